Context: an optimization exercise on an open-source flow, tuned for small area, a short achievable clock period and few clock cycles. The choices shown serve that exercise and are no tape-out recipe.
Where RTL was checked, it was by simulation tests only, not by an equivalence proof against the original.
Runs are listed by start time; runs that overlapped did not see each other's results, and the first one shown may already differ from the original design.
Some runs may be left out. An edit can pass the tests and still lose a function that they never use.
No functional check of the RTL was part of runs 3 and 4.

$ cat flow/config.mk
export PLATFORM = sky130hd
export DESIGN_NAME = sscs_core
export DESIGN_NICKNAME = sscs_core
export VERILOG_FILES = /design/flow/design.v
export SDC_FILE = /design/flow/constraint.sdc
export NUM_CORES = 4
export LEC_CHECK = 0
export CAP_MARGIN = 20
export CORE_MARGIN = 2
export CORE_UTILIZATION = 30
export SLEW_MARGIN = 20
$ cat flow/constraint.sdc
create_clock -name core_clock -period 12.0 [get_ports {clk}]
set_input_delay 2.4000 -clock core_clock [delete_from_list [all_inputs] [get_ports {clk}]]
set_output_delay 2.4000 -clock core_clock [all_outputs]
set_load 0.01 [all_outputs]
$ cat flow/design.v
module sscs_core (
    input  wire        clk,
    input  wire        rst,
    input  wire        cmd_valid,
    input  wire [2:0]  cmd_op,
    input  wire [3:0]  cmd_idx,
    input  wire [15:0] cmd_data,
    output wire        cmd_ready,
    input  wire        intr,
    input  wire [3:0]  dbg_idx,
    output wire [15:0] dbg_rdata,
    output reg         halted,
    output reg         running,
    output reg  [2:0]  stop,
    output reg  [2:0]  stop_kind,
    output reg         mem_req,
    output reg         mem_we,
    output reg  [11:0] mem_addr,
    output reg  [15:0] mem_wdata,
    input  wire [15:0] mem_rdata,
    input  wire        mem_ack,
    output reg         trace_valid,
    output reg  [15:0] trace_pc,
    output reg  [15:0] trace_word,
    output reg  [2:0]  trace_fault,
    output reg         out_valid,
    output reg         out_end,
    output reg  [7:0]  out_data
);
    localparam CMD_STEP = 3'd1, CMD_RUN = 3'd2, CMD_CLEAR = 3'd3, CMD_SETREG = 3'd4;
    localparam STOP_NONE = 3'd0, STOP_HLT = 3'd1, STOP_HCF = 3'd2, STOP_INTR = 3'd3,
               STOP_RESET = 3'd4, STOP_FAULT = 3'd5;
    localparam F_NONE = 3'd0, F_SEG = 3'd1, F_ARITH = 3'd4, F_DIV0 = 3'd5, F_UNK = 3'd6;
    localparam S_IDLE = 3'd0, S_FETCH = 3'd1, S_EXEC = 3'd2, S_MEM = 3'd3,
               S_DIV = 3'd4, S_PRN = 3'd5, S_END = 3'd6;
    localparam OP_HLT = 6'd0,  OP_HCF = 6'd1,  OP_ADD = 6'd2,  OP_ADDI = 6'd3,
               OP_SUB = 6'd4,  OP_SUBI = 6'd5, OP_MUL = 6'd6,  OP_MULI = 6'd7,
               OP_DIV = 6'd8,  OP_DIVI = 6'd9, OP_MOD = 6'd10, OP_MODI = 6'd11,
               OP_AND = 6'd15, OP_ANDI = 6'd16, OP_OR = 6'd17, OP_ORI = 6'd18,
               OP_XOR = 6'd19, OP_XORI = 6'd20, OP_NOT = 6'd23, OP_SL = 6'd24,
               OP_SLI = 6'd25, OP_SR = 6'd26, OP_SRI = 6'd27, OP_TEQ = 6'd30,
               OP_TLT = 6'd31, OP_TGT = 6'd33, OP_B = 6'd40, OP_BAL = 6'd41,
               OP_BR = 6'd42, OP_BEQZ = 6'd43, OP_BNEZ = 6'd44, OP_LD = 6'd50,
               OP_LDL = 6'd51, OP_ST = 6'd52, OP_STL = 6'd53, OP_CPY = 6'd55,
               OP_CPYM = 6'd56, OP_RET = 6'd61, OP_PRN = 6'd62, OP_NOP = 6'd63;
    reg [15:0] x [0:10];           
    reg [2:0]  state;
    reg [15:0] ir;                 
    reg [15:0] ir_pc;              
    reg        intr_pend;
    reg [12:0] prn_addr;
    reg [4:0]  div_cnt;
    reg [16:0] div_rem;
    reg [15:0] div_quo;
    reg [15:0] div_dsr;
    reg        div_mod;
    wire [15:0] pc = x[10];
    wire [5:0]  opcode = ir[5:0];
    wire [2:0]  op1    = ir[8:6];
    wire [2:0]  op2    = ir[11:9];
    wire [15:0] imm7   = {9'd0, ir[15:9]};
    wire [15:0] imm10  = {6'd0, ir[15:6]};
    wire [15:0] ra_val = x[op1];
    wire [15:0] rb_val = x[op2];
    wire [16:0] sum_rr  = {1'b0, ra_val} + {1'b0, rb_val};
    wire [16:0] sum_ri  = {1'b0, ra_val} + {1'b0, imm7};
    wire [31:0] prod_rr = ra_val * rb_val;
    wire [31:0] prod_ri = ra_val * imm7;
    wire [15:0] shl_rr  = (rb_val >= 16'd16) ? 16'd0 : (ra_val << rb_val[3:0]);
    wire [15:0] shr_rr  = (rb_val >= 16'd16) ? 16'd0 : (ra_val >> rb_val[3:0]);
    wire [15:0] shl_ri  = (imm7 >= 16'd16) ? 16'd0 : (ra_val << imm7[3:0]);
    wire [15:0] shr_ri  = (imm7 >= 16'd16) ? 16'd0 : (ra_val >> imm7[3:0]);
    wire [16:0] div_shift = {div_rem[15:0], div_quo[15]};
    wire [16:0] div_diff  = div_shift - {1'b0, div_dsr};
    assign cmd_ready = (state == S_IDLE) && !running;
    assign dbg_rdata = (dbg_idx <= 4'd10) ? x[dbg_idx] : 16'd0;
    integer i;
    task finish_step;
        input [2:0] fault;
        begin
            trace_valid <= 1'b1;
            trace_pc    <= ir_pc;
            trace_word  <= (fault == F_SEG && state == S_FETCH) ? 16'd0 : ir;
            trace_fault <= fault;
            if (fault != F_NONE) begin
                halted    <= 1'b1;
                stop      <= STOP_FAULT;
                stop_kind <= fault;
            end
            state <= S_END;
        end
    endtask
    always @(posedge clk) begin
        if (rst) begin
            for (i = 0; i <= 10; i = i + 1) x[i] <= 16'd0;
            state       <= S_IDLE;
            halted      <= 1'b1;
            running     <= 1'b0;
            stop        <= STOP_RESET;
            stop_kind   <= F_NONE;
            intr_pend   <= 1'b0;
            mem_req     <= 1'b0;
            mem_we      <= 1'b0;
            mem_addr    <= 12'd0;
            mem_wdata   <= 16'd0;
            trace_valid <= 1'b0;
            trace_pc    <= 16'd0;
            trace_word  <= 16'd0;
            trace_fault <= 3'd0;
            out_valid   <= 1'b0;
            out_end     <= 1'b0;
            out_data    <= 8'd0;
            ir          <= 16'd0;
            ir_pc       <= 16'd0;
            prn_addr    <= 13'd0;
            div_cnt     <= 5'd0;
            div_rem     <= 17'd0;
            div_quo     <= 16'd0;
            div_dsr     <= 16'd0;
            div_mod     <= 1'b0;
        end else begin
            trace_valid <= 1'b0;
            out_valid   <= 1'b0;
            out_end     <= 1'b0;
            if (intr && state != S_IDLE && state != S_END) intr_pend <= 1'b1;
            case (state)
            S_IDLE: begin
                if (intr) begin
                    if (!halted) stop <= STOP_INTR;
                    halted <= 1'b1;
                end
                if (cmd_valid) begin
                    case (cmd_op)
                    CMD_STEP: begin
                        ir_pc <= pc;
                        state <= S_FETCH;
                    end
                    CMD_RUN: begin
                        running <= 1'b1;
                        ir_pc   <= pc;
                        state   <= S_FETCH;
                    end
                    CMD_CLEAR: begin
                        halted    <= 1'b0;
                        stop      <= STOP_NONE;
                        stop_kind <= F_NONE;
                    end
                    CMD_SETREG: begin
                        if (cmd_idx <= 4'd10) x[cmd_idx] <= cmd_data;
                    end
                    default: ;
                    endcase
                end
            end
            S_FETCH: begin
                if (pc >= 16'd4095) begin
                    finish_step(F_SEG);
                end else if (!mem_req) begin
                    mem_req  <= 1'b1;
                    mem_we   <= 1'b0;
                    mem_addr <= pc[11:0];
                end else if (mem_ack) begin
                    mem_req <= 1'b0;
                    ir      <= mem_rdata;
                    x[10]   <= pc + 16'd2;
                    state   <= S_EXEC;
                end
            end
            S_EXEC: begin
                case (opcode)
                OP_HLT: begin
                    halted <= 1'b1; stop <= STOP_HLT; stop_kind <= F_NONE;
                    finish_step(F_NONE);
                end
                OP_HCF: begin
                    halted <= 1'b1; stop <= STOP_HCF; stop_kind <= F_NONE;
                    finish_step(F_NONE);
                end
                OP_NOP: finish_step(F_NONE);
                OP_ADD: begin
                    if (sum_rr[16]) finish_step(F_ARITH);
                    else begin x[0] <= sum_rr[15:0]; finish_step(F_NONE); end
                end
                OP_ADDI: begin
                    if (sum_ri[16]) finish_step(F_ARITH);
                    else begin x[0] <= sum_ri[15:0]; finish_step(F_NONE); end
                end
                OP_SUB: begin
                    if (ra_val < rb_val) x[0] <= 16'd0;
                    else x[op1] <= ra_val - rb_val;
                    finish_step(F_NONE);
                end
                OP_SUBI: begin
                    if (ra_val < imm7) x[0] <= 16'd0;
                    else x[0] <= ra_val - imm7;
                    finish_step(F_NONE);
                end
                OP_MUL: begin
                    if (prod_rr[31:16] != 16'd0) finish_step(F_ARITH);
                    else begin x[0] <= prod_rr[15:0]; finish_step(F_NONE); end
                end
                OP_MULI: begin
                    if (prod_ri[31:16] != 16'd0) finish_step(F_ARITH);
                    else begin x[0] <= prod_ri[15:0]; finish_step(F_NONE); end
                end
                OP_DIV, OP_MOD, OP_DIVI, OP_MODI: begin
                    if ((opcode == OP_DIV || opcode == OP_MOD) ? (rb_val == 16'd0) : (imm7 == 16'd0)) begin
                        finish_step(F_DIV0);
                    end else begin
                        div_dsr <= (opcode == OP_DIV || opcode == OP_MOD) ? rb_val : imm7;
                        div_quo <= ra_val;
                        div_rem <= 17'd0;
                        div_cnt <= 5'd16;
                        div_mod <= (opcode == OP_MOD || opcode == OP_MODI);
                        state   <= S_DIV;
                    end
                end
                OP_AND:  begin x[0] <= ra_val & rb_val; finish_step(F_NONE); end
                OP_ANDI: begin x[0] <= ra_val & imm7;   finish_step(F_NONE); end
                OP_OR:   begin x[0] <= ra_val | rb_val; finish_step(F_NONE); end
                OP_ORI:  begin x[0] <= ra_val | imm7;   finish_step(F_NONE); end
                OP_XOR:  begin x[0] <= ra_val ^ rb_val; finish_step(F_NONE); end
                OP_XORI: begin x[0] <= ra_val ^ imm7;   finish_step(F_NONE); end
                OP_NOT:  begin x[0] <= ~ra_val;         finish_step(F_NONE); end
                OP_SL:   begin x[0] <= shl_rr;          finish_step(F_NONE); end
                OP_SLI:  begin x[0] <= shl_ri;          finish_step(F_NONE); end
                OP_SR:   begin x[0] <= shr_rr;          finish_step(F_NONE); end
                OP_SRI:  begin x[0] <= shr_ri;          finish_step(F_NONE); end
                OP_TEQ:  begin x[7] <= {15'd0, ra_val == rb_val}; finish_step(F_NONE); end
                OP_TLT:  begin x[7] <= {15'd0, ra_val <  rb_val}; finish_step(F_NONE); end
                OP_TGT:  begin x[7] <= {15'd0, ra_val >  rb_val}; finish_step(F_NONE); end
                OP_B:    begin x[10] <= imm10; finish_step(F_NONE); end
                OP_BAL:  begin x[9] <= pc; x[10] <= imm10; finish_step(F_NONE); end
                OP_BR:   begin x[10] <= ra_val; finish_step(F_NONE); end
                OP_BEQZ: begin
                    if (x[7] == 16'd0) x[10] <= imm10;
                    finish_step(F_NONE);
                end
                OP_BNEZ: begin
                    if (x[7] != 16'd0) x[10] <= imm10;
                    finish_step(F_NONE);
                end
                OP_RET:  begin x[10] <= x[9]; finish_step(F_NONE); end
                OP_LDL:  begin x[0] <= imm10; finish_step(F_NONE); end
                OP_CPY:  begin x[op1] <= rb_val; finish_step(F_NONE); end
                OP_LD, OP_ST: begin
                    if (rb_val >= 16'd4095) begin
                        finish_step(F_SEG);
                    end else begin
                        mem_req   <= 1'b1;
                        mem_we    <= (opcode == OP_ST);
                        mem_addr  <= rb_val[11:0];
                        mem_wdata <= ra_val;
                        state     <= S_MEM;
                    end
                end
                OP_STL, OP_CPYM: begin
                    mem_req   <= 1'b1;
                    mem_we    <= (opcode == OP_STL);
                    mem_addr  <= imm7[11:0];
                    mem_wdata <= ra_val;
                    state     <= S_MEM;
                end
                OP_PRN: begin
                    prn_addr <= imm10[12:0];
                    state    <= S_PRN;
                end
                default: finish_step(F_UNK);
                endcase
            end
            S_MEM: begin
                if (mem_ack) begin
                    mem_req <= 1'b0;
                    mem_we  <= 1'b0;
                    if (!mem_we) x[op1] <= mem_rdata;
                    finish_step(F_NONE);
                end
            end
            S_DIV: begin
                if (div_cnt == 5'd0) begin
                    x[0] <= div_mod ? div_rem[15:0] : div_quo;
                    finish_step(F_NONE);
                end else begin
                    if (div_diff[16]) begin
                        div_rem <= div_shift;
                        div_quo <= {div_quo[14:0], 1'b0};
                    end else begin
                        div_rem <= div_diff;
                        div_quo <= {div_quo[14:0], 1'b1};
                    end
                    div_cnt <= div_cnt - 5'd1;
                end
            end
            S_PRN: begin
                if (prn_addr >= 13'd4096) begin
                    finish_step(F_SEG);
                end else if (!mem_req) begin
                    mem_req  <= 1'b1;
                    mem_we   <= 1'b0;
                    mem_addr <= prn_addr[11:0];
                end else if (mem_ack) begin
                    mem_req <= 1'b0;
                    if (mem_rdata[15:8] == 8'd0) begin
                        out_valid <= 1'b1;
                        out_end   <= 1'b1;
                        out_data  <= 8'd0;
                        finish_step(F_NONE);
                    end else begin
                        out_valid <= 1'b1;
                        out_data  <= mem_rdata[15:8];
                        prn_addr  <= prn_addr + 13'd1;
                    end
                end
            end
            S_END: begin
                if (intr || intr_pend) begin
                    if (!halted) stop <= STOP_INTR;
                    halted    <= 1'b1;
                    intr_pend <= 1'b0;
                end
                if (running && !halted && !intr && !intr_pend) begin
                    ir_pc <= pc;
                    state <= S_FETCH;
                end else begin
                    running <= 1'b0;
                    state   <= S_IDLE;
                end
            end
            default: state <= S_IDLE;
            endcase
        end
    end
endmodule
$ cat flow/run.sh
#!/bin/bash
# synth_recipe.tcl (not shown) runs the flow's synth.tcl, then flattens the netlist and writes it again
# the make line also repeats each setting of config.mk as NAME=value (left out here)
make -C /OpenROAD-flow-scripts/flow DESIGN_CONFIG=/design/flow/config.mk WORK_HOME=/design/flow/orfs CLKGATE_MAP_FILE= SYNTH_SCRIPT=/design/flow/synth_recipe.tcl finish
==> key figures, run 1 <==
Status
  • Status: no timing/DRC/antenna violations

Logic synthesis
  • Ys Warns: 1
  • Synthesized Nets: around 5400
  • Yosys reg bits: approximately 370
  • Synth Instances: between 4000 and 5000
  • Asr flop ratio synth: 0%
  • Syn avg cell area: slightly above 8 µm²
  • Post-synthesis cell type count: approximately 110
  • Post-synth EDFFs: ~180
  • Post-synthesis sequential area ratio: 22.9%
  • Top FF cell, synth: dfxtp_1
  • Synthesized cell area: between 30000 and 40000 µm²

Detailed routing
  • Vias: between 40000 and 50000
  • Post-route ant nets: 0
  • Vias/cell: between 6 and 7
  • DRC: 0
  • WL per Instance: between 30 and 40 µm
  • Met1 wire length: around 79000 µm
  • Met2 wire len: approximately 85000 µm
  • DRT iter0 DRCs: between 5000 and 6000
  • Top sig layer: met5
  • Met3 wire len: 25100 µm
  • DR pass1 iterations: 10
  • Total Routed Length: between 200000 and 250000 µm

Floorplan
  • Initial Util: between 30% and 40%
  • Die height: around 370 µm
  • Core area: 132000 µm²
  • Num rows: roughly 130
  • Die width: between 300 and 400 µm
  • Die footprint: 136000 µm²
  • Io pins: between 100 and 150

Critical path
  • Reg2reg end: x[10][2]
  • Crit-path max cell delay: 0.99 ns
  • WS Path Type: reg2reg
  • CP Launch Type: flip-flop
  • CP Buf/Inv Count: 5
  • Critical path data required time: 12.30 ns
  • Reg2reg setup slack: 0.61 ns
  • Crit path DAT: about 12 ns
  • Cell with the largest stage delay on the worst path: a21boi_1
  • Reg2Reg Depth: 27
  • CP Capture Type: flip-flop
  • Crit path max-delay family: adder cells
  • CP Max Fanout: 19
  • Critical Path Most Common Cell: fa_1

Place
  • I/O Buffers: ~150
  • Routability cong.: roughly 1.1
  • Post-DP HPWL: 155000 µm
  • Post-DP Area: 43700 µm²
  • Inst Count DP: ~6600

STA
  • Final Setup Violations: 0
  • Tcrit/Tclk final: approximately 95%
  • Fmax: 0.0878 GHz
  • Max-slew headroom at the worst pin: 11.7%
  • Fin Setup TNS: 0 ns
  • Least-Margin Pin Slew: about 1.3 ns
  • Slew Limit Fails: 0
  • Minimum clock period: 11.39 ns
  • Unrepaired setup endpoints after global routing: no
  • Final hold viol count: 0
  • Final hold slack: roughly 0.45 ns
  • Final Skew: between 0.02 and 0.025 ns

Final layout
  • Post-route cell area: 44900 µm²
  • Layout Cells excl Fill: between 6000 and 7000
  • Most frequent cells in the layout: nand2_1 (658), nor2_1 (625), inv_1 (383), a21oi_1 (317), fa_1 (268)
  • Area grow syn2layout: 12.4%
  • Layout cell share with drive strength beyond 1: a little under a tenth
  • Layout Nets: 5414
  • Most common cell after layout, fill and taps aside: nand2_1
  • Antenna diodes: 0
  • Fillcell total: 13800

Clock network
  • Clock sink total: approximately 370
  • Setup Buffers After CTS: 0
  • Hold-fix buffers, CTS: 0
  • Total CTS buffers: 39
  • Clk Latency, worst-skew pair: ~0.60 ns
  • Clock root cell: clkbuf_16
  • CTS tree: done
  • Clock-pin slew on the worst setup and hold paths: 0.07 ns
  • Resized Gates After CTS: 0
  • Clk buf depth: 3
  • H-tree depth: 2

Worst hold path
  • Sink of the worst hold path: div_dsr[13]
  • HP Start: div_dsr[13]
  • WHS Path Cells: 2
  • Hold Crit Class: reg2reg

Global routing
  • Global route overflow: 0
  • Gr usage total: between 20% and 30%
  • Largest net degree at the start of global routing: 69
  • First-pass GRT wire length: approximately 280000 µm
  • Initial antenna violation count: 6
  • Vias in the first global route: just under 40000

Job
  • MaxCap Viol Count: 0
==> state kept, by name, indices dropped and copies added, names as in the netlist, 3 cells and up, named ones only <==
signal       count
out_data         8
div_cnt          5
mem_wdata       16
mem_addr        12
ir_pc           16
ir              16
trace_word      16
trace_pc        16
x              176
state            3
trace_fault      3
stop_kind        3
stop             3
prn_addr        13
div_rem         16
div_dsr         16
div_quo         16
==> tightest hold or removal path: stages, from the launching register on <==
cell     delay (ns)
dfxtp_1        0.31
nand2_1        0.05
a21oi_1        0.05
==> metrics by stage <==
| stage | setup WS [ns] | utilization, % |
|---|---|---|
| 6_report | 0.607 | 34.1 |
| 5_1_grt | 0.247 | 34.1 |
| 4_1_cts | 1.01 | 34.1 |
| 3_5_place_dp | 1.07 | 33.2 |
| 3_3_place_gp | 1.26 | 33.2 |
| 2_1_floorplan | 2.72 | - |
==> final cells by class <==
| class | instances | area (µm²) | share of cell area (%) |
|---|---|---|---|
| clock buffers | 57 | 1110 | 2.46 |
| clock inverters | 14 | 140 | 0.312 |
| inverters | 412 | 1550 | 3.44 |
| multi-input cells | 3713 | 28000 | 62.2 |
| flip-flops and latches | 369 | 9160 | 20.4 |
| well taps | 1755 | 2200 | 4.89 |
| repair buffers | 325 | 2830 | 6.29 |
==> cell families (layout without fill, tap and decap cells) <==
family	count (synthesis)	after routing	share of synthesized area (%)
flip-flops	369	369	22.9
buffers and inverters	752	808	7.42
adder cells (fa/ha/maj)	506	506	20.9
XOR/XNOR	99	99	2.17
AO/OA/AOI/OAI	1149	1149	19.0
AND/OR/NAND/NOR	1729	1729	18.7
multiplexers	230	230	8.97
==> worst max path at each step <==
stage          startpoint        to  slack, ns  cells past startpoint
4_1_cts         flip-flop  x[10][2]       1.01                     27
2_1_floorplan   flip-flop   x[0][0]       2.72                     34
5_1_grt         flip-flop  x[10][2]       0.25                     27
3_3_place_gp    flip-flop  x[10][2]       1.26                     27
6_report        flip-flop  x[10][2]       0.61                     27
3_5_place_dp    flip-flop  x[10][2]       1.07                     27
==> routing by layer <==
layer,vias up,track usage (%)
li1,17100,-
met5,-,0
met3,534,8.97
met2,2654,42.0
met4,8,13.9
met1,20000,37.6
==> synthesized netlist by cell type (all sizes together), types with 37 or more instances <==
cell type  number  area (µm²)
o22ai          38         244
nand2         660        2480
o21ai         260        1310
mux4           93        2100
clkbuf        231         868
a21oi         322        1630
dfxtp         193        3860
a21o           37         278
mux2i         119        1280
a31oi          39         244
o211ai         65         488
xnor2          68         596
a221oi         47         418
nand3         114         576
a211oi         71         548
nor3           86         435
ha            238        2980
fa            268        5370
buf           109         552
inv           401        1510
edfxtp        176        5290
nor2          639        2430
Testbench counts, summed over its fixed seeds: cycles 192,563.
Power of run 1 is not shown: the default activity estimate is doubtful for this run.
==> run 2: changes to the inputs <==
==> flow/design.v (replaced) <==
module sscs_core (
    input  wire        clk,
    input  wire        rst,
    input  wire        cmd_valid,
    input  wire [2:0]  cmd_op,
    input  wire [3:0]  cmd_idx,
    input  wire [15:0] cmd_data,
    output wire        cmd_ready,
    input  wire        intr,
    input  wire [3:0]  dbg_idx,
    output wire [15:0] dbg_rdata,
    output reg         halted,
    output reg         running,
    output reg  [2:0]  stop,
    output reg  [2:0]  stop_kind,
    output wire        mem_req,
    output wire        mem_we,
    output wire [11:0] mem_addr,
    output wire [15:0] mem_wdata,
    input  wire [15:0] mem_rdata,
    input  wire        mem_ack,
    output wire        trace_valid,
    output wire [15:0] trace_pc,
    output wire [15:0] trace_word,
    output wire [2:0]  trace_fault,
    output wire        out_valid,
    output wire        out_end,
    output wire [7:0]  out_data
);
    localparam CMD_STEP = 3'd1, CMD_RUN = 3'd2, CMD_CLEAR = 3'd3, CMD_SETREG = 3'd4;
    localparam STOP_NONE = 3'd0, STOP_HLT = 3'd1, STOP_HCF = 3'd2, STOP_INTR = 3'd3,
               STOP_RESET = 3'd4, STOP_FAULT = 3'd5;
    localparam F_NONE = 3'd0, F_SEG = 3'd1, F_ARITH = 3'd4, F_DIV0 = 3'd5, F_UNK = 3'd6;
    localparam S_IDLE = 3'd0, S_FETCH = 3'd1, S_EXEC = 3'd2, S_ITER = 3'd3, S_PRN = 3'd4;
    localparam OP_HLT = 6'd0,  OP_HCF = 6'd1,  OP_ADD = 6'd2,  OP_ADDI = 6'd3,
               OP_SUB = 6'd4,  OP_SUBI = 6'd5, OP_MUL = 6'd6,  OP_MULI = 6'd7,
               OP_DIV = 6'd8,  OP_DIVI = 6'd9, OP_MOD = 6'd10, OP_MODI = 6'd11,
               OP_AND = 6'd15, OP_ANDI = 6'd16, OP_OR = 6'd17, OP_ORI = 6'd18,
               OP_XOR = 6'd19, OP_XORI = 6'd20, OP_NOT = 6'd23, OP_SL = 6'd24,
               OP_SLI = 6'd25, OP_SR = 6'd26, OP_SRI = 6'd27, OP_TEQ = 6'd30,
               OP_TLT = 6'd31, OP_TGT = 6'd33, OP_B = 6'd40, OP_BAL = 6'd41,
               OP_BR = 6'd42, OP_BEQZ = 6'd43, OP_BNEZ = 6'd44, OP_LD = 6'd50,
               OP_LDL = 6'd51, OP_ST = 6'd52, OP_STL = 6'd53, OP_CPY = 6'd55,
               OP_CPYM = 6'd56, OP_RET = 6'd61, OP_PRN = 6'd62, OP_NOP = 6'd63;
    localparam R_ADD = 4'd0, R_SUB = 4'd1, R_AND = 4'd2, R_OR = 4'd3, R_XOR = 4'd4,
               R_NOT = 4'd5, R_SHL = 4'd6, R_SHR = 4'd7, R_CMP = 4'd8, R_IMM = 4'd9,
               R_B = 4'd10, R_MEM = 4'd11, R_PC2 = 4'd12;
    function [4:0] bitlen;
        input [15:0] v;
        integer k;
        begin
            bitlen = 5'd0;
            for (k = 0; k < 16; k = k + 1)
                if (v[k]) bitlen = k + 1;
        end
    endfunction
    reg [15:0] x [0:10];           
    reg [2:0]  state;
    reg [15:0] ir;                 
    reg        intr_pend;
    reg [15:0] acc;                
    reg [15:0] quo;                
    reg [3:0]  cnt;                
    wire [15:0] pc = x[10];
    wire [5:0]  opcode = ir[5:0];
    wire [2:0]  op1    = ir[8:6];
    wire [2:0]  op2    = ir[11:9];
    wire [15:0] imm7   = {9'd0, ir[15:9]};
    wire [15:0] imm10  = {6'd0, ir[15:6]};
    wire [15:0] ra_val = x[op1];
    wire [15:0] rb_val = x[op2];
    reg        d_known, d_imm, d_sub, d_wr, d_mul, d_div, d_mod, d_prn, d_ld, d_st,
               d_stl, d_cpym, d_hlt, d_hcf;
    reg [3:0]  d_res;
    reg [1:0]  d_dst;              
    always @(*) begin
        d_known = 1'b1; d_imm = 1'b0; d_sub = 1'b1; d_wr = 1'b1; d_res = R_ADD; d_dst = 2'd0;
        d_mul = 1'b0; d_div = 1'b0; d_mod = 1'b0; d_prn = 1'b0; d_ld = 1'b0; d_st = 1'b0;
        d_stl = 1'b0; d_cpym = 1'b0; d_hlt = 1'b0; d_hcf = 1'b0;
        case (opcode)
        OP_HLT:  begin d_wr = 1'b0; d_hlt = 1'b1; end
        OP_HCF:  begin d_wr = 1'b0; d_hcf = 1'b1; end
        OP_ADD:  begin d_sub = 1'b0; end
        OP_ADDI: begin d_sub = 1'b0; d_imm = 1'b1; end
        OP_SUB:  begin d_res = R_SUB; end
        OP_SUBI: begin d_res = R_SUB; d_imm = 1'b1; end
        OP_MUL:  begin d_wr = 1'b0; d_mul = 1'b1; end
        OP_MULI: begin d_wr = 1'b0; d_mul = 1'b1; d_imm = 1'b1; end
        OP_DIV:  begin d_wr = 1'b0; d_div = 1'b1; end
        OP_DIVI: begin d_wr = 1'b0; d_div = 1'b1; d_imm = 1'b1; end
        OP_MOD:  begin d_wr = 1'b0; d_div = 1'b1; d_mod = 1'b1; end
        OP_MODI: begin d_wr = 1'b0; d_div = 1'b1; d_mod = 1'b1; d_imm = 1'b1; end
        OP_AND:  begin d_res = R_AND; end
        OP_ANDI: begin d_res = R_AND; d_imm = 1'b1; end
        OP_OR:   begin d_res = R_OR; end
        OP_ORI:  begin d_res = R_OR; d_imm = 1'b1; end
        OP_XOR:  begin d_res = R_XOR; end
        OP_XORI: begin d_res = R_XOR; d_imm = 1'b1; end
        OP_NOT:  begin d_res = R_NOT; end
        OP_SL:   begin d_res = R_SHL; end
        OP_SLI:  begin d_res = R_SHL; d_imm = 1'b1; end
        OP_SR:   begin d_res = R_SHR; end
        OP_SRI:  begin d_res = R_SHR; d_imm = 1'b1; end
        OP_TEQ, OP_TLT, OP_TGT: begin d_res = R_CMP; d_dst = 2'd2; end
        OP_B, OP_BR, OP_BEQZ, OP_BNEZ, OP_RET, OP_NOP: d_wr = 1'b0;
        OP_BAL:  begin d_res = R_PC2; d_dst = 2'd3; end
        OP_LD:   begin d_res = R_MEM; d_dst = 2'd1; d_ld = 1'b1; end
        OP_LDL:  begin d_res = R_IMM; end
        OP_ST:   begin d_wr = 1'b0; d_st = 1'b1; end
        OP_STL:  begin d_wr = 1'b0; d_stl = 1'b1; d_imm = 1'b1; end
        OP_CPY:  begin d_res = R_B; d_dst = 2'd1; end
        OP_CPYM: begin d_res = R_MEM; d_dst = 2'd1; d_cpym = 1'b1; d_imm = 1'b1; end
        OP_PRN:  begin d_wr = 1'b0; d_prn = 1'b1; end
        default: begin d_wr = 1'b0; d_known = 1'b0; end
        endcase
    end
    wire        st_idle  = (state == S_IDLE);
    wire        st_fetch = (state == S_FETCH);
    wire        st_exec  = (state == S_EXEC);
    wire        st_iter  = (state == S_ITER);
    wire        st_prn   = (state == S_PRN);
    wire [15:0] opb   = d_imm ? imm7 : rb_val;
    wire        big_n = |opb[15:4];
    wire [15:0] pc2   = {pc[15:1] + 15'd1, pc[0]};
    wire        ffault = (pc >= 16'd4095);
    wire [16:0] addsub = {1'b0, ra_val} + {1'b0, opb ^ {16{d_sub}}} + {16'd0, d_sub};
    wire        borrow = !addsub[16];
    wire        a_eq_b = (ra_val == rb_val);
    wire        cmp    = (opcode == OP_TEQ) ? a_eq_b :
                         (opcode == OP_TLT) ? borrow : (!borrow && !a_eq_b);
    wire [15:0] shr    = big_n ? 16'd0 : (ra_val >> opb[3:0]);
    wire [15:0] sh_in   = (st_iter && d_div) ? opb : ra_val;
    wire [3:0]  sh_amt  = st_iter ? cnt : opb[3:0];
    wire        sh_zero = st_exec ? big_n : st_prn;
    wire [15:0] shl     = sh_zero ? 16'd0 : (sh_in << sh_amt);
    wire        u_sub  = d_div;
    wire [16:0] u_sum  = {1'b0, acc} + {1'b0, shl ^ {16{u_sub}}} + {16'd0, u_sub | st_prn};
    wire [4:0]  bl_a   = bitlen(ra_val);
    wire [4:0]  bl_b   = bitlen(opb);
    wire [5:0]  d_sh   = {1'b0, bl_a} - {1'b0, bl_b};
    wire        m_bit  = opb[cnt];
    wire        m_over = ({1'b0, bl_a} + {2'b0, cnt}) > 6'd16;
    wire        m_done = ({1'b0, cnt} + 5'd1) >= bl_b;
    wire        m_flt  = m_bit && (u_sum[16] || m_over);
    wire        q_bit  = u_sum[16];
    wire [15:0] acc_nx = d_div ? (q_bit ? u_sum[15:0] : acc) : (m_bit ? u_sum[15:0] : acc);
    wire [15:0] quo_nx = {quo[14:0], q_bit};
    wire        u_done = d_div ? (cnt == 4'd0) : (m_done || m_flt);
    wire [15:0] u_res  = (d_div && !d_mod) ? quo_nx : acc_nx;
    wire        x7z = (x[7] == 16'd0);
    reg  [15:0] npc;
    always @(*) begin
        case (opcode)
        OP_B, OP_BAL: npc = imm10;
        OP_BR:        npc = ra_val;
        OP_BEQZ:      npc = x7z ? imm10 : pc2;
        OP_BNEZ:      npc = x7z ? pc2 : imm10;
        OP_RET:       npc = x[9];
        default:      npc = pc2;
        endcase
    end
    wire        seg_b  = (rb_val >= 16'd4095);
    wire        prn_end = (mem_rdata[15:8] == 8'd0);
    reg  [2:0]  fault;
    reg         done;
    reg         fetched;           
    always @(*) begin
        fault = F_NONE; done = 1'b0; fetched = 1'b0;
        if (st_exec) begin
            done = 1'b1;
            fetched = !(d_ld || d_st || d_stl || d_cpym);
            if (ffault) fault = F_SEG;
            else if (!d_known) fault = F_UNK;
            else if (opcode == OP_ADD || opcode == OP_ADDI) fault = addsub[16] ? F_ARITH : F_NONE;
            else if (d_div && opb == 16'd0) fault = F_DIV0;
            else if ((d_ld || d_st) && seg_b) fault = F_SEG;
            else if (d_mul || d_div || d_prn) done = 1'b0;
        end else if (st_iter) begin
            done = u_done;
            fetched = 1'b1;
            if (!d_div && m_flt) fault = F_ARITH;
        end else if (st_prn) begin
            done = acc[12] || prn_end;
            if (acc[12]) fault = F_SEG;
        end
    end
    wire        adv      = mem_ack;                     
    wire        complete = !st_idle && adv && done;
    wire        sets_h   = (fault != F_NONE) || (st_exec && (d_hlt || d_hcf));
    wire        h_after  = halted || sets_h;
    wire        intr_any = intr || intr_pend;
    wire        cont     = running && !h_after && !intr_any;
    reg  [15:0] res;
    always @(*) begin
        case (d_res)
        R_ADD:   res = addsub[15:0];
        R_SUB:   res = borrow ? 16'd0 : addsub[15:0];
        R_AND:   res = ra_val & opb;
        R_OR:    res = ra_val | opb;
        R_XOR:   res = ra_val ^ opb;
        R_NOT:   res = ~ra_val;
        R_SHL:   res = shl;
        R_SHR:   res = shr;
        R_CMP:   res = {15'd0, cmp};
        R_IMM:   res = imm10;
        R_B:     res = rb_val;
        R_MEM:   res = mem_rdata;
        default: res = pc2;
        endcase
    end
    wire        setreg = st_idle && cmd_valid && (cmd_op == CMD_SETREG);
    wire        wr_ok  = complete && (fault == F_NONE);
    reg  [3:0]  dst;
    reg         wen;
    always @(*) begin
        dst = 4'd0; wen = 1'b0;
        if (st_idle) begin
            dst = cmd_idx; wen = setreg;
        end else if (st_iter) begin
            wen = wr_ok;
        end else if (st_exec) begin
            wen = wr_ok && d_wr;
            case (d_dst)
            2'd0: dst = 4'd0;
            2'd1: dst = (opcode == OP_SUB && borrow) ? 4'd0 : {1'b0, op1};
            2'd2: dst = 4'd7;
            default: dst = 4'd9;
            endcase
            if (opcode == OP_SUB && !borrow) dst = {1'b0, op1};
        end
    end
    wire [15:0] wd   = rst ? 16'd0 : st_idle ? cmd_data : st_iter ? u_res : res;
    wire        pc_we = rst || (setreg && cmd_idx == 4'd10) || (complete && !(st_exec && ffault));
    wire [15:0] pc_wd = rst ? 16'd0 : st_idle ? cmd_data : npc;
    integer i;
    always @(posedge clk) begin
        for (i = 0; i < 10; i = i + 1)
            if (rst || (wen && dst == i)) x[i] <= wd;
        if (pc_we) x[10] <= pc_wd;
    end
    always @(posedge clk)
        if (adv && (st_fetch || (complete && fetched))) ir <= mem_rdata;
    always @(posedge clk) begin
        if (st_exec) begin
            acc <= d_prn ? imm10 : d_div ? ra_val : 16'd0;
            quo <= 16'd0;
            cnt <= (d_div && !d_sh[5]) ? d_sh[3:0] : 4'd0;
        end else if (adv && st_iter) begin
            acc <= acc_nx;
            quo <= quo_nx;
            cnt <= d_div ? cnt - 4'd1 : cnt + 4'd1;
        end else if (adv && st_prn) begin
            acc <= u_sum[15:0];
        end
    end
    always @(posedge clk) begin
        if (rst) begin
            state     <= S_IDLE;
            halted    <= 1'b1;
            running   <= 1'b0;
            stop      <= STOP_RESET;
            stop_kind <= F_NONE;
            intr_pend <= 1'b0;
        end else if (st_idle) begin
            if (intr) begin
                if (!halted) stop <= STOP_INTR;
                halted <= 1'b1;
            end
            if (cmd_valid) begin
                case (cmd_op)
                CMD_STEP: state <= S_FETCH;
                CMD_RUN: begin
                    running <= 1'b1;
                    state   <= S_FETCH;
                end
                CMD_CLEAR: begin
                    halted    <= 1'b0;
                    stop      <= STOP_NONE;
                    stop_kind <= F_NONE;
                end
                default: ;
                endcase
            end
        end else begin
            if (complete) begin
                intr_pend <= 1'b0;
                if (fault != F_NONE) begin
                    stop      <= STOP_FAULT;
                    stop_kind <= fault;
                end else if (st_exec && d_hlt) begin
                    stop      <= STOP_HLT;
                    stop_kind <= F_NONE;
                end else if (st_exec && d_hcf) begin
                    stop      <= STOP_HCF;
                    stop_kind <= F_NONE;
                end else if (intr_any && !halted) begin
                    stop      <= STOP_INTR;
                end
                halted <= h_after || intr_any;
                if (!cont) begin
                    running <= 1'b0;
                    state   <= S_IDLE;
                end else begin
                    state   <= fetched ? S_EXEC : S_FETCH;
                end
            end else begin
                if (intr) intr_pend <= 1'b1;
                if (adv) begin
                    if (st_fetch) state <= S_EXEC;
                    else if (st_exec) state <= d_prn ? S_PRN : S_ITER;
                end
            end
        end
    end
    assign cmd_ready  = st_idle;
    assign dbg_rdata  = (dbg_idx <= 4'd10) ? x[dbg_idx] : 16'd0;
    assign mem_req    = !st_idle;
    assign mem_we     = st_exec && !ffault && ((d_st && !seg_b) || d_stl);
    assign mem_addr   = st_prn   ? acc[11:0] :
                        st_fetch ? pc[11:0] :
                        (st_exec && (d_ld || d_st)) ? rb_val[11:0] :
                        (st_exec && (d_stl || d_cpym)) ? imm7[11:0] : npc[11:0];
    assign mem_wdata  = ra_val;
    assign trace_valid = complete;
    assign trace_pc    = pc;
    assign trace_word  = (st_exec && ffault) ? 16'd0 : ir;
    assign trace_fault = fault;
    assign out_valid   = st_prn && adv && !acc[12];
    assign out_end     = prn_end;
    assign out_data    = mem_rdata[15:8];
endmodule
==> key figures, run 2 <==
Clock network
  • Clock-pin slew on the worst setup and hold paths: 0.07 ns (about the same)
  • Hold-fix buffers, CTS: 0 (unchanged)
  • Total CTS buffers: 29 (-26%)
  • Clk buf depth: 3 (unchanged)
  • Clk Latency, worst-skew pair: 0.62 ns (+0.02 ns)
  • H-tree depth: 1 (-1)
  • Setup Buffers After CTS: 0 (unchanged)
  • CTS tree: done
  • Clock sink total: 259 (-30%)
  • Clock root cell: clkbuf_16
  • Resized Gates After CTS: 0 (unchanged)

Critical path
  • CP Max Fanout: 46 (+27)
  • WS Path Type: reg2out
  • Crit. Startpoint: ir[10]
  • RR Startpoint: ir[10]
  • Reg2Reg Depth: 30 (+11%)
  • Reg2reg setup slack: 1.79 ns (+1.18 ns)
  • CP Launch Type: flip-flop
  • Crit path DAT: 8.85 ns (-2.84 ns)
  • Critical path data required time: 9.60 ns (-2.70 ns)
  • CP Capture Type: output pin

STA
  • Final hold slack: 0.474 ns (+0.0243 ns)
  • Fin Setup TNS: 0 ns (unchanged)
  • Minimum clock period: 11.25 ns (-0.141 ns)
  • Final hold viol count: 0 (unchanged)
  • Final Skew: 0.0418 ns (+0.0176 ns)
  • Slew Limit Fails: 0 (unchanged)
  • Unrepaired setup endpoints after global routing: no
  • Least-Margin Pin Slew: 1.22 ns (-0.0944 ns)
  • Tcrit/Tclk final: 93.8% (-1.2 points)
  • Max-slew headroom at the worst pin: 18.4% (+6.7 points)
  • Final Setup Violations: 0 (unchanged)
  • Fmax: 0.0889 GHz (+1.3%)

Final layout
  • Most common cell after layout, fill and taps aside: nand2_1
  • Most frequent cells in the layout: nand2_1 (259), edfxtp_1 (212), o21ai_0 (164), nor2_1 (160), clkdlybuf4s50_1 (148)
  • Top flop regs: x: 176 flops, acc: 16 flops, ir: 16 flops
  • Biggest register: x
  • Max reg flops: 176 (unchanged)
  • Layout Nets: 2626 (-51%)
  • Area grow syn2layout: 17.9%
  • Layout cell share with drive strength beyond 1: 10.5% (+1.2 points)

Worst hold path
  • Hold Crit Class: reg2reg
  • WHS Path Cells: 2 (unchanged)
  • HP Start: quo[2]

Logic synthesis
  • Yosys top cell by area: edfxtp_1
  • Post-synth EDFFs: 212 (+20%)
  • Post-synth top area share: 29.9% (+16 points)
  • Count leader, synth: nand2_1
  • Ys Warns: 2 (+1)
  • Synthesized cell area: 21300 µm² (-47%)
  • Synth area leaders: edfxtp_1 (30%), ha_1 (5.5%), nand2_1 (4.6%), dfxtp_1 (4.4%), mux2i_1 (4.1%)
  • Post-synthesis cell type count: 101 (-11%)
  • Yosys reg bits: 259 (-30%)
  • Synthesized Nets: 2522 (-53%)
  • Asr flop ratio synth: 0% (unchanged)
  • Commonest cells in the netlist: nand2_1 (259), edfxtp_1 (212), o21ai_0 (168), nor2_1 (166), a21oi_1 (139)
  • Syn avg cell area: 8.97 µm² (+8.4%)
  • Synth Instances: 2375 (-51%)
  • Post-synthesis sequential area ratio: 34.3% (+11 points)
  • Top FF cell, synth: edfxtp_1

Detailed routing
  • Total Routed Length: 114000 µm (-43%)
  • Vias: 22300 (-45%)
  • Post-route ant nets: 0 (unchanged)
  • DR pass1 iterations: 6 (-4)
  • WL per Instance: 33.0 µm (+9.5%)
  • Vias/cell: 6.46 (+6.7%)
  • DRC: 0 (unchanged)
  • DRT iter0 DRCs: 3381 (-42%)

Global routing
  • Vias in the first global route: 20900 (-46%)
  • Largest net degree at the start of global routing: 55 (-20%)
  • Initial antenna violation count: 3 (-3)
  • First-pass GRT wire length: 159000 µm (-44%)
  • Gr usage total: 29.8% (+1.3 points)
  • Global route overflow: 0 (unchanged)

Floorplan
  • Die height: 270 µm (-27%)
  • Initial Util: 30.4% (+0.031 points)
  • Die width: 270 µm (-27%)
  • Die footprint: 73200 µm² (-46%)
  • Io pins: 149 (unchanged)
  • Num rows: 97 (-27%)
  • Core area: 70100 µm² (-47%)

Place
  • I/O Buffers: 148 (unchanged)
  • Post-DP HPWL: 84400 µm (-45%)
  • Routability cong.: 1.04 (-2.7%)

Status
  • Status: no timing/DRC/antenna violations

Job
  • MaxCap Viol Count: 0 (unchanged)
-- run 2: stage by stage --
step	instances	area [µm²]	setup WS, ns	util [%]
after floorplan	2375	21300	3.99	-
after global placement	3388	24000	1.78	34.3
after detailed placement	3388	24000	1.56	34.3
after CTS	3442	25100	0.880	35.7
after global routing	3442	25100	0.401	35.8
final	3444	25100	0.748	35.8
-- run 2: cell type report --
class | count | area, µm²
clock inverters | 18 | 226
fillers | 7185 | 45000
flip-flops and latches | 259 | 7310
inverters | 86 | 330
repair buffers | 233 | 2120
well taps | 940 | 1180
clock buffers | 36 | 803
diodes | 2 | 5.00
multi-input cells | 1870 | 13100
-- run 2: final timing paths --
check,endpoint
min,quo[3]
max reg2reg,d_res[1]
min reg2reg,quo[3]
max,trace_fault[2]
-- run 2: cells by family (layout without fill, tap and decap cells) --
| family | count (synthesis) | in the layout | share of synthesized area, % |
|---|---|---|---|
| compound gates | 810 | 810 | 26.8 |
| mux | 135 | 135 | 7.66 |
| buf+inv | 246 | 373 | 4.80 |
| flops | 259 | 259 | 34.3 |
| simple gates | 728 | 728 | 16.4 |
| xor+xnor | 98 | 98 | 4.03 |
| fa+ha+maj | 99 | 99 | 6.03 |
| other cells | 0 | 2 | 0 |
-- run 2: worst max-delay path, cell delays in order (launching register included) --
cell and delay, ns:
edfxtp_1 0.72, buf_4 0.60, mux2i_1 0.25, o2bb2ai_1 0.10
o311ai_2 0.85, a21boi_1 0.31, nand4_1 0.24, or2_2 0.43
a21o_1 0.29, nor2_1 0.34, nand2_1 0.14, xnor2_1 0.22
fa_1 0.27, fa_1 0.23, a21oi_1 0.09, o31ai_1 0.38
a21boi_0 0.26, a211oi_1 0.45, o21ai_0 0.34, nand2_1 0.17
nand3_2 0.13, o32ai_1 0.70, clkdlybuf4s50_1 0.68
-- run 2: layer usage --
metal / share of wire, % / GRT usage [%]
met5: 0.011 / 0
met4: 7.1 / 17.6
met3: 12 / 6.83
met2: 41 / 43.9
met1: 40 / 39.8
Testbench counts for the RTL of run 2, summed over its fixed seeds: cycles 51,965.
Power of run 2 is not shown: the default activity estimate is doubtful for this run.
==> run 3: changes to the inputs <==
--- a/flow/design.v
+++ b/flow/design.v
@@ -42,9 +42,9 @@
                OP_BR = 6'd42, OP_BEQZ = 6'd43, OP_BNEZ = 6'd44, OP_LD = 6'd50,
                OP_LDL = 6'd51, OP_ST = 6'd52, OP_STL = 6'd53, OP_CPY = 6'd55,
                OP_CPYM = 6'd56, OP_RET = 6'd61, OP_PRN = 6'd62, OP_NOP = 6'd63;
-    localparam R_ADD = 4'd0, R_SUB = 4'd1, R_AND = 4'd2, R_OR = 4'd3, R_XOR = 4'd4,
-               R_NOT = 4'd5, R_SHL = 4'd6, R_SHR = 4'd7, R_CMP = 4'd8, R_IMM = 4'd9,
-               R_B = 4'd10, R_MEM = 4'd11, R_PC2 = 4'd12;
+    localparam R_ADD = 3'd0, R_AND = 3'd1, R_OR = 3'd2, R_XOR = 3'd3, R_SHL = 3'd4,
+               R_SHR = 3'd5, R_CMP = 3'd6, R_OTH = 3'd7;
+    localparam B_REG = 2'd0, B_IMM7 = 2'd1, B_IMM10 = 2'd2, B_ONES = 2'd3;
     function [4:0] bitlen;
         input [15:0] v;
         integer k;
@@ -54,82 +54,128 @@
                 if (v[k]) bitlen = k + 1;
         end
     endfunction
-    reg [15:0] x [0:10];           
+    function [15:0] rev16;
+        input [15:0] v;
+        integer k;
+        begin
+            for (k = 0; k < 16; k = k + 1)
+                rev16[k] = v[15 - k];
+        end
+    endfunction
+    reg [15:0] x0, x1, x2, x3, x4, x5, x6, x7, x8, x9, x10;
     reg [2:0]  state;
     reg [15:0] ir;                 
     reg        intr_pend;
     reg [15:0] acc;                
     reg [15:0] quo;                
     reg [3:0]  cnt;                
-    wire [15:0] pc = x[10];
+    wire [15:0] pc = x10;
+    function [15:0] rd8;
+        input [2:0] s;
+        begin
+            case (s)
+            3'd0: rd8 = x0;
+            3'd1: rd8 = x1;
+            3'd2: rd8 = x2;
+            3'd3: rd8 = x3;
+            3'd4: rd8 = x4;
+            3'd5: rd8 = x5;
+            3'd6: rd8 = x6;
+            default: rd8 = x7;
+            endcase
+        end
+    endfunction
+    function [15:0] rd16;
+        input [3:0] s;
+        begin
+            case (s)
+            4'd0: rd16 = x0;
+            4'd1: rd16 = x1;
+            4'd2: rd16 = x2;
+            4'd3: rd16 = x3;
+            4'd4: rd16 = x4;
+            4'd5: rd16 = x5;
+            4'd6: rd16 = x6;
+            4'd7: rd16 = x7;
+            4'd8: rd16 = x8;
+            4'd9: rd16 = x9;
+            4'd10: rd16 = x10;
+            default: rd16 = 16'd0;
+            endcase
+        end
+    endfunction
     wire [5:0]  opcode = ir[5:0];
     wire [2:0]  op1    = ir[8:6];
     wire [2:0]  op2    = ir[11:9];
     wire [15:0] imm7   = {9'd0, ir[15:9]};
     wire [15:0] imm10  = {6'd0, ir[15:6]};
-    wire [15:0] ra_val = x[op1];
-    wire [15:0] rb_val = x[op2];
-    reg        d_known, d_imm, d_sub, d_wr, d_mul, d_div, d_mod, d_prn, d_ld, d_st,
-               d_stl, d_cpym, d_hlt, d_hcf;
-    reg [3:0]  d_res;
-    reg [1:0]  d_dst;              
-    always @(*) begin
-        d_known = 1'b1; d_imm = 1'b0; d_sub = 1'b1; d_wr = 1'b1; d_res = R_ADD; d_dst = 2'd0;
-        d_mul = 1'b0; d_div = 1'b0; d_mod = 1'b0; d_prn = 1'b0; d_ld = 1'b0; d_st = 1'b0;
-        d_stl = 1'b0; d_cpym = 1'b0; d_hlt = 1'b0; d_hcf = 1'b0;
-        case (opcode)
-        OP_HLT:  begin d_wr = 1'b0; d_hlt = 1'b1; end
-        OP_HCF:  begin d_wr = 1'b0; d_hcf = 1'b1; end
-        OP_ADD:  begin d_sub = 1'b0; end
-        OP_ADDI: begin d_sub = 1'b0; d_imm = 1'b1; end
-        OP_SUB:  begin d_res = R_SUB; end
-        OP_SUBI: begin d_res = R_SUB; d_imm = 1'b1; end
-        OP_MUL:  begin d_wr = 1'b0; d_mul = 1'b1; end
-        OP_MULI: begin d_wr = 1'b0; d_mul = 1'b1; d_imm = 1'b1; end
-        OP_DIV:  begin d_wr = 1'b0; d_div = 1'b1; end
-        OP_DIVI: begin d_wr = 1'b0; d_div = 1'b1; d_imm = 1'b1; end
-        OP_MOD:  begin d_wr = 1'b0; d_div = 1'b1; d_mod = 1'b1; end
-        OP_MODI: begin d_wr = 1'b0; d_div = 1'b1; d_mod = 1'b1; d_imm = 1'b1; end
-        OP_AND:  begin d_res = R_AND; end
-        OP_ANDI: begin d_res = R_AND; d_imm = 1'b1; end
-        OP_OR:   begin d_res = R_OR; end
-        OP_ORI:  begin d_res = R_OR; d_imm = 1'b1; end
-        OP_XOR:  begin d_res = R_XOR; end
-        OP_XORI: begin d_res = R_XOR; d_imm = 1'b1; end
-        OP_NOT:  begin d_res = R_NOT; end
-        OP_SL:   begin d_res = R_SHL; end
-        OP_SLI:  begin d_res = R_SHL; d_imm = 1'b1; end
-        OP_SR:   begin d_res = R_SHR; end
-        OP_SRI:  begin d_res = R_SHR; d_imm = 1'b1; end
-        OP_TEQ, OP_TLT, OP_TGT: begin d_res = R_CMP; d_dst = 2'd2; end
-        OP_B, OP_BR, OP_BEQZ, OP_BNEZ, OP_RET, OP_NOP: d_wr = 1'b0;
-        OP_BAL:  begin d_res = R_PC2; d_dst = 2'd3; end
-        OP_LD:   begin d_res = R_MEM; d_dst = 2'd1; d_ld = 1'b1; end
-        OP_LDL:  begin d_res = R_IMM; end
-        OP_ST:   begin d_wr = 1'b0; d_st = 1'b1; end
-        OP_STL:  begin d_wr = 1'b0; d_stl = 1'b1; d_imm = 1'b1; end
-        OP_CPY:  begin d_res = R_B; d_dst = 2'd1; end
-        OP_CPYM: begin d_res = R_MEM; d_dst = 2'd1; d_cpym = 1'b1; d_imm = 1'b1; end
-        OP_PRN:  begin d_wr = 1'b0; d_prn = 1'b1; end
-        default: begin d_wr = 1'b0; d_known = 1'b0; end
-        endcase
-    end
+    wire [15:0] ra_val = rd8(op1);
+    wire [15:0] rb_val = rd8(op2);
+    function is;                   
+        input [5:0] o;
+        input [5:0] a, b, c, d;
+        is = (o == a) || (o == b) || (o == c) || (o == d);
+    endfunction
+    wire       d_hlt  = (opcode == OP_HLT);
+    wire       d_hcf  = (opcode == OP_HCF);
+    wire       d_mul  = is(opcode, OP_MUL, OP_MULI, OP_MUL, OP_MUL);
+    wire       d_div  = is(opcode, OP_DIV, OP_DIVI, OP_MOD, OP_MODI);
+    wire       d_mod  = is(opcode, OP_MOD, OP_MODI, OP_MOD, OP_MOD);
+    wire       d_prn  = (opcode == OP_PRN);
+    wire       d_st   = (opcode == OP_ST);
+    wire       d_stl  = (opcode == OP_STL);
+    wire       d_mem  = is(opcode, OP_LD, OP_ST, OP_STL, OP_CPYM);
+    wire       d_cmp  = is(opcode, OP_TEQ, OP_TLT, OP_TGT, OP_TGT);
+    wire       d_zsub = is(opcode, OP_SUB, OP_SUBI, OP_SUB, OP_SUB);
+    wire       d_sub  = d_zsub || d_div || d_cmp;
+    wire       d_imm7 = is(opcode, OP_ADDI, OP_SUBI, OP_MULI, OP_DIVI) ||
+                        is(opcode, OP_MODI, OP_ANDI, OP_ORI, OP_XORI) ||
+                        is(opcode, OP_SLI, OP_SRI, OP_STL, OP_CPYM);
+    wire [1:0] d_opb  = d_imm7 ? B_IMM7 : (opcode == OP_LDL) ? B_IMM10 :
+                        (opcode == OP_NOT) ? B_ONES : B_REG;
+    wire [2:0] d_res  = is(opcode, OP_AND, OP_ANDI, OP_AND, OP_AND) ? R_AND :
+                        is(opcode, OP_OR, OP_ORI, OP_OR, OP_OR) ? R_OR :
+                        is(opcode, OP_XOR, OP_XORI, OP_NOT, OP_NOT) ? R_XOR :
+                        is(opcode, OP_SL, OP_SLI, OP_SL, OP_SL) ? R_SHL :
+                        is(opcode, OP_SR, OP_SRI, OP_SR, OP_SR) ? R_SHR :
+                        d_cmp ? R_CMP :
+                        is(opcode, OP_BAL, OP_LD, OP_LDL, OP_CPY) || (opcode == OP_CPYM) ? R_OTH :
+                        R_ADD;
+    wire [1:0] d_oth  = is(opcode, OP_LD, OP_CPYM, OP_LD, OP_LD) ? 2'd1 :
+                        (opcode == OP_BAL) ? 2'd2 : 2'd0;
+    wire [1:0] d_dst  = is(opcode, OP_LD, OP_CPYM, OP_CPY, OP_CPY) ? 2'd1 :
+                        d_cmp ? 2'd2 : (opcode == OP_BAL) ? 2'd3 : 2'd0;
+    wire       d_alu  = (opcode >= OP_ADD && opcode <= OP_SUBI) ||
+                        (opcode >= OP_AND && opcode <= OP_XORI) ||
+                        (opcode >= OP_NOT && opcode <= OP_SRI);
+    wire       d_wr   = d_alu || d_cmp || is(opcode, OP_BAL, OP_LD, OP_LDL, OP_CPY) ||
+                        (opcode == OP_CPYM);
+    wire       d_known = d_wr || d_mul || d_div || d_prn || d_hlt || d_hcf || d_st || d_stl ||
+                        is(opcode, OP_B, OP_BR, OP_BEQZ, OP_BNEZ) || is(opcode, OP_RET, OP_NOP, OP_NOP, OP_NOP);
     wire        st_idle  = (state == S_IDLE);
     wire        st_fetch = (state == S_FETCH);
     wire        st_exec  = (state == S_EXEC);
     wire        st_iter  = (state == S_ITER);
     wire        st_prn   = (state == S_PRN);
-    wire [15:0] opb   = d_imm ? imm7 : rb_val;
+    reg  [15:0] opb;
+    always @(*) begin
+        case (d_opb)
+        B_REG:   opb = rb_val;
+        B_IMM7:  opb = imm7;
+        B_IMM10: opb = imm10;
+        default: opb = 16'hffff;
+        endcase
+    end
     wire        big_n = |opb[15:4];
     wire [15:0] pc2   = {pc[15:1] + 15'd1, pc[0]};
-    wire        ffault = (pc >= 16'd4095);
+    wire        ffault = (|pc[15:12]) || (&pc[11:0]);
     wire [16:0] addsub = {1'b0, ra_val} + {1'b0, opb ^ {16{d_sub}}} + {16'd0, d_sub};
     wire        borrow = !addsub[16];
-    wire        a_eq_b = (ra_val == rb_val);
+    wire        a_eq_b = (addsub[15:0] == 16'd0);
     wire        cmp    = (opcode == OP_TEQ) ? a_eq_b :
                          (opcode == OP_TLT) ? borrow : (!borrow && !a_eq_b);
-    wire [15:0] shr    = big_n ? 16'd0 : (ra_val >> opb[3:0]);
-    wire [15:0] sh_in   = (st_iter && d_div) ? opb : ra_val;
+    wire        sh_rev  = (d_res == R_SHR);
+    wire [15:0] sh_in   = (st_iter && d_div) ? opb : sh_rev ? rev16(ra_val) : ra_val;
     wire [3:0]  sh_amt  = st_iter ? cnt : opb[3:0];
     wire        sh_zero = st_exec ? big_n : st_prn;
     wire [15:0] shl     = sh_zero ? 16'd0 : (sh_in << sh_amt);
@@ -143,11 +189,12 @@
     wire        m_done = ({1'b0, cnt} + 5'd1) >= bl_b;
     wire        m_flt  = m_bit && (u_sum[16] || m_over);
     wire        q_bit  = u_sum[16];
-    wire [15:0] acc_nx = d_div ? (q_bit ? u_sum[15:0] : acc) : (m_bit ? u_sum[15:0] : acc);
+    wire        u_take = d_div ? q_bit : m_bit;
+    wire [15:0] acc_nx = u_take ? u_sum[15:0] : acc;
     wire [15:0] quo_nx = {quo[14:0], q_bit};
     wire        u_done = d_div ? (cnt == 4'd0) : (m_done || m_flt);
     wire [15:0] u_res  = (d_div && !d_mod) ? quo_nx : acc_nx;
-    wire        x7z = (x[7] == 16'd0);
+    wire        x7z = (x7 == 16'd0);
     reg  [15:0] npc;
     always @(*) begin
         case (opcode)
@@ -155,35 +202,33 @@
         OP_BR:        npc = ra_val;
         OP_BEQZ:      npc = x7z ? imm10 : pc2;
         OP_BNEZ:      npc = x7z ? pc2 : imm10;
-        OP_RET:       npc = x[9];
+        OP_RET:       npc = x9;
         default:      npc = pc2;
         endcase
     end
-    wire        seg_b  = (rb_val >= 16'd4095);
+    wire        seg_b   = (|rb_val[15:12]) || (&rb_val[11:0]);
     wire        prn_end = (mem_rdata[15:8] == 8'd0);
+    wire        div0    = (opb == 16'd0);
+    wire        is_add  = (opcode == OP_ADD) || (opcode == OP_ADDI);
     reg  [2:0]  fault;
-    reg         done;
-    reg         fetched;           
     always @(*) begin
-        fault = F_NONE; done = 1'b0; fetched = 1'b0;
+        fault = F_NONE;
         if (st_exec) begin
-            done = 1'b1;
-            fetched = !(d_ld || d_st || d_stl || d_cpym);
             if (ffault) fault = F_SEG;
             else if (!d_known) fault = F_UNK;
-            else if (opcode == OP_ADD || opcode == OP_ADDI) fault = addsub[16] ? F_ARITH : F_NONE;
-            else if (d_div && opb == 16'd0) fault = F_DIV0;
-            else if ((d_ld || d_st) && seg_b) fault = F_SEG;
-            else if (d_mul || d_div || d_prn) done = 1'b0;
+            else if (is_add && addsub[16]) fault = F_ARITH;
+            else if (d_div && div0) fault = F_DIV0;
+            else if (d_mem && !d_stl && !d_opb[0] && seg_b) fault = F_SEG;
         end else if (st_iter) begin
-            done = u_done;
-            fetched = 1'b1;
             if (!d_div && m_flt) fault = F_ARITH;
         end else if (st_prn) begin
-            done = acc[12] || prn_end;
             if (acc[12]) fault = F_SEG;
         end
     end
+    wire        done = st_exec ? (ffault || !(d_mul || d_prn || (d_div && !div0))) :
+                       st_iter ? u_done :
+                       st_prn  ? (acc[12] || prn_end) : 1'b0;
+    wire        fetched = st_iter || (st_exec && !d_mem);
     wire        adv      = mem_ack;                     
     wire        complete = !st_idle && adv && done;
     wire        sets_h   = (fault != F_NONE) || (st_exec && (d_hlt || d_hcf));
@@ -193,19 +238,14 @@
     reg  [15:0] res;
     always @(*) begin
         case (d_res)
-        R_ADD:   res = addsub[15:0];
-        R_SUB:   res = borrow ? 16'd0 : addsub[15:0];
+        R_ADD:   res = (d_zsub && borrow) ? 16'd0 : addsub[15:0];
         R_AND:   res = ra_val & opb;
         R_OR:    res = ra_val | opb;
         R_XOR:   res = ra_val ^ opb;
-        R_NOT:   res = ~ra_val;
         R_SHL:   res = shl;
-        R_SHR:   res = shr;
+        R_SHR:   res = rev16(shl);
         R_CMP:   res = {15'd0, cmp};
-        R_IMM:   res = imm10;
-        R_B:     res = rb_val;
-        R_MEM:   res = mem_rdata;
-        default: res = pc2;
+        default: res = (d_oth == 2'd1) ? mem_rdata : (d_oth == 2'd2) ? pc2 : opb;
         endcase
     end
     wire        setreg = st_idle && cmd_valid && (cmd_op == CMD_SETREG);
@@ -221,22 +261,28 @@
         end else if (st_exec) begin
             wen = wr_ok && d_wr;
             case (d_dst)
-            2'd0: dst = 4'd0;
-            2'd1: dst = (opcode == OP_SUB && borrow) ? 4'd0 : {1'b0, op1};
+            2'd0: dst = (opcode == OP_SUB && !borrow) ? {1'b0, op1} : 4'd0;
+            2'd1: dst = {1'b0, op1};
             2'd2: dst = 4'd7;
             default: dst = 4'd9;
             endcase
-            if (opcode == OP_SUB && !borrow) dst = {1'b0, op1};
         end
     end
-    wire [15:0] wd   = rst ? 16'd0 : st_idle ? cmd_data : st_iter ? u_res : res;
+    wire [15:0] wd    = rst ? 16'd0 : st_idle ? cmd_data : st_iter ? u_res : res;
     wire        pc_we = rst || (setreg && cmd_idx == 4'd10) || (complete && !(st_exec && ffault));
     wire [15:0] pc_wd = rst ? 16'd0 : st_idle ? cmd_data : npc;
-    integer i;
     always @(posedge clk) begin
-        for (i = 0; i < 10; i = i + 1)
-            if (rst || (wen && dst == i)) x[i] <= wd;
-        if (pc_we) x[10] <= pc_wd;
+        if (rst || (wen && dst == 4'd0)) x0 <= wd;
+        if (rst || (wen && dst == 4'd1)) x1 <= wd;
+        if (rst || (wen && dst == 4'd2)) x2 <= wd;
+        if (rst || (wen && dst == 4'd3)) x3 <= wd;
+        if (rst || (wen && dst == 4'd4)) x4 <= wd;
+        if (rst || (wen && dst == 4'd5)) x5 <= wd;
+        if (rst || (wen && dst == 4'd6)) x6 <= wd;
+        if (rst || (wen && dst == 4'd7)) x7 <= wd;
+        if (rst || (wen && dst == 4'd8)) x8 <= wd;
+        if (rst || (wen && dst == 4'd9)) x9 <= wd;
+        if (pc_we) x10 <= pc_wd;
     end
     always @(posedge clk)
         if (adv && (st_fetch || (complete && fetched))) ir <= mem_rdata;
@@ -313,13 +359,12 @@
         end
     end
     assign cmd_ready  = st_idle;
-    assign dbg_rdata  = (dbg_idx <= 4'd10) ? x[dbg_idx] : 16'd0;
+    assign dbg_rdata  = rd16(dbg_idx);
     assign mem_req    = !st_idle;
     assign mem_we     = st_exec && !ffault && ((d_st && !seg_b) || d_stl);
     assign mem_addr   = st_prn   ? acc[11:0] :
                         st_fetch ? pc[11:0] :
-                        (st_exec && (d_ld || d_st)) ? rb_val[11:0] :
-                        (st_exec && (d_stl || d_cpym)) ? imm7[11:0] : npc[11:0];
+                        (st_exec && d_mem) ? (d_opb[0] ? imm7[11:0] : rb_val[11:0]) : npc[11:0];
     assign mem_wdata  = ra_val;
     assign trace_valid = complete;
     assign trace_pc    = pc;
--- a/flow/config.mk
+++ b/flow/config.mk
@@ -8,4 +8,5 @@
 export CAP_MARGIN = 20
 export CORE_MARGIN = 2
 export CORE_UTILIZATION = 30
+export SETUP_SLACK_MARGIN = 5
 export SLEW_MARGIN = 20
==> key figures, run 3 <==
Logic synthesis
  • Asr flop ratio synth: 0% (unchanged)
  • Synth area leaders: edfxtp_1 (31%), ha_1 (5.1%), nor2_1 (4.1%), mux2i_1 (4.1%), a21oi_1 (3.7%)
  • Ys Warns: 1 (-1)
  • Top FF cell, synth: edfxtp_1
  • Post-synthesis sequential area ratio: 33.3% (-1.0 points)
  • Synth Instances: 2312 (-2.7%)
  • Count leader, synth: nor2_1
  • Post-synth EDFFs: 212 (unchanged)
  • Post-synth top area share: 30.7% (+0.79 points)
  • Commonest cells in the netlist: nor2_1 (227), edfxtp_1 (212), nand2_1 (176), a21oi_1 (152), o21ai_0 (121)
  • Yosys top cell by area: edfxtp_1
  • Syn avg cell area: 8.98 µm² (about the same)
  • Synthesized Nets: 2451 (-2.8%)
  • Synthesized cell area: 20800 µm² (-2.6%)
  • Yosys reg bits: 239 (-7.7%)
  • Post-synthesis cell type count: 111 (+9.9%)

Final layout
  • Layout Nets: 2755 (+4.9%)
  • Layout Utilization: 40.3% (+4.5 points)
  • Layout cell share with drive strength beyond 1: 23.9% (+13 points)
  • Most frequent cells in the layout: buf_4 (219), edfxtp_1 (212), nor2_1 (208), nand2_1 (168), a21oi_1 (140)
  • Fillcell total: 6823 (-5.0%)
  • Most common cell after layout, fill and taps aside: buf_4
  • Area grow syn2layout: 33.2%

Clock network
  • Clock root cell: clkbuf_16
  • Total CTS buffers: 31 (+6.9%)
  • Hold-fix buffers, CTS: 0 (unchanged)
  • Clock sink total: 239 (-7.7%)
  • H-tree depth: 1 (unchanged)
  • Clk buf depth: 3 (unchanged)
  • CTS tree: done
  • Clock-pin slew on the worst setup and hold paths: 0.06 ns (about the same)
  • Clk Latency, worst-skew pair: 0.64 ns (+0.02 ns)

Critical path
  • CP Max Fanout: 43 (-6.5%)
  • CP Launch Type: flip-flop
  • Crit. Startpoint: ir[11]
  • RR Startpoint: ir[11]
  • CP Capture Type: output pin
  • WS Path Type: reg2out
  • Crit path DAT: 6.39 ns (-2.46 ns)
  • Critical path data required time: 9.60 ns (about the same)

STA
  • Slew Limit Fails: 0 (unchanged)
  • Final Skew: 0.0321 ns (-0.00973 ns)
  • Fin Setup TNS: 0 ns (unchanged)
  • Max-slew headroom at the worst pin: 28.7% (+10 points)
  • Fmax: 0.114 GHz (+28%)
  • Final hold viol count: 0 (unchanged)
  • Least-Margin Pin Slew: 1.04 ns (-0.176 ns)
  • Unrepaired setup endpoints after global routing: yes
  • Final Setup Violations: 0 (unchanged)
  • Minimum clock period: 8.79 ns (-2.46 ns)
  • Tcrit/Tclk final: 73.3% (-20 points)

Detailed routing
  • Post-route ant nets: 0 (unchanged)
  • DRT iter0 DRCs: 3933 (+16%)
  • Vias/cell: 6.57 (+1.7%)
  • DR pass1 iterations: 8 (+2)
  • Total Routed Length: 129000 µm (+14%)
  • WL per Instance: 36.1 µm (+9.5%)
  • DRC: 0 (unchanged)
  • Vias: 23500 (+5.6%)

Floorplan
  • Initial Util: 30.3% (-0.10 points)
  • Die height: 267 µm (-1.3%)
  • Num rows: 96 (-1.0%)
  • Die width: 267 µm (-1.3%)
  • Core area: 68600 µm² (-2.2%)
  • Die footprint: 71300 µm² (-2.5%)
  • Io pins: 149 (unchanged)

Job
  • MaxCap Viol Count: 0 (unchanged)

Global routing
  • Largest net degree at the start of global routing: 50 (-9.1%)
  • Initial antenna violation count: 12 (+9)
  • Gr usage total: 34.9% (+5.0 points)
  • Global route overflow: 0 (unchanged)
  • First-pass GRT wire length: 175000 µm (+9.9%)
  • Vias in the first global route: 22100 (+5.9%)

Place
  • I/O Buffers: 148 (unchanged)
  • Post-DP HPWL: 94000 µm (+11%)
  • Routability cong.: 1.10 (+6.2%)

Worst hold path
  • Hold Crit Class: reg2reg
  • HP Start: quo[14]

Status
  • Status: no timing/DRC/antenna violations
run 3: what timing repair did:
action,in CTS,in global routing
endpoints found under the setup margin,414,389
gates cloned,3,4
setup buffers,144,39
gates resized for setup,202,117
pin swaps,55,36
run 3: kinds of logic (layout without fill, tap and decap cells):
kind of cell	after synthesis	count (layout)	share of synthesized area (%)
adders and majority gates	91	91	5.70
buffers and inverters	242	568	5.19
AOI/OAI and AO/OA	807	809	28.3
muxes	139	139	7.69
DFF	239	239	33.3
other	0	4	0
xor gates and xnor gates	84	84	3.54
and+or+nand+nor	710	710	16.3
run 3: metal layers:
metal  vias to the layer above  routed length, µm  global-route usage (%)
met1                     11500              49100                    45.0
met3                       485              16400                    9.85
li1                       9615                  -                       -
met2                      1868              53500                    51.8
met4                        12              10000                    20.4
met5                         -                 85                       0
run 3: worst max-delay path: stages (launching register included):
cell and delay, ns:
edfxtp_1 0.36, buf_8 0.32, nor2b_1 0.57, a221oi_1 0.22, o22ai_2 0.37, nand2_1 0.16
nand2_2 0.14, inv_2 0.07, mux2i_2 0.31, mux2i_1 0.18, mux2_2 0.32, o22a_4 0.24
nand2b_4 0.16, xnor2_2 0.15, ha_1 0.32, o21a_1 0.18, o21ai_1 0.11, nand2b_1 0.09
a311oi_2 0.33, o2111ai_2 0.18, a211oi_4 0.25, buf_4 0.16, a221o_1 0.15, a21oi_4 0.08
buf_12 0.15, buf_6 0.11
run 3: final cells by class:
cell class | count | area (µm²) | share of cell area, %
Multi-Input combinational cell | 1833 | 14000 | 50.7
Antenna cell | 4 | 10.0 | 0.0362
Clock inverter | 23 | 209 | 0.756
Inverter | 80 | 344 | 1.24
Tap cell | 931 | 1160 | 4.21
Clock buffer | 34 | 787 | 2.85
Timing Repair Buffer | 431 | 4210 | 15.2
Sequential cell | 239 | 6910 | 25.0
run 3: through the flow:
step           cells  hold slack, ns  worst slack (ns)  instance area [µm²]
6_report        3575           0.474              3.21                27600
3_3_place_gp    3323           0.449              1.86                23600
3_5_place_dp    3323           0.465              1.78                23600
4_1_cts         3527           0.481              3.17                26700
2_1_floorplan   2312           0.433              3.98                21000
5_1_grt         3573           0.497              3.04                27600
run 3: worst paths after layout:
path | to | cells after the start | slack (ns)
worst max-delay path | trace_valid | 25 | 3.21
worst max register to register | x7[10] | 26 | 4.45
worst min-delay path | quo[14] | 2 | 0.47
worst min register to register | quo[14] | 2 | 0.47
Power of run 3 is not shown: the default activity estimate is doubtful for this run.
==> run 4: changes to the inputs <==
--- a/flow/design.v
+++ b/flow/design.v
@@ -19,10 +19,10 @@
     output wire [15:0] mem_wdata,
     input  wire [15:0] mem_rdata,
     input  wire        mem_ack,
-    output wire        trace_valid,
-    output wire [15:0] trace_pc,
-    output wire [15:0] trace_word,
-    output wire [2:0]  trace_fault,
+    output reg         trace_valid,
+    output reg  [15:0] trace_pc,
+    output reg  [15:0] trace_word,
+    output reg  [2:0]  trace_fault,
     output wire        out_valid,
     output wire        out_end,
     output wire [7:0]  out_data
@@ -45,13 +45,19 @@
     localparam R_ADD = 3'd0, R_AND = 3'd1, R_OR = 3'd2, R_XOR = 3'd3, R_SHL = 3'd4,
                R_SHR = 3'd5, R_CMP = 3'd6, R_OTH = 3'd7;
     localparam B_REG = 2'd0, B_IMM7 = 2'd1, B_IMM10 = 2'd2, B_ONES = 2'd3;
-    function [4:0] bitlen;
+    function [3:0] msb;
         input [15:0] v;
-        integer k;
+        reg [7:0] v8;
+        reg [3:0] v4;
+        reg [1:0] v2;
         begin
-            bitlen = 5'd0;
-            for (k = 0; k < 16; k = k + 1)
-                if (v[k]) bitlen = k + 1;
+            msb[3] = |v[15:8];
+            v8     = msb[3] ? v[15:8] : v[7:0];
+            msb[2] = |v8[7:4];
+            v4     = msb[2] ? v8[7:4] : v8[3:0];
+            msb[1] = |v4[3:2];
+            v2     = msb[1] ? v4[3:2] : v4[1:0];
+            msb[0] = v2[1];
         end
     endfunction
     function [15:0] rev16;
@@ -68,7 +74,8 @@
     reg        intr_pend;
     reg [15:0] acc;                
     reg [15:0] quo;                
-    reg [3:0]  cnt;                
+    reg [4:0]  cnt;                
+    reg        movf;               
     wire [15:0] pc = x10;
     function [15:0] rd8;
         input [2:0] s;
@@ -176,24 +183,24 @@
                          (opcode == OP_TLT) ? borrow : (!borrow && !a_eq_b);
     wire        sh_rev  = (d_res == R_SHR);
     wire [15:0] sh_in   = (st_iter && d_div) ? opb : sh_rev ? rev16(ra_val) : ra_val;
-    wire [3:0]  sh_amt  = st_iter ? cnt : opb[3:0];
+    wire [3:0]  sh_amt  = st_iter ? cnt[3:0] : opb[3:0];
     wire        sh_zero = st_exec ? big_n : st_prn;
     wire [15:0] shl     = sh_zero ? 16'd0 : (sh_in << sh_amt);
     wire        u_sub  = d_div;
     wire [16:0] u_sum  = {1'b0, acc} + {1'b0, shl ^ {16{u_sub}}} + {16'd0, u_sub | st_prn};
-    wire [4:0]  bl_a   = bitlen(ra_val);
-    wire [4:0]  bl_b   = bitlen(opb);
-    wire [5:0]  d_sh   = {1'b0, bl_a} - {1'b0, bl_b};
-    wire        m_bit  = opb[cnt];
-    wire        m_over = ({1'b0, bl_a} + {2'b0, cnt}) > 6'd16;
-    wire        m_done = ({1'b0, cnt} + 5'd1) >= bl_b;
+    wire [3:0]  msb_a  = msb(ra_val);
+    wire [3:0]  msb_b  = msb(opb);
+    wire        b_nz   = |opb;
+    wire [4:0]  d_sh   = {1'b0, msb_a} - {1'b0, msb_b};
+    wire        m_bit  = opb[cnt[3:0]] && !cnt[4];
+    wire        m_over = ({1'b0, msb_a} + {1'b0, cnt[3:0]}) > 5'd15;
     wire        m_flt  = m_bit && (u_sum[16] || m_over);
     wire        q_bit  = u_sum[16];
     wire        u_take = d_div ? q_bit : m_bit;
     wire [15:0] acc_nx = u_take ? u_sum[15:0] : acc;
     wire [15:0] quo_nx = {quo[14:0], q_bit};
-    wire        u_done = d_div ? (cnt == 4'd0) : (m_done || m_flt);
-    wire [15:0] u_res  = (d_div && !d_mod) ? quo_nx : acc_nx;
+    wire        u_done = d_div ? (cnt == 5'd0) : (!b_nz || cnt > {1'b0, msb_b});
+    wire [15:0] u_res  = !d_div ? acc : d_mod ? acc_nx : quo_nx;
     wire        x7z = (x7 == 16'd0);
     reg  [15:0] npc;
     always @(*) begin
@@ -208,7 +215,7 @@
     end
     wire        seg_b   = (|rb_val[15:12]) || (&rb_val[11:0]);
     wire        prn_end = (mem_rdata[15:8] == 8'd0);
-    wire        div0    = (opb == 16'd0);
+    wire        div0    = !b_nz;
     wire        is_add  = (opcode == OP_ADD) || (opcode == OP_ADDI);
     reg  [2:0]  fault;
     always @(*) begin
@@ -220,7 +227,7 @@
             else if (d_div && div0) fault = F_DIV0;
             else if (d_mem && !d_stl && !d_opb[0] && seg_b) fault = F_SEG;
         end else if (st_iter) begin
-            if (!d_div && m_flt) fault = F_ARITH;
+            if (!d_div && movf) fault = F_ARITH;
         end else if (st_prn) begin
             if (acc[12]) fault = F_SEG;
         end
@@ -290,11 +297,13 @@
         if (st_exec) begin
             acc <= d_prn ? imm10 : d_div ? ra_val : 16'd0;
             quo <= 16'd0;
-            cnt <= (d_div && !d_sh[5]) ? d_sh[3:0] : 4'd0;
+            cnt <= (d_div && !d_sh[4]) ? {1'b0, d_sh[3:0]} : 5'd0;
+            movf <= 1'b0;
         end else if (adv && st_iter) begin
             acc <= acc_nx;
             quo <= quo_nx;
-            cnt <= d_div ? cnt - 4'd1 : cnt + 4'd1;
+            cnt <= d_div ? cnt - 5'd1 : cnt + 5'd1;
+            movf <= movf || m_flt;
         end else if (adv && st_prn) begin
             acc <= u_sum[15:0];
         end
@@ -366,10 +375,12 @@
                         st_fetch ? pc[11:0] :
                         (st_exec && d_mem) ? (d_opb[0] ? imm7[11:0] : rb_val[11:0]) : npc[11:0];
     assign mem_wdata  = ra_val;
-    assign trace_valid = complete;
-    assign trace_pc    = pc;
-    assign trace_word  = (st_exec && ffault) ? 16'd0 : ir;
-    assign trace_fault = fault;
+    always @(posedge clk) begin
+        trace_valid <= complete && !rst;
+        trace_pc    <= pc;
+        trace_word  <= (st_exec && ffault) ? 16'd0 : ir;
+        trace_fault <= fault;
+    end
     assign out_valid   = st_prn && adv && !acc[12];
     assign out_end     = prn_end;
     assign out_data    = mem_rdata[15:8];
==> flow/flow/run.sh (new file) <==
#!/bin/bash
set -euo pipefail
bash standard.sh SETUP_SLACK_MARGIN=5.8 finish > standard.log 2>&1
==> flow/standard.sh (new file) <==
#!/bin/bash
# synth_recipe.tcl (not shown) runs the flow's synth.tcl, then flattens the netlist and writes it again
# the make line also repeats each setting of config.mk as NAME=value (left out here)
make -C /OpenROAD-flow-scripts/flow DESIGN_CONFIG=/design/flow/config.mk WORK_HOME=/design/flow/orfs CLKGATE_MAP_FILE= SYNTH_SCRIPT=/design/flow/synth_recipe.tcl "${@:-finish}"
--- a/flow/config.mk
+++ b/flow/config.mk
@@ -7,6 +7,5 @@
 export LEC_CHECK = 0
 export CAP_MARGIN = 20
 export CORE_MARGIN = 2
-export CORE_UTILIZATION = 30
-export SETUP_SLACK_MARGIN = 5
+export CORE_UTILIZATION = 40
 export SLEW_MARGIN = 20
removed: flow/run.sh
==> key figures, run 4 <==
Critical path
  • Crit path max-delay family: compound AO/OA/AOI/OAI gates
  • CP Launch Type: flip-flop
  • Cell with the largest stage delay on the worst path: o21ai_0
  • Crit path DAT: 7.19 ns (+0.80 ns)
  • CP Max Fanout: 8 (-81%)
  • WS Path Type: reg2reg
  • Reg2reg setup slack: 5.09 ns (+0.64 ns)
  • Crit-path max cell delay: 0.59 ns (+0.02 ns)
  • CP Capture Type: flip-flop
  • Critical path data required time: 12.28 ns (+2.68 ns)
  • CP Buf/Inv Count: 3 (-2)

Logic synthesis
  • Synthesized cell area: 21200 µm² (+2.1%)
  • Commonest cells in the netlist: nand2_1 (233), edfxtp_1 (213), nor2_1 (213), o21ai_0 (161), a21oi_1 (127)
  • Count leader, synth: nand2_1
  • Yosys reg bits: 277 (+16%)
  • Asr flop ratio synth: 0% (unchanged)
  • Synth Instances: 2371 (+2.6%)
  • Ys Warns: 1 (unchanged)
  • Top FF cell, synth: edfxtp_1
  • Synth area leaders: edfxtp_1 (30%), dfxtp_1 (6.0%), ha_1 (4.8%), nand2_1 (4.1%), o21ai_0 (3.8%)
  • Yosys top cell by area: edfxtp_1
  • Post-synth EDFFs: 213 (+0.47%)
  • Syn avg cell area: 8.94 µm² (-0.45%)
  • Synthesized Nets: 2506 (+2.2%)
  • Post-synthesis cell type count: 106 (-4.5%)
  • Post-synthesis sequential area ratio: 36.2% (+3.0 points)
  • Post-synth top area share: 30.2% (-0.48 points)

Worst hold path
  • Hold Crit Class: reg2reg

Global routing
  • Initial antenna violation count: 5 (-7)
  • Gr usage total: 45.2% (+10 points)
  • First-pass GRT wire length: 173000 µm (-1.4%)
  • Largest net degree at the start of global routing: 55 (+10%)
  • Global route overflow: 0 (unchanged)
  • Vias in the first global route: 22300 (+0.66%)

Floorplan
  • Initial Util: 40.4% (+10 points)
  • Io pins: 149 (unchanged)
  • Die width: 234 µm (-12%)
  • Core area: 52400 µm² (-24%)
  • Num rows: 84 (-13%)
  • Die height: 234 µm (-12%)
  • Die footprint: 54800 µm² (-23%)

STA
  • Final Skew: 0.0356 ns (+0.00345 ns)
  • Tcrit/Tclk final: 57.6% (-16 points)
  • Slew Limit Fails: 0 (unchanged)
  • Unrepaired setup endpoints after global routing: yes
  • Least-Margin Pin Slew: 1.27 ns (+0.229 ns)
  • Minimum clock period: 6.91 ns (-1.88 ns)
  • Fin Setup TNS: 0 ns (unchanged)
  • Fmax: 0.145 GHz (+27%)
  • Final Setup Violations: 0 (unchanged)
  • Max-slew headroom at the worst pin: 15.1% (-14 points)
  • Final hold viol count: 0 (unchanged)

Detailed routing
  • Total Routed Length: 128000 µm (-0.53%)
  • DRT iter0 DRCs: 3978 (+1.1%)
  • Vias: 24200 (+3.1%)
  • Post-route ant nets: 0 (unchanged)
  • Vias/cell: 7.16 (+8.9%)
  • DRC: 0 (unchanged)
  • DR pass1 iterations: 10 (+2)
  • WL per Instance: 37.9 µm (+5.1%)

Clock network
  • Clk buf depth: 3 (unchanged)
  • Clock-pin slew on the worst setup and hold paths: 0.06 ns (about the same)
  • Clock sink total: 277 (+16%)
  • Total CTS buffers: 34 (+9.7%)
  • Clock root cell: clkbuf_16
  • H-tree depth: 2 (+1)
  • CTS tree: done
  • Clk Latency, worst-skew pair: 0.57 ns (-0.07 ns)

Final layout
  • Layout Utilization: 54.3% (+14 points)
  • Fillcell total: 4726 (-31%)
  • Layout Nets: 2806 (+1.9%)
  • Most common cell after layout, fill and taps aside: nand2_1
  • Area grow syn2layout: 34.4%
  • Layout cell share with drive strength beyond 1: 25.3% (+1.4 points)
  • Most frequent cells in the layout: nand2_1 (221), edfxtp_1 (213), buf_4 (193), nor2_1 (191), o21ai_0 (125)

Place
  • I/O Buffers: 148 (unchanged)
  • Routability cong.: 1.05 (-4.9%)
  • Post-DP HPWL: 89800 µm (-4.4%)

Status
  • Status: no timing/DRC/antenna violations

Job
  • MaxCap Viol Count: 0 (unchanged)
## run 4: changes by cell type after synthesis, moves of 15 or more
cell and change:
a21oi_1 -25, a221oi_1 -31, a31oi_1 -16, o221ai_1 +23
nand3_1 +15, nand2_1 +57, dfxtp_1 +37, o21ai_0 +40
## run 4: cell type report
| type | instances | area (µm²) | share of cell area, % |
|---|---|---|---|
| Multi-Input combinational cell | 1850 | 14100 | 49.5 |
| Timing Repair Buffer | 428 | 4370 | 15.3 |
| Clock buffer | 40 | 937 | 3.29 |
| Antenna cell | 2 | 5.00 | 0.0176 |
| Sequential cell | 277 | 7680 | 27.0 |
| Inverter | 80 | 338 | 1.19 |
| Clock inverter | 20 | 178 | 0.624 |
| Tap cell | 688 | 861 | 3.02 |
## run 4: repair_timing
item,CTS,global route
endpoints found under the setup margin,419,410
gates resized for setup,428,87
setup buffers,151,43
gates cloned,11,3
pin swaps,93,46
hold buffers,0,0
## run 4: path summary, 6_finish.rpt
path,from,endpoint,cells after the start
setup / recovery,ir[1],x4[6],29
hold / removal,quo[14],quo[14],2
setup reg to reg,ir[1],x4[6],29
hold reg to reg,quo[14],quo[14],2
## run 4: logic make-up (layout without fill, tap and decap cells)
logic type                 after synthesis  after routing  synth area share [%]
AOI/OAI and AO/OA                      818            824                  27.9
xor gates and xnor gates                81             81                  3.35
adders and majority gates               87             87                  5.35
buffers and inverters                  250            568                  5.13
DFF                                    277            277                  36.2
muxes                                  109            109                  5.47
other                                    0              2                     0
and+or+nand+nor                        749            749                  16.6
## run 4: metal layers
layer	global-route usage, %	wire length, µm
met2	66.2	52800
met4	33.0	12700
met5	0	24
met3	14.6	17500
met1	55.8	45300
## run 4: per-stage QoR
| stage | instances | instance area [µm²] | worst slack, ns | hold WS (ns) |
|---|---|---|---|---|
| after floorplan | 2371 | 21500 | 5.50 | 0.387 |
| after global placement | 3114 | 23600 | 2.89 | 0.442 |
| after detailed placement | 3114 | 23600 | 2.72 | 0.447 |
| after CTS | 3336 | 27600 | 5.09 | 0.458 |
| after global routing | 3384 | 28500 | 4.73 | 0.474 |
| final | 3385 | 28500 | 5.09 | 0.458 |
## run 4: worst reg2reg max path, delay by kind of cell (launching register included)
kind                     cells  cell delay (ns)
adder cells (fa/ha/maj)      2             0.59
XOR/XNOR                     1             0.16
AO/OA/AOI/OAI               13             3.02
AND/OR/NAND/NOR              9             1.51
flip-flops                   1             0.51
multiplexers                 1             0.39
buffers and inverters        3             0.47
Power of run 4 is not shown: the default activity estimate is doubtful for this run.
==> run 5: changes to the inputs <==
--- a/flow/design.v
+++ b/flow/design.v
@@ -45,19 +45,13 @@
     localparam R_ADD = 3'd0, R_AND = 3'd1, R_OR = 3'd2, R_XOR = 3'd3, R_SHL = 3'd4,
                R_SHR = 3'd5, R_CMP = 3'd6, R_OTH = 3'd7;
     localparam B_REG = 2'd0, B_IMM7 = 2'd1, B_IMM10 = 2'd2, B_ONES = 2'd3;
-    function [3:0] msb;
+    function [4:0] bitlen;
         input [15:0] v;
-        reg [7:0] v8;
-        reg [3:0] v4;
-        reg [1:0] v2;
+        integer k;
         begin
-            msb[3] = |v[15:8];
-            v8     = msb[3] ? v[15:8] : v[7:0];
-            msb[2] = |v8[7:4];
-            v4     = msb[2] ? v8[7:4] : v8[3:0];
-            msb[1] = |v4[3:2];
-            v2     = msb[1] ? v4[3:2] : v4[1:0];
-            msb[0] = v2[1];
+            bitlen = 5'd0;
+            for (k = 0; k < 16; k = k + 1)
+                if (v[k]) bitlen = k + 1;
         end
     endfunction
     function [15:0] rev16;
@@ -188,18 +182,17 @@
     wire [15:0] shl     = sh_zero ? 16'd0 : (sh_in << sh_amt);
     wire        u_sub  = d_div;
     wire [16:0] u_sum  = {1'b0, acc} + {1'b0, shl ^ {16{u_sub}}} + {16'd0, u_sub | st_prn};
-    wire [3:0]  msb_a  = msb(ra_val);
-    wire [3:0]  msb_b  = msb(opb);
-    wire        b_nz   = |opb;
-    wire [4:0]  d_sh   = {1'b0, msb_a} - {1'b0, msb_b};
+    wire [4:0]  bl_a   = bitlen(ra_val);
+    wire [4:0]  bl_b   = bitlen(opb);
+    wire [5:0]  d_sh   = {1'b0, bl_a} - {1'b0, bl_b};
     wire        m_bit  = opb[cnt[3:0]] && !cnt[4];
-    wire        m_over = ({1'b0, msb_a} + {1'b0, cnt[3:0]}) > 5'd15;
+    wire        m_over = ({1'b0, bl_a} + {1'b0, cnt}) > 6'd16;
     wire        m_flt  = m_bit && (u_sum[16] || m_over);
     wire        q_bit  = u_sum[16];
     wire        u_take = d_div ? q_bit : m_bit;
     wire [15:0] acc_nx = u_take ? u_sum[15:0] : acc;
     wire [15:0] quo_nx = {quo[14:0], q_bit};
-    wire        u_done = d_div ? (cnt == 5'd0) : (!b_nz || cnt > {1'b0, msb_b});
+    wire        u_done = d_div ? (cnt == 5'd0) : (cnt >= bl_b);
     wire [15:0] u_res  = !d_div ? acc : d_mod ? acc_nx : quo_nx;
     wire        x7z = (x7 == 16'd0);
     reg  [15:0] npc;
@@ -215,7 +208,7 @@
     end
     wire        seg_b   = (|rb_val[15:12]) || (&rb_val[11:0]);
     wire        prn_end = (mem_rdata[15:8] == 8'd0);
-    wire        div0    = !b_nz;
+    wire        div0    = (opb == 16'd0);
     wire        is_add  = (opcode == OP_ADD) || (opcode == OP_ADDI);
     reg  [2:0]  fault;
     always @(*) begin
@@ -297,7 +290,7 @@
         if (st_exec) begin
             acc <= d_prn ? imm10 : d_div ? ra_val : 16'd0;
             quo <= 16'd0;
-            cnt <= (d_div && !d_sh[4]) ? {1'b0, d_sh[3:0]} : 5'd0;
+            cnt <= (d_div && !d_sh[5]) ? {1'b0, d_sh[3:0]} : 5'd0;
             movf <= 1'b0;
         end else if (adv && st_iter) begin
             acc <= acc_nx;
==> flow/run.sh (new file) <==
#!/bin/bash
# synth_recipe.tcl (not shown) runs the flow's synth.tcl, then flattens the netlist and writes it again
# the make line also repeats each setting of config.mk as NAME=value (left out here)
make -C /OpenROAD-flow-scripts/flow DESIGN_CONFIG=/design/flow/config.mk WORK_HOME=/design/flow/orfs CLKGATE_MAP_FILE= SYNTH_SCRIPT=/design/flow/synth_recipe.tcl finish
--- a/flow/config.mk
+++ b/flow/config.mk
@@ -5,7 +5,9 @@
 export SDC_FILE = /design/flow/constraint.sdc
 export NUM_CORES = 4
 export LEC_CHECK = 0
+export ABC_CLOCK_PERIOD_IN_PS = 5000
 export CAP_MARGIN = 20
 export CORE_MARGIN = 2
 export CORE_UTILIZATION = 40
+export SETUP_SLACK_MARGIN = 5
 export SLEW_MARGIN = 20
removed: flow/flow/run.sh
removed: flow/standard.sh
==> key figures, run 5 <==
Status
  • Status: no timing/DRC/antenna violations

Place
  • Inst Count DP: 3144 (+0.96%)
  • Routability cong.: 1.09 (+4.2%)
  • I/O Buffers: 148 (unchanged)
  • Post-DP HPWL: 92400 µm (+2.9%)

STA
  • Slew Limit Fails: 0 (unchanged)
  • Final Setup Violations: 0 (unchanged)
  • Least-Margin Pin Slew: 1.10 ns (-0.172 ns)
  • Tcrit/Tclk final: 58.6% (+1.0 points)
  • Max-slew headroom at the worst pin: 26.5% (+11 points)
  • Final Skew: 0.0246 ns (-0.0109 ns)
  • Final hold viol count: 0 (unchanged)
  • Unrepaired setup endpoints after global routing: no
  • Fmax: 0.142 GHz (-1.7%)
  • Minimum clock period: 7.03 ns (+0.122 ns)
  • Fin Setup TNS: 0 ns (unchanged)

Floorplan
  • Initial Util: 40.2% (-0.18 points)
  • Die height: 236 µm (+0.85%)
  • Die width: 236 µm (+0.85%)
  • Die footprint: 55800 µm² (+1.7%)
  • Io pins: 149 (unchanged)
  • Num rows: 85 (+1.2%)
  • Core area: 53600 µm² (+2.2%)

Logic synthesis
  • Synth area leaders: edfxtp_1 (30%), dfxtp_1 (5.9%), ha_1 (4.9%), nand2_1 (3.9%), a21oi_1 (3.4%)
  • Commonest cells in the netlist: nand2_1 (222), edfxtp_1 (213), nor2_1 (194), a21oi_1 (148), o21ai_0 (141)
  • Count leader, synth: nand2_1
  • Synthesized Nets: 2530 (+0.96%)
  • Post-synth top area share: 29.7% (-0.52 points)
  • Syn avg cell area: 9.02 µm² (+0.89%)
  • Yosys top cell by area: edfxtp_1
  • Post-synth EDFFs: 213 (unchanged)
  • Synthesized cell area: 21600 µm² (+1.7%)
  • Yosys reg bits: 277 (unchanged)
  • Post-synthesis sequential area ratio: 35.6% (-0.62 points)
  • Top FF cell, synth: edfxtp_1
  • Post-synthesis cell type count: 112 (+5.7%)
  • Synth Instances: 2391 (+0.84%)
  • Asr flop ratio synth: 0% (unchanged)
  • Ys Warns: 1 (unchanged)

Global routing
  • Global route overflow: 0 (unchanged)
  • Initial antenna violation count: 9 (+4)
  • Gr usage total: 43.9% (-1.4 points)
  • First-pass GRT wire length: 174000 µm (+0.75%)
  • Vias in the first global route: 22300 (+0.31%)
  • Largest net degree at the start of global routing: 59 (+7.3%)

Detailed routing
  • Post-route ant nets: 0 (unchanged)
  • DRC: 0 (unchanged)
  • Vias: 23900 (-1.3%)
  • DRT iter0 DRCs: 3635 (-8.6%)
  • Vias/cell: 7.11 (-0.72%)
  • Total Routed Length: 127000 µm (-1.4%)
  • WL per Instance: 37.6 µm (-0.83%)
  • DR pass1 iterations: 7 (-3)

Final layout
  • Most frequent cells in the layout: edfxtp_1 (213), nand2_1 (211), buf_4 (198), nor2_1 (173), a21oi_1 (134)
  • Area grow syn2layout: 27.0%
  • Multi-input gate area: 13800 µm² (-2.1%)
  • Most common cell after layout, fill and taps aside: edfxtp_1
  • Layout Nets: 2776 (-1.1%)
  • Fillcell total: 5074 (+7.4%)
  • Register area: 7680 µm² (unchanged)
  • Layout Cells excl Fill: 3365 (-0.59%)
  • Layout cell share with drive strength beyond 1: 20.0% (-5.3 points)

Critical path
  • WS Path Type: in2out
  • CP Launch Type: primary input
  • Crit path DAT: 4.63 ns (-2.56 ns)
  • Critical path data required time: 9.60 ns (-2.68 ns)
  • CP Capture Type: output pin
  • CP Max Fanout: 4 (-4)

Clock network
  • H-tree depth: 2 (unchanged)
  • Clk Latency, worst-skew pair: 0.58 ns (about the same)
  • CTS tree: done
  • Clock root cell: clkbuf_16
  • Clock-pin slew on the worst setup and hold paths: 0.05 ns (about the same)
  • Clock sink total: 277 (unchanged)
  • Clk buf depth: 3 (unchanged)
  • Total CTS buffers: 35 (+2.9%)

Worst hold path
  • Hold Crit Class: reg2reg

Job
  • MaxCap Viol Count: 0 (unchanged)
-- run 5: cell types whose count changed after synthesis, moves of 11 or more --
cell and delta:
a211oi_1 -15, a21o_1 +14, a22oi_1 +27, o2111ai_1 +13, nand2_1 -11, a222oi_1 -14, buf_2 +11, a21oi_1 +21
nand3_1 -20, nor2_1 -19, mux2i_1 -12, o21ai_0 -20
-- run 5: final timing paths --
check,from,to,slack (ns),cells past startpoint
setup reg to reg,ir[1],x8[0],5.05,22
setup / recovery,mem_rdata[12],out_end,4.97,4
hold / removal,stop_kind[1],stop_kind[1],0.45,2
hold reg to reg,stop_kind[1],stop_kind[1],0.45,2
-- run 5: per-layer routing --
| metal | routed length, µm | up-vias | global-route usage [%] |
|---|---|---|---|
| met5 | 47 | - | 0 |
| met1 | 46500 | 11700 | 53.8 |
| met4 | 10400 | 8 | 29.1 |
| li1 | - | 9823 | - |
| met2 | 54900 | 1850 | 67.3 |
| met3 | 14700 | 535 | 12.3 |
-- run 5: logic make-up after synthesis --
| family | count (synthesis) | synth area share [%] |
|---|---|---|
| DFF | 277 | 35.6 |
| buffers and inverters | 255 | 5.30 |
| muxes | 97 | 5.01 |
| and+or+nand+nor | 727 | 16.4 |
| AOI/OAI and AO/OA | 864 | 28.9 |
| xor gates and xnor gates | 80 | 3.25 |
| adders and majority gates | 91 | 5.49 |
-- run 5: worst max-delay path, cell delays in order --
cell	delay (ns)
clkdlybuf4s50_1	0.60
or4_1	0.65
nor2_2	0.35
clkdlybuf4s50_1	0.62
-- run 5: metrics by stage --
step	utilization [%]	cell area, µm²	hold WS [ns]	worst slack (ns)
2_1_floorplan	-	21600	0.346	4.98
3_3_place_gp	44.5	23900	0.440	2.34
3_5_place_dp	44.5	23900	0.445	2.17
4_1_cts	49.0	26200	0.452	4.82
5_1_grt	51.1	27400	0.475	4.97
6_report	51.1	27400	0.448	4.97
-- run 5: area by class of cell --
class,instances,share of cell area [%]
inverter,79,1.14
clock buffer,50,3.78
timing repair buffer,382,12.9
antenna,5,0.0457
clock inverter,14,0.521
tap,696,3.18
multi-input combinational,1862,50.4
sequential,277,28.0
-- run 5: repair_timing --
action	4_1_cts	5_1_grt
hold buffers	0	0
gates cloned	3	1
pin swaps	23	44
endpoints found under the setup margin	418	355
gates resized for setup	128	121
setup buffers	78	69
Testbench counts for the RTL of run 5, summed over its fixed seeds: cycles 52,093.
Power of run 5 is not shown: the default activity estimate is doubtful for this run.
==> run 6: changes to the inputs <==
--- a/flow/design.v
+++ b/flow/design.v
@@ -45,13 +45,19 @@
     localparam R_ADD = 3'd0, R_AND = 3'd1, R_OR = 3'd2, R_XOR = 3'd3, R_SHL = 3'd4,
                R_SHR = 3'd5, R_CMP = 3'd6, R_OTH = 3'd7;
     localparam B_REG = 2'd0, B_IMM7 = 2'd1, B_IMM10 = 2'd2, B_ONES = 2'd3;
-    function [4:0] bitlen;
+    function [3:0] msb;
         input [15:0] v;
-        integer k;
+        reg [7:0] v8;
+        reg [3:0] v4;
+        reg [1:0] v2;
         begin
-            bitlen = 5'd0;
-            for (k = 0; k < 16; k = k + 1)
-                if (v[k]) bitlen = k + 1;
+            msb[3] = |v[15:8];
+            v8     = msb[3] ? v[15:8] : v[7:0];
+            msb[2] = |v8[7:4];
+            v4     = msb[2] ? v8[7:4] : v8[3:0];
+            msb[1] = |v4[3:2];
+            v2     = msb[1] ? v4[3:2] : v4[1:0];
+            msb[0] = v2[1];
         end
     endfunction
     function [15:0] rev16;
@@ -66,8 +72,8 @@
     reg [2:0]  state;
     reg [15:0] ir;                 
     reg        intr_pend;
-    reg [15:0] acc;                
-    reg [15:0] quo;                
+    wire [15:0] acc = trace_pc;    
+    wire [15:0] quo = trace_word;  
     reg [4:0]  cnt;                
     reg        movf;               
     wire [15:0] pc = x10;
@@ -117,23 +123,42 @@
         input [5:0] a, b, c, d;
         is = (o == a) || (o == b) || (o == c) || (o == d);
     endfunction
+    function f_imm7;
+        input [5:0] o;
+        f_imm7 = is(o, OP_ADDI, OP_SUBI, OP_MULI, OP_DIVI) ||
+                 is(o, OP_MODI, OP_ANDI, OP_ORI, OP_XORI) ||
+                 is(o, OP_SLI, OP_SRI, OP_STL, OP_CPYM);
+    endfunction
+    function [1:0] f_opb;
+        input [5:0] o;
+        f_opb = f_imm7(o) ? B_IMM7 : (o == OP_LDL) ? B_IMM10 : (o == OP_NOT) ? B_ONES : B_REG;
+    endfunction
+    function f_div;
+        input [5:0] o;
+        f_div = is(o, OP_DIV, OP_DIVI, OP_MOD, OP_MODI);
+    endfunction
+    function f_sub;
+        input [5:0] o;
+        f_sub = is(o, OP_SUB, OP_SUBI, OP_TEQ, OP_TLT) || (o == OP_TGT) || f_div(o);
+    endfunction
+    localparam N_PC2 = 3'd0, N_IMM = 3'd1, N_REG = 3'd2, N_BEQZ = 3'd3, N_BNEZ = 3'd4, N_RA = 3'd5;
+    function [2:0] f_br;
+        input [5:0] o;
+        f_br = is(o, OP_B, OP_BAL, OP_B, OP_B) ? N_IMM : (o == OP_BR) ? N_REG :
+               (o == OP_BEQZ) ? N_BEQZ : (o == OP_BNEZ) ? N_BNEZ : (o == OP_RET) ? N_RA : N_PC2;
+    endfunction
+    reg  [1:0] d_opb;
+    reg        d_sub, d_div, d_shr, d_mem;
+    reg  [2:0] d_br;
     wire       d_hlt  = (opcode == OP_HLT);
     wire       d_hcf  = (opcode == OP_HCF);
     wire       d_mul  = is(opcode, OP_MUL, OP_MULI, OP_MUL, OP_MUL);
-    wire       d_div  = is(opcode, OP_DIV, OP_DIVI, OP_MOD, OP_MODI);
     wire       d_mod  = is(opcode, OP_MOD, OP_MODI, OP_MOD, OP_MOD);
     wire       d_prn  = (opcode == OP_PRN);
     wire       d_st   = (opcode == OP_ST);
     wire       d_stl  = (opcode == OP_STL);
-    wire       d_mem  = is(opcode, OP_LD, OP_ST, OP_STL, OP_CPYM);
     wire       d_cmp  = is(opcode, OP_TEQ, OP_TLT, OP_TGT, OP_TGT);
     wire       d_zsub = is(opcode, OP_SUB, OP_SUBI, OP_SUB, OP_SUB);
-    wire       d_sub  = d_zsub || d_div || d_cmp;
-    wire       d_imm7 = is(opcode, OP_ADDI, OP_SUBI, OP_MULI, OP_DIVI) ||
-                        is(opcode, OP_MODI, OP_ANDI, OP_ORI, OP_XORI) ||
-                        is(opcode, OP_SLI, OP_SRI, OP_STL, OP_CPYM);
-    wire [1:0] d_opb  = d_imm7 ? B_IMM7 : (opcode == OP_LDL) ? B_IMM10 :
-                        (opcode == OP_NOT) ? B_ONES : B_REG;
     wire [2:0] d_res  = is(opcode, OP_AND, OP_ANDI, OP_AND, OP_AND) ? R_AND :
                         is(opcode, OP_OR, OP_ORI, OP_OR, OP_OR) ? R_OR :
                         is(opcode, OP_XOR, OP_XORI, OP_NOT, OP_NOT) ? R_XOR :
@@ -175,40 +200,41 @@
     wire        a_eq_b = (addsub[15:0] == 16'd0);
     wire        cmp    = (opcode == OP_TEQ) ? a_eq_b :
                          (opcode == OP_TLT) ? borrow : (!borrow && !a_eq_b);
-    wire        sh_rev  = (d_res == R_SHR);
+    wire        sh_rev  = d_shr;
     wire [15:0] sh_in   = (st_iter && d_div) ? opb : sh_rev ? rev16(ra_val) : ra_val;
     wire [3:0]  sh_amt  = st_iter ? cnt[3:0] : opb[3:0];
     wire        sh_zero = st_exec ? big_n : st_prn;
     wire [15:0] shl     = sh_zero ? 16'd0 : (sh_in << sh_amt);
     wire        u_sub  = d_div;
     wire [16:0] u_sum  = {1'b0, acc} + {1'b0, shl ^ {16{u_sub}}} + {16'd0, u_sub | st_prn};
-    wire [4:0]  bl_a   = bitlen(ra_val);
-    wire [4:0]  bl_b   = bitlen(opb);
-    wire [5:0]  d_sh   = {1'b0, bl_a} - {1'b0, bl_b};
+    wire [3:0]  msb_a  = msb(ra_val);
+    wire [3:0]  msb_b  = msb(opb);
+    wire        b_nz   = |opb;
+    wire [4:0]  d_sh   = {1'b0, msb_a} - {1'b0, msb_b};
     wire        m_bit  = opb[cnt[3:0]] && !cnt[4];
-    wire        m_over = ({1'b0, bl_a} + {1'b0, cnt}) > 6'd16;
+    wire        m_over = ({1'b0, msb_a} + {1'b0, cnt[3:0]}) > 5'd15;
     wire        m_flt  = m_bit && (u_sum[16] || m_over);
     wire        q_bit  = u_sum[16];
     wire        u_take = d_div ? q_bit : m_bit;
     wire [15:0] acc_nx = u_take ? u_sum[15:0] : acc;
     wire [15:0] quo_nx = {quo[14:0], q_bit};
-    wire        u_done = d_div ? (cnt == 5'd0) : (cnt >= bl_b);
+    wire        u_done = d_div ? (cnt == 5'd0) : (!b_nz || cnt > {1'b0, msb_b});
     wire [15:0] u_res  = !d_div ? acc : d_mod ? acc_nx : quo_nx;
     wire        x7z = (x7 == 16'd0);
     reg  [15:0] npc;
     always @(*) begin
-        case (opcode)
-        OP_B, OP_BAL: npc = imm10;
-        OP_BR:        npc = ra_val;
-        OP_BEQZ:      npc = x7z ? imm10 : pc2;
-        OP_BNEZ:      npc = x7z ? pc2 : imm10;
-        OP_RET:       npc = x9;
-        default:      npc = pc2;
+        case (d_br)
+        N_IMM:   npc = imm10;
+        N_REG:   npc = ra_val;
+        N_BEQZ:  npc = x7z ? imm10 : pc2;
+        N_BNEZ:  npc = x7z ? pc2 : imm10;
+        N_RA:    npc = x9;
+        default: npc = pc2;
         endcase
     end
     wire        seg_b   = (|rb_val[15:12]) || (&rb_val[11:0]);
     wire        prn_end = (mem_rdata[15:8] == 8'd0);
-    wire        div0    = (opb == 16'd0);
+    wire        div0    = !b_nz;
     wire        is_add  = (opcode == OP_ADD) || (opcode == OP_ADDI);
     reg  [2:0]  fault;
     always @(*) begin
@@ -285,20 +311,38 @@
         if (pc_we) x10 <= pc_wd;
     end
     always @(posedge clk)
-        if (adv && (st_fetch || (complete && fetched))) ir <= mem_rdata;
+        if (adv && (st_fetch || (complete && fetched))) begin
+            ir    <= mem_rdata;
+            d_opb <= f_opb(mem_rdata[5:0]);
+            d_sub <= f_sub(mem_rdata[5:0]);
+            d_div <= f_div(mem_rdata[5:0]);
+            d_shr <= is(mem_rdata[5:0], OP_SR, OP_SRI, OP_SR, OP_SR);
+            d_mem <= is(mem_rdata[5:0], OP_LD, OP_ST, OP_STL, OP_CPYM);
+            d_br  <= f_br(mem_rdata[5:0]);
+        end
+    always @(posedge clk) begin
+        trace_valid <= complete && !rst;
+        trace_fault <= fault;
+        if (complete) begin
+            trace_pc   <= pc;
+            trace_word <= (st_exec && ffault) ? 16'd0 : ir;
+        end else if (st_exec) begin
+            trace_pc   <= d_prn ? imm10 : d_div ? ra_val : 16'd0;
+            trace_word <= 16'd0;
+        end else if (adv && st_iter) begin
+            trace_pc   <= acc_nx;
+            trace_word <= quo_nx;
+        end else if (adv && st_prn) begin
+            trace_pc   <= u_sum[15:0];
+        end
+    end
     always @(posedge clk) begin
         if (st_exec) begin
-            acc <= d_prn ? imm10 : d_div ? ra_val : 16'd0;
-            quo <= 16'd0;
-            cnt <= (d_div && !d_sh[5]) ? {1'b0, d_sh[3:0]} : 5'd0;
+            cnt  <= (d_div && !d_sh[4]) ? {1'b0, d_sh[3:0]} : 5'd0;
             movf <= 1'b0;
         end else if (adv && st_iter) begin
-            acc <= acc_nx;
-            quo <= quo_nx;
-            cnt <= d_div ? cnt - 5'd1 : cnt + 5'd1;
+            cnt  <= d_div ? cnt - 5'd1 : cnt + 5'd1;
             movf <= movf || m_flt;
-        end else if (adv && st_prn) begin
-            acc <= u_sum[15:0];
         end
     end
     always @(posedge clk) begin
@@ -368,12 +412,6 @@
                         st_fetch ? pc[11:0] :
                         (st_exec && d_mem) ? (d_opb[0] ? imm7[11:0] : rb_val[11:0]) : npc[11:0];
     assign mem_wdata  = ra_val;
-    always @(posedge clk) begin
-        trace_valid <= complete && !rst;
-        trace_pc    <= pc;
-        trace_word  <= (st_exec && ffault) ? 16'd0 : ir;
-        trace_fault <= fault;
-    end
     assign out_valid   = st_prn && adv && !acc[12];
     assign out_end     = prn_end;
     assign out_data    = mem_rdata[15:8];
==> flow/flow/run.sh (new file) <==
#!/bin/bash
set -euo pipefail
bash standard.sh SETUP_SLACK_MARGIN=6.0 finish > standard.log 2>&1
==> flow/standard.sh (new file) <==
#!/bin/bash
# synth_recipe.tcl (not shown) runs the flow's synth.tcl, then flattens the netlist and writes it again
# the make line also repeats each setting of config.mk as NAME=value (left out here)
make -C /OpenROAD-flow-scripts/flow DESIGN_CONFIG=/design/flow/config.mk WORK_HOME=/design/flow/orfs CLKGATE_MAP_FILE= SYNTH_SCRIPT=/design/flow/synth_recipe.tcl "${@:-finish}"
==> flow/config.mk (replaced) <==
export PLATFORM = sky130hd
export DESIGN_NAME = sscs_core
export DESIGN_NICKNAME = sscs_core
export VERILOG_FILES = /design/flow/design.v
export SDC_FILE = /design/flow/constraint.sdc
export NUM_CORES = 4
export LEC_CHECK = 0
export CAP_MARGIN = 20
export CORE_MARGIN = 2
export CORE_UTILIZATION = 60
export SLEW_MARGIN = 20
removed: flow/run.sh
==> key figures, run 6 <==
Global routing
  • Global route overflow: 7
  • First-pass GRT wire length: between 150000 and 200000 µm
  • Vias in the first global route: roughly 28000
  • Largest net degree at the start of global routing: 37
  • Gr usage total: around 75%

Place
  • I/O Buffers: 148 (unchanged)
  • Inst Count DP: 2834 (-9.9%)
  • Post-DP HPWL: 76700 µm (-17%)
  • Routability cong.: 1.17 (+7.5%)

Logic synthesis
  • Asr flop ratio synth: 0% (unchanged)
  • Syn avg cell area: 9.18 µm² (+1.8%)
  • Post-synth top area share: 33.4% (+3.7 points)
  • Post-synthesis cell type count: 105 (-6.3%)
  • Commonest cells in the netlist: edfxtp_1 (238), nand2_1 (194), nor2_1 (186), a21oi_1 (147), o21ai_0 (125)
  • Synth area leaders: edfxtp_1 (33%), ha_1 (4.7%), mux2i_1 (4.3%), a21oi_1 (3.4%), nand2_1 (3.4%)
  • Count leader, synth: edfxtp_1
  • Synthesized Nets: 2466 (-2.5%)
  • Post-synthesis sequential area ratio: 35.0% (-0.64 points)
  • Ys Warns: 1 (unchanged)
  • Yosys reg bits: 255 (-7.9%)
  • Post-synth EDFFs: 238 (+12%)
  • Top FF cell, synth: edfxtp_1
  • Yosys top cell by area: edfxtp_1
  • Synthesized cell area: 21400 µm² (-0.69%)
  • Synth Instances: 2333 (-2.4%)

Floorplan
  • Io pins: 149 (unchanged)
  • Die height: 193 µm (-18%)
  • Die width: 193 µm (-18%)
  • Initial Util: 60.6% (+20 points)
  • Num rows: 69 (-19%)

Clock network
  • Clock root cell: clkbuf_16
  • Clk buf depth: 3 (unchanged)
  • Clock sink total: 255 (-7.9%)
  • Total CTS buffers: 30 (-14%)
  • H-tree depth: 1 (-1)

Status
  • Run Error: [ERROR GRT-0116] Global routing finished with congestion. Check the congestion regions in the DRC Viewer.
  • Status: stopped before the end
  • Fail Step: global routing (5_1_grt)
## run 6: timing repair
item                       CTS
gates resized for setup    556
setup endpoints to repair  487
hold buffers                 0
setup buffers              238
pin swaps                  114
cloned                      18
## run 6: worst min-delay path by stage
| stage | from | to | slack, ns | cells after the start |
|---|---|---|---|---|
| floorplan | movf | movf | 0.44 | 1 |
| global placement | running | running | 0.47 | 2 |
| detailed placement | running | running | 0.48 | 2 |
| CTS | running | running | 0.49 | 2 |
## run 6: cells by family after synthesis
family | share of synthesized area [%]
AND/OR/NAND/NOR | 15.5
buffers and inverters | 5.41
multiplexers | 6.67
flip-flops | 35.0
adder cells (fa/ha/maj) | 5.19
XOR/XNOR | 3.40
AO/OA/AOI/OAI | 28.8
## run 6: routing by layer
metal  track usage [%]  GRT overflow
met5              53.6             0
met4              65.4             2
met3              61.9             4
met2              88.1             0
met1              76.8             1
## run 6: stage by stage
step	instance area [µm²]	worst slack, ns	util (%)	hold slack (ns)
after floorplan	21500	5.96	-	0.442
after global placement	23200	3.69	65.8	0.468
after detailed placement	23200	3.80	65.8	0.480
after CTS	28400	5.72	80.5	0.492
Testbench counts for the RTL of run 6, summed over its fixed seeds: cycles 52,093.
==> run 7: changes to the inputs <==
==> flow/run.sh (new file) <==
#!/bin/bash
# synth_recipe.tcl (not shown) runs the flow's synth.tcl, then flattens the netlist and writes it again
# the make line also repeats each setting of config.mk as NAME=value (left out here)
make -C /OpenROAD-flow-scripts/flow DESIGN_CONFIG=/design/flow/config.mk WORK_HOME=/design/flow/orfs CLKGATE_MAP_FILE= SYNTH_SCRIPT=/design/flow/synth_recipe.tcl finish
--- a/flow/config.mk
+++ b/flow/config.mk
@@ -7,5 +7,6 @@
 export LEC_CHECK = 0
 export CAP_MARGIN = 20
 export CORE_MARGIN = 2
-export CORE_UTILIZATION = 60
+export CORE_UTILIZATION = 52
+export SETUP_SLACK_MARGIN = 5
 export SLEW_MARGIN = 20
removed: flow/flow/run.sh
removed: flow/standard.sh
==> key figures, run 7 <==
Clock network
  • H-tree depth: 1 (unchanged)
  • Clock-pin slew on the worst setup and hold paths: 0.06 ns
  • Clock root cell: clkbuf_16
  • Total CTS buffers: 30 (unchanged)
  • Clk buf depth: 3 (unchanged)
  • Hold-fix buffers, CTS: 0 (unchanged)
  • CTS tree: done
  • Clock sink total: 255 (unchanged)
  • Clk Latency, worst-skew pair: ~0.64 ns

Critical path
  • Crit-path max cell delay: about 0.7 ns
  • Crit path DAT: roughly 4.6 ns
  • CP Launch Type: primary input
  • Reg2Reg Depth: 23
  • CP Max Fanout: 4
  • Critical Path Most Common Cell: clkdlybuf4s50_1
  • Reg2reg setup slack: just over 5 ns
  • Critical path data required time: roughly 9.6 ns
  • Cell with the largest stage delay on the worst path: or4_1
  • WS Path Type: in2out
  • CP Capture Type: output pin
  • Reg2reg end: x1[0]
  • CP Cell Sequence: clkdlybuf4s50_1, or4_1, nor2_2, clkdlybuf4s50_1
  • RR Startpoint: ir[10]

Detailed routing
  • Vias/cell: around 7.8
  • DR pass1 iterations: 14
  • WL per Instance: around 37 µm
  • DRT iter0 DRCs: approximately 4500
  • Post-route ant nets: 0
  • DRC: 0
  • Total Routed Length: about 110000 µm
  • Vias: around 23000

Worst hold path
  • Hold Crit Class: reg2reg
  • WHS Path Cells: 2
  • HP Start: running
  • Sink of the worst hold path: running

Final layout
  • Layout Nets: approximately 2600
  • Most common cell after layout, fill and taps aside: edfxtp_1
  • Area grow syn2layout: 18.8%
  • Layout cell share with drive strength beyond 1: between 10 and 15%
  • Fillcell total: around 3400
  • Most frequent cells in the layout: edfxtp_1 (238), nand2_1 (192), nor2_1 (178), clkdlybuf4s50_1 (143), a21oi_1 (137)

Job
  • MaxCap Viol Count: 0

Logic synthesis
  • Count leader, synth: edfxtp_1
  • Syn avg cell area: 9.18 µm² (unchanged)
  • Synth Instances: 2333 (unchanged)
  • Synthesized Nets: 2466 (unchanged)
  • Post-synthesis sequential area ratio: 35.0% (unchanged)
  • Commonest cells in the netlist: edfxtp_1 (238), nand2_1 (194), nor2_1 (186), a21oi_1 (147), o21ai_0 (125)
  • Post-synth EDFFs: 238 (unchanged)
  • Ys Warns: 1 (unchanged)
  • Asr flop ratio synth: 0% (unchanged)
  • Post-synthesis cell type count: 105 (unchanged)
  • Synth area leaders: edfxtp_1 (33%), ha_1 (4.7%), mux2i_1 (4.3%), a21oi_1 (3.4%), nand2_1 (3.4%)
  • Synthesized cell area: 21400 µm² (unchanged)
  • Yosys reg bits: 255 (unchanged)
  • Post-synth top area share: 33.4% (unchanged)
  • Yosys top cell by area: edfxtp_1
  • Top FF cell, synth: edfxtp_1

Floorplan
  • Num rows: 74 (+7.2%)
  • Die width: 207 µm (+7.3%)
  • Die footprint: approximately 43000 µm²
  • Die height: 207 µm (+7.3%)
  • Initial Util: 52.5% (-8.1 points)
  • Core area: 40700 µm²
  • Io pins: 149 (unchanged)

Global routing
  • Largest net degree at the start of global routing: 65
  • Initial antenna violation count: 6
  • Global route overflow: 0
  • Gr usage total: 50.2%
  • First-pass GRT wire length: approximately 150000 µm
  • Vias in the first global route: about 22000

Place
  • Routability cong.: 1.14 (-2.7%)
  • Post-DP HPWL: 81000 µm (+5.7%)
  • I/O Buffers: 148 (unchanged)

Status
  • Status: no timing/DRC/antenna violations

STA
  • Fmax: around 0.14 GHz
  • Max-slew headroom at the worst pin: around a quarter
  • Least-Margin Pin Slew: ~1.1 ns
  • Slew Limit Fails: 0
  • Tcrit/Tclk final: roughly three fifths
  • Final hold viol count: 0
  • Minimum clock period: 7.03 ns
  • Final hold slack: ~0.5 ns
  • Fin Setup TNS: 0 ns
  • Unrepaired setup endpoints after global routing: yes
  • Final Skew: 0.0467 ns
  • Final Setup Violations: 0
-- run 7: cell counts after synthesis --
Identical to the previous run, type by type.
-- run 7: worst max path at each step --
stage,to,cells after the start,startpoint,slack [ns]
floorplan,x0[15],28,d_opb[0],5.44
global placement,x0[13],21,d_opb[0],3.75
detailed placement,x3[11],21,d_opb[0],3.51
CTS,x5[9],25,ir[10],5.01
global route,x9[9],24,ir[11],4.93
finish,out_end,4,mem_rdata[13],4.97
-- run 7: layout make-up --
class | count | area, µm² | area share, %
Clock buffer | 35 | 811 | 3.19
Tap cell | 532 | 666 | 2.62
Antenna cell | 1 | 2.50 | 0.00984
Multi-Input combinational cell | 1822 | 13400 | 52.7
Sequential cell | 255 | 7490 | 29.4
Clock inverter | 20 | 204 | 0.802
Inverter | 86 | 329 | 1.29
Timing Repair Buffer | 263 | 2540 | 10.0
-- run 7: repair_timing --
action                     in CTS  in global routing
setup endpoints to repair     453                361
gates resized for setup        93                 59
setup buffers                  17                 20
cloned                          0                  4
pin swaps                       7                 12
hold endpoints to repair        0                  0
-- run 7: critical path: cells and delay by family --
| kind | cells | cell delay (ns) |
|---|---|---|
| buf+inv | 2 | 1.20 |
| simple gates | 2 | 1.03 |
-- run 7: routing by layer --
| layer | up-vias | global-route usage [%] | routed length [µm] |
|---|---|---|---|
| met4 | 4 | 30.2 | 8820 |
| met3 | 603 | 19.7 | 18700 |
| met1 | 11100 | 65.0 | 38900 |
| met5 | - | 0.922 | 66 |
| met2 | 2356 | 70.2 | 43800 |
| li1 | 9394 | - | - |
-- run 7: cell families after synthesis --
| kind of cell | after synthesis | synth area share [%] |
|---|---|---|
| adder cells (fa/ha/maj) | 86 | 5.19 |
| buffers and inverters | 257 | 5.41 |
| flip-flops | 255 | 35.0 |
| XOR/XNOR | 83 | 3.40 |
| AND/OR/NAND/NOR | 678 | 15.5 |
| multiplexers | 131 | 6.67 |
| AO/OA/AOI/OAI | 843 | 28.8 |
-- run 7: per-stage QoR --
| stage | instance area [µm²] | worst slack, ns | std cells | util, % |
|---|---|---|---|---|
| after floorplan | 21400 | 5.44 | 2333 | - |
| after global placement | 23400 | 3.75 | 2917 | 57.3 |
| after detailed placement | 23400 | 3.51 | 2917 | 57.4 |
| after CTS | 25000 | 5.01 | 2989 | 61.3 |
| after global routing | 25400 | 4.93 | 3014 | 62.5 |
| final | 25400 | 4.97 | 3014 | 62.5 |
Power of run 7 is not shown: the default activity estimate is doubtful for this run.
==> run 8: changes to the inputs <==
==> flow/flow/run.sh (new file) <==
#!/bin/bash
set -euo pipefail
bash standard.sh SETUP_SLACK_MARGIN=5.4 finish > standard.log 2>&1
==> flow/standard.sh (new file) <==
#!/bin/bash
# synth_recipe.tcl (not shown) runs the flow's synth.tcl, then flattens the netlist and writes it again
# the make line also repeats each setting of config.mk as NAME=value (left out here)
make -C /OpenROAD-flow-scripts/flow DESIGN_CONFIG=/design/flow/config.mk WORK_HOME=/design/flow/orfs CLKGATE_MAP_FILE= SYNTH_SCRIPT=/design/flow/synth_recipe.tcl "${@:-finish}"
--- a/flow/config.mk
+++ b/flow/config.mk
@@ -8,5 +8,4 @@
 export CAP_MARGIN = 20
 export CORE_MARGIN = 2
 export CORE_UTILIZATION = 52
-export SETUP_SLACK_MARGIN = 5
 export SLEW_MARGIN = 20
removed: flow/run.sh
==> key figures, run 8 <==
STA
  • Minimum clock period: 6.68 ns (-0.348 ns)
  • Final Skew: 0.0435 ns (-0.00324 ns)
  • Unrepaired setup endpoints after global routing: yes
  • Final Setup Violations: 0 (unchanged)
  • Slew Limit Fails: 0 (unchanged)
  • Fin Setup TNS: 0 ns (unchanged)
  • Fmax: 0.150 GHz (+5.2%)
  • Max-slew headroom at the worst pin: 23.7% (-0.44 points)
  • Least-Margin Pin Slew: 1.13 ns (+0.00658 ns)
  • Final hold viol count: 0 (unchanged)
  • Tcrit/Tclk final: 55.7% (-2.9 points)

Clock network
  • Clock-pin slew on the worst setup and hold paths: 0.07 ns (about the same)
  • Hold-fix buffers, CTS: 0 (unchanged)
  • CTS tree: done
  • Clk Latency, worst-skew pair: 0.64 ns (about the same)
  • Clock sink total: 255 (unchanged)
  • Clk buf depth: 3 (unchanged)
  • H-tree depth: 1 (unchanged)
  • Clock root cell: clkbuf_16
  • Total CTS buffers: 30 (unchanged)

Critical path
  • Critical path data required time: 9.60 ns (about the same)
  • CP Max Fanout: 27 (+23)
  • CP Launch Type: flip-flop
  • CP Capture Type: output pin
  • WS Path Type: reg2out
  • Crit path DAT: 4.28 ns (-0.35 ns)

Place
  • Post-DP HPWL: 81000 µm (unchanged)
  • I/O Buffers: 148 (unchanged)
  • Routability cong.: 1.14 (unchanged)
  • Post-DP Area: 23400 µm² (unchanged)

Final layout
  • Most common cell after layout, fill and taps aside: edfxtp_1
  • Most frequent cells in the layout: edfxtp_1 (238), nand2_1 (190), nor2_1 (176), buf_4 (147), a21oi_1 (135)
  • Fillcell total: 3337 (-2.4%)
  • Area grow syn2layout: 23.5%
  • Post-route cell area: 26400 µm² (+3.9%)
  • Layout cell share with drive strength beyond 1: 18.6% (+4.1 points)
  • Antenna diodes: 0 (-1)
  • Layout Nets: 2657 (+2.5%)

Logic synthesis
  • Synthesized Nets: 2466 (unchanged)
  • Synth Instances: 2333 (unchanged)
  • Ys Warns: 1 (unchanged)
  • Commonest cells in the netlist: edfxtp_1 (238), nand2_1 (194), nor2_1 (186), a21oi_1 (147), o21ai_0 (125)
  • Synth area leaders: edfxtp_1 (33%), ha_1 (4.7%), mux2i_1 (4.3%), a21oi_1 (3.4%), nand2_1 (3.4%)
  • Top FF cell, synth: edfxtp_1
  • Syn avg cell area: 9.18 µm² (unchanged)
  • Synthesized cell area: 21400 µm² (unchanged)
  • Post-synthesis cell type count: 105 (unchanged)
  • Post-synth top area share: 33.4% (unchanged)
  • Post-synth EDFFs: 238 (unchanged)
  • Asr flop ratio synth: 0% (unchanged)
  • Yosys reg bits: 255 (unchanged)
  • Yosys top cell by area: edfxtp_1
  • Count leader, synth: edfxtp_1
  • Post-synthesis sequential area ratio: 35.0% (unchanged)

Floorplan
  • Num rows: 74 (unchanged)
  • Initial Util: 52.5% (unchanged)
  • Die height: 207 µm (unchanged)
  • Core area: 40700 µm² (unchanged)
  • Io pins: 149 (unchanged)
  • Die width: 207 µm (unchanged)
  • Die footprint: 42800 µm² (unchanged)

Global routing
  • Global route overflow: 0 (unchanged)
  • Largest net degree at the start of global routing: 60 (-7.7%)
  • Initial antenna violation count: 6 (unchanged)
  • Vias in the first global route: 22300 (+3.0%)
  • First-pass GRT wire length: 157000 µm (+2.7%)
  • Gr usage total: 51.5% (+1.3 points)

Detailed routing
  • WL per Instance: 36.7 µm (+0.22%)
  • DRT iter0 DRCs: 4654 (+4.3%)
  • Post-route ant nets: 0 (unchanged)
  • DR pass1 iterations: 15 (+1)
  • Vias: 24000 (+2.2%)
  • Total Routed Length: 113000 µm (+2.4%)
  • DRC: 0 (unchanged)
  • Vias/cell: 7.79 (about the same)

Worst hold path
  • Hold Crit Class: reg2reg

Status
  • Status: no timing/DRC/antenna violations

Job
  • MaxCap Viol Count: 0 (unchanged)
[run 8: changes by cell type in the layout (fill, tap and decap cells not counted), sizes merged, moves of 2 or more]
cell           delta
buf              +66
clkdlybuf4s50    -20
dlygate4sd2      +12
dlymetal6s2s      +8
inv               -3
bufbuf            +2
clkbuf            -2
clkinvlp          +2
[run 8: timing repair]
item | 4_1_cts | 5_1_grt
setup endpoints to repair | 468 | 391
gates cloned | 5 | 2
gates resized for setup | 176 | 96
pin swaps | 28 | 25
setup buffers | 54 | 46
[run 8: worst max-delay path: stages, from the launching register on]
cell             delay (ns)
edfxtp_1               0.46
buf_4                  0.20
bufbuf_16              0.33
or2_2                  0.33
o22ai_1                0.13
o22a_2                 0.25
inv_1                  0.23
o221ai_2               0.32
a221o_1                0.23
o21ai_0                0.12
o21ai_0                0.39
clkdlybuf4s50_1        0.63
[run 8: per-stage QoR]
step	std cells	hold slack, ns	worst slack, ns	util, %
2_1_floorplan	2333	0.442	5.44	-
3_3_place_gp	2917	0.477	3.75	57.3
3_5_place_dp	2917	0.477	3.51	57.4
4_1_cts	3031	0.488	5.41	62.9
5_1_grt	3079	0.515	5.35	64.9
6_report	3079	0.503	5.32	64.9
[run 8: final timing paths]
kind | from | end | slack, ns | cells past startpoint
hold reg to reg | running | running | 0.50 | 2
setup reg to reg | ir[6] | x5[13] | 5.47 | 26
setup / recovery | ir[8] | mem_addr[7] | 5.32 | 11
hold / removal | running | running | 0.50 | 2
[run 8: cell families after synthesis]
| kind of cell | share of synthesized area, % |
|---|---|
| XOR/XNOR | 3.40 |
| flip-flops | 35.0 |
| AND/OR/NAND/NOR | 15.5 |
| AO/OA/AOI/OAI | 28.8 |
| adder cells (fa/ha/maj) | 5.19 |
| buffers and inverters | 5.41 |
| multiplexers | 6.67 |
[run 8: area by class of cell]
cell class | count | area [µm²] | share of cell area, %
Multi-Input combinational cell | 1823 | 13700 | 52.0
Sequential cell | 255 | 7490 | 28.3
Timing Repair Buffer | 328 | 3180 | 12.0
Clock buffer | 35 | 811 | 3.07
Tap cell | 532 | 666 | 2.52
Inverter | 86 | 340 | 1.29
Clock inverter | 20 | 204 | 0.771
[run 8: per-layer routing]
layer	vias up	routed length (µm)	GRT usage (%)
met5	-	171	0.346
met4	8	9570	32.5
met3	674	19000	19.7
met2	2477	44700	71.9
met1	11300	39500	66.8
li1	9522	-	-
Power of run 8 is not shown: the default activity estimate is doubtful for this run.
==> run 9: changes to the inputs <==
--- a/flow/design.v
+++ b/flow/design.v
@@ -218,8 +218,8 @@
     wire        u_take = d_div ? q_bit : m_bit;
     wire [15:0] acc_nx = u_take ? u_sum[15:0] : acc;
     wire [15:0] quo_nx = {quo[14:0], q_bit};
-    wire        u_done = d_div ? (cnt == 5'd0) : (!b_nz || cnt > {1'b0, msb_b});
-    wire [15:0] u_res  = !d_div ? acc : d_mod ? acc_nx : quo_nx;
+    wire        u_done = d_div ? cnt[4] : (!b_nz || cnt > {1'b0, msb_b});
+    wire [15:0] u_res  = (d_div && !d_mod) ? quo : acc;
     wire        x7z = (x7 == 16'd0);
     reg  [15:0] npc;
     always @(*) begin
==> key figures, run 9 <==
Clock network
  • Clk buf depth: 3 (unchanged)
  • Clk Latency, worst-skew pair: 0.63 ns (about the same)
  • Clock sink total: 255 (unchanged)
  • H-tree depth: 1 (unchanged)
  • CTS tree: done
  • Clock root cell: clkbuf_16
  • Total CTS buffers: 30 (unchanged)
  • Hold-fix buffers, CTS: 0 (unchanged)
  • Clock-pin slew on the worst setup and hold paths: 0.06 ns (about the same)

Logic synthesis
  • Post-synthesis cell type count: 118 (+12%)
  • Syn avg cell area: 9.10 µm² (-0.79%)
  • Yosys reg bits: 255 (unchanged)
  • Post-synthesis sequential area ratio: 35.3% (+0.37 points)
  • Top FF cell, synth: edfxtp_1
  • Ys Warns: 1 (unchanged)
  • Yosys top cell by area: edfxtp_1
  • Commonest cells in the netlist: edfxtp_1 (238), nand2_1 (196), nor2_1 (195), a21oi_1 (151), o21ai_0 (149)
  • Synth Instances: 2327 (-0.26%)
  • Post-synth top area share: 33.7% (+0.35 points)
  • Synth area leaders: edfxtp_1 (34%), ha_1 (4.7%), mux2i_1 (4.0%), a21oi_1 (3.6%), o21ai_0 (3.5%)
  • Asr flop ratio synth: 0% (unchanged)
  • Synthesized cell area: 21200 µm² (-1.0%)
  • Post-synth EDFFs: 238 (unchanged)
  • Synthesized Nets: 2460 (-0.24%)
  • Count leader, synth: edfxtp_1

Critical path
  • Crit path max-delay family: compound AO/OA/AOI/OAI gates
  • Crit path depth: 10 (-1)
  • CP Buf/Inv Count: 3 (-1)
  • CP Cell Sequence: clkbuf_16, or2_4, buf_4, o211a_1, a21oi_2, nand3_1, or4_1, o21ai_1, a21oi_1, clkdlybuf4s50_1
  • Crit path DAT: 4.23 ns (-0.05 ns)
  • WS Path Type: reg2out
  • Reg2reg end: x6[6]
  • Crit-path max cell delay: 0.55 ns (-0.08 ns)
  • Reg2Reg Depth: 19 (-27%)
  • RR Startpoint: ir[11]
  • CP Max Fanout: 27 (unchanged)
  • Critical path data required time: 9.60 ns (about the same)
  • Cell with the largest stage delay on the worst path: o21ai_1
  • CP Launch Type: flip-flop
  • CP Capture Type: output pin
  • Crit. Startpoint: ir[11]
  • Reg2reg setup slack: 5.47 ns (about the same)

Detailed routing
  • Vias/cell: 7.76 (-0.37%)
  • Total Routed Length: 107000 µm (-5.0%)
  • Met2 wire len: 41100 µm (-8.2%)
  • WL per Instance: 35.5 µm (-3.3%)
  • DRT iter0 DRCs: 4915 (+5.6%)
  • Met1 wire length: 39000 µm (-1.3%)
  • DRC: 0 (unchanged)
  • Top sig layer: met5
  • DR pass1 iterations: 11 (-4)
  • Met3 wire len: 19000 µm (+0.39%)
  • Post-route ant nets: 0 (unchanged)
  • Vias: 23500 (-2.1%)

STA
  • Final Skew: 0.0474 ns (+0.00394 ns)
  • Unrepaired setup endpoints after global routing: yes
  • Fin Setup TNS: 0 ns (unchanged)
  • Final hold viol count: 0 (unchanged)
  • Final Setup Violations: 0 (unchanged)
  • Minimum clock period: 6.63 ns (-0.0545 ns)
  • Tcrit/Tclk final: 55.2% (-0.45 points)
  • Max-slew headroom at the worst pin: 12.6% (-11 points)
  • Least-Margin Pin Slew: 1.30 ns (+0.165 ns)
  • Fmax: 0.151 GHz (+0.82%)
  • Slew Limit Fails: 0 (unchanged)

Worst hold path
  • WHS Path Cells: 2 (unchanged)
  • Hold Crit Class: reg2reg
  • HP Start: movf
  • Sink of the worst hold path: movf

Place
  • I/O Buffers: 148 (unchanged)
  • Routability cong.: 1.15 (+0.63%)
  • Post-DP HPWL: 77900 µm (-3.9%)

Global routing
  • Vias in the first global route: 21200 (-5.1%)
  • Largest net degree at the start of global routing: 58 (-3.3%)
  • Global route overflow: 0 (unchanged)
  • First-pass GRT wire length: 150000 µm (-5.0%)
  • Gr usage total: 49.1% (-2.4 points)
  • Initial antenna violation count: 5 (-1)

Floorplan
  • Core area: 40000 µm² (-1.8%)
  • Io pins: 149 (unchanged)
  • Die height: 206 µm (-0.51%)
  • Num rows: 73 (-1.4%)
  • Initial Util: 53.0% (+0.41 points)
  • Die width: 206 µm (-0.51%)
  • Die footprint: 42400 µm² (-1.0%)

Final layout
  • Area grow syn2layout: 20.3%
  • Layout cell share with drive strength beyond 1: 16.1% (-2.5 points)
  • Most frequent cells in the layout: edfxtp_1 (238), nand2_1 (193), nor2_1 (191), a21oi_1 (142), o21ai_0 (129)
  • Most common cell after layout, fill and taps aside: edfxtp_1
  • Fillcell total: 3397 (+1.8%)
  • Layout Nets: 2610 (-1.8%)

Status
  • Status: no timing/DRC/antenna violations

Job
  • MaxCap Viol Count: 0 (unchanged)
[run 9: changes by cell type in the layout (fill, tap and decap cells not counted), moves of 14 or more]
cell      before  now
mux2_2        33   19
nand3_1       44   58
o21ai_0      101  129
a22oi_1       57   35
nor2_1       176  191
o211ai_1      41   20
or3_1          3   17
buf_4        147  113
a221o_1       30   15
[run 9: worst max path at each step]
stage	endpoint	slack, ns
floorplan	trace_pc[0]	5.58
global placement	trace_pc[6]	3.75
detailed placement	trace_pc[3]	3.43
CTS	mem_addr[3]	5.25
global route	trace_pc[0]	5.34
finish	mem_we	5.37
[run 9: tightest hold or removal path: cells and delay by family, from the launching register on]
kind                   cells  cell delay [ns]
AO/OA/AOI/OAI              1             0.06
flip-flops                 1             0.30
buffers and inverters      1             0.06
[run 9: timing repair]
action,4_1_cts,5_1_grt
resized for setup,161,94
setup buffers,26,33
endpoints found under the setup margin,354,273
pin swaps,13,24
cloned,2,4
[run 9: cells by family (layout without fill, tap and decap cells)]
group | Yosys count | in the layout | synth area share, %
other cells | 0 | 1 | 0
flops | 255 | 255 | 35.3
mux | 123 | 123 | 6.67
fa+ha+maj | 86 | 86 | 5.24
xor+xnor | 76 | 76 | 3.14
buf+inv | 268 | 441 | 5.56
compound gates | 831 | 831 | 28.3
simple gates | 688 | 688 | 15.8
[run 9: cell type report]
class,count,area (µm²),area share [%]
multi-input cells,1804,13300,52.1
inverters,98,378,1.48
clock inverters,24,245,0.962
clock buffers,31,754,2.96
well taps,525,657,2.58
repair buffers,288,2700,10.6
flip-flops and latches,255,7490,29.4
diodes,1,2.50,0.00982
[run 9: through the flow]
stage	util, %	std cells	setup WS (ns)	hold WS, ns	area (µm²)
2_1_floorplan	-	2327	5.58	0.433	21200
3_3_place_gp	57.8	2904	3.75	0.447	23100
3_5_place_dp	57.8	2905	3.43	0.448	23100
4_1_cts	62.2	2988	5.25	0.458	24900
5_1_grt	63.7	3025	5.34	0.483	25500
6_report	63.7	3026	5.37	0.460	25500
[run 9: metal layers]
metal	vias up	GRT usage [%]
li1	9340	-
met1	11100	66.8
met2	2410	67.1
met3	583	19.0
met4	8	25.3
met5	-	0.595
Testbench counts for the RTL of run 9, summed over its fixed seeds: cycles 53,508.
Power of run 9 is not shown: the default activity estimate is doubtful for this run.
==> run 10: changes to the inputs <==
--- a/flow/design.v
+++ b/flow/design.v
@@ -218,8 +218,8 @@
     wire        u_take = d_div ? q_bit : m_bit;
     wire [15:0] acc_nx = u_take ? u_sum[15:0] : acc;
     wire [15:0] quo_nx = {quo[14:0], q_bit};
-    wire        u_done = d_div ? cnt[4] : (!b_nz || cnt > {1'b0, msb_b});
-    wire [15:0] u_res  = (d_div && !d_mod) ? quo : acc;
+    wire        u_done = d_div ? (cnt == 5'd0) : (!b_nz || cnt > {1'b0, msb_b});
+    wire [15:0] u_res  = !d_div ? acc : d_mod ? acc_nx : quo_nx;
     wire        x7z = (x7 == 16'd0);
     reg  [15:0] npc;
     always @(*) begin
==> flow/flow/run.sh (replaced) <==
#!/bin/bash
set -euo pipefail
here=$(pwd)
bash standard.sh SETUP_SLACK_MARGIN=5.4 PRE_GLOBAL_PLACE_TCL="$here/flow/pre_global_place.tcl" finish > standard.log 2>&1
==> flow/flow/pre_global_place.tcl (new file) <==
# Runs at the start of ORFS's global placement step, before buffer_ports puts a
# buffer on every input and output port. Hiding the delay cells for this step
# makes buffer_ports use a plain buffer; later steps see the usual cell list.
set_dont_use [get_lib_cells {sky130_fd_sc_hd__clkdlybuf4s* sky130_fd_sc_hd__dlygate* sky130_fd_sc_hd__dlymetal*}]
--- a/flow/config.mk
+++ b/flow/config.mk
@@ -7,5 +7,5 @@
 export LEC_CHECK = 0
 export CAP_MARGIN = 20
 export CORE_MARGIN = 2
-export CORE_UTILIZATION = 52
+export CORE_UTILIZATION = 48
 export SLEW_MARGIN = 20
==> key figures, run 10 <==
Critical path
  • CP Cell Sequence: buf_1, nor4_1, nand4_1, and2_1, a221o_1, a222oi_1, a21boi_1, a211oi_1, a21oi_2, o21ai_0, buf_1
  • CP Launch Type: flip-flop
  • Reg2reg setup slack: 5.39 ns (-0.08 ns)
  • CP Max Fanout: 7 (-74%)
  • Cell with the largest stage delay on the worst path: edfxtp_1
  • Crit-path max cell delay: 0.52 ns (-0.03 ns)
  • Critical path data required time: 9.60 ns (about the same)
  • Crit. Startpoint: x7[8]
  • Critical Path Most Common Cell: buf_1
  • Reg2reg end: x2[6]
  • Crit path DAT: 4.30 ns (+0.07 ns)
  • CP Capture Type: output pin
  • Crit path capture: mem_addr[2]
  • Reg2Reg Depth: 25 (+6)
  • RR Startpoint: ir[9]
  • WS Path Type: reg2out

Detailed routing
  • Vias/cell: 7.69 (-0.93%)
  • DRC: 0 (unchanged)
  • WL per Instance: 37.2 µm (+4.8%)
  • DR pass1 iterations: 9 (-2)
  • Total Routed Length: 119000 µm (+11%)
  • DRT iter0 DRCs: 4759 (-3.2%)
  • Post-route ant nets: 0 (unchanged)
  • Vias: 24500 (+4.5%)

STA
  • Unrepaired setup endpoints after global routing: yes
  • Final Skew: 0.0218 ns (-0.0256 ns)
  • Fmax: 0.149 GHz (-1.1%)
  • Slew Limit Fails: 0 (unchanged)
  • Least-Margin Pin Slew: 1.15 ns (-0.143 ns)
  • Max-slew headroom at the worst pin: 23.0% (+10 points)
  • Final Setup Violations: 0 (unchanged)
  • Fin Setup TNS: 0 ns (unchanged)
  • Final hold viol count: 0 (unchanged)
  • Minimum clock period: 6.70 ns (+0.0731 ns)
  • Tcrit/Tclk final: 55.8% (+0.61 points)

Floorplan
  • Initial Util: 48.5% (-4.4 points)
  • Core area: 44100 µm² (+10%)
  • Die width: 215 µm (+4.5%)
  • Num rows: 77 (+5.5%)
  • Die footprint: 46300 µm² (+9.3%)
  • Die height: 215 µm (+4.5%)
  • Io pins: 149 (unchanged)

Logic synthesis
  • Asr flop ratio synth: 0% (unchanged)
  • Yosys top cell by area: edfxtp_1
  • Largest family of logic cells by synthesized area: compound AO/OA/AOI/OAI gates
  • Yosys reg bits: 255 (unchanged)
  • Post-synthesis adder-cell area fraction: 5.19% (-0.055 points)
  • Post-synth EDFFs: 238 (unchanged)
  • Post-synth top area share: 33.4% (-0.35 points)
  • Ys Warns: 1 (unchanged)
  • Synthesized cell area: 21400 µm² (+1.1%)
  • Synth area leaders: edfxtp_1 (33%), ha_1 (4.7%), mux2i_1 (4.3%), a21oi_1 (3.4%), nand2_1 (3.4%)
  • Syn avg cell area: 9.18 µm² (+0.79%)
  • Synth Instances: 2333 (+0.26%)
  • Commonest cells in the netlist: edfxtp_1 (238), nand2_1 (194), nor2_1 (186), a21oi_1 (147), o21ai_0 (125)
  • Synthesized Nets: 2466 (+0.24%)
  • Xor/xnor share of the synthesized area: 3.40% (+0.25 points)
  • Post-synthesis simple-gate area fraction: 15.5% (-0.24 points)
  • Post-synthesis sequential area ratio: 35.0% (-0.37 points)
  • Count leader, synth: edfxtp_1
  • Top FF cell, synth: edfxtp_1
  • Complex-gate fraction of the synthesized area: 28.8% (+0.57 points)
  • Post-synthesis cell type count: 105 (-11%)
  • Multiplexer area fraction after synthesis: 6.67% (about the same)

Place
  • Post-DP HPWL: 86000 µm (+10%)
  • Routability cong.: 1.10 (-4.6%)
  • I/O Buffers: 148 (unchanged)

Global routing
  • First-pass GRT wire length: 162000 µm (+8.1%)
  • Initial antenna violation count: 4 (-1)
  • Vias in the first global route: 22100 (+4.0%)
  • Global route overflow: 0 (unchanged)
  • Gr usage total: 48.3% (-0.83 points)
  • Largest net degree at the start of global routing: 42 (-28%)

Job
  • MaxCap Viol Count: 0 (unchanged)

Clock network
  • Clk buf depth: 3 (unchanged)
  • Clock root cell: clkbuf_16
  • Hold-fix buffers, CTS: 0 (unchanged)
  • Clock-pin slew on the worst setup and hold paths: 0.06 ns (about the same)
  • Clock sink total: 255 (unchanged)
  • H-tree depth: 1 (unchanged)
  • Clk Latency, worst-skew pair: 0.62 ns (about the same)
  • CTS tree: done
  • Total CTS buffers: 29 (-3.3%)

Final layout
  • Layout Nets: 2707 (+3.7%)
  • Area grow syn2layout: 22.5%
  • Most frequent cells in the layout: edfxtp_1 (238), nand2_1 (188), nor2_1 (174), buf_1 (172), buf_4 (130)
  • Layout cell share with drive strength beyond 1: 20.7% (+4.6 points)
  • Most common cell after layout, fill and taps aside: edfxtp_1

Worst hold path
  • HP Start: running
  • Hold Crit Class: reg2reg

Status
  • Status: no timing/DRC/antenna violations
## run 10: area by class of cell
class                      count  area (µm²)
clock buffer                  33         741
clock inverter                21         243
multi-input combinational   1823       14100
antenna                        3        7.51
inverter                      86         340
fill                        3905       17900
tap                          592         741
sequential                   255        7490
timing repair buffer         379        2570
## run 10: metal layers
layer / part of all wire [%] / routed length, µm / global-route usage [%]
met1: 36 / 43200 / 64.5
met2: 39 / 46300 / 68.1
met3: 16 / 19400 / 17.2
met4: 8.2 / 9700 / 25.7
met5: 0.085 / 101 / 0.938
## run 10: critical path: cells and delay by family, from the launching register on
family / cells / cell delay [ns]
compound gates: 6 / 1.84
flops: 1 / 0.52
buf+inv: 2 / 0.41
simple gates: 3 / 0.91
## run 10: stage by stage
| step | cells | setup WS [ns] | instance area [µm²] | util [%] | hold WS (ns) |
|---|---|---|---|---|---|
| global placement | 2976 | 2.65 | 22300 | 50.5 | 0.478 |
| floorplan | 2333 | 5.44 | 21400 | - | 0.442 |
| global route | 3189 | 5.34 | 26200 | 59.4 | 0.525 |
| CTS | 3094 | 5.30 | 24700 | 55.9 | 0.490 |
| detailed placement | 2982 | 2.89 | 22300 | 50.6 | 0.480 |
| finish | 3192 | 5.30 | 26200 | 59.5 | 0.492 |
## run 10: cells by family (layout without fill, tap and decap cells)
kind of cell / count (synthesis) / after routing
XOR/XNOR: 83 / 83
flip-flops: 255 / 255
AO/OA/AOI/OAI: 843 / 845
other: 0 / 3
buffers and inverters: 257 / 519
adder cells (fa/ha/maj): 86 / 86
AND/OR/NAND/NOR: 678 / 678
multiplexers: 131 / 131
## run 10: repair_timing
item	in CTS	in global routing
pin swaps	31	62
setup buffers	54	86
cloned	4	9
endpoints found under the setup margin	468	394
resized for setup	199	169
endpoints found under the hold margin	0	0
## run 10: worst min path at each step
stage,to,cells past startpoint,slack (ns)
after global routing,running,2,0.52
final,running,2,0.49
after detailed placement,running,2,0.48
after CTS,running,2,0.49
after floorplan,movf,1,0.44
after global placement,stop_kind[0],2,0.48
Testbench counts for the RTL of run 10, summed over its fixed seeds: cycles 52,093.
Power of run 10 is not shown: the default activity estimate is doubtful for this run.
==> run 11: changes to the inputs <==
--- a/flow/design.v
+++ b/flow/design.v
@@ -218,8 +218,8 @@
     wire        u_take = d_div ? q_bit : m_bit;
     wire [15:0] acc_nx = u_take ? u_sum[15:0] : acc;
     wire [15:0] quo_nx = {quo[14:0], q_bit};
-    wire        u_done = d_div ? (cnt == 5'd0) : (!b_nz || cnt > {1'b0, msb_b});
-    wire [15:0] u_res  = !d_div ? acc : d_mod ? acc_nx : quo_nx;
+    wire        u_done = d_div ? cnt[4] : (!b_nz || cnt > {1'b0, msb_b});
+    wire [15:0] u_res  = (d_div && !d_mod) ? quo : acc;
     wire        x7z = (x7 == 16'd0);
     reg  [15:0] npc;
     always @(*) begin
--- a/flow/config.mk
+++ b/flow/config.mk
@@ -7,5 +7,5 @@
 export LEC_CHECK = 0
 export CAP_MARGIN = 20
 export CORE_MARGIN = 2
-export CORE_UTILIZATION = 48
+export CORE_UTILIZATION = 52
 export SLEW_MARGIN = 20
==> key figures, run 11 <==
Status
  • Status: no timing/DRC/antenna violations

Logic synthesis
  • Post-synth top area share: 33.7% (+0.35 points)
  • Count leader, synth: edfxtp_1
  • Yosys reg bits: 255 (unchanged)
  • Post-synthesis sequential area ratio: 35.3% (+0.37 points)
  • Yosys top cell by area: edfxtp_1
  • Commonest cells in the netlist: edfxtp_1 (238), nand2_1 (196), nor2_1 (195), a21oi_1 (151), o21ai_0 (149)
  • Asr flop ratio synth: 0% (unchanged)
  • Ys Warns: 1 (unchanged)
  • Post-synth EDFFs: 238 (unchanged)
  • Synthesized Nets: 2460 (-0.24%)
  • Syn avg cell area: 9.10 µm² (-0.79%)
  • Synth Instances: 2327 (-0.26%)
  • Post-synthesis cell type count: 118 (+12%)
  • Synthesized cell area: 21200 µm² (-1.0%)
  • Top FF cell, synth: edfxtp_1
  • Synth area leaders: edfxtp_1 (34%), ha_1 (4.7%), mux2i_1 (4.0%), a21oi_1 (3.6%), o21ai_0 (3.5%)

Clock network
  • Clock root cell: clkbuf_16
  • Clock-pin slew on the worst setup and hold paths: 0.08 ns (+0.02 ns)
  • Clock sink total: 255 (unchanged)
  • CTS tree: done
  • Total CTS buffers: 29 (unchanged)
  • H-tree depth: 1 (unchanged)
  • Clk buf depth: 3 (unchanged)
  • Clk Latency, worst-skew pair: 0.61 ns (about the same)
  • Hold-fix buffers, CTS: 0 (unchanged)

STA
  • Minimum clock period: 6.85 ns (+0.149 ns)
  • Max-slew headroom at the worst pin: 15.4% (-7.7 points)
  • Tcrit/Tclk final: 57.1% (+1.2 points)
  • Fin Setup TNS: 0 ns (unchanged)
  • Final hold viol count: 0 (unchanged)
  • Least-Margin Pin Slew: 1.26 ns (+0.102 ns)
  • Slew Limit Fails: 0 (unchanged)
  • Final Setup Violations: 0 (unchanged)
  • Final Skew: 0.0282 ns (+0.00645 ns)
  • Fmax: 0.146 GHz (-2.2%)
  • Unrepaired setup endpoints after global routing: yes

Floorplan
  • Num rows: 73 (-5.2%)
  • Die height: 206 µm (-4.3%)
  • Initial Util: 53.0% (+4.4 points)
  • Core area: 40000 µm² (-9.3%)
  • Io pins: 149 (unchanged)
  • Die footprint: 42400 µm² (-8.5%)
  • Die width: 206 µm (-4.3%)

Final layout
  • Most common cell after layout, fill and taps aside: edfxtp_1
  • Layout Cells excl Fill: 2993 (-6.2%)
  • Most frequent cells in the layout: edfxtp_1 (238), nand2_1 (196), nor2_1 (183), buf_1 (173), a21oi_1 (144)
  • Layout cell share with drive strength beyond 1: 13.0% (-7.7 points)
  • Layout Nets: 2577 (-4.8%)
  • Fillcell total: 3462 (-11%)
  • Area grow syn2layout: 14.0%
  • Post-route cell area: 24200 µm² (-7.9%)

Job
  • MaxCap Viol Count: 0 (unchanged)

Global routing
  • Largest net degree at the start of global routing: 59 (+40%)
  • Initial antenna violation count: 2 (-2)
  • First-pass GRT wire length: 150000 µm (-7.5%)
  • Global route overflow: 0 (unchanged)
  • Vias in the first global route: 20500 (-6.9%)
  • Gr usage total: 49.7% (+1.5 points)

Critical path
  • WS Path Type: reg2out
  • Cell with the largest stage delay on the worst path: a221oi_4
  • CP Cell Sequence: buf_12, nor2_1, a221o_1, a221oi_4, or2_2, inv_1, a222oi_1, o21ai_0, o21ai_2, nand2_1, o31ai_1, a221oi_1, buf_1
  • Critical path data required time: 9.60 ns (about the same)
  • Crit path DAT: 4.45 ns (+0.15 ns)
  • CP Capture Type: output pin
  • CP Launch Type: flip-flop
  • Crit-path max cell delay: 0.53 ns (about the same)
  • CP Max Fanout: 50 (+43)

Worst hold path
  • Hold Crit Class: reg2reg

Place
  • Routability cong.: 1.15 (+5.3%)
  • Inst Count DP: 2895 (-2.9%)
  • Post-DP Area: 21900 µm² (-1.8%)
  • I/O Buffers: 148 (unchanged)
  • Post-DP HPWL: 81300 µm (-5.4%)

Detailed routing
  • Total Routed Length: 109000 µm (-7.9%)
  • Post-route ant nets: 0 (unchanged)
  • DRT iter0 DRCs: 4898 (+2.9%)
  • WL per Instance: 36.5 µm (-1.8%)
  • Vias: 23100 (-5.8%)
  • DRC: 0 (unchanged)
  • DR pass1 iterations: 9 (unchanged)
  • Vias/cell: 7.72 (+0.47%)
## run 11: cell count changes in the layout (fill, tap and decap cells not counted), moves of 14 or more
cell | before | now
o22ai_1 | 19 | 33
a22oi_1 | 57 | 35
inv_1 | 75 | 89
a21oi_1 | 126 | 144
buf_4 | 130 | 36
o211ai_1 | 41 | 20
o21ai_0 | 102 | 135
a221o_1 | 31 | 16
a221oi_1 | 32 | 52
## run 11: cell families (layout without fill, tap and decap cells)
group / after synthesis / in the layout / share of synthesized area [%]
AND/OR/NAND/NOR: 688 / 688 / 15.8
AO/OA/AOI/OAI: 831 / 831 / 28.3
buffers and inverters: 268 / 408 / 5.56
adder cells (fa/ha/maj): 86 / 86 / 5.24
multiplexers: 123 / 123 / 6.67
XOR/XNOR: 76 / 76 / 3.14
flip-flops: 255 / 255 / 35.3
other: 0 / 1 / 0
## run 11: final timing paths
| path | start | end | slack, ns | depth (start not counted) |
|---|---|---|---|---|
| max | ir[7] | mem_addr[6] | 5.15 | 13 |
| min | stop_kind[2] | stop_kind[2] | 0.48 | 2 |
| max reg2reg | ir[9] | x0[13] | 5.31 | 20 |
| min reg2reg | stop_kind[2] | stop_kind[2] | 0.48 | 2 |
## run 11: per-layer routing
metal  vias up  GRT usage (%)  wire [µm]
met4         2           24.9       7620
met5         -              0         14
met1     11000           67.3      39700
li1       9280              -          -
met2      2352           68.6      42700
met3       509           19.5      19300
## run 11: what timing repair did
item                       4_1_cts  5_1_grt
setup endpoints to repair      470      336
resized for setup              138       61
pin swaps                        7       14
setup buffers                   16       25
gates cloned                     1        0
## run 11: per-stage QoR
stage | util (%) | hold WS (ns) | setup WS (ns)
global route | 60.4 | 0.495 | 5.17
detailed placement | 54.8 | 0.468 | 2.93
floorplan | - | 0.433 | 5.58
CTS | 58.9 | 0.478 | 5.30
global placement | 54.8 | 0.448 | 3.30
finish | 60.4 | 0.479 | 5.15
## run 11: layout make-up
cell class	instances	area, µm²	share of cell area, %
tap	525	657	2.72
timing repair buffer	256	1460	6.04
antenna	1	2.50	0.0104
multi-input combinational	1804	13200	54.5
sequential	255	7490	31.0
clock buffer	32	737	3.05
inverter	98	374	1.55
clock inverter	22	275	1.14
## run 11: critical path: cells and delay by family, from the launching register on
family | cells | cell delay [ns]
AOI/OAI and AO/OA | 7 | 2.03
buffers and inverters | 3 | 0.73
DFF | 1 | 0.50
and+or+nand+nor | 3 | 0.55
Testbench counts for the RTL of run 11, summed over its fixed seeds: cycles 53,508.
Power of run 11 is not shown: the default activity estimate is doubtful for this run.
==> run 12: changes to the inputs <==
==> flow/flow/run.sh (replaced) <==
#!/bin/bash
set -euo pipefail
here=$(pwd)
bash standard.sh SETUP_SLACK_MARGIN=5.5 PRE_GLOBAL_PLACE_TCL="$here/flow/pre_global_place.tcl" finish > standard.log 2>&1
--- a/flow/config.mk
+++ b/flow/config.mk
@@ -7,5 +7,5 @@
 export LEC_CHECK = 0
 export CAP_MARGIN = 20
 export CORE_MARGIN = 2
-export CORE_UTILIZATION = 52
+export CORE_UTILIZATION = 50
 export SLEW_MARGIN = 20
==> key figures, run 12 <==
STA
  • Max-slew headroom at the worst pin: 11.8% (-3.6 points)
  • Final Setup Violations: 0 (unchanged)
  • Fmax: 0.152 GHz (+4.4%)
  • Minimum clock period: 6.56 ns (-0.289 ns)
  • Tcrit/Tclk final: 54.7% (-2.4 points)
  • Least-Margin Pin Slew: 1.31 ns (+0.0531 ns)
  • Slew Limit Fails: 0 (unchanged)
  • Final hold viol count: 0 (unchanged)
  • Final Skew: 0.0252 ns (-0.00305 ns)
  • Fin Setup TNS: 0 ns (unchanged)
  • Unrepaired setup endpoints after global routing: yes

Logic synthesis
  • Synthesized cell area: 21200 µm² (unchanged)
  • Synthesized Nets: 2460 (unchanged)
  • Post-synthesis cell type count: 118 (unchanged)
  • Top FF cell, synth: edfxtp_1
  • Synth area leaders: edfxtp_1 (34%), ha_1 (4.7%), mux2i_1 (4.0%), a21oi_1 (3.6%), o21ai_0 (3.5%)
  • Yosys reg bits: 255 (unchanged)
  • Post-synthesis sequential area ratio: 35.3% (unchanged)
  • Syn avg cell area: 9.10 µm² (unchanged)
  • Post-synth EDFFs: 238 (unchanged)
  • Asr flop ratio synth: 0% (unchanged)
  • Yosys top cell by area: edfxtp_1
  • Post-synth top area share: 33.7% (unchanged)
  • Ys Warns: 1 (unchanged)
  • Commonest cells in the netlist: edfxtp_1 (238), nand2_1 (196), nor2_1 (195), a21oi_1 (151), o21ai_0 (149)
  • Count leader, synth: edfxtp_1
  • Synth Instances: 2327 (unchanged)

Critical path
  • CP Launch Type: primary input
  • CP Max Fanout: 16 (-68%)
  • Crit path DAT: 4.16 ns (-0.29 ns)
  • Critical path data required time: 9.60 ns (about the same)
  • WS Path Type: in2out
  • CP Capture Type: output pin
  • Reg2reg setup slack: 5.51 ns (+0.20 ns)
  • Reg2reg end: trace_pc[14]
  • Reg2Reg Depth: 25 (+25%)
  • RR Startpoint: ir[7]

Clock network
  • Clock sink total: 255 (unchanged)
  • Clock-pin slew on the worst setup and hold paths: 0.06 ns (-0.02 ns)
  • Clk buf depth: 3 (unchanged)
  • Hold-fix buffers, CTS: 0 (unchanged)
  • CTS tree: done
  • Clk Latency, worst-skew pair: 0.63 ns (+0.02 ns)
  • H-tree depth: 1 (unchanged)
  • Total CTS buffers: 30 (+3.4%)
  • Clock root cell: clkbuf_16

Worst hold path
  • Hold Crit Class: reg2reg
  • WHS Path Cells: 2 (unchanged)
  • HP Start: stop_kind[2]
  • Sink of the worst hold path: stop_kind[2]

Detailed routing
  • DRC: 0 (unchanged)
  • Post-route ant nets: 0 (unchanged)
  • Total Routed Length: 112000 µm (+2.3%)
  • WL per Instance: 36.6 µm (+0.18%)
  • Vias/cell: 7.68 (-0.50%)
  • DR pass1 iterations: 9 (unchanged)
  • DRT iter0 DRCs: 4631 (-5.5%)
  • Vias: 23500 (+1.6%)

Final layout
  • Most common cell after layout, fill and taps aside: edfxtp_1
  • Layout Cells excl Fill: 3056 (+2.1%)
  • Most frequent cells in the layout: edfxtp_1 (238), nand2_1 (194), nor2_1 (186), buf_1 (172), a21oi_1 (140)
  • Area grow syn2layout: 17.1%
  • Layout cell share with drive strength beyond 1: 15.6% (+2.6 points)
  • Layout Nets: 2625 (+1.9%)

Place
  • Routability cong.: 1.13 (-1.9%)
  • Post-DP HPWL: 82300 µm (+1.3%)
  • I/O Buffers: 148 (unchanged)
  • Inst Count DP: 2907 (+0.41%)

Floorplan
  • Die height: 210 µm (+1.9%)
  • Initial Util: 50.6% (-2.3 points)
  • Io pins: 149 (unchanged)
  • Die footprint: 44000 µm² (+3.9%)
  • Core area: 41900 µm² (+4.6%)
  • Die width: 210 µm (+1.9%)
  • Num rows: 75 (+2.7%)

Global routing
  • First-pass GRT wire length: 153000 µm (+2.4%)
  • Largest net degree at the start of global routing: 60 (+1.7%)
  • Vias in the first global route: 20900 (+1.9%)
  • Global route overflow: 0 (unchanged)
  • Gr usage total: 48.5% (-1.3 points)
  • Initial antenna violation count: 7 (+5)

Job
  • MaxCap Viol Count: 0 (unchanged)

Status
  • Status: no timing/DRC/antenna violations
-- run 12: changes by cell type in the layout (fill, tap and decap cells not counted), moves of 3 or more --
| cell | change |
|---|---|
| a21boi_1 | +3 |
| a21oi_1 | -4 |
| buf_2 | -3 |
| buf_4 | +41 |
| buf_6 | +3 |
| clkbuf_16 | +6 |
| ha_1 | -3 |
| ha_2 | +3 |
| nand2_2 | +3 |
| nor2_1 | +3 |
| nor2_2 | -4 |
| o21ai_0 | -3 |
| o21ai_1 | +3 |
| or2_4 | +3 |
-- run 12: kinds of logic (layout without fill, tap and decap cells) --
logic type	count (synthesis)	count (layout)	share of synthesized area, %
flip-flops	255	255	35.3
other	0	3	0
AND/OR/NAND/NOR	688	690	15.8
buffers and inverters	268	453	5.56
AO/OA/AOI/OAI	831	831	28.3
XOR/XNOR	76	76	3.14
multiplexers	123	123	6.67
adder cells (fa/ha/maj)	86	86	5.24
-- run 12: per-stage QoR --
| step | worst slack, ns | hold WS [ns] | utilization, % | area (µm²) |
|---|---|---|---|---|
| 2_1_floorplan | 5.58 | 0.433 | - | 21200 |
| 3_3_place_gp | 3.12 | 0.453 | 52.4 | 21900 |
| 3_5_place_dp | 2.87 | 0.462 | 52.4 | 21900 |
| 4_1_cts | 5.40 | 0.473 | 57.1 | 23900 |
| 5_1_grt | 5.46 | 0.482 | 59.2 | 24800 |
| 6_report | 5.44 | 0.477 | 59.3 | 24800 |
-- run 12: cell type report --
class | count | area, µm²
Fill cell | 3624 | 17000
Multi-Input combinational cell | 1806 | 13300
Sequential cell | 255 | 7490
Timing Repair Buffer | 301 | 1890
Clock buffer | 32 | 758
Tap cell | 539 | 674
Inverter | 98 | 375
Clock inverter | 22 | 264
Antenna cell | 3 | 7.51
-- run 12: layer usage --
metal	vias up	wire length, µm	global-route usage [%]	part of all wire [%]
met4	6	8010	24.8	7.2
li1	9371	-	-	-
met5	-	36	0	0.032
met2	2394	42800	66.3	38
met1	11200	41500	65.6	37
met3	547	19400	19.7	17
-- run 12: worst max-delay path by stage --
stage / start / to / slack [ns] / depth (start not counted)
after CTS: ir[7] / mem_addr[6] / 5.40 / 14
after floorplan: ir[11] / trace_pc[0] / 5.58 / 24
after global placement: ir[11] / trace_pc[2] / 3.12 / 22
after detailed placement: ir[11] / trace_pc[5] / 2.87 / 22
after global routing: d_opb[0] / trace_pc[4] / 5.46 / 24
final: dbg_idx[1] / dbg_rdata[0] / 5.44 / 6
-- run 12: what timing repair did --
action / 4_1_cts / 5_1_grt
gates cloned: 2 / 8
resized for setup: 165 / 102
setup buffers: 32 / 50
setup endpoints to repair: 472 / 390
pin swaps: 19 / 31
-- run 12: critical path, cell delays in order --
cell and delay [ns]:
clkbuf_4 0.20, nand2b_2 0.27, nor2_4 0.55, a222oi_1 0.29
nand3_1 0.26, buf_1 0.18
Power of run 12 is not shown: the default activity estimate is doubtful for this run.

[separate check: timing with driven ports]
No port has a modelled driver above. Below, the same layouts with a new extraction and two added sets of constraints. Step 1 (the two cells are an assumption about what drives the block):
set clk [get_ports {clk}]
set_driving_cell -lib_cell sky130_fd_sc_hd__clkbuf_16 $clk
set_driving_cell -lib_cell sky130_fd_sc_hd__buf_2 [delete_from_list [all_inputs] $clk]
Step 2 also shifts input and output timing later by t, the mid clock arrival at the registers, as if the neighbouring blocks saw the same clock. a / b / c = ideal ports / drivers / drivers and shift; a / b = the first two.
run	t (ns)	setup slack, ns	worst setup path at the end	slew at the worst register clock pin (ns)	worst data-port slew with drivers (ns)
run 1	0.663	0.607 / 0.607 / 0.607	register to register	0.07 / 0.07	0.05
run 2	0.655	0.748 / 0.690 / 1.345	register to output	0.07 / 0.07	0.06
run 3	0.688	3.206 / 3.140 / 3.828	register to output	0.07 / 0.07	0.07
run 4	0.621	5.089 / 5.089 / 5.089	register to register	0.07 / 0.07	0.08
run 5	0.633	4.966 / 4.942 / 4.942	input to output	0.07 / 0.07	0.07
run 7	0.675	4.971 / 4.913 / 4.944	input to output	0.07 / 0.07	0.05
run 8	0.684	5.318 / 5.255 / 5.381	input to output	0.07 / 0.07	0.07
run 9	0.668	5.373 / 5.315 / 5.399	input to output	0.07 / 0.07	0.05
run 10	0.668	5.300 / 5.241 / 5.123	input to register	0.07 / 0.07	0.05
run 11	0.652	5.151 / 5.091 / 5.311	register to register	0.08 / 0.08	0.08
run 12	0.671	5.440 / 5.389 / 5.415	input to output	0.07 / 0.07	0.07
After both steps setup and hold are still met in every run listed. For run 10, which loses most, drivers alone change the setup slack by -0.059 ns; drivers and shift together by -0.177 ns.
